What follows belongs to an exercise in optimizing a design on an open flow for small area, a short achievable clock period and few clock cycles; a production flow would make more cautious choices.
Where RTL was checked, it was by simulation tests only, not by an equivalence proof against the original.
Runs are listed by start time; runs that overlapped did not see each other's results, and the first one shown may already differ from the original design.
The series may have gaps, and a smaller design here may also do less where the tests do not look.
No functional check of the RTL was part of runs 5 to 11 and 20 to 22.
Power is estimated from default activity; no workload was simulated.

==> flow/design.v <==
module dot_core (
    input  wire        clk,
    input  wire        rst,           
    input  wire        op_valid,
    output wire        op_ready,
    input  wire [4:0]  op,
    input  wire [7:0]  arg_x,         
    input  wire [7:0]  arg_y,         
    input  wire        arg_state,
    input  wire [7:0]  arg_width,
    input  wire [7:0]  arg_height,
    input  wire [7:0]  arg_rows,      
    input  wire [7:0]  arg_addr,
    input  wire [7:0]  arg_data,
    input  wire [15:0] arg_level,     
    input  wire [7:0]  arg_button,
    input  wire [15:0] arg_fps,
    output reg         done,
    output reg         refused,
    output reg  [31:0] result,
    output wire [7:0]  spr_addr,
    input  wire [7:0]  spr_data,
    input  wire        in_left,
    input  wire        in_right,
    input  wire [31:0] now_ms,
    output reg         din,
    output reg         sclk,
    output reg         cs_n
);
    localparam [4:0] OP_CLEAR      = 5'h01;
    localparam [4:0] OP_FILL       = 5'h02;
    localparam [4:0] OP_SETPIXEL   = 5'h03;
    localparam [4:0] OP_GETPIXEL   = 5'h04;
    localparam [4:0] OP_DRAWSPRITE = 5'h05;
    localparam [4:0] OP_SENDCMD    = 5'h09;
    localparam [4:0] OP_BEGIN      = 5'h0A;
    localparam [4:0] OP_SHOW       = 5'h0B;
    localparam [4:0] OP_SETBRIGHT  = 5'h0C;
    localparam [4:0] OP_UPDATE     = 5'h10;
    localparam [4:0] OP_PRESSED    = 5'h11;
    localparam [4:0] OP_RELEASED   = 5'h12;
    localparam [4:0] OP_HELD       = 5'h13;
    localparam [4:0] OP_CHORD      = 5'h14;
    localparam [4:0] OP_HOLDTIME   = 5'h15;
    localparam [4:0] OP_WAITFRAME  = 5'h18;
    localparam [4:0] OP_FRAMECOUNT = 5'h19;
    localparam [7:0] INTENSITY_DEFAULT = 8'h08;
    localparam [2:0] S_IDLE    = 3'd0;
    localparam [2:0] S_EXEC    = 3'd1;
    localparam [2:0] S_SPRITE  = 3'd2;
    localparam [2:0] S_LOAD    = 3'd3;
    localparam [2:0] S_TX      = 3'd4;
    localparam [2:0] S_WF_DIV  = 3'd5;
    localparam [2:0] S_WF_WAIT = 3'd6;
    reg [2:0] state;
    reg [4:0]  op_q;
    reg [7:0]  x_q, y_q, width_q, height_q, rows_q, addr_q, data_q, button_q;
    reg        state_q;
    reg [15:0] level_q, fps_q;
    reg        inl_q, inr_q;
    reg [31:0] now_q;
    reg [7:0]  fb [0:7];
    reg        curr_left, curr_right, last_left, last_right, chord_latch;
    reg [15:0] left_hold_ms, right_hold_ms;
    reg [31:0] last_sample_ts;
    reg [31:0] last_frame_ts;
    reg [31:0] frame_counter;
    reg [7:0]  sy;
    reg [3:0]  seq_idx;        
    reg [3:0]  seq_last;       
    reg [15:0] tx_word;        
    reg [1:0]  tx_phase;       
    reg [3:0]  tx_bit;         
    reg [1:0]  tx_part;        
    reg [15:0] period_q;
    integer i;
    assign op_ready = (state == S_IDLE);
    assign spr_addr = sy;
    wire signed [7:0] xs = x_q;
    wire signed [7:0] ys = y_q;
    wire        in_range = (xs >= 0) && (xs < 8) && (ys >= 0) && (ys < 8);
    wire [2:0]  xi = x_q[2:0];
    wire [2:0]  yi = y_q[2:0];
    wire signed [15:0] level_s = level_q;
    wire [7:0] bright = (level_s < 0)  ? 8'h00 :
                        (level_s > 15) ? 8'h0F : {4'h0, level_q[3:0]};
    wire signed [9:0] row_pos = $signed({{2{y_q[7]}}, y_q}) + $signed({2'b00, sy});
    wire        row_in = (row_pos >= 0) && (row_pos < 8);
    wire [7:0]  width_mask = (width_q >= 8) ? 8'hFF : ((8'h01 << width_q[2:0]) - 8'h01);
    wire [7:0]  spr_bits = spr_data & width_mask;
    wire [7:0]  neg_x = 8'd0 - x_q;
    wire [7:0]  spr_shifted = xs[7] ? ((neg_x >= 8) ? 8'h00 : (spr_bits >> neg_x[2:0]))
                                    : ((x_q >= 8)   ? 8'h00 : (spr_bits << x_q[2:0]));
    wire [2:0] begin_row = seq_idx[2:0] - 3'd5;    
    reg [15:0] cmd_word;
    always @(*) begin
        cmd_word = 16'h0000;
        case (op_q)
            OP_SENDCMD:   cmd_word = {addr_q, data_q};
            OP_SETBRIGHT: cmd_word = {8'h0A, bright};
            OP_SHOW:      cmd_word = {4'h0, {1'b0, seq_idx[2:0]} + 4'd1, fb[seq_idx[2:0]]};
            OP_BEGIN: begin
                case (seq_idx)
                    4'd0: cmd_word = 16'h0F00;
                    4'd1: cmd_word = 16'h0900;
                    4'd2: cmd_word = 16'h0B07;
                    4'd3: cmd_word = {8'h0A, INTENSITY_DEFAULT};
                    4'd4: cmd_word = 16'h0C01;
                    default: cmd_word = {4'h0, {1'b0, begin_row} + 4'd1, fb[begin_row]};
                endcase
            end
            default:      cmd_word = 16'h0000;
        endcase
    end
    wire chord_now  = curr_left && curr_right;
    wire chord_last = last_left && last_right;
    reg q_pressed, q_released, q_held;
    reg [15:0] q_hold;
    always @(*) begin
        q_pressed = 1'b0; q_released = 1'b0; q_held = 1'b0; q_hold = 16'h0000;
        case (button_q)
            8'd0: begin
                q_pressed  = curr_left && !last_left && !curr_right;
                q_released = last_left && !curr_left && !chord_latch;
                q_held     = curr_left && !curr_right;
                q_hold     = left_hold_ms;
            end
            8'd1: begin
                q_pressed  = curr_right && !last_right && !curr_left;
                q_released = last_right && !curr_right && !chord_latch;
                q_held     = curr_right && !curr_left;
                q_hold     = right_hold_ms;
            end
            8'd2: begin
                q_pressed  = chord_now && !chord_last;
                q_released = chord_last && !chord_now;
                q_held     = chord_now;
            end
            default: ;
        endcase
    end
    wire [31:0] dt = now_q - last_sample_ts;
    wire [31:0] elapsed = now_ms - last_frame_ts;
    always @(posedge clk) begin
        if (rst) begin
            state          <= S_IDLE;
            done           <= 1'b0;
            refused        <= 1'b0;
            result         <= 32'h0;
            curr_left      <= 1'b0;
            curr_right     <= 1'b0;
            last_left      <= 1'b0;
            last_right     <= 1'b0;
            chord_latch    <= 1'b0;
            left_hold_ms   <= 16'h0;
            right_hold_ms  <= 16'h0;
            last_sample_ts <= 32'h0;
            last_frame_ts  <= 32'h0;
            frame_counter  <= 32'h0;
            sy             <= 8'h0;
            seq_idx        <= 4'h0;
            seq_last       <= 4'h0;
            tx_word        <= 16'h0;
            tx_phase       <= 2'd0;
            tx_bit         <= 4'd0;
            tx_part        <= 2'd0;
            period_q       <= 16'h0;
            din            <= 1'b0;
            sclk           <= 1'b1;
            cs_n           <= 1'b1;
        end else begin
            done <= 1'b0;
            case (state)
                S_IDLE: begin
                    if (op_valid) begin
                        op_q     <= op;
                        x_q      <= arg_x;
                        y_q      <= arg_y;
                        state_q  <= arg_state;
                        width_q  <= arg_width;
                        height_q <= arg_height;
                        rows_q   <= arg_rows;
                        addr_q   <= arg_addr;
                        data_q   <= arg_data;
                        level_q  <= arg_level;
                        button_q <= arg_button;
                        fps_q    <= arg_fps;
                        inl_q    <= in_left;
                        inr_q    <= in_right;
                        now_q    <= now_ms;
                        state    <= S_EXEC;
                    end
                end
                S_EXEC: begin
                    state   <= S_IDLE;
                    done    <= 1'b1;
                    refused <= 1'b0;
                    result  <= 32'h0;
                    case (op_q)
                        OP_CLEAR: begin
                            for (i = 0; i < 8; i = i + 1) fb[i] <= 8'h00;
                        end
                        OP_FILL: begin
                            for (i = 0; i < 8; i = i + 1) fb[i] <= {8{state_q}};
                        end
                        OP_SETPIXEL: begin
                            if (in_range) fb[yi][xi] <= state_q;
                        end
                        OP_GETPIXEL: begin
                            result <= {31'h0, in_range ? fb[yi][xi] : 1'b0};
                        end
                        OP_DRAWSPRITE: begin
                            if (width_q > 8 || rows_q < height_q) begin
                                refused <= 1'b1;
                            end else if (height_q != 0) begin
                                done  <= 1'b0;
                                sy    <= 8'h0;
                                state <= S_SPRITE;
                            end
                        end
                        OP_SENDCMD, OP_SETBRIGHT: begin
                            done     <= 1'b0;
                            seq_idx  <= 4'd0;
                            seq_last <= 4'd0;
                            state    <= S_LOAD;
                        end
                        OP_SHOW: begin
                            done     <= 1'b0;
                            seq_idx  <= 4'd0;
                            seq_last <= 4'd7;
                            state    <= S_LOAD;
                        end
                        OP_BEGIN: begin
                            for (i = 0; i < 8; i = i + 1) fb[i] <= 8'h00;
                            curr_left   <= inl_q;
                            curr_right  <= inr_q;
                            last_left   <= inl_q;
                            last_right  <= inr_q;
                            if (inl_q && inr_q)        chord_latch <= 1'b1;
                            else if (!inl_q && !inr_q) chord_latch <= 1'b0;
                            done     <= 1'b0;
                            seq_idx  <= 4'd0;
                            seq_last <= 4'd12;
                            state    <= S_LOAD;
                        end
                        OP_UPDATE: begin
                            last_left      <= curr_left;
                            last_right     <= curr_right;
                            curr_left      <= inl_q;
                            curr_right     <= inr_q;
                            last_sample_ts <= now_q;
                            left_hold_ms   <= inl_q ? left_hold_ms + dt[15:0] : 16'h0;
                            right_hold_ms  <= inr_q ? right_hold_ms + dt[15:0] : 16'h0;
                            if (inl_q && inr_q)        chord_latch <= 1'b1;
                            else if (!inl_q && !inr_q) chord_latch <= 1'b0;
                        end
                        OP_PRESSED:    result <= {31'h0, q_pressed};
                        OP_RELEASED:   result <= {31'h0, q_released};
                        OP_HELD:       result <= {31'h0, q_held};
                        OP_CHORD:      result <= {31'h0, chord_now};
                        OP_HOLDTIME:   result <= {16'h0, q_hold};
                        OP_WAITFRAME: begin
                            if (fps_q == 16'h0) begin
                                refused <= 1'b1;
                            end else begin
                                done  <= 1'b0;
                                state <= S_WF_DIV;
                            end
                        end
                        OP_FRAMECOUNT: result <= frame_counter;
                        default:       refused <= 1'b1;   
                    endcase
                end
                S_SPRITE: begin
                    if (row_in)
                        fb[row_pos[2:0]] <= fb[row_pos[2:0]] | spr_shifted;
                    if (sy == height_q - 8'd1) begin
                        state   <= S_IDLE;
                        done    <= 1'b1;
                        refused <= 1'b0;
                        result  <= 32'h0;
                    end else begin
                        sy <= sy + 8'd1;
                    end
                end
                S_LOAD: begin
                    tx_word  <= cmd_word;
                    tx_part  <= 2'd0;
                    tx_phase <= 2'd0;
                    tx_bit   <= 4'd0;
                    state    <= S_TX;
                end
                S_TX: begin
                    case (tx_part)
                        2'd0: begin
                            cs_n    <= 1'b0;
                            tx_part <= 2'd1;
                        end
                        2'd1: begin
                            case (tx_phase)
                                2'd0: begin
                                    sclk     <= 1'b0;
                                    tx_phase <= 2'd1;
                                end
                                2'd1: begin
                                    din      <= tx_word[15];
                                    tx_phase <= 2'd2;
                                end
                                default: begin
                                    sclk     <= 1'b1;
                                    tx_phase <= 2'd0;
                                    tx_word  <= {tx_word[14:0], 1'b0};
                                    tx_bit   <= tx_bit + 4'd1;
                                    if (tx_bit == 4'd15) tx_part <= 2'd2;
                                end
                            endcase
                        end
                        default: begin
                            cs_n <= 1'b1;
                            if (seq_idx == seq_last) begin
                                state   <= S_IDLE;
                                done    <= 1'b1;
                                refused <= 1'b0;
                                result  <= 32'h0;
                            end else begin
                                seq_idx <= seq_idx + 4'd1;
                                state   <= S_LOAD;
                            end
                        end
                    endcase
                end
                S_WF_DIV: begin
                    period_q <= 16'd1000 / fps_q;
                    state    <= S_WF_WAIT;
                end
                S_WF_WAIT: begin
                    if (elapsed >= {16'h0, period_q}) begin
                        last_frame_ts <= now_ms;
                        frame_counter <= frame_counter + 32'd1;
                        state   <= S_IDLE;
                        done    <= 1'b1;
                        refused <= 1'b0;
                        result  <= 32'h0;
                    end
                end
                default: state <= S_IDLE;
            endcase
        end
    end
endmodule
==> flow/run.sh <==
#!/bin/bash
# synth_recipe.tcl (not shown) runs the flow's synth.tcl, then flattens the netlist and writes it again
# the make line also repeats each setting of config.mk as NAME=value (left out here)
make -C /OpenROAD-flow-scripts/flow DESIGN_CONFIG=/design/flow/config.mk WORK_HOME=/design/flow/orfs CLKGATE_MAP_FILE= SYNTH_SCRIPT=/design/flow/synth_recipe.tcl finish
==> flow/config.mk <==
export PLATFORM = sky130hd
export DESIGN_NAME = dot_core
export DESIGN_NICKNAME = dot_core
export VERILOG_FILES = /design/flow/design.v
export SDC_FILE = /design/flow/constraint.sdc
export NUM_CORES = 4
export LEC_CHECK = 0
export CAP_MARGIN = 20
export CORE_MARGIN = 2
export CORE_UTILIZATION = 40
export SLEW_MARGIN = 20
==> flow/constraint.sdc <==
create_clock -name core_clock -period 30.0 [get_ports {clk}]
set_input_delay 6.0000 -clock core_clock [delete_from_list [all_inputs] [get_ports {clk}]]
set_output_delay 6.0000 -clock core_clock [all_outputs]
set_load 0.01 [all_outputs]
==> results.toml, run 1 <==
[outcome]
status = "complete, no violations"

[cells_and_area]
seqCellArea_um2 = 9890
final_cells = 4773
final_common_cell = "nand2_1"
multiInputGateArea_um2 = 20100
num-nets-final = 4088
drive_gt1_share_pct = 8.15
area_growth_pct = 15.1
final_cell_mix = "nand2_1 (342), nor2_1 (300), a21oi_1 (247), ha_1 (246), o21ai_0 (227)"
nFillCells = 7497

[sta]
hold_violations = 0
slew_violations = 0
max_freq_ghz = 0.0365
setup_viol = 0
worst_pin_slew_ps = 1150
rsz0062_at_grt = "false"
relSlewSlack_pct = 23.2
holdWs_ps = 453
min_period_ps = 27420
fin_skew_ps = 28.8
finalSetupTns_ps = 0
finalCritPeriodShare_pct = 91.4

[worst_setup_path]
cp_max_fo = 18
crit_type = "reg -> reg"
arrival_ps = 27880
start_kind = "register"
cp_num_buf_inv = 5
cpMostUsedCell = "ha_1"
crit_family = "compound AO/OA/AOI/OAI gates"
crit_path_top_delay_cell = "nor4_2"
required_ps = 30460
slowest_delay_ps = 530
cp-end-kind = "register"

[clock_network]
cts_tree = "built"
cts_sinks = 402
clk_path_buf_depth = 3
cts-root-buf = "clkbuf_16"
cts_made_buffers = 49
htreeDepth = 2
cts-hold-fix-buffers = 0
clock_latency_ps = 620
cts.clk_slew.worst_paths_ps = 60

[floorplan]
core-area_um2 = 77300
start_util_pct = 40.3
die_h_um = 283
ios = 193
row_count = 102
fp.dieArea_um2 = 80200
die_w_um = 283

[detailed_routing]
first_iter_violations = 2239
wl_per_cell_um = 19.3
totalWireLength_mm = 92.0
drc = 0
vias = 27400
drtAntennaViolNets = 0
viasPerCell = 5.74
dr.pass1.iters = 6

[logic_synthesis]
synthCells = 3571
synth-async-reset-ratio_pct = 0
synth_comb_area_leader = "compound AO/OA/AOI/OAI gates"
synth_warnings = 1
synth_compound_area_share_pct = 19.4
synth_edf_count = 184
synth_ff_type = "dfxtp_1"
synth_nets = 3970
netlist_area_um2 = 31200
ys_ff_latch = 402
post_synth.cell_area_avg_um2 = 8.73
ys_types = 87
synthMuxAreaShare_pct = 10.7
synthXorXnorAreaFrac_pct = 4.44
yosysSeqAreaShare_pct = 31.7
synthAdderAreaFrac_pct = 10.2
synth-simple-area-share_pct = 19.3

[grt]
grt_pass1_vias = 26500
grt_max_degree = 101
grt_overflow = 0
grt_pass1_wl_mm = 145
grt.total_usage_pct = 22.3
antenna_found_initial = 6

[worst_hold_path]
hold_class = "reg -> reg"

[run]
maxCapViolations = 0

[pwr]
p_per_area_nw_per_um2 = 38.5
leakagePower_nw = 13.2
ir_worst_vdd_uv = 42.0

[placed_design]
dpl.hpwl_mm = 67.3
dp.cells = 4672
gp_congestion = 0.924
port_buffers = 192
==> per-layer routing <==
metal,wire length (um),vias to the layer above,track usage (%)
met2,42100,818,36.5
met5,54,-,0
met3,6050,183,4.56
met1,40500,13000,29.1
met4,3340,10,7.95
li1,-,13400,-
==> final timing paths <==
kind	from	end	slack [ps]	cells past startpoint
worst max register to register	fps_q[11]$_DFFE_PP_	period_q[0]$_SDFFE_PP0N_	2580	107
worst max-delay path	fps_q[11]$_DFFE_PP_	period_q[0]$_SDFFE_PP0N_	2580	107
worst min-delay path	period_q[11]$_SDFFE_PP0N_	period_q[11]$_SDFFE_PP0N_	450	2
worst min register to register	period_q[11]$_SDFFE_PP0N_	period_q[11]$_SDFFE_PP0N_	450	2
==> stage by stage <==
step	utilization, %	power (W)	setup slack [ps]	instance area (um2)
global route	46.4	0.00144	22.3	35900
floorplan	-	0.000712	5010	31200
global placement	44.0	0.000769	2360	34100
detailed placement	44.1	0.000770	1510	34100
finish	46.4	0.00138	2580	35900
CTS	46.2	0.00140	1430	35800
==> layout make-up <==
type	count	share of cell area (%)
diodes	3	0.0209
clock buffers	65	3.73
clock inverters	27	0.959
inverters	181	1.93
multi-input cells	2823	56.0
flip-flops and latches	402	27.6
well taps	1040	3.63
repair buffers	232	6.21
==> report_power, final <==
group | switching, W | internal [W]
registers | 0.00000927 | 0.000582
logic | 0.0000944 | 0.0000746
clock network | 0.000254 | 0.000368
==> cell usage after synthesis (56+ instances only) <==
library cell,number,share of area [%]
a21o_1,56,1.3
a21oi_1,248,4.0
clkbuf_1,138,1.7
dfxtp_1,218,14
edfxtp_1,184,18
ha_1,247,9.9
inv_1,179,2.2
mux2i_1,107,3.4
mux4_2,70,5.1
nand2_1,342,4.1
nand2b_1,118,2.4
nand3_1,90,1.4
nor2_1,302,3.6
nor2b_1,61,1.2
nor3_1,100,1.6
o21ai_0,228,3.7
xnor2_1,105,3.0
==> cells by family after synthesis <==
group | count (synthesis)
compound gates | 939
flops | 402
buf+inv | 347
mux | 238
simple gates | 1235
xor+xnor | 158
fa+ha+maj | 252
==> worst min-delay path: stages (launching register included) <==
cell	delay, ps
dfxtp_1	300
nand2_1	50
a21oi_1	50
==> timing repair <==
item | CTS | global route
setup buffers | 0 | 5
resized for setup | 0 | 13
setup endpoints to repair | 0 | 2
==> sequential cells by signal (all words and copies together) (netlist names), 16 cells and up, named ones only <==
| signal | cells |
|---|---|
| tx_word | 16 |
| fps_q | 16 |
| last_frame_ts | 32 |
| right_hold_ms | 16 |
| left_hold_ms | 16 |
| now_q | 16 |
| result | 32 |
| last_sample_ts | 16 |
| fb | 64 |
| period_q | 16 |
| level_q | 16 |
| frame_counter | 32 |
Testbench counts, summed over its fixed seeds: cycles 113,741.
==> run 2, diff against run 1 <==
==> flow/design.v (replaced) <==
module dot_core (
    input  wire        clk,
    input  wire        rst,           
    input  wire        op_valid,
    output wire        op_ready,
    input  wire [4:0]  op,
    input  wire [7:0]  arg_x,         
    input  wire [7:0]  arg_y,         
    input  wire        arg_state,
    input  wire [7:0]  arg_width,
    input  wire [7:0]  arg_height,
    input  wire [7:0]  arg_rows,      
    input  wire [7:0]  arg_addr,
    input  wire [7:0]  arg_data,
    input  wire [15:0] arg_level,     
    input  wire [7:0]  arg_button,
    input  wire [15:0] arg_fps,
    output reg         done,
    output reg         refused,
    output reg  [31:0] result,
    output wire [7:0]  spr_addr,
    input  wire [7:0]  spr_data,
    input  wire        in_left,
    input  wire        in_right,
    input  wire [31:0] now_ms,
    output reg         din,
    output reg         sclk,
    output reg         cs_n
);
    localparam [4:0] OP_CLEAR      = 5'h01;
    localparam [4:0] OP_FILL       = 5'h02;
    localparam [4:0] OP_SETPIXEL   = 5'h03;
    localparam [4:0] OP_GETPIXEL   = 5'h04;
    localparam [4:0] OP_DRAWSPRITE = 5'h05;
    localparam [4:0] OP_SENDCMD    = 5'h09;
    localparam [4:0] OP_BEGIN      = 5'h0A;
    localparam [4:0] OP_SHOW       = 5'h0B;
    localparam [4:0] OP_SETBRIGHT  = 5'h0C;
    localparam [4:0] OP_UPDATE     = 5'h10;
    localparam [4:0] OP_PRESSED    = 5'h11;
    localparam [4:0] OP_RELEASED   = 5'h12;
    localparam [4:0] OP_HELD       = 5'h13;
    localparam [4:0] OP_CHORD      = 5'h14;
    localparam [4:0] OP_HOLDTIME   = 5'h15;
    localparam [4:0] OP_WAITFRAME  = 5'h18;
    localparam [4:0] OP_FRAMECOUNT = 5'h19;
    localparam [7:0] INTENSITY_DEFAULT = 8'h08;
    localparam integer DIV_STEPS = 5;
    reg rdy;
    assign op_ready = rdy;
    wire acc = op_valid & rdy;
    reg [7:0]  fb [0:7];
    reg        curr_left, curr_right, last_left, last_right, chord_latch;
    reg [15:0] left_hold_g, right_hold_g;
    reg [31:0] last_sample_ts;
    reg [31:0] last_frame_ts;
    reg [31:0] frame_counter;
    wire [15:0] left_hold_ms  = last_sample_ts[15:0] - left_hold_g;
    wire [15:0] right_hold_ms = last_sample_ts[15:0] - right_hold_g;
    reg [4:0]  op_q;
    reg        state_q;
    reg [7:0]  x_q, y_q;
    reg [3:0]  width_q;       
    reg [7:0]  height_q;
    reg        spr_bad_q;     
    reg [7:0]  addr_q, data_q;
    reg        fps_zero_q, fps_big_q;
    reg [9:0]  fps_q;
    wire signed [15:0] level_s = arg_level;
    wire [7:0] bright = (level_s < 0)  ? 8'h00 :
                        (level_s > 15) ? 8'h0F : {4'h0, arg_level[3:0]};
    always @(posedge clk) begin
        if (rdy) begin
            op_q       <= op;
            state_q    <= arg_state;
            x_q        <= arg_x;
            y_q        <= arg_y;
            width_q    <= arg_width[3:0];
            height_q   <= arg_height;
            spr_bad_q  <= (arg_width > 8'd8) || (arg_rows < arg_height);
            addr_q     <= arg_addr;
            data_q     <= (op == OP_SETBRIGHT) ? bright : arg_data;
            fps_zero_q <= (arg_fps == 16'd0);
            fps_big_q  <= (arg_fps > 16'd1000);
            fps_q      <= arg_fps[9:0];
        end
    end
    reg one_cycle;       
    reg bad_op;
    always @(*) begin
        one_cycle = 1'b0;
        bad_op    = 1'b0;
        case (op)
            OP_CLEAR, OP_FILL, OP_SETPIXEL, OP_UPDATE,
            OP_PRESSED, OP_RELEASED, OP_HELD, OP_CHORD, OP_HOLDTIME,
            OP_FRAMECOUNT: one_cycle = 1'b1;
            OP_GETPIXEL, OP_DRAWSPRITE, OP_SENDCMD, OP_BEGIN, OP_SHOW,
            OP_SETBRIGHT, OP_WAITFRAME: one_cycle = 1'b0;
            default: begin one_cycle = 1'b1; bad_op = 1'b1; end
        endcase
    end
    wire chord_now  = curr_left && curr_right;
    wire chord_last = last_left && last_right;
    wire btn_l = (arg_button == 8'd0);
    wire btn_r = (arg_button == 8'd1);
    wire btn_c = (arg_button == 8'd2);
    reg [31:0] q_result;
    always @(*) begin
        q_result = 32'h0;
        case (op)
            OP_PRESSED:  q_result[0] = (btn_l & curr_left & !last_left & !curr_right) |
                                       (btn_r & curr_right & !last_right & !curr_left) |
                                       (btn_c & chord_now & !chord_last);
            OP_RELEASED: q_result[0] = (btn_l & last_left & !curr_left & !chord_latch) |
                                       (btn_r & last_right & !curr_right & !chord_latch) |
                                       (btn_c & chord_last & !chord_now);
            OP_HELD:     q_result[0] = (btn_l & curr_left & !curr_right) |
                                       (btn_r & curr_right & !curr_left) |
                                       (btn_c & chord_now);
            OP_CHORD:    q_result[0] = chord_now;
            OP_HOLDTIME: q_result[15:0] = ({16{btn_l}} & left_hold_ms) |
                                          ({16{btn_r}} & right_hold_ms);
            OP_FRAMECOUNT: q_result = frame_counter;
            default: ;
        endcase
    end
    reg pend;            
    always @(posedge clk) begin
        if (rst) pend <= 1'b0;
        else     pend <= acc;
    end
    wire pend_clear = pend && (op_q == OP_CLEAR || op_q == OP_FILL || op_q == OP_BEGIN);
    wire pend_set   = pend && (op_q == OP_SETPIXEL);
    wire pend_get   = pend && (op_q == OP_GETPIXEL);
    wire pend_cmd   = pend && (op_q == OP_SENDCMD || op_q == OP_SETBRIGHT ||
                               op_q == OP_SHOW || op_q == OP_BEGIN);
    wire pend_wf    = pend && (op_q == OP_WAITFRAME);
    wire signed [7:0] xs = x_q;
    wire signed [7:0] ys = y_q;
    wire in_range = (x_q[7:3] == 5'd0) && (y_q[7:3] == 5'd0);
    wire [2:0] xi = x_q[2:0];
    wire [2:0] yi = y_q[2:0];
    wire fill_val = (op_q == OP_FILL) ? state_q : 1'b0;
    reg        spr_act;
    reg [7:0]  sy;
    reg [7:0]  spr_q;
    reg [2:0]  spr_row;
    reg        spr_wr;
    assign spr_addr = sy;
    wire signed [9:0] ys10 = {{2{y_q[7]}}, y_q};
    wire signed [9:0] xs10 = {{2{x_q[7]}}, x_q};
    wire signed [9:0] h10  = {2'b00, height_q};
    wire signed [9:0] w10  = {6'b0, width_q};
    wire spr_empty = (height_q == 8'd0) || (width_q == 4'd0) ||
                     (ys10 >= 10'sd8) || (ys10 + h10 <= 10'sd0) ||
                     (xs10 >= 10'sd8) || (xs10 + w10 <= 10'sd0);
    wire signed [9:0] last_a = h10 - 10'sd1;
    wire signed [9:0] last_b = 10'sd7 - ys10;
    wire signed [9:0] spr_last = (last_a < last_b) ? last_a : last_b;
    wire signed [9:0] row_pos = ys10 + $signed({2'b00, sy});
    wire spr_done_now = spr_bad_q || spr_empty || ($signed({2'b00, sy}) == spr_last);
    wire [7:0] width_mask = width_q[3] ? 8'hFF : ((8'h01 << width_q[2:0]) - 8'h01);
    wire [7:0] spr_bits = spr_q & width_mask;
    wire [2:0] neg_x = 3'd0 - x_q[2:0];
    wire [7:0] spr_shifted = x_q[7] ? (spr_bits >> neg_x) : (spr_bits << x_q[2:0]);
    reg        tx_act;
    reg [1:0]  tx_part;       
    reg [1:0]  tx_phase;      
    reg [3:0]  tx_bit;
    reg [3:0]  seq_idx;
    wire [3:0] seq_last = (op_q == OP_BEGIN) ? 4'd12 : (op_q == OP_SHOW) ? 4'd7 : 4'd0;
    wire [2:0] begin_row = seq_idx[2:0] - 3'd5;
    reg [15:0] cmd_word;
    always @(*) begin
        case (op_q)
            OP_SENDCMD:   cmd_word = {addr_q, data_q};
            OP_SETBRIGHT: cmd_word = {8'h0A, data_q};
            OP_SHOW:      cmd_word = {4'h0, {1'b0, seq_idx[2:0]} + 4'd1, fb[seq_idx[2:0]]};
            default: begin
                case (seq_idx)
                    4'd0: cmd_word = 16'h0F00;
                    4'd1: cmd_word = 16'h0900;
                    4'd2: cmd_word = 16'h0B07;
                    4'd3: cmd_word = {8'h0A, INTENSITY_DEFAULT};
                    4'd4: cmd_word = 16'h0C01;
                    default: cmd_word = {4'h0, {1'b0, begin_row} + 4'd1, 8'h00};
                endcase
            end
        endcase
    end
    wire tx_bit_val = cmd_word[~tx_bit];
    reg        wf_div;        
    reg        wf_wait;       
    reg [3:0]  div_i;         
    reg [10:0] div_rem;
    reg [9:0]  period_q;
    localparam [9:0] DIVIDEND = 10'd1000;
    reg [10:0] r_n;
    reg [9:0]  q_n;
    reg [3:0]  i_n;
    integer s;
    always @(*) begin
        r_n = wf_div ? div_rem  : 11'd0;
        q_n = wf_div ? period_q : 10'd0;
        i_n = wf_div ? div_i    : 4'd9;
        for (s = 0; s < DIV_STEPS; s = s + 1) begin
            if (i_n != 4'hF) begin
                r_n = {r_n[9:0], DIVIDEND[i_n]};
                if (r_n >= {1'b0, fps_q}) begin
                    r_n = r_n - {1'b0, fps_q};
                    q_n[i_n] = 1'b1;
                end
                i_n = i_n - 4'd1;
            end
        end
    end
    wire [32:0] thr_sum = {1'b0, last_frame_ts} + {23'h0, period_q};
    wire        thr_wrap = thr_sum[32];
    wire        ge_thr = (now_ms >= thr_sum[31:0]);
    wire        ge_last = (now_ms >= last_frame_ts);
    wire        frame_due = thr_wrap ? (ge_thr & !ge_last) : (ge_thr | !ge_last);
    integer i;
    always @(posedge clk) begin
        if (rst) begin
            rdy            <= 1'b1;
            done           <= 1'b0;
            refused        <= 1'b0;
            result         <= 32'h0;
            curr_left      <= 1'b0;
            curr_right     <= 1'b0;
            last_left      <= 1'b0;
            last_right     <= 1'b0;
            chord_latch    <= 1'b0;
            left_hold_g    <= 16'h0;
            right_hold_g   <= 16'h0;
            last_sample_ts <= 32'h0;
            last_frame_ts  <= 32'h0;
            frame_counter  <= 32'h0;
            spr_act        <= 1'b0;
            sy             <= 8'h0;
            spr_wr         <= 1'b0;
            tx_act         <= 1'b0;
            tx_part        <= 2'd0;
            tx_phase       <= 2'd0;
            tx_bit         <= 4'd0;
            seq_idx        <= 4'd0;
            wf_div         <= 1'b0;
            wf_wait        <= 1'b0;
            din            <= 1'b0;
            sclk           <= 1'b1;
            cs_n           <= 1'b1;
        end else begin
            done    <= 1'b0;
            spr_wr  <= 1'b0;
            if (acc) begin
                rdy     <= one_cycle;
                done    <= one_cycle;
                refused <= bad_op;
                result  <= q_result;
                if (op == OP_UPDATE) begin
                    last_left      <= curr_left;
                    last_right     <= curr_right;
                    curr_left      <= in_left;
                    curr_right     <= in_right;
                    last_sample_ts <= now_ms;
                    if (!in_left)  left_hold_g  <= now_ms[15:0];
                    if (!in_right) right_hold_g <= now_ms[15:0];
                    if (in_left && in_right)        chord_latch <= 1'b1;
                    else if (!in_left && !in_right) chord_latch <= 1'b0;
                end
                if (op == OP_BEGIN) begin
                    curr_left  <= in_left;
                    curr_right <= in_right;
                    last_left  <= in_left;
                    last_right <= in_right;
                    if (in_left && in_right)        chord_latch <= 1'b1;
                    else if (!in_left && !in_right) chord_latch <= 1'b0;
                end
                if (op == OP_DRAWSPRITE) spr_act <= 1'b1;
            end
            if (pend_clear) begin
                for (i = 0; i < 8; i = i + 1) fb[i] <= {8{fill_val}};
            end
            if (pend_set && in_range) fb[yi][xi] <= state_q;
            if (spr_wr) fb[spr_row] <= fb[spr_row] | spr_shifted;
            if (pend_get) begin
                done    <= 1'b1;
                refused <= 1'b0;
                result  <= {31'h0, in_range & fb[yi][xi]};
                rdy     <= 1'b1;
            end
            if (spr_act) begin
                spr_q   <= spr_data;
                spr_row <= row_pos[2:0];
                spr_wr  <= !spr_bad_q && !spr_empty && (row_pos >= 10'sd0);
                if (spr_done_now) begin
                    spr_act <= 1'b0;
                    sy      <= 8'h0;
                    done    <= 1'b1;
                    refused <= spr_bad_q;
                    rdy     <= 1'b1;
                end else begin
                    sy <= sy + 8'd1;
                end
            end
            if (pend_cmd) begin
                cs_n     <= 1'b0;
                tx_act   <= 1'b1;
                tx_part  <= 2'd0;
                tx_phase <= 2'd0;
                tx_bit   <= 4'd0;
                seq_idx  <= 4'd0;
            end else if (tx_act) begin
                if (tx_part == 2'd0) begin
                    case (tx_phase)
                        2'd0: begin
                            sclk     <= 1'b0;
                            tx_phase <= 2'd1;
                        end
                        2'd1: begin
                            din      <= tx_bit_val;
                            tx_phase <= 2'd2;
                        end
                        default: begin
                            sclk     <= 1'b1;
                            tx_phase <= 2'd0;
                            tx_bit   <= tx_bit + 4'd1;
                            if (tx_bit == 4'd15) tx_part <= 2'd1;
                        end
                    endcase
                end else if (tx_part == 2'd1) begin
                    cs_n <= 1'b1;
                    if (seq_idx == seq_last) begin
                        tx_act  <= 1'b0;
                        done    <= 1'b1;
                        refused <= 1'b0;
                        rdy     <= 1'b1;
                    end else begin
                        tx_part <= 2'd2;
                        seq_idx <= seq_idx + 4'd1;
                    end
                end else begin
                    cs_n    <= 1'b0;
                    tx_part <= 2'd0;
                end
            end
            if (pend_wf) begin
                if (fps_zero_q) begin
                    done    <= 1'b1;
                    refused <= 1'b1;
                    rdy     <= 1'b1;
                end else begin
                    div_rem  <= r_n;
                    period_q <= fps_big_q ? 10'd0 : q_n;
                    div_i    <= i_n;
                    if (fps_big_q || i_n == 4'hF) wf_wait <= 1'b1;
                    else                          wf_div  <= 1'b1;
                end
            end
            if (wf_div) begin
                div_rem  <= r_n;
                period_q <= q_n;
                div_i    <= i_n;
                if (i_n == 4'hF) begin
                    wf_div  <= 1'b0;
                    wf_wait <= 1'b1;
                end
            end
            if (wf_wait && frame_due) begin
                wf_wait       <= 1'b0;
                last_frame_ts <= now_ms;
                frame_counter <= frame_counter + 32'd1;
                done          <= 1'b1;
                refused       <= 1'b0;
                rdy           <= 1'b1;
            end
        end
    end
endmodule
==> run 2 against run 1 <==
Effect of this change:
- still clean
- combinational power is 14% higher
- synthesized cell count is 8.4% lower
- total power is 9.8% lower
- wire length is 10% lower
- sequential share of layout area is 0.074 points lower
- critical path depth is 45 lower
- hold slack worse by 5.2 ps
- first-iteration DRC count is 8.8% lower
- global-route usage is 0.73 points higher
- synthesized area is 12% lower
- largest power group is now sequential cells
==> results.toml, run 2 <==
[sta]
min_period_ps = 14080
worst_pin_slew_ps = 1170
holdWs_ps = 447
setup_viol = 0
fin_skew_ps = 32.5
rsz0062_at_grt = "false"
finalCritPeriodShare_pct = 46.9
finalSetupTns_ps = 0
max_freq_ghz = 0.0710
hold_violations = 0
relSlewSlack_pct = 22.0
slew_violations = 0

[detailed_routing]
drc = 0
viasPerCell = 5.81
totalWireLength_mm = 82.7
wl_per_cell_um = 19.3
dr.pass1.iters = 6
vias = 24900
first_iter_violations = 2042
drtAntennaViolNets = 0

[clock_network]
cts-root-buf = "clkbuf_16"
htreeDepth = 2
cts.clk_slew.worst_paths_ps = 60
cts_tree = "built"
cts_made_buffers = 44
ctsResizeCount = 0
cts_sinks = 352
clock_latency_ps = 600
cts-hold-fix-buffers = 0
clk_path_buf_depth = 3
cts_setup_buffers = 0

[worst_setup_path]
arrival_ps = 14460
cpMostUsedCell = "o21ai_0"
crit_path_top_delay_cell = "nor2_1"
required_ps = 30380
cp_max_fo = 43
r2r_start = "wf_div$_SDFF_PP0_"
slowest_delay_ps = 500
crit_family = "compound AO/OA/AOI/OAI gates"
reg2reg_to = "div_rem[8]$_DFFE_PP_"
crit_type = "reg -> reg"
r2r_slack_ps = 15920
cp_num_buf_inv = 4
start_kind = "register"
r2r_cells = 62
cp-end-kind = "register"

[cells_and_area]
final_cell_mix = "nand2_1 (399), o21ai_0 (323), a21oi_1 (240), ha_1 (226), nor2_1 (210)"
area_growth_pct = 14.4
final_common_cell = "nand2_1"
drive_gt1_share_pct = 7.08
num-nets-final = 3753
nFillCells = 6739
largest_reg_flops = 64
diodes = 0
fin_util_pct = 46.1
regMostFlops = "fb"

[logic_synthesis]
synth_top_area_share_pct = 17.6
synth_ff_type = "dfxtp_1"
synth_top_area_cell = "edfxtp_1"
synth-async-reset-ratio_pct = 0
post_synth.cell_area_avg_um2 = 8.43
netlist_area_um2 = 27600
synth_warnings = 1
synthTopCellsByCount = "nand2_1 (400), o21ai_0 (323), a21oi_1 (241)"
synth_area_leaders = "edfxtp_1 (18%), dfxtp_1 (14%), ha_1 (10%)"
yosysSeqAreaShare_pct = 31.4
ys_ff_latch = 352
synth_edf_count = 162
synthCells = 3270
ys_types = 106
synth_nets = 3654
yosysMostFrequentCell = "nand2_1"

[placed_design]
dpl.hpwl_mm = 60.9
port_buffers = 192
gp_congestion = 0.921

[worst_hold_path]
hp-start = "result[25]$_SDFFE_PP0P_"
hold_depth = 2
whs_endpoint = "result[25]$_SDFFE_PP0P_"
hold_class = "reg -> reg"

[grt]
grt_pass1_wl_mm = 131
grt_pass1_vias = 23500
grt_overflow = 0
grt.total_usage_pct = 23.0
antenna_found_initial = 0
grt_max_degree = 91

[pwr]
ir_worst_vdd_uv = 37.1
p_per_area_nw_per_um2 = 39.5
leakagePower_nw = 11.5
total_power_w = 0.00125

[floorplan]
die_h_um = 267
ios = 193
fp.dieArea_um2 = 71100
die_w_um = 267
start_util_pct = 40.3
core-area_um2 = 68500
row_count = 96

[outcome]
status = "complete, no violations"

[run]
maxCapViolations = 0
==> run 2: cell types whose count changed in the layout (fill, tap and decap cells not counted), moves of 37 or more <==
cell      previous run  this run
a22oi_1             45         8
mux2i_1            107        38
nand2_1            342       399
nand2b_1           118        36
nor2_1             300       210
o21ai_0            227       323
==> run 2: metrics by stage <==
step	area, um2	instances	setup WS [ps]
2_1_floorplan	27600	3270	18130
3_3_place_gp	30100	4205	16390
3_5_place_dp	30100	4205	16200
4_1_cts	31500	4287	16210
5_1_grt	31500	4287	14260
6_report	31500	4287	15920
==> run 2: routing by layer <==
layer | global-route usage [%] | routed length, um | vias up
met1 | 32.7 | 37700 | 11700
met3 | 3.17 | 6000 | 121
li1 | - | - | 12200
met5 | 0 | 0 | -
met4 | 6.13 | 1950 | 0
met2 | 36.6 | 37000 | 902
==> run 2: cell type report <==
class | count | area, um2 | area share, %
sequential | 352 | 8670 | 27.5
multi-input combinational | 2555 | 17500 | 55.5
inverter | 198 | 743 | 2.36
tap | 882 | 1100 | 3.50
timing repair buffer | 218 | 2110 | 6.70
clock buffer | 59 | 1200 | 3.80
clock inverter | 23 | 204 | 0.647
==> run 2: cell families after synthesis <==
kind of cell    after synthesis  synth area share, %
compound gates              947                 21.5
flops                       352                 31.4
xor+xnor                    149                 4.81
mux                         112                 6.73
simple gates               1110                 19.3
buf+inv                     363                 5.15
fa+ha+maj                   237                 11.1
==> run 2: power breakdown <==
group          total [W]  internal [W]  switching (W)
combinational   0.000193     0.0000854       0.000107
clock           0.000523      0.000300       0.000223
sequential      0.000530      0.000514      0.0000158
==> run 2: worst max path at each step <==
stage / startpoint / to / depth (start not counted)
global placement: wf_div$_SDFF_PP0_ / div_rem[8]$_DFFE_PP_ / 62
floorplan: wf_div$_SDFF_PP0_ / period_q[7]$_DFFE_PP_ / 63
CTS: wf_div$_SDFF_PP0_ / div_rem[8]$_DFFE_PP_ / 62
global route: wf_div$_SDFF_PP0_ / div_rem[8]$_DFFE_PP_ / 62
detailed placement: wf_div$_SDFF_PP0_ / div_rem[8]$_DFFE_PP_ / 62
finish: wf_div$_SDFF_PP0_ / div_rem[8]$_DFFE_PP_ / 62
==> run 2: worst register-to-register path, delay by kind of cell (launching register included) <==
family          cells  cell delay (ps)
compound gates     35             7940
buf+inv             4              750
simple gates       17             3130
flops               1              300
fa+ha+maj           6             1780
Testbench counts for the RTL of run 2, summed over its fixed seeds: cycles 108,744.
==> run 3, diff against run 2 <==
==> flow/design.v (replaced) <==
module dot_core (
    input  wire        clk,
    input  wire        rst,           
    input  wire        op_valid,
    output wire        op_ready,
    input  wire [4:0]  op,
    input  wire [7:0]  arg_x,         
    input  wire [7:0]  arg_y,         
    input  wire        arg_state,
    input  wire [7:0]  arg_width,
    input  wire [7:0]  arg_height,
    input  wire [7:0]  arg_rows,      
    input  wire [7:0]  arg_addr,
    input  wire [7:0]  arg_data,
    input  wire [15:0] arg_level,     
    input  wire [7:0]  arg_button,
    input  wire [15:0] arg_fps,
    output reg         done,
    output reg         refused,
    output wire [31:0] result,
    output wire [7:0]  spr_addr,
    input  wire [7:0]  spr_data,
    input  wire        in_left,
    input  wire        in_right,
    input  wire [31:0] now_ms,
    output reg         din,
    output reg         sclk,
    output reg         cs_n
);
    localparam [4:0] OP_CLEAR      = 5'h01;
    localparam [4:0] OP_FILL       = 5'h02;
    localparam [4:0] OP_SETPIXEL   = 5'h03;
    localparam [4:0] OP_GETPIXEL   = 5'h04;
    localparam [4:0] OP_DRAWSPRITE = 5'h05;
    localparam [4:0] OP_SENDCMD    = 5'h09;
    localparam [4:0] OP_BEGIN      = 5'h0A;
    localparam [4:0] OP_SHOW       = 5'h0B;
    localparam [4:0] OP_SETBRIGHT  = 5'h0C;
    localparam [4:0] OP_UPDATE     = 5'h10;
    localparam [4:0] OP_PRESSED    = 5'h11;
    localparam [4:0] OP_RELEASED   = 5'h12;
    localparam [4:0] OP_HELD       = 5'h13;
    localparam [4:0] OP_CHORD      = 5'h14;
    localparam [4:0] OP_HOLDTIME   = 5'h15;
    localparam [4:0] OP_WAITFRAME  = 5'h18;
    localparam [4:0] OP_FRAMECOUNT = 5'h19;
    localparam [7:0] INTENSITY_DEFAULT = 8'h08;
    reg rdy;
    assign op_ready = rdy;
    wire acc = op_valid & rdy;
    reg [7:0]  fb [0:7];
    reg        curr_left, curr_right, last_left, last_right, chord_latch;
    reg [15:0] left_hold_g, right_hold_g;
    reg [15:0] last_sample_ts;
    reg [31:0] last_frame_ts;
    reg [31:0] frame_counter;
    reg [4:0]  op_q;
    reg        state_q;
    reg [7:0]  a_q, b_q;
    reg [3:0]  width_q;       
    reg [7:0]  height_q;
    reg        spr_bad_q;     
    reg        res_hi_q;      
    wire signed [15:0] level_s = arg_level;
    wire [7:0] bright = (level_s < 0)  ? 8'h00 :
                        (level_s > 15) ? 8'h0F : {4'h0, arg_level[3:0]};
    always @(posedge clk) begin
        if (rdy) begin
            op_q      <= op;
            state_q   <= arg_state;
            a_q       <= op[3] ? (op[4] ? arg_fps[7:0]  : arg_addr) : arg_x;
            b_q       <= op[3] ? (op[4] ? arg_fps[15:8] : (op[2] ? bright : arg_data)) : arg_y;
            width_q   <= arg_width[3:0];
            height_q  <= arg_height;
            spr_bad_q <= (arg_width > 8'd8) || (arg_rows < arg_height);
            res_hi_q  <= (op == OP_FRAMECOUNT);
        end
    end
    reg one_cycle;       
    reg bad_op;
    always @(*) begin
        one_cycle = 1'b0;
        bad_op    = 1'b0;
        case (op)
            OP_CLEAR, OP_FILL, OP_SETPIXEL, OP_UPDATE,
            OP_PRESSED, OP_RELEASED, OP_HELD, OP_CHORD, OP_HOLDTIME,
            OP_FRAMECOUNT: one_cycle = 1'b1;
            OP_GETPIXEL, OP_DRAWSPRITE, OP_SENDCMD, OP_BEGIN, OP_SHOW,
            OP_SETBRIGHT, OP_WAITFRAME: one_cycle = 1'b0;
            default: begin one_cycle = 1'b1; bad_op = 1'b1; end
        endcase
    end
    wire chord_now  = curr_left && curr_right;
    wire chord_last = last_left && last_right;
    wire btn_l = (arg_button == 8'd0);
    wire btn_r = (arg_button == 8'd1);
    wire btn_c = (arg_button == 8'd2);
    wire [15:0] hold_ms = last_sample_ts - (arg_button[0] ? right_hold_g : left_hold_g);
    reg [15:0] q_result;
    always @(*) begin
        q_result = 16'h0;
        case (op)
            OP_PRESSED:  q_result[0] = (btn_l & curr_left & !last_left & !curr_right) |
                                       (btn_r & curr_right & !last_right & !curr_left) |
                                       (btn_c & chord_now & !chord_last);
            OP_RELEASED: q_result[0] = (btn_l & last_left & !curr_left & !chord_latch) |
                                       (btn_r & last_right & !curr_right & !chord_latch) |
                                       (btn_c & chord_last & !chord_now);
            OP_HELD:     q_result[0] = (btn_l & curr_left & !curr_right) |
                                       (btn_r & curr_right & !curr_left) |
                                       (btn_c & chord_now);
            OP_CHORD:    q_result[0] = chord_now;
            OP_HOLDTIME: q_result = {16{btn_l | btn_r}} & hold_ms;
            OP_FRAMECOUNT: q_result = frame_counter[15:0];
            default: ;
        endcase
    end
    reg [15:0] res_lo;
    assign result = {frame_counter[31:16] & {16{res_hi_q}}, res_lo};
    reg pend;            
    always @(posedge clk) begin
        if (rst) pend <= 1'b0;
        else     pend <= acc;
    end
    wire pend_clear = pend && (op_q == OP_CLEAR || op_q == OP_FILL || op_q == OP_BEGIN);
    wire pend_set   = pend && (op_q == OP_SETPIXEL);
    wire pend_get   = pend && (op_q == OP_GETPIXEL);
    wire pend_cmd   = pend && (op_q == OP_SENDCMD || op_q == OP_SETBRIGHT ||
                               op_q == OP_SHOW || op_q == OP_BEGIN);
    wire pend_wf    = pend && (op_q == OP_WAITFRAME);
    wire in_range = (a_q[7:3] == 5'd0) && (b_q[7:3] == 5'd0);
    wire fill_val = (op_q == OP_FILL) ? state_q : 1'b0;
    reg        tx_act;
    reg [1:0]  tx_part;       
    reg [1:0]  tx_phase;      
    reg [3:0]  tx_bit;
    reg [3:0]  seq_idx;
    wire [3:0] seq_last = (op_q == OP_BEGIN) ? 4'd12 : (op_q == OP_SHOW) ? 4'd7 : 4'd0;
    wire [2:0] rd_row = tx_act ? seq_idx[2:0] : b_q[2:0];
    wire [7:0] fb_row = fb[rd_row];
    wire [2:0] begin_row = seq_idx[2:0] - 3'd5;
    reg [15:0] cmd_word;
    always @(*) begin
        case (op_q)
            OP_SENDCMD:   cmd_word = {a_q, b_q};
            OP_SETBRIGHT: cmd_word = {8'h0A, b_q};
            OP_SHOW:      cmd_word = {4'h0, {1'b0, seq_idx[2:0]} + 4'd1, fb_row};
            default: begin
                case (seq_idx)
                    4'd0: cmd_word = 16'h0F00;
                    4'd1: cmd_word = 16'h0900;
                    4'd2: cmd_word = 16'h0B07;
                    4'd3: cmd_word = {8'h0A, INTENSITY_DEFAULT};
                    4'd4: cmd_word = 16'h0C01;
                    default: cmd_word = {4'h0, {1'b0, begin_row} + 4'd1, 8'h00};
                endcase
            end
        endcase
    end
    wire tx_bit_val = cmd_word[~tx_bit];
    reg        spr_act;
    reg [7:0]  sy;
    assign spr_addr = sy;
    wire signed [9:0] ys10 = {{2{b_q[7]}}, b_q};
    wire signed [9:0] xs10 = {{2{a_q[7]}}, a_q};
    wire signed [9:0] h10  = {2'b00, height_q};
    wire signed [9:0] w10  = {6'b0, width_q};
    wire spr_empty = (height_q == 8'd0) || (width_q == 4'd0) ||
                     (ys10 >= 10'sd8) || (ys10 + h10 <= 10'sd0) ||
                     (xs10 >= 10'sd8) || (xs10 + w10 <= 10'sd0);
    wire signed [9:0] last_a = h10 - 10'sd1;
    wire signed [9:0] last_b = 10'sd7 - ys10;
    wire signed [9:0] spr_last = (last_a < last_b) ? last_a : last_b;
    wire signed [9:0] sy10 = {2'b00, sy};
    wire signed [9:0] row_pos = ys10 + sy10;
    wire spr_skip = spr_bad_q || spr_empty;
    wire spr_wr   = spr_act && !spr_skip && (row_pos >= 10'sd0);
    wire spr_end  = spr_skip || (sy10 == spr_last);
    wire spr_pre  = (sy10 + 10'sd1 == spr_last);    
    wire [7:0] width_mask = width_q[3] ? 8'hFF : ((8'h01 << width_q[2:0]) - 8'h01);
    wire [7:0] spr_bits = spr_data & width_mask;
    wire [2:0] neg_x = 3'd0 - a_q[2:0];
    wire [7:0] spr_shifted = a_q[7] ? (spr_bits >> neg_x) : (spr_bits << a_q[2:0]);
    reg        wf_div;        
    reg        wf_wait;       
    reg [3:0]  div_n;         
    reg [10:0] div_r;         
    reg [9:0]  div_q;         
    wire [15:0] fps_full = {b_q, a_q};
    wire [9:0]  fps_lo   = fps_full[9:0];
    wire        fps_zero = (fps_full == 16'd0);
    wire        fps_big  = (fps_full > 16'd1000);
    wire [10:0] dr_in = wf_div ? div_r : 11'd0;
    wire [9:0]  dq_in = wf_div ? div_q : 10'd1000;
    wire [10:0] d_t   = {dr_in[9:0], dq_in[9]};
    wire        d_ge  = (d_t >= {1'b0, fps_lo});
    wire [10:0] d_r   = d_ge ? d_t - {1'b0, fps_lo} : d_t;
    wire [9:0]  d_q   = {dq_in[8:0], d_ge};
    wire [32:0] thr_sum = {1'b0, last_frame_ts} + {23'h0, div_q};
    wire        thr_wrap = thr_sum[32];
    wire        ge_thr  = (now_ms >= thr_sum[31:0]);
    wire        ge_last = (now_ms >= last_frame_ts);
    wire        frame_due = thr_wrap ? (ge_thr & !ge_last) : (ge_thr | !ge_last);
    integer i, j;
    always @(posedge clk) begin
        if (rst) begin
            rdy            <= 1'b1;
            done           <= 1'b0;
            refused        <= 1'b0;
            res_lo         <= 16'h0;
            curr_left      <= 1'b0;
            curr_right     <= 1'b0;
            last_left      <= 1'b0;
            last_right     <= 1'b0;
            chord_latch    <= 1'b0;
            left_hold_g    <= 16'h0;
            right_hold_g   <= 16'h0;
            last_sample_ts <= 16'h0;
            last_frame_ts  <= 32'h0;
            frame_counter  <= 32'h0;
            spr_act        <= 1'b0;
            sy             <= 8'h0;
            tx_act         <= 1'b0;
            tx_part        <= 2'd0;
            tx_phase       <= 2'd0;
            tx_bit         <= 4'd0;
            seq_idx        <= 4'd0;
            wf_div         <= 1'b0;
            wf_wait        <= 1'b0;
            din            <= 1'b0;
            sclk           <= 1'b1;
            cs_n           <= 1'b1;
        end else begin
            done <= 1'b0;
            if (pend_clear) begin
                for (i = 0; i < 8; i = i + 1) fb[i] <= {8{fill_val}};
            end
            if (pend_set && in_range) fb[b_q[2:0]][a_q[2:0]] <= state_q;
            if (spr_wr) fb[row_pos[2:0]] <= fb[row_pos[2:0]] | spr_shifted;
            if (pend_get) begin
                done    <= 1'b1;
                refused <= 1'b0;
                res_lo  <= {15'h0, in_range & fb_row[a_q[2:0]]};
                rdy     <= 1'b1;
            end
            if (spr_act) begin
                if (spr_end) begin
                    spr_act <= 1'b0;
                    sy      <= 8'h0;
                    if (spr_skip || sy == 8'd0) begin
                        done    <= 1'b1;
                        refused <= spr_bad_q;
                        rdy     <= 1'b1;
                    end
                end else begin
                    sy <= sy + 8'd1;
                    if (spr_pre) begin
                        done    <= 1'b1;
                        refused <= 1'b0;
                        rdy     <= 1'b1;
                    end
                end
            end
            if (acc) begin
                rdy     <= one_cycle;
                done    <= one_cycle;
                refused <= bad_op;
                res_lo  <= q_result;
                if (op == OP_UPDATE) begin
                    last_left      <= curr_left;
                    last_right     <= curr_right;
                    curr_left      <= in_left;
                    curr_right     <= in_right;
                    last_sample_ts <= now_ms[15:0];
                    if (!in_left)  left_hold_g  <= now_ms[15:0];
                    if (!in_right) right_hold_g <= now_ms[15:0];
                    if (in_left && in_right)        chord_latch <= 1'b1;
                    else if (!in_left && !in_right) chord_latch <= 1'b0;
                end
                if (op == OP_BEGIN) begin
                    curr_left  <= in_left;
                    curr_right <= in_right;
                    last_left  <= in_left;
                    last_right <= in_right;
                    if (in_left && in_right)        chord_latch <= 1'b1;
                    else if (!in_left && !in_right) chord_latch <= 1'b0;
                end
                if (op == OP_DRAWSPRITE) spr_act <= 1'b1;
            end
            if (pend_cmd) begin
                cs_n     <= 1'b0;
                tx_act   <= 1'b1;
                tx_part  <= 2'd0;
                tx_phase <= 2'd0;
                tx_bit   <= 4'd0;
                seq_idx  <= 4'd0;
            end else if (tx_act) begin
                if (tx_part == 2'd0) begin
                    case (tx_phase)
                        2'd0: begin
                            sclk     <= 1'b0;
                            tx_phase <= 2'd1;
                        end
                        2'd1: begin
                            din      <= tx_bit_val;
                            tx_phase <= 2'd2;
                        end
                        default: begin
                            sclk     <= 1'b1;
                            tx_phase <= 2'd0;
                            tx_bit   <= tx_bit + 4'd1;
                            if (tx_bit == 4'd15) tx_part <= 2'd1;
                        end
                    endcase
                end else if (tx_part == 2'd1) begin
                    cs_n <= 1'b1;
                    if (seq_idx == seq_last) begin
                        tx_act  <= 1'b0;
                        done    <= 1'b1;
                        refused <= 1'b0;
                        rdy     <= 1'b1;
                    end else begin
                        tx_part <= 2'd2;
                        seq_idx <= seq_idx + 4'd1;
                    end
                end else begin
                    cs_n    <= 1'b0;
                    tx_part <= 2'd0;
                end
            end
            if (pend_wf) begin
                if (fps_zero) begin
                    done    <= 1'b1;
                    refused <= 1'b1;
                    rdy     <= 1'b1;
                end else if (fps_big) begin
                    div_q   <= 10'd0;
                    wf_wait <= 1'b1;
                end else begin
                    div_r  <= d_r;
                    div_q  <= d_q;
                    div_n  <= 4'd1;
                    wf_div <= 1'b1;
                end
            end
            if (wf_div) begin
                div_r <= d_r;
                div_q <= d_q;
                div_n <= div_n + 4'd1;
                if (div_n == 4'd9) begin
                    wf_div  <= 1'b0;
                    wf_wait <= 1'b1;
                end
            end
            if (wf_wait && frame_due) begin
                wf_wait       <= 1'b0;
                last_frame_ts <= now_ms;
                frame_counter <= frame_counter + 32'd1;
                done          <= 1'b1;
                refused       <= 1'b0;
                rdy           <= 1'b1;
            end
        end
    end
endmodule
==> run 3 against run 2 <==
Effect of this change:
- synthesized area down 22%
- wire length down 14%
- clock-buffer cell count down 16
- sequential power down 18%
- flip-flop and latch count down 64
- total power down 8.1%
- synthesized cell count down 23%
- first-iteration DRC count up 9.8%
- die area down 22%
- critical path type is now in -> reg
==> results.toml, run 3 <==
[outcome]
status = "complete, no violations"

[clock_network]
clk_path_buf_depth = 3
htreeDepth = 2
cts_sinks = 288
cts_made_buffers = 36
clock_latency_ps = 580
ctsResizeCount = 0
cts.clk_slew.worst_paths_ps = 60
cts-root-buf = "clkbuf_16"
cts-hold-fix-buffers = 0
cts_tree = "built"
cts_setup_buffers = 0

[detailed_routing]
vias = 20300
first_iter_violations = 2243
totalWireLength_mm = 71.2
wl_per_cell_um = 21.3
viasPerCell = 6.06
drtAntennaViolNets = 0
dr.pass1.iters = 6
drc = 0

[placed_design]
dp.cells = 3282
port_buffers = 192
dpl.hpwl_mm = 51.1
gp_congestion = 0.925

[sta]
relSlewSlack_pct = 18.3
fin_skew_ps = 20.6
max_freq_ghz = 0.0987
rsz0062_at_grt = "false"
min_period_ps = 10130
finalCritPeriodShare_pct = 33.8
slew_violations = 0
worst_pin_slew_ps = 1220
hold_violations = 0
setup_viol = 0
finalSetupTns_ps = 0

[grt]
grt_pass1_wl_mm = 111
grt_overflow = 0
antenna_found_initial = 5
grt_pass1_vias = 19800
grt.total_usage_pct = 25.1
grt_max_degree = 85

[floorplan]
ios = 193
row_count = 85
die_h_um = 236
start_util_pct = 40.3
fp.dieArea_um2 = 55700
die_w_um = 236
core-area_um2 = 53500

[worst_setup_path]
slowest_delay_ps = 590
crit_chain = "clkdlybuf4s50_1 -> ha_1 -> a2111o_1 -> a221o_1 -> a31oi_1 -> o211ai_1 -> a211oi_1 -> o21ai_4 -> o2bb2ai_4 -> buf_4 -> nand3_1 -> or3_1 -> a21oi_1"
start_kind = "input pin"
cp-end-kind = "register"
cp_max_fo = 28
crit_type = "in -> reg"
required_ps = 30490
arrival_ps = 10620
crit_path_top_delay_cell = "clkdlybuf4s50_1"

[pwr]
ir_worst_vdd_uv = 40.6
p_sw_w = 0.000357
leakagePower_nw = 9.66
seqPwrFrac_pct = 37.7
p_per_area_nw_per_um2 = 45.4
p_int_w = 0.000789
p_sw_share_pct = 31.2
power.share.combinational_pct = 21.9
pwr-share-clk_pct = 40.5

[cells_and_area]
area_growth_pct = 17.0
diodes = 0
final_cells = 3348
drive_gt1_share_pct = 6.60
final_cell_mix = "nand2_1 (274), a21oi_1 (233), nor2_1 (204), clkdlybuf4s50_1 (190), dfxtp_1 (163)"
reg_top3 = "fb: 64 flops, frame_counter: 32 flops, last_frame_ts: 32 flops"
final_common_cell = "nand2_1"
largest_reg_flops = 64
regMostFlops = "fb"
num-nets-final = 2935

[logic_synthesis]
ys_types = 79
synth_warnings = 1
synth_top_area_share_pct = 17.3
yosysSeqAreaShare_pct = 32.5
synth_ff_type = "dfxtp_1"
ys_ff_latch = 288
synth_area_leaders = "edfxtp_1 (17%), dfxtp_1 (15%), ha_1 (9.2%)"
synth-async-reset-ratio_pct = 0
synthTopCellsByCount = "nand2_1 (274), a21oi_1 (233), nor2_1 (204)"
netlist_area_um2 = 21500
synth_edf_count = 124
post_synth.cell_area_avg_um2 = 8.57
synth_nets = 2824
yosysMostFrequentCell = "nand2_1"
synthCells = 2513
synth_top_area_cell = "edfxtp_1"

[run]
maxCapViolations = 0

[worst_hold_path]
hold_class = "reg -> reg"
[run 3: final timing paths]
kind                               start                             end  slack [ps]  cells past startpoint
max                            now_ms[9]  frame_counter[12]$_SDFFE_PP0P_       19870                     13
min          left_hold_g[3]$_SDFFE_PP0P_     left_hold_g[3]$_SDFFE_PP0P_         450                      2
max reg2reg           div_q[0]$_DFFE_PP_  frame_counter[12]$_SDFFE_PP0P_       23940                     22
min reg2reg  left_hold_g[3]$_SDFFE_PP0P_     left_hold_g[3]$_SDFFE_PP0P_         450                      2
[run 3: layer usage]
layer,GRT usage (%),vias to the layer above,share of wire [%]
met5,0,-,0.066
met1,32.3,9719,42
li1,-,9459,-
met4,10.4,8,3.7
met3,3.73,185,7.5
met2,42.0,921,47
[run 3: cells by family (layout without fill, tap and decap cells)]
family	after synthesis	after routing	synth area share, %
xor gates and xnor gates	109	109	4.43
AOI/OAI and AO/OA	638	638	18.9
muxes	166	166	9.30
and+or+nand+nor	882	882	19.8
adders and majority gates	164	164	9.73
DFF	288	288	32.5
buffers and inverters	266	405	5.31
[run 3: final cells by class]
class	count	area, um2
fillers	5128	28300
multi-input cells	1959	13500
flip-flops and latches	288	7010
repair buffers	229	2190
clock buffers	43	1000
well taps	696	871
inverters	110	413
clock inverters	23	254
[run 3: power by group through the flow]
stage | logic (W) | registers [W] | clock network (W)
2_1_floorplan | 0.000155 | 0.000435 | 0
3_3_place_gp | 0.000239 | 0.000440 | 0
3_5_place_dp | 0.000244 | 0.000440 | 0
4_1_cts | 0.000245 | 0.000431 | 0.000470
5_1_grt | 0.000271 | 0.000433 | 0.000487
6_report | 0.000250 | 0.000432 | 0.000464
[run 3: critical path: cells and delay by family]
family / cells / cell delay (ps)
compound gates: 8 / 2400
fa+ha+maj: 1 / 400
buf+inv: 2 / 1060
simple gates: 2 / 740
[run 3: stage by stage]
step / hold slack [ps] / worst slack [ps] / instance area (um2) / utilization (%) / total power (W)
final: 454 / 19870 / 25200 / 47.1 / 0.00115
after global routing: 471 / 19590 / 25200 / 47.1 / 0.00119
after CTS: 454 / 19930 / 25200 / 47.1 / 0.00115
after detailed placement: 446 / 19330 / 23900 / 44.8 / 0.000684
after global placement: 441 / 19470 / 23900 / 44.7 / 0.000678
after floorplan: 433 / 20760 / 21500 / - / 0.000590
Testbench counts for the RTL of run 3, summed over its fixed seeds: cycles 110,128.
==> run 4, diff against run 3 <==
--- a/flow/design.v
+++ b/flow/design.v
@@ -45,6 +45,81 @@
     localparam [4:0] OP_WAITFRAME  = 5'h18;
     localparam [4:0] OP_FRAMECOUNT = 5'h19;
     localparam [7:0] INTENSITY_DEFAULT = 8'h08;
+    function [15:0] sub16;
+        input [15:0] a, b;
+        reg [15:0] g, p;
+        reg [16:0] c;
+        reg [3:0] gg, gp;
+        integer k, m;
+        begin
+            g = a & ~b;
+            p = a ^ ~b;
+            for (k = 0; k < 4; k = k + 1) begin
+                gg[k] = g[4*k+3] | (p[4*k+3] & (g[4*k+2] | (p[4*k+2] & (g[4*k+1] | (p[4*k+1] & g[4*k])))));
+                gp[k] = p[4*k+3] & p[4*k+2] & p[4*k+1] & p[4*k];
+            end
+            c[0] = 1'b1;
+            for (k = 0; k < 4; k = k + 1) begin
+                for (m = 0; m < 3; m = m + 1)
+                    c[4*k+m+1] = g[4*k+m] | (p[4*k+m] & c[4*k+m]);
+                c[4*k+4] = gg[k] | (gp[k] & c[4*k]);
+            end
+            sub16 = p ^ c[15:0];
+        end
+    endfunction
+    function [31:0] inc32;
+        input [31:0] a;
+        reg [7:0] ga;
+        reg [31:0] c;
+        integer k, m;
+        begin
+            for (k = 0; k < 8; k = k + 1) ga[k] = &a[4*k +: 4];
+            for (k = 0; k < 8; k = k + 1) begin
+                c[4*k] = (k == 0) ? 1'b1 : (c[4*k-4] & ga[k-1]);
+                for (m = 1; m < 4; m = m + 1) c[4*k+m] = c[4*k+m-1] & a[4*k+m-1];
+            end
+            inc32 = a ^ c;
+        end
+    endfunction
+    function ge10;
+        input [9:0] a, b;
+        reg [9:0] gt, eq;
+        reg [4:0] gt1, eq1;
+        reg [2:0] gt2, eq2;
+        reg gt3, eq3;
+        integer k;
+        begin
+            gt = a & ~b;
+            eq = ~(a ^ b);
+            for (k = 0; k < 5; k = k + 1) begin
+                gt1[k] = gt[2*k+1] | (eq[2*k+1] & gt[2*k]);
+                eq1[k] = eq[2*k+1] & eq[2*k];
+            end
+            gt2[0] = gt1[1] | (eq1[1] & gt1[0]);  eq2[0] = eq1[1] & eq1[0];
+            gt2[1] = gt1[3] | (eq1[3] & gt1[2]);  eq2[1] = eq1[3] & eq1[2];
+            gt2[2] = gt1[4];                       eq2[2] = eq1[4];
+            gt3 = gt2[1] | (eq2[1] & gt2[0]);      eq3 = eq2[1] & eq2[0];
+            ge10 = gt2[2] | (eq2[2] & (gt3 | eq3));
+        end
+    endfunction
+    function lt8;
+        input [7:0] a, b;
+        reg [7:0] lt, eq;
+        reg [3:0] lt1, eq1;
+        reg [1:0] lt2, eq2;
+        integer k;
+        begin
+            lt = ~a & b;
+            eq = ~(a ^ b);
+            for (k = 0; k < 4; k = k + 1) begin
+                lt1[k] = lt[2*k+1] | (eq[2*k+1] & lt[2*k]);
+                eq1[k] = eq[2*k+1] & eq[2*k];
+            end
+            lt2[0] = lt1[1] | (eq1[1] & lt1[0]);  eq2[0] = eq1[1] & eq1[0];
+            lt2[1] = lt1[3] | (eq1[3] & lt1[2]);  eq2[1] = eq1[3] & eq1[2];
+            lt8 = lt2[1] | (eq2[1] & lt2[0]);
+        end
+    endfunction
     reg rdy;
     assign op_ready = rdy;
     wire acc = op_valid & rdy;
@@ -61,19 +136,33 @@
     reg [7:0]  height_q;
     reg        spr_bad_q;     
     reg        res_hi_q;      
-    wire signed [15:0] level_s = arg_level;
-    wire [7:0] bright = (level_s < 0)  ? 8'h00 :
-                        (level_s > 15) ? 8'h0F : {4'h0, arg_level[3:0]};
+    reg [1:0]  btn_q;         
+    wire btn_l = (arg_button == 8'd0);
+    wire btn_r = (arg_button == 8'd1);
+    wire btn_c = (arg_button == 8'd2);
+    wire       lvl_neg  = arg_level[15];
+    wire       lvl_big  = |arg_level[14:4];
+    wire [7:0] bright   = lvl_neg ? 8'h00 : lvl_big ? 8'h0F : {4'h0, arg_level[3:0]};
+    wire       wide     = (|arg_width[7:4]) | (arg_width[3] & (|arg_width[2:0]));
+    wire       spr_step;
+    wire [7:0] b_inc = b_q + 8'd1;
+    wire [7:0] h_dec = height_q - 8'd1;
     always @(posedge clk) begin
         if (rdy) begin
             op_q      <= op;
             state_q   <= arg_state;
-            a_q       <= op[3] ? (op[4] ? arg_fps[7:0]  : arg_addr) : arg_x;
-            b_q       <= op[3] ? (op[4] ? arg_fps[15:8] : (op[2] ? bright : arg_data)) : arg_y;
+            a_q       <= op[3] ? (op[4] ? arg_fps[7:0]  : arg_addr)
+                               : (op[4] ? now_ms[7:0]   : arg_x);
+            b_q       <= op[3] ? (op[4] ? arg_fps[15:8] : (op[2] ? bright : arg_data))
+                               : (op[4] ? now_ms[15:8]  : arg_y);
             width_q   <= arg_width[3:0];
             height_q  <= arg_height;
-            spr_bad_q <= (arg_width > 8'd8) || (arg_rows < arg_height);
+            spr_bad_q <= wide | lt8(arg_rows, arg_height);
             res_hi_q  <= (op == OP_FRAMECOUNT);
+            btn_q     <= {!(btn_l | btn_r), btn_r};
+        end else if (spr_step) begin
+            b_q      <= b_inc;
+            height_q <= h_dec;
         end
     end
     reg one_cycle;       
@@ -83,19 +172,14 @@
         bad_op    = 1'b0;
         case (op)
             OP_CLEAR, OP_FILL, OP_SETPIXEL, OP_UPDATE,
-            OP_PRESSED, OP_RELEASED, OP_HELD, OP_CHORD, OP_HOLDTIME,
-            OP_FRAMECOUNT: one_cycle = 1'b1;
+            OP_PRESSED, OP_RELEASED, OP_HELD, OP_CHORD: one_cycle = 1'b1;
             OP_GETPIXEL, OP_DRAWSPRITE, OP_SENDCMD, OP_BEGIN, OP_SHOW,
-            OP_SETBRIGHT, OP_WAITFRAME: one_cycle = 1'b0;
+            OP_SETBRIGHT, OP_HOLDTIME, OP_WAITFRAME, OP_FRAMECOUNT: one_cycle = 1'b0;
             default: begin one_cycle = 1'b1; bad_op = 1'b1; end
         endcase
     end
     wire chord_now  = curr_left && curr_right;
     wire chord_last = last_left && last_right;
-    wire btn_l = (arg_button == 8'd0);
-    wire btn_r = (arg_button == 8'd1);
-    wire btn_c = (arg_button == 8'd2);
-    wire [15:0] hold_ms = last_sample_ts - (arg_button[0] ? right_hold_g : left_hold_g);
     reg [15:0] q_result;
     always @(*) begin
         q_result = 16'h0;
@@ -110,11 +194,11 @@
                                        (btn_r & curr_right & !curr_left) |
                                        (btn_c & chord_now);
             OP_CHORD:    q_result[0] = chord_now;
-            OP_HOLDTIME: q_result = {16{btn_l | btn_r}} & hold_ms;
-            OP_FRAMECOUNT: q_result = frame_counter[15:0];
             default: ;
         endcase
     end
+    wire [15:0] hold_g  = btn_q[0] ? right_hold_g : left_hold_g;
+    wire [15:0] hold_ms = {16{!btn_q[1]}} & sub16(last_sample_ts, hold_g);
     reg [15:0] res_lo;
     assign result = {frame_counter[31:16] & {16{res_hi_q}}, res_lo};
     reg pend;            
@@ -125,6 +209,9 @@
     wire pend_clear = pend && (op_q == OP_CLEAR || op_q == OP_FILL || op_q == OP_BEGIN);
     wire pend_set   = pend && (op_q == OP_SETPIXEL);
     wire pend_get   = pend && (op_q == OP_GETPIXEL);
+    wire pend_hold  = pend && (op_q == OP_HOLDTIME);
+    wire pend_fc    = pend && (op_q == OP_FRAMECOUNT);
+    wire pend_upd   = pend && (op_q == OP_UPDATE);
     wire pend_cmd   = pend && (op_q == OP_SENDCMD || op_q == OP_SETBRIGHT ||
                                op_q == OP_SHOW || op_q == OP_BEGIN);
     wire pend_wf    = pend && (op_q == OP_WAITFRAME);
@@ -161,48 +248,92 @@
     reg        spr_act;
     reg [7:0]  sy;
     assign spr_addr = sy;
-    wire signed [9:0] ys10 = {{2{b_q[7]}}, b_q};
-    wire signed [9:0] xs10 = {{2{a_q[7]}}, a_q};
-    wire signed [9:0] h10  = {2'b00, height_q};
-    wire signed [9:0] w10  = {6'b0, width_q};
-    wire spr_empty = (height_q == 8'd0) || (width_q == 4'd0) ||
-                     (ys10 >= 10'sd8) || (ys10 + h10 <= 10'sd0) ||
-                     (xs10 >= 10'sd8) || (xs10 + w10 <= 10'sd0);
-    wire signed [9:0] last_a = h10 - 10'sd1;
-    wire signed [9:0] last_b = 10'sd7 - ys10;
-    wire signed [9:0] spr_last = (last_a < last_b) ? last_a : last_b;
-    wire signed [9:0] sy10 = {2'b00, sy};
-    wire signed [9:0] row_pos = ys10 + sy10;
-    wire spr_skip = spr_bad_q || spr_empty;
-    wire spr_wr   = spr_act && !spr_skip && (row_pos >= 10'sd0);
-    wire spr_end  = spr_skip || (sy10 == spr_last);
-    wire spr_pre  = (sy10 + 10'sd1 == spr_last);    
-    wire [7:0] width_mask = width_q[3] ? 8'hFF : ((8'h01 << width_q[2:0]) - 8'h01);
-    wire [7:0] spr_bits = spr_data & width_mask;
-    wire [2:0] neg_x = 3'd0 - a_q[2:0];
-    wire [7:0] spr_shifted = a_q[7] ? (spr_bits >> neg_x) : (spr_bits << a_q[2:0]);
+    wire spr_skip = spr_bad_q || (height_q == 8'd0) || (width_q == 4'd0) ||
+                    (!b_q[7] && (|b_q[6:3])) ||               
+                    (!a_q[7] && (|a_q[6:3])) ||               
+                    ( a_q[7] && (!(&a_q[6:3]) || (a_q[2:0] == 3'd0)));   
+    wire row_ok   = (b_q[7:3] == 5'd0);
+    wire spr_wr   = spr_act && !spr_skip && row_ok;
+    wire spr_end  = spr_skip || (height_q == 8'd1) || (b_q == 8'd7);
+    wire spr_pre  = (height_q == 8'd2) || (b_q == 8'd6);    
+    assign spr_step = spr_act && !spr_end;
+    wire [2:0] rot_n = a_q[2:0];
+    wire [7:0] rot1 = rot_n[0] ? {spr_data[6:0], spr_data[7]} : spr_data;
+    wire [7:0] rot2 = rot_n[1] ? {rot1[5:0], rot1[7:6]} : rot1;
+    wire [7:0] rot4 = rot_n[2] ? {rot2[3:0], rot2[7:4]} : rot2;
+    wire [4:0] x_end = {a_q[3], a_q[3:0]} + {1'b0, width_q};    
+    reg  [7:0] col_mask;
+    integer wi;
+    always @(*)
+        for (wi = 0; wi < 8; wi = wi + 1)
+            col_mask[wi] = (a_q[7] || (wi >= a_q[2:0])) &&
+                           !x_end[4] && (x_end[3:0] > wi);
+    wire [7:0] spr_cols = rot4 & col_mask;
     reg        wf_div;        
     reg        wf_wait;       
+    reg        fire_q;        
     reg [3:0]  div_n;         
     reg [10:0] div_r;         
     reg [9:0]  div_q;         
     wire [15:0] fps_full = {b_q, a_q};
     wire [9:0]  fps_lo   = fps_full[9:0];
     wire        fps_zero = (fps_full == 16'd0);
-    wire        fps_big  = (fps_full > 16'd1000);
+    wire        fps_big  = (|fps_full[15:10]) ||
+                           ((&fps_full[9:5]) && (fps_full[4] || (fps_full[3] && (|fps_full[2:0]))));
     wire [10:0] dr_in = wf_div ? div_r : 11'd0;
     wire [9:0]  dq_in = wf_div ? div_q : 10'd1000;
     wire [10:0] d_t   = {dr_in[9:0], dq_in[9]};
-    wire        d_ge  = (d_t >= {1'b0, fps_lo});
-    wire [10:0] d_r   = d_ge ? d_t - {1'b0, fps_lo} : d_t;
+    reg  [11:0] d_bw;
+    reg  [10:0] d_diff;
+    integer di;
+    always @(*) begin
+        d_bw[0] = 1'b0;
+        for (di = 0; di < 11; di = di + 1) begin
+            d_diff[di]  = d_t[di] ^ (di < 10 ? fps_lo[di] : 1'b0) ^ d_bw[di];
+            d_bw[di+1]  = (!d_t[di] & ((di < 10 ? fps_lo[di] : 1'b0) | d_bw[di])) |
+                          ((di < 10 ? fps_lo[di] : 1'b0) & d_bw[di]);
+        end
+    end
+    wire        d_ge  = !d_bw[11];
+    wire [10:0] d_r   = d_ge ? d_diff : d_t;
     wire [9:0]  d_q   = {dq_in[8:0], d_ge};
-    wire [32:0] thr_sum = {1'b0, last_frame_ts} + {23'h0, div_q};
-    wire        thr_wrap = thr_sum[32];
-    wire        ge_thr  = (now_ms >= thr_sum[31:0]);
-    wire        ge_last = (now_ms >= last_frame_ts);
-    wire        frame_due = thr_wrap ? (ge_thr & !ge_last) : (ge_thr | !ge_last);
+    reg  [10:0] tl_sum;
+    reg  [10:0] tl_c;
+    integer ti;
+    always @(*) begin
+        tl_c[0] = 1'b0;
+        for (ti = 0; ti < 10; ti = ti + 1) begin
+            tl_sum[ti] = last_frame_ts[ti] ^ div_q[ti] ^ tl_c[ti];
+            tl_c[ti+1] = (last_frame_ts[ti] & div_q[ti]) | (tl_c[ti] & (last_frame_ts[ti] ^ div_q[ti]));
+        end
+        tl_sum[10] = tl_c[10];
+    end
+    wire        win_cross = tl_sum[10];
+    reg  [21:0] hi_flip;
+    integer fi;
+    always @(*) begin
+        hi_flip[0] = 1'b1;
+        for (fi = 1; fi < 22; fi = fi + 1) hi_flip[fi] = hi_flip[fi-1] & last_frame_ts[fi+9];
+    end
+    wire [21:0] hi_x   = now_ms[31:10] ^ last_frame_ts[31:10];
+    wire        eq_a   = (hi_x == 22'd0);
+    wire        eq_b   = (hi_x == hi_flip);
+    wire        ge_ll  = ge10(now_ms[9:0], last_frame_ts[9:0]);
+    wire        lt_tl  = !ge10(now_ms[9:0], tl_sum[9:0]);
+    wire        in_win = win_cross ? ((eq_a & ge_ll) | (eq_b & lt_tl)) : (eq_a & ge_ll & lt_tl);
+    wire        frame_due = !in_win;
+    wire [31:0] fc_inc = inc32(frame_counter);
+    wire       fb_wdata = pend_clear ? fill_val : (pend_set ? state_q : 1'b1);
+    wire       row_any  = (pend_set && in_range) || spr_wr;
+    wire [7:0] row_sel  = {8{row_any}} & (8'd1 << b_q[2:0]);
+    wire [7:0] col_sel  = pend_set ? (8'd1 << a_q[2:0]) : spr_cols;
     integer i, j;
     always @(posedge clk) begin
+        for (i = 0; i < 8; i = i + 1)
+            for (j = 0; j < 8; j = j + 1)
+                if (pend_clear || (row_sel[i] && col_sel[j])) fb[i][j] <= fb_wdata;
+    end
+    always @(posedge clk) begin
         if (rst) begin
             rdy            <= 1'b1;
             done           <= 1'b0;
@@ -227,22 +358,24 @@
             seq_idx        <= 4'd0;
             wf_div         <= 1'b0;
             wf_wait        <= 1'b0;
+            fire_q         <= 1'b0;
             din            <= 1'b0;
             sclk           <= 1'b1;
             cs_n           <= 1'b1;
         end else begin
             done <= 1'b0;
-            if (pend_clear) begin
-                for (i = 0; i < 8; i = i + 1) fb[i] <= {8{fill_val}};
-            end
-            if (pend_set && in_range) fb[b_q[2:0]][a_q[2:0]] <= state_q;
-            if (spr_wr) fb[row_pos[2:0]] <= fb[row_pos[2:0]] | spr_shifted;
-            if (pend_get) begin
+            if (pend_get || pend_hold || pend_fc) begin
                 done    <= 1'b1;
                 refused <= 1'b0;
-                res_lo  <= {15'h0, in_range & fb_row[a_q[2:0]]};
+                res_lo  <= pend_get  ? {15'h0, in_range & fb_row[a_q[2:0]]} :
+                           pend_hold ? hold_ms : frame_counter[15:0];
                 rdy     <= 1'b1;
             end
+            if (pend_upd) begin
+                last_sample_ts <= {b_q, a_q};
+                if (!curr_left)  left_hold_g  <= {b_q, a_q};
+                if (!curr_right) right_hold_g <= {b_q, a_q};
+            end
             if (spr_act) begin
                 if (spr_end) begin
                     spr_act <= 1'b0;
@@ -271,9 +404,6 @@
                     last_right     <= curr_right;
                     curr_left      <= in_left;
                     curr_right     <= in_right;
-                    last_sample_ts <= now_ms[15:0];
-                    if (!in_left)  left_hold_g  <= now_ms[15:0];
-                    if (!in_right) right_hold_g <= now_ms[15:0];
                     if (in_left && in_right)        chord_latch <= 1'b1;
                     else if (!in_left && !in_right) chord_latch <= 1'b0;
                 end
@@ -352,10 +482,11 @@
                     wf_wait <= 1'b1;
                 end
             end
+            fire_q <= wf_wait && frame_due;
+            if (fire_q) frame_counter <= fc_inc;
             if (wf_wait && frame_due) begin
                 wf_wait       <= 1'b0;
                 last_frame_ts <= now_ms;
-                frame_counter <= frame_counter + 32'd1;
                 done          <= 1'b1;
                 refused       <= 1'b0;
                 rdy           <= 1'b1;
==> run 4 against run 3 <==
Effect of this change:
- synthesized cell count down 24%
- flip-flop and latch count up 3
- largest power group is now sequential cells
- cell count down 21%
==> results.toml, run 4 <==
[worst_setup_path]
required_ps = 30420
r2r_start = "div_q[0]$_DFFE_PP_"
cp-end-kind = "register"
cp_max_fo = 15
start_kind = "input pin"
crit_start = "op[2]"
arrival_ps = 8960
crit_type = "in -> reg"

[placed_design]
gp_congestion = 0.886
dpl.hpwl_mm = 37.2
port_buffers = 192
placement.cell_area_um2 = 20000

[floorplan]
start_util_pct = 40.6
core-area_um2 = 43300
row_count = 76
die_w_um = 214
ios = 193
die_h_um = 214
fp.dieArea_um2 = 45600

[grt]
busiest_layer = "met2"
grt_pass1_wl_mm = 80.4
grt_pass1_vias = 14300
grt.total_usage_pct = 22.8
grt_max_degree = 73
grt_util_met3_pct = 4.32
use_met2_pct = 36.3
grt_overflow = 0
use_met1_pct = 30.8
antenna_found_initial = 2

[detailed_routing]
dr.pass1.iters = 5
totalWireLength_mm = 51.7
first_iter_violations = 1314
wl_per_cell_um = 19.4
drtAntennaViolNets = 0
vias = 14900
viasPerCell = 5.60
drc = 0

[sta]
max_freq_ghz = 0.117
hold_violations = 0
fin_skew_ps = 28.8
min_period_ps = 8540
rsz0062_at_grt = "false"
slew_violations = 0
worst_pin_slew_ps = 1070
relSlewSlack_pct = 28.0
finalCritPeriodShare_pct = 28.5
setup_viol = 0
finalSetupTns_ps = 0

[clock_network]
clock_latency_ps = 560
cts-root-buf = "clkbuf_16"
clk_path_buf_depth = 3
cts-hold-fix-buffers = 0
cts_tree = "built"
cts_made_buffers = 36
ctsResizeCount = 0
cts.clk_slew.worst_paths_ps = 60
cts_sinks = 291
htreeDepth = 2
cts_setup_buffers = 0

[logic_synthesis]
ys_types = 79
yosysSeqAreaShare_pct = 40.3
ys_ff_latch = 291
netlist_area_um2 = 17600
yosysMostFrequentCell = "nand2_1"
synth_edf_count = 126
synth_top_area_cell = "edfxtp_1"
synth_area_leaders = "edfxtp_1 (22%), dfxtp_1 (19%), nand2_1 (6.5%)"
synth_nets = 2170
synth_warnings = 2
synth_ff_type = "dfxtp_1"
post_synth.cell_area_avg_um2 = 9.22
synthCells = 1906
synthTopCellsByCount = "nand2_1 (303), dfxtp_1 (165), o21ai_0 (149)"
synth_top_area_share_pct = 21.5
synth-async-reset-ratio_pct = 0

[cells_and_area]
final_cell_area_um2 = 21200
regMostFlops = "fb"
nFillCells = 4061
multiInputGateArea_um2 = 9790
final_cell_mix = "nand2_1 (303), clkdlybuf4s50_1 (191), dfxtp_1 (164), o21ai_0 (149), nor2_1 (134)"
drive_gt1_share_pct = 6.70
final_common_cell = "nand2_1"
seqCellArea_um2 = 7090
num-nets-final = 2312
reg_top3 = "fb: 64 flops, frame_counter: 32 flops, last_frame_ts: 32 flops"
largest_reg_flops = 64
area_growth_pct = 20.4
diodes = 0

[worst_hold_path]
hold_class = "reg -> reg"
hp-start = "right_hold_g[14]$_SDFFE_PP0P_"

[outcome]
status = "complete, no violations"

[pwr]
p_per_area_nw_per_um2 = 48.3
ir_worst_vdd_uv = 36.0
leakagePower_nw = 7.61

[run]
maxCapViolations = 0
-- run 4: cell count changes in the layout (fill, tap and decap cells not counted), sizes merged, moves of 23 or more --
| cell | change |
|---|---|
| a21oi | -124 |
| ha | -71 |
| o21ai | +44 |
| nor3 | -39 |
| nand2 | +29 |
| a21o | -23 |
| o311ai | -32 |
| inv | -27 |
| nor2 | -70 |
| mux2i | -27 |
| nand3 | -39 |
| fa | +24 |
-- run 4: report_power, final --
part / internal (W) / switching (W)
logic: 0.0000636 / 0.0000862
clock network: 0.000257 / 0.000175
registers: 0.000423 / 0.0000188
total: 0.000744 / 0.000280
-- run 4: worst max-delay path, stage by stage --
cell	delay (ps)
clkdlybuf4s50_1	930
nor2_1	750
a22oi_1	180
o22a_1	240
o32ai_1	130
nand3_1	200
or4_4	510
-- run 4: per-layer routing --
metal / part of all wire, % / wire (um)
met1: 44 / 22800
met2: 45 / 23400
met3: 7.1 / 3650
met4: 3.4 / 1770
met5: 0 / 0
-- run 4: logic make-up (layout without fill, tap and decap cells) --
family / Yosys count / after routing / synth area share [%]
AND/OR/NAND/NOR: 684 / 684 / 18.3
AO/OA/AOI/OAI: 408 / 408 / 13.9
flip-flops: 291 / 291 / 40.3
buffers and inverters: 194 / 363 / 4.29
multiplexers: 139 / 139 / 9.88
adder cells (fa/ha/maj): 117 / 117 / 9.61
XOR/XNOR: 73 / 73 / 3.64
-- run 4: through the flow --
step                power [W]  cells  setup WS [ps]  utilization (%)  hold WS (ps)
CTS                   0.00103   2660          21550             48.9           453
global placement     0.000596   2595          21060             46.2           441
global route          0.00106   2660          21360             48.9           467
detailed placement   0.000599   2595          20970             46.2           446
floorplan            0.000532   1906          22050                -           435
finish                0.00102   2660          21460             48.9           454
-- run 4: area by class of cell --
class | instances | area share [%]
inverter | 83 | 1.47
sequential | 291 | 33.5
timing repair buffer | 215 | 9.87
clock buffer | 57 | 5.12
clock inverter | 8 | 0.390
tap | 585 | 3.46
multi-input combinational | 1421 | 46.2
-- run 4: worst paths after layout --
check | end | slack (ps) | cells after the start
worst min register to register | right_hold_g[14]$_SDFFE_PP0P_ | 450 | 2
worst max register to register | last_frame_ts[25]$_SDFFE_PP0P_ | 24070 | 20
worst min-delay path | right_hold_g[14]$_SDFFE_PP0P_ | 450 | 2
worst max-delay path | rdy$_SDFF_PP1_ | 21460 | 7
Testbench counts for the RTL of run 4, summed over its fixed seeds: cycles 110,563.
==> run 5, diff against run 4 <==
--- a/flow/design.v
+++ b/flow/design.v
@@ -69,13 +69,14 @@
     endfunction
     function [31:0] inc32;
         input [31:0] a;
+        input ci;
         reg [7:0] ga;
         reg [31:0] c;
         integer k, m;
         begin
             for (k = 0; k < 8; k = k + 1) ga[k] = &a[4*k +: 4];
             for (k = 0; k < 8; k = k + 1) begin
-                c[4*k] = (k == 0) ? 1'b1 : (c[4*k-4] & ga[k-1]);
+                c[4*k] = (k == 0) ? ci : (c[4*k-4] & ga[k-1]);
                 for (m = 1; m < 4; m = m + 1) c[4*k+m] = c[4*k+m-1] & a[4*k+m-1];
             end
             inc32 = a ^ c;
@@ -145,6 +146,9 @@
     wire [7:0] bright   = lvl_neg ? 8'h00 : lvl_big ? 8'h0F : {4'h0, arg_level[3:0]};
     wire       wide     = (|arg_width[7:4]) | (arg_width[3] & (|arg_width[2:0]));
     wire       spr_step;
+    wire       div_step;
+    wire       fps_big;
+    wire [9:0] d_q;
     wire [7:0] b_inc = b_q + 8'd1;
     wire [7:0] h_dec = height_q - 8'd1;
     always @(posedge clk) begin
@@ -163,6 +167,9 @@
         end else if (spr_step) begin
             b_q      <= b_inc;
             height_q <= h_dec;
+        end else if (div_step) begin
+            {height_q, btn_q} <= fps_big ? 10'd0 : d_q;
+            width_q           <= wf_div ? width_q + 4'd1 : 4'd1;
         end
     end
     reg one_cycle;       
@@ -272,13 +279,13 @@
     reg        wf_div;        
     reg        wf_wait;       
     reg        fire_q;        
-    reg [3:0]  div_n;         
-    reg [10:0] div_r;         
-    reg [9:0]  div_q;         
+    wire [10:0] div_r = res_lo[10:0];
+    wire [9:0]  div_q = {height_q, btn_q};
+    wire [3:0]  div_n = width_q;
     wire [15:0] fps_full = {b_q, a_q};
     wire [9:0]  fps_lo   = fps_full[9:0];
     wire        fps_zero = (fps_full == 16'd0);
-    wire        fps_big  = (|fps_full[15:10]) ||
+    assign      fps_big  = (|fps_full[15:10]) ||
                            ((&fps_full[9:5]) && (fps_full[4] || (fps_full[3] && (|fps_full[2:0]))));
     wire [10:0] dr_in = wf_div ? div_r : 11'd0;
     wire [9:0]  dq_in = wf_div ? div_q : 10'd1000;
@@ -296,7 +303,8 @@
     end
     wire        d_ge  = !d_bw[11];
     wire [10:0] d_r   = d_ge ? d_diff : d_t;
-    wire [9:0]  d_q   = {dq_in[8:0], d_ge};
+    assign      d_q   = {dq_in[8:0], d_ge};
+    assign      div_step = (pend_wf && !fps_zero) || wf_div;
     reg  [10:0] tl_sum;
     reg  [10:0] tl_c;
     integer ti;
@@ -322,16 +330,18 @@
     wire        lt_tl  = !ge10(now_ms[9:0], tl_sum[9:0]);
     wire        in_win = win_cross ? ((eq_a & ge_ll) | (eq_b & lt_tl)) : (eq_a & ge_ll & lt_tl);
     wire        frame_due = !in_win;
-    wire [31:0] fc_inc = inc32(frame_counter);
+    wire [31:0] fc_inc = inc32(frame_counter, fire_q);
     wire       fb_wdata = pend_clear ? fill_val : (pend_set ? state_q : 1'b1);
     wire       row_any  = (pend_set && in_range) || spr_wr;
-    wire [7:0] row_sel  = {8{row_any}} & (8'd1 << b_q[2:0]);
-    wire [7:0] col_sel  = pend_set ? (8'd1 << a_q[2:0]) : spr_cols;
+    wire [7:0] row_sel  = {8{pend_clear}} | ({8{row_any}} & (8'd1 << b_q[2:0]));
+    wire [7:0] col_sel  = {8{pend_clear}} | (pend_set ? (8'd1 << a_q[2:0]) : spr_cols);
+    wire [7:0] row_set  = row_sel & {8{fb_wdata}};
+    wire [7:0] row_clr  = row_sel & {8{!fb_wdata}};
     integer i, j;
     always @(posedge clk) begin
         for (i = 0; i < 8; i = i + 1)
             for (j = 0; j < 8; j = j + 1)
-                if (pend_clear || (row_sel[i] && col_sel[j])) fb[i][j] <= fb_wdata;
+                fb[i][j] <= (fb[i][j] & !(row_clr[i] & col_sel[j])) | (row_set[i] & col_sel[j]);
     end
     always @(posedge clk) begin
         if (rst) begin
@@ -464,26 +474,21 @@
                     refused <= 1'b1;
                     rdy     <= 1'b1;
                 end else if (fps_big) begin
-                    div_q   <= 10'd0;
                     wf_wait <= 1'b1;
                 end else begin
-                    div_r  <= d_r;
-                    div_q  <= d_q;
-                    div_n  <= 4'd1;
-                    wf_div <= 1'b1;
+                    res_lo[10:0] <= d_r;
+                    wf_div       <= 1'b1;
                 end
             end
             if (wf_div) begin
-                div_r <= d_r;
-                div_q <= d_q;
-                div_n <= div_n + 4'd1;
+                res_lo[10:0] <= d_r;
                 if (div_n == 4'd9) begin
                     wf_div  <= 1'b0;
                     wf_wait <= 1'b1;
                 end
             end
             fire_q <= wf_wait && frame_due;
-            if (fire_q) frame_counter <= fc_inc;
+            frame_counter <= fc_inc;
             if (wf_wait && frame_due) begin
                 wf_wait       <= 1'b0;
                 last_frame_ts <= now_ms;
==> flow/flow/run.sh (new file) <==
#!/bin/bash
# The standard layout, with a plain buffer cell on every input and output
# port in place of the delay cell that buffer_ports picks by default.
set -euo pipefail
export BUFFER_PORTS_ARGS="-buffer_cell sky130_fd_sc_hd__buf_2"
bash standard.sh > standard.log 2>&1
==> flow/standard.sh (new file) <==
#!/bin/bash
# synth_recipe.tcl (not shown) runs the flow's synth.tcl, then flattens the netlist and writes it again
# the make line also repeats each setting of config.mk as NAME=value (left out here)
make -C /OpenROAD-flow-scripts/flow DESIGN_CONFIG=/design/flow/config.mk WORK_HOME=/design/flow/orfs CLKGATE_MAP_FILE= SYNTH_SCRIPT=/design/flow/synth_recipe.tcl "${@:-finish}"
--- a/flow/config.mk
+++ b/flow/config.mk
@@ -5,6 +5,7 @@
 export SDC_FILE = /design/flow/constraint.sdc
 export NUM_CORES = 4
 export LEC_CHECK = 0
+export ABC_AREA = 1
 export CAP_MARGIN = 20
 export CORE_MARGIN = 2
 export CORE_UTILIZATION = 40
removed: flow/run.sh
==> run 5 against run 4 <==
Effect of this change:
- non-clock buffer count is 7 lower
- combinational power is 45% higher
- global-route usage up 2.9 points
- first-iteration DRC count down 14%
- critical path type unchanged
- final area decreased by 10%
- register-to-register slack worse by 710 ps
- largest power group unchanged
- sequential share of layout area shrank 3.3 points
- worst setup slack better by 160 ps
==> results.toml, run 5 <==
[worst_setup_path]
required_ps = 30480
cp-end-kind = "register"
start_kind = "input pin"
arrival_ps = 8860
crit_type = "in -> reg"
cp_max_fo = 36

[logic_synthesis]
synth_nets = 2527
synth-async-reset-ratio_pct = 0
post_synth.cell_area_avg_um2 = 7.25
synth_warnings = 2
synth_ff_type = "dfxtp_1"
synthCells = 2261
yosysMostFrequentCell = "nand2_1"
synth_top_area_share_pct = 28.0
yosysSeqAreaShare_pct = 34.9
synth_edf_count = 38
synth_top_area_cell = "dfxtp_1"
synthTopCellsByCount = "nand2_1 (420), inv_1 (291), nor2_1 (248)"
ys_types = 57
ys_ff_latch = 267
synth_area_leaders = "dfxtp_1 (28%), nand2_1 (9.6%), o21ai_0 (7.1%)"
netlist_area_um2 = 16400

[grt]
antenna_found_initial = 3
grt_max_degree = 98
grt_overflow = 0
grt_pass1_wl_mm = 84.8
grt_pass1_vias = 15200
grt.total_usage_pct = 25.6

[pwr]
leakagePower_nw = 8.39
p_per_area_nw_per_um2 = 57.5
ir_worst_vdd_uv = 29.8

[sta]
finalCritPeriodShare_pct = 27.9
hold_violations = 0
setup_viol = 0
min_period_ps = 8380
finalSetupTns_ps = 0
relSlewSlack_pct = 26.5
max_freq_ghz = 0.119
fin_skew_ps = 23.1
rsz0062_at_grt = "false"
slew_violations = 0
worst_pin_slew_ps = 1090

[clock_network]
ctsResizeCount = 0
htreeDepth = 2
cts_tree = "built"
clk_path_buf_depth = 3
clock_latency_ps = 550
cts_sinks = 267
cts-root-buf = "clkbuf_16"
cts_made_buffers = 35
cts.clk_slew.worst_paths_ps = 60
cts_setup_buffers = 0
cts-hold-fix-buffers = 0

[detailed_routing]
first_iter_violations = 1126
drtAntennaViolNets = 0
totalWireLength_mm = 54.5
drc = 0
vias = 16100
wl_per_cell_um = 18.3
dr.pass1.iters = 6
viasPerCell = 5.41

[placed_design]
placement.cell_area_um2 = 17800
port_buffers = 192
gp_congestion = 0.943
dpl.hpwl_mm = 40.8

[cells_and_area]
fin_util_pct = 46.7
final_cell_mix = "nand2_1 (420), inv_1 (291), nor2_1 (246), o21ai_0 (233), dfxtp_1 (228)"
drive_gt1_share_pct = 11.9
final_cell_area_um2 = 19000
final_common_cell = "nand2_1"
diodes = 0
largest_reg_flops = 64
regMostFlops = "fb"
nFillCells = 4078
num-nets-final = 2683
area_growth_pct = 15.8
seqCellArea_um2 = 5730
reg_top3 = "fb: 64 flops, frame_counter: 32 flops, last_frame_ts: 32 flops"
multiInputGateArea_um2 = 9200

[worst_hold_path]
hold_class = "reg -> reg"

[run]
maxCapViolations = 0

[floorplan]
ios = 193
start_util_pct = 40.3
row_count = 74
core-area_um2 = 40600
fp.dieArea_um2 = 42600
die_w_um = 206
die_h_um = 206

[outcome]
status = "complete, no violations"
## run 5: path summary, 6_finish.rpt
path | start | cells past startpoint | endpoint | slack [ps]
worst min register to register | sclk$_SDFFE_PP1P_ | 2 | sclk$_SDFFE_PP1P_ | 450
worst min-delay path | sclk$_SDFFE_PP1P_ | 2 | sclk$_SDFFE_PP1P_ | 450
worst max-delay path | now_ms[3] | 17 | wf_wait$_SDFF_PP0_ | 21620
worst max register to register | btn_q[1]$_DFFE_PP_ | 29 | wf_wait$_SDFF_PP0_ | 23360
## run 5: per-stage QoR
stage,hold WS [ps],instances,power (W),setup WS [ps]
floorplan,423,2261,0.000570,22030
global placement,434,2912,0.000652,21100
detailed placement,440,2912,0.000657,21090
CTS,454,2974,0.00110,21670
global route,478,2974,0.00114,21320
finish,448,2974,0.00109,21620
## run 5: per-layer routing
metal  track usage, %  wire length [um]
met5                0                36
met3             4.59              3770
met4             8.57              1720
met2             41.9             25100
met1             34.1             23900
## run 5: kinds of logic (layout without fill, tap and decap cells)
| group | Yosys count | count (layout) | share of synthesized area, % |
|---|---|---|---|
| buf+inv | 387 | 568 | 9.03 |
| fa+ha+maj | 119 | 119 | 10.5 |
| compound gates | 521 | 521 | 18.6 |
| simple gates | 902 | 902 | 23.4 |
| flops | 267 | 267 | 34.9 |
| xor+xnor | 54 | 54 | 2.89 |
| mux | 11 | 11 | 0.672 |
## run 5: worst max-delay path, cell delays in order
cell	delay [ps]
buf_2	130
ha_1	310
a21oi_1	150
o21ai_0	100
nand2_1	70
o2111ai_1	120
nand3_1	100
nand2_1	130
nor3_1	220
nand3_1	90
nor2_1	90
nand2_1	60
nor2_2	130
nand3_4	370
nand2_4	510
nand2_1	130
nor2_1	120
## run 5: cell type report
| type | instances | area share, % |
|---|---|---|
| multi-input combinational | 1607 | 48.5 |
| sequential | 267 | 30.2 |
| inverter | 298 | 5.90 |
| timing repair buffer | 208 | 5.70 |
| clock buffer | 44 | 5.11 |
| tap | 532 | 3.51 |
| clock inverter | 18 | 1.12 |
## run 5: where the power goes
part / switching, W / internal [W]
Sequential: 0.0000328 / 0.000404
Combinational: 0.000144 / 0.0000732
Clock: 0.000173 / 0.000265
==> run 6, diff against run 5 <==
--- a/flow/design.v
+++ b/flow/design.v
@@ -170,6 +170,9 @@
         end else if (div_step) begin
             {height_q, btn_q} <= fps_big ? 10'd0 : d_q;
             width_q           <= wf_div ? width_q + 4'd1 : 4'd1;
+        end else if (wf_wait) begin
+            a_q <= now_ms[7:0];
+            b_q <= now_ms[15:8];
         end
     end
     reg one_cycle;       
@@ -488,10 +491,11 @@
                 end
             end
             fire_q <= wf_wait && frame_due;
+            if (wf_wait) res_lo <= now_ms[31:16];
+            if (fire_q) last_frame_ts <= {res_lo, b_q, a_q};
             frame_counter <= fc_inc;
             if (wf_wait && frame_due) begin
                 wf_wait       <= 1'b0;
-                last_frame_ts <= now_ms;
                 done          <= 1'b1;
                 refused       <= 1'b0;
                 rdy           <= 1'b1;
==> run 6 against run 5 <==
Effect of this change:
- still clean on timing, DRC and antenna
- total power increased by 0.26%
- clock power down 7.1%
- final area rose by 0.35%
- register-to-register slack improved by 370 ps
- wire length grew 5.7%
- via count is 2.5% higher
- critical endpoint is now refused$_SDFF_PP0_
- highest routed layer is now met4
==> results.toml, run 6 <==
[sta]
hold_violations = 0
setup_viol = 0
max_freq_ghz = 0.125
min_period_ps = 7990
fin_ws_ps = 22010
worst_pin_slew_ps = 1100
fin_skew_ps = 18.8
finalSetupTns_ps = 0
rsz0062_at_grt = "false"
slew_violations = 0
relSlewSlack_pct = 26.2
finalCritPeriodShare_pct = 26.6

[worst_setup_path]
crit_path_top_delay_cell = "o41ai_1"
required_ps = 30480
cp_num_buf_inv = 1
slowest_delay_ps = 900
arrival_ps = 8470
r2r_slack_ps = 23730
crit_type = "in -> reg"
r2r_cells = 21
crit_chain = "buf_2 -> ha_1 -> nand2_1 -> o41ai_1 -> nand3_1 -> a2111oi_0 -> nor2_1 -> nand2_2 -> nand2_2 -> nor2_1"
start_kind = "input pin"
r2r_start = "wf_div$_SDFF_PP0_"
reg2reg_to = "res_lo[7]$_SDFF_PP0_"
cp_max_fo = 4
crit_family = "compound AO/OA/AOI/OAI gates"
cp-end-kind = "register"

[detailed_routing]
dr.pass1.iters = 7
drtAntennaViolNets = 0
vias = 16500
totalWireLength_mm = 57.6
first_iter_violations = 1366
wl_per_cell_um = 19.3
viasPerCell = 5.53
drc = 0

[placed_design]
gp_congestion = 0.934
dp_slack_ps = 21490
dp.cells = 2919
port_buffers = 192
placement.cell_area_um2 = 17900
dpl.hpwl_mm = 44.4

[worst_hold_path]
hold_depth = 2
hold_class = "reg -> reg"
hp-start = "fb[0][6]$_DFF_P_"
whs_endpoint = "fb[0][6]$_DFF_P_"

[logic_synthesis]
post_synth.cell_area_avg_um2 = 7.30
synth_edf_count = 38
synthMuxAreaShare_pct = 0.665
synth_nets = 2533
synth_top_area_cell = "dfxtp_1"
synthAdderAreaFrac_pct = 10.4
synth_comb_area_leader = "simple AND/OR/NAND/NOR gates"
synth-async-reset-ratio_pct = 0
synthTopCellsByCount = "nand2_1 (342), o21ai_0 (292), inv_1 (286)"
synth_warnings = 2
synth_top_area_share_pct = 27.7
synth-simple-area-share_pct = 21.4
synth_area_leaders = "dfxtp_1 (28%), o21ai_0 (8.8%), nand2_1 (7.8%)"
ys_types = 62
netlist_area_um2 = 16500
synth_compound_area_share_pct = 20.9
synth_ff_type = "dfxtp_1"
synthCells = 2267
ys_ff_latch = 267
yosysMostFrequentCell = "nand2_1"
synthXorXnorAreaFrac_pct = 3.18
yosysSeqAreaShare_pct = 34.6

[pwr]
seqPwrFrac_pct = 40.7
ir_worst_vdd_uv = 33.5
power.share.combinational_pct = 22.2
p_sw_share_pct = 33.4
p_int_w = 0.000729
p_per_area_nw_per_um2 = 57.5
leakagePower_nw = 8.36
pwr-share-clk_pct = 37.1
p_sw_w = 0.000365

[cells_and_area]
final_cell_mix = "nand2_1 (342), o21ai_0 (292), inv_1 (286), nor2_1 (255), dfxtp_1 (228)"
final_common_cell = "nand2_1"
largest_reg_flops = 64
area_growth_pct = 15.0
regMostFlops = "fb"
final_cell_area_um2 = 19000
drive_gt1_share_pct = 12.7
final_cells = 2982
num-nets-final = 2689
reg_top3 = "fb: 64 flops, frame_counter: 32 flops, last_frame_ts: 32 flops"

[grt]
use_met2_pct = 42.9
grt_pass1_wl_mm = 88.9
grt_overflow = 0
use_met1_pct = 33.9
antenna_found_initial = 4
grt_max_degree = 45
grt.total_usage_pct = 26.2
grt_pass1_vias = 15600
busiest_layer = "met2"
grt_util_met3_pct = 4.93

[floorplan]
die_h_um = 207
die_w_um = 207
core-area_um2 = 40800
start_util_pct = 40.5
fp.dieArea_um2 = 43000
row_count = 74
ios = 193

[clock_network]
ctsResizeCount = 0
cts_tree = "built"
clock_latency_ps = 550
cts_setup_buffers = 0
cts-root-buf = "clkbuf_16"
clk_path_buf_depth = 3
cts.clk_slew.worst_paths_ps = 50
cts_sinks = 267
cts_made_buffers = 34
cts-hold-fix-buffers = 0
htreeDepth = 2

[outcome]
status = "complete, no violations"

[run]
maxCapViolations = 0
## run 6: routing by layer
metal  part of all wire, %  vias to the layer above
met5                     0                        -
met2                    46                      643
met3                   7.3                      129
met4                   4.2                        0
met1                    43                     7732
li1                      -                     7989
## run 6: logic make-up after synthesis
kind of cell | after synthesis
AO/OA/AOI/OAI | 602
flip-flops | 267
AND/OR/NAND/NOR | 820
buffers and inverters | 388
adder cells (fa/ha/maj) | 119
multiplexers | 11
XOR/XNOR | 60
## run 6: final cells by class
| type | instances | area, um2 |
|---|---|---|
| fillers | 4194 | 21800 |
| multi-input cells | 1612 | 9350 |
| flip-flops and latches | 267 | 5730 |
| inverters | 304 | 1140 |
| repair buffers | 204 | 1050 |
| clock buffers | 46 | 956 |
| well taps | 532 | 666 |
| clock inverters | 14 | 138 |
| diodes | 3 | 7.51 |
## run 6: how the worst max path moves through the flow
| stage | startpoint | to | slack (ps) | depth (start not counted) |
|---|---|---|---|---|
| finish | now_ms[7] | refused$_SDFF_PP0_ | 22010 | 10 |
| global route | now_ms[7] | refused$_SDFF_PP0_ | 21680 | 10 |
| CTS | now_ms[7] | refused$_SDFF_PP0_ | 22030 | 10 |
| detailed placement | now_ms[7] | done$_SDFF_PP0_ | 21490 | 9 |
| global placement | now_ms[7] | wf_wait$_SDFF_PP0_ | 21480 | 10 |
| floorplan | now_ms[3] | done$_SDFF_PP0_ | 22420 | 15 |
## run 6: tightest hold or removal path, stage by stage (launching register included)
cell and delay (ps):
dfxtp_1 320, nand2_1 50, o21ai_0 60
## run 6: power by group through the flow
| stage | logic [W] | clock network [W] | registers, W |
|---|---|---|---|
| 2_1_floorplan | 0.000157 | 0 | 0.000437 |
| 3_3_place_gp | 0.000234 | 0 | 0.000451 |
| 3_5_place_dp | 0.000239 | 0 | 0.000452 |
| 4_1_cts | 0.000240 | 0.000413 | 0.000445 |
| 5_1_grt | 0.000272 | 0.000426 | 0.000450 |
| 6_report | 0.000243 | 0.000406 | 0.000446 |
## run 6: through the flow
stage | util (%) | total power (W) | hold slack (ps)
finish | 46.6 | 0.00109 | 460
global route | 46.6 | 0.00115 | 479
CTS | 46.6 | 0.00110 | 455
detailed placement | 43.9 | 0.000691 | 441
global placement | 43.9 | 0.000685 | 433
floorplan | - | 0.000594 | 421
==> run 7, diff against run 6 <==
==> flow/flow/run.sh (replaced) <==
#!/bin/bash
# The standard layout, with plain buffer cells on the ports (see
# ports.tcl) in place of the delay cell that buffer_ports picks by default.
set -euo pipefail
export DONT_BUFFER_PORTS=1
export PRE_GLOBAL_PLACE_TCL="$(pwd)/flow/ports.tcl"
bash standard.sh > standard.log 2>&1
==> flow/flow/ports.tcl (new file) <==
# Port buffers: a buf_4 on every input, a buf_1 on every output.
buffer_ports -inputs -buffer_cell sky130_fd_sc_hd__buf_4
buffer_ports -outputs -buffer_cell sky130_fd_sc_hd__buf_1
==> run 7 against run 6 <==
Effect of this change:
- total power down 0.21%
- critical endpoint unchanged
- clock power up 3%
- critical path type unchanged
- critical path depth down 1
- clock skew up 3.2 ps
- largest power group unchanged
- clock-buffer cell count up 5
- flip-flop and latch count unchanged
==> results.toml, run 7 <==
[cells_and_area]
largest_reg_flops = 64
drive_gt1_share_pct = 5.32
multiInputGateArea_um2 = 9350
num-nets-final = 2495
reg_top3 = "fb: 64 flops, frame_counter: 32 flops, last_frame_ts: 32 flops"
seqCellArea_um2 = 5730
nFillCells = 4174
final_cell_mix = "nand2_1 (342), o21ai_0 (292), inv_1 (286), nor2_1 (255), dfxtp_1 (228)"
final_common_cell = "nand2_1"
area_growth_pct = 9.44
regMostFlops = "fb"
final_cells = 2788

[sta]
fin_ws_ps = 22060
relSlewSlack_pct = 22.2
finalCritPeriodShare_pct = 26.5
finalSetupTns_ps = 0
hold_violations = 0
min_period_ps = 7940
holdWs_ps = 453
max_freq_ghz = 0.126
setup_viol = 0
rsz0062_at_grt = "false"
worst_pin_slew_ps = 1160
slew_violations = 0
fin_skew_ps = 22.0

[clock_network]
ctsResizeCount = 0
cts_sinks = 267
clock_latency_ps = 540
cts_setup_buffers = 0
clk_path_buf_depth = 3
cts-root-buf = "clkbuf_16"
cts.clk_slew.worst_paths_ps = 60
cts_made_buffers = 34
htreeDepth = 2
cts-hold-fix-buffers = 0
cts_tree = "built"

[worst_setup_path]
cp_max_fo = 4
r2r_start = "btn_q[0]$_DFFE_PP_"
start_kind = "input pin"
reg2reg_to = "refused$_SDFF_PP0_"
r2r_slack_ps = 23710
cp-end-kind = "register"
crit_type = "in -> reg"
r2r_cells = 27
arrival_ps = 8390
required_ps = 30460

[detailed_routing]
wl_met3_mm = 4.00
dr.pass1.iters = 6
vias = 15700
totalWireLength_mm = 56.9
drc = 0
topRoutingLayerUsed = "met4"
drtAntennaViolNets = 0
met2WireLength_mm = 25.9
first_iter_violations = 1221
wl_met1_mm = 24.7
wl_per_cell_um = 20.4
viasPerCell = 5.63

[pwr]
p_per_area_nw_per_um2 = 60.3
power.share.combinational_pct = 20.5
p_int_w = 0.000734
seqPwrFrac_pct = 41.0
leakagePower_nw = 7.56
p_sw_share_pct = 32.8
pwr-share-clk_pct = 38.5
p_sw_w = 0.000358
ir_worst_vdd_uv = 39.2

[placed_design]
dp.cells = 2725
dp_slack_ps = 21580
port_buffers = 192
dpl.hpwl_mm = 43.1
gp_congestion = 0.935

[logic_synthesis]
netlist_area_um2 = 16500
yosysSeqAreaShare_pct = 34.6
ys_ff_latch = 267
synth_warnings = 2
synth_edf_count = 38
synth_nets = 2533
synth_ff_type = "dfxtp_1"
synth_area_leaders = "dfxtp_1 (28%), o21ai_0 (8.8%), nand2_1 (7.8%)"
post_synth.cell_area_avg_um2 = 7.30
synth-async-reset-ratio_pct = 0
yosysMostFrequentCell = "nand2_1"
synthCells = 2267
synthTopCellsByCount = "nand2_1 (342), o21ai_0 (292), inv_1 (286)"
synth_top_area_share_pct = 27.7
synth_top_area_cell = "dfxtp_1"
ys_types = 62

[grt]
grt_overflow = 0
grt_max_degree = 77
antenna_found_initial = 1
grt_pass1_vias = 14700
grt.total_usage_pct = 25.6
grt_pass1_wl_mm = 86.8

[floorplan]
ios = 193
die_w_um = 207
fp.dieArea_um2 = 43000
row_count = 74
core-area_um2 = 40800
start_util_pct = 40.5
die_h_um = 207

[worst_hold_path]
hp-start = "fb[0][2]$_DFF_P_"
hold_class = "reg -> reg"
whs_endpoint = "fb[0][2]$_DFF_P_"
hold_depth = 2

[outcome]
status = "complete, no violations"

[run]
maxCapViolations = 0
==> run 7: cell counts after synthesis <==
Identical to the previous run, type by type.
==> run 7: through the flow <==
stage / utilization [%] / power (W) / instance area [um2]
after floorplan: - / 0.000594 / 16500
after global placement: 41.5 / 0.000667 / 17000
after detailed placement: 41.5 / 0.000673 / 17000
after CTS: 44.3 / 0.00109 / 18100
after global routing: 44.3 / 0.00114 / 18100
final: 44.4 / 0.00109 / 18100
==> run 7: worst max-delay path by stage <==
stage	depth (start not counted)	slack (ps)	from	endpoint
after CTS	9	22110	now_ms[7]	refused$_SDFF_PP0_
after detailed placement	9	21580	now_ms[7]	refused$_SDFF_PP0_
after global placement	9	21540	now_ms[7]	refused$_SDFF_PP0_
after global routing	9	21850	now_ms[7]	refused$_SDFF_PP0_
final	9	22060	now_ms[7]	refused$_SDFF_PP0_
after floorplan	15	22420	now_ms[3]	done$_SDFF_PP0_
==> run 7: routing by layer <==
metal | up-vias | global-route usage [%]
li1 | 7590 | -
met1 | 7355 | 33.6
met2 | 643 | 42.0
met3 | 121 | 4.36
met4 | 0 | 10.1
met5 | - | 0
==> run 7: critical path, cell delays in order <==
cell and delay (ps):
ha_1 280, nand2_1 100, o41ai_1 920, nand3_1 220
a2111oi_0 460, nor2_1 100, nand2_2 130, nand2_2 60
nor2_1 110
==> run 7: power groups by stage <==
stage	combinational (W)	clock [W]	sequential [W]
global route	0.000250	0.000441	0.000452
floorplan	0.000157	0	0.000437
detailed placement	0.000219	0	0.000453
global placement	0.000214	0	0.000453
CTS	0.000220	0.000426	0.000446
finish	0.000224	0.000420	0.000448
==> run 7: cell families (layout without fill, tap and decap cells) <==
family	count (synthesis)	count (layout)	share of synthesized area, %
muxes	11	11	0.665
buffers and inverters	388	376	8.95
xor gates and xnor gates	60	60	3.18
DFF	267	267	34.6
adders and majority gates	119	119	10.4
AOI/OAI and AO/OA	602	602	20.9
and+or+nand+nor	820	820	21.4
other	0	1	0
==> run 7: layout make-up <==
type | count | area share, %
Antenna cell | 1 | 0.0138
Clock buffer | 51 | 5.66
Clock inverter | 11 | 0.684
Inverter | 304 | 6.30
Multi-Input combinational cell | 1612 | 51.6
Sequential cell | 267 | 31.6
Tap cell | 532 | 3.68
Timing Repair Buffer | 10 | 0.415
==> run 8, diff against run 7 <==
--- a/flow/design.v
+++ b/flow/design.v
@@ -154,12 +154,12 @@
     always @(posedge clk) begin
         if (rdy) begin
             op_q      <= op;
-            state_q   <= arg_state;
+            state_q   <= (op[4] | op[3]) ? in_left : arg_state;
             a_q       <= op[3] ? (op[4] ? arg_fps[7:0]  : arg_addr)
                                : (op[4] ? now_ms[7:0]   : arg_x);
             b_q       <= op[3] ? (op[4] ? arg_fps[15:8] : (op[2] ? bright : arg_data))
                                : (op[4] ? now_ms[15:8]  : arg_y);
-            width_q   <= arg_width[3:0];
+            width_q   <= (op[4] | op[3]) ? {3'b000, in_right} : arg_width[3:0];
             height_q  <= arg_height;
             spr_bad_q <= wide | lt8(arg_rows, arg_height);
             res_hi_q  <= (op == OP_FRAMECOUNT);
@@ -188,20 +188,30 @@
             default: begin one_cycle = 1'b1; bad_op = 1'b1; end
         endcase
     end
-    wire chord_now  = curr_left && curr_right;
-    wire chord_last = last_left && last_right;
+    wire pend_upd_w = pend && (op_q == OP_UPDATE);
+    wire smp_left   = state_q;
+    wire smp_right  = width_q[0];
+    wire cur_l  = pend_upd_w ? smp_left  : curr_left;
+    wire cur_r  = pend_upd_w ? smp_right : curr_right;
+    wire lst_l  = pend_upd_w ? curr_left  : last_left;
+    wire lst_r  = pend_upd_w ? curr_right : last_right;
+    wire latch_now = (smp_left && smp_right) ? 1'b1 :
+                     (!smp_left && !smp_right) ? 1'b0 : chord_latch;
+    wire latch  = pend_upd_w ? latch_now : chord_latch;
+    wire chord_now  = cur_l && cur_r;
+    wire chord_last = lst_l && lst_r;
     reg [15:0] q_result;
     always @(*) begin
         q_result = 16'h0;
         case (op)
-            OP_PRESSED:  q_result[0] = (btn_l & curr_left & !last_left & !curr_right) |
-                                       (btn_r & curr_right & !last_right & !curr_left) |
+            OP_PRESSED:  q_result[0] = (btn_l & cur_l & !lst_l & !cur_r) |
+                                       (btn_r & cur_r & !lst_r & !cur_l) |
                                        (btn_c & chord_now & !chord_last);
-            OP_RELEASED: q_result[0] = (btn_l & last_left & !curr_left & !chord_latch) |
-                                       (btn_r & last_right & !curr_right & !chord_latch) |
+            OP_RELEASED: q_result[0] = (btn_l & lst_l & !cur_l & !latch) |
+                                       (btn_r & lst_r & !cur_r & !latch) |
                                        (btn_c & chord_last & !chord_now);
-            OP_HELD:     q_result[0] = (btn_l & curr_left & !curr_right) |
-                                       (btn_r & curr_right & !curr_left) |
+            OP_HELD:     q_result[0] = (btn_l & cur_l & !cur_r) |
+                                       (btn_r & cur_r & !cur_l) |
                                        (btn_c & chord_now);
             OP_CHORD:    q_result[0] = chord_now;
             default: ;
@@ -221,7 +231,8 @@
     wire pend_get   = pend && (op_q == OP_GETPIXEL);
     wire pend_hold  = pend && (op_q == OP_HOLDTIME);
     wire pend_fc    = pend && (op_q == OP_FRAMECOUNT);
-    wire pend_upd   = pend && (op_q == OP_UPDATE);
+    wire pend_upd   = pend_upd_w;
+    wire pend_begin = pend && (op_q == OP_BEGIN);
     wire pend_cmd   = pend && (op_q == OP_SENDCMD || op_q == OP_SETBRIGHT ||
                                op_q == OP_SHOW || op_q == OP_BEGIN);
     wire pend_wf    = pend && (op_q == OP_WAITFRAME);
@@ -385,9 +396,21 @@
                 rdy     <= 1'b1;
             end
             if (pend_upd) begin
+                last_left      <= curr_left;
+                last_right     <= curr_right;
+                curr_left      <= smp_left;
+                curr_right     <= smp_right;
+                chord_latch    <= latch_now;
                 last_sample_ts <= {b_q, a_q};
-                if (!curr_left)  left_hold_g  <= {b_q, a_q};
-                if (!curr_right) right_hold_g <= {b_q, a_q};
+                if (!smp_left)  left_hold_g  <= {b_q, a_q};
+                if (!smp_right) right_hold_g <= {b_q, a_q};
+            end
+            if (pend_begin) begin
+                curr_left   <= smp_left;
+                curr_right  <= smp_right;
+                last_left   <= smp_left;
+                last_right  <= smp_right;
+                chord_latch <= latch_now;
             end
             if (spr_act) begin
                 if (spr_end) begin
@@ -412,22 +435,6 @@
                 done    <= one_cycle;
                 refused <= bad_op;
                 res_lo  <= q_result;
-                if (op == OP_UPDATE) begin
-                    last_left      <= curr_left;
-                    last_right     <= curr_right;
-                    curr_left      <= in_left;
-                    curr_right     <= in_right;
-                    if (in_left && in_right)        chord_latch <= 1'b1;
-                    else if (!in_left && !in_right) chord_latch <= 1'b0;
-                end
-                if (op == OP_BEGIN) begin
-                    curr_left  <= in_left;
-                    curr_right <= in_right;
-                    last_left  <= in_left;
-                    last_right <= in_right;
-                    if (in_left && in_right)        chord_latch <= 1'b1;
-                    else if (!in_left && !in_right) chord_latch <= 1'b0;
-                end
                 if (op == OP_DRAWSPRITE) spr_act <= 1'b1;
             end
             if (pend_cmd) begin
==> flow/flow/run.sh (replaced) <==
#!/bin/bash
# The standard layout, with a plain buffer cell on every input and output
# port in place of the delay cell that buffer_ports picks by default.
set -euo pipefail
export BUFFER_PORTS_ARGS="-buffer_cell sky130_fd_sc_hd__buf_1"
bash standard.sh > standard.log 2>&1
--- a/flow/config.mk
+++ b/flow/config.mk
@@ -8,5 +8,8 @@
 export ABC_AREA = 1
 export CAP_MARGIN = 20
 export CORE_MARGIN = 2
-export CORE_UTILIZATION = 40
+export CORE_UTILIZATION = 70
+export CTS_BUF_LIST = sky130_fd_sc_hd__clkbuf_8
+export CTS_CLUSTER_SIZE = 20
+export PLACE_DENSITY = 0.8
 export SLEW_MARGIN = 20
removed: flow/flow/ports.tcl
==> run 8 against run 7 <==
Effect of this change:
- final area increased by 1.8%
- synthesized cell count decreased by 1.0%
- maximum frequency increased by 1.0%
- hold slack improved by 4.8 ps
- wire length decreased by 7.4%
- synthesized area increased by 0.42%
- cell count decreased by 0.86%
- first-iteration DRC count increased by 57%
- clock power decreased by about 20%
- die area decreased by 42%
- critical path depth increased by 1
==> results.toml, run 8 <==
[sta]
fin_skew_ps = 35.7
slew_violations = 0
rsz0062_at_grt = "false"
relSlewSlack_pct = 26.1
finalSetupTns_ps = 0
max_freq_ghz = 0.127
min_period_ps = 7860
setup_viol = 0
hold_violations = 0
worst_pin_slew_ps = 1110
finalCritPeriodShare_pct = 26.2

[worst_setup_path]
crit_type = "in -> reg"
crit_chain = "buf_1 -> buf_4 -> inv_1 -> nor2_1 -> inv_1 -> nor3_1 -> a21oi_1 -> nand2_1 -> nand2_1 -> a21oi_1"
slowest_delay_ps = 800
arrival_ps = 8350
r2r_start = "wf_div$_SDFF_PP0_"
required_ps = 30500
crit_path_top_delay_cell = "nor2_1"
reg2reg_to = "res_lo[8]$_SDFF_PP0_"
r2r_slack_ps = 24010
cp-end-kind = "register"
r2r_cells = 20
start_kind = "input pin"
cp_max_fo = 23

[worst_hold_path]
whs_endpoint = "fb[0][0]$_DFF_P_"
hp-start = "fb[0][0]$_DFF_P_"
hold_class = "reg -> reg"
hold_depth = 2

[floorplan]
fp.dieArea_um2 = 25000
die_w_um = 158
core-area_um2 = 23400
die_h_um = 158
start_util_pct = 71.0
row_count = 56
ios = 193

[clock_network]
clk_path_buf_depth = 3
cts_sinks = 267
cts-hold-fix-buffers = 0
cts_tree = "built"
htreeDepth = 2
cts.clk_slew.worst_paths_ps = 60
ctsResizeCount = 0
clock_latency_ps = 600
cts-root-buf = "clkbuf_8"
cts_setup_buffers = 0
cts_made_buffers = 44

[cells_and_area]
final_common_cell = "inv_1"
regMostFlops = "fb"
reg_top3 = "fb: 64 flops, frame_counter: 32 flops, last_frame_ts: 32 flops"
diodes = 0
fin_util_pct = 78.8
largest_reg_flops = 64
area_growth_pct = 10.9
num-nets-final = 2677
final_cell_mix = "inv_1 (321), nand2_1 (304), nor2_1 (293), o21ai_0 (266), dfxtp_1 (229)"
drive_gt1_share_pct = 5.07

[logic_synthesis]
synth_warnings = 2
synth_nets = 2511
synth_ff_type = "dfxtp_1"
ys_types = 70
ys_ff_latch = 267
netlist_area_um2 = 16600
yosysSeqAreaShare_pct = 34.5
synth_top_area_share_pct = 27.6
yosysMostFrequentCell = "inv_1"
synth-async-reset-ratio_pct = 0
synth_area_leaders = "dfxtp_1 (28%), o21ai_0 (8.0%), inv_1 (7.0%)"
post_synth.cell_area_avg_um2 = 7.40
synthTopCellsByCount = "inv_1 (308), nand2_1 (304), nor2_1 (293)"
synth_edf_count = 38
synth_top_area_cell = "dfxtp_1"
synthCells = 2244

[placed_design]
gp_congestion = 1.02
dpl.hpwl_mm = 39.1
port_buffers = 192

[grt]
grt.total_usage_pct = 41.2
grt_pass1_vias = 15900
grt_max_degree = 50
grt_pass1_wl_mm = 80.8
antenna_found_initial = 0
grt_overflow = 0

[detailed_routing]
totalWireLength_mm = 52.7
wl_per_cell_um = 19.1
first_iter_violations = 1920
drc = 0
drtAntennaViolNets = 0
dr.pass1.iters = 6
viasPerCell = 6.21
vias = 17200

[pwr]
seqPwrFrac_pct = 43.9
p_sw_share_pct = 34.5
p_int_w = 0.000670
pwr-share-clk_pct = 32.9
power.share.combinational_pct = 23.2
p_sw_w = 0.000353
leakagePower_nw = 7.87
p_per_area_nw_per_um2 = 55.5
ir_worst_vdd_uv = 44.3

[run]
maxCapViolations = 0

[outcome]
status = "complete, no violations"
run 8: cell types whose count changed after synthesis, moves of 22 or more:
cell,change
o21ai_0,-26
nand2_1,-38
nor2_1,+36
a21oi_1,-39
nand4_1,-23
inv_1,+22
run 8: cell families after synthesis:
kind of cell	count (synthesis)	synth area share [%]
AO/OA/AOI/OAI	592	21.4
multiplexers	15	0.904
buffers and inverters	404	9.32
AND/OR/NAND/NOR	786	20.4
adder cells (fa/ha/maj)	120	10.4
flip-flops	267	34.5
XOR/XNOR	60	3.16
run 8: area by class of cell:
type	count	area, um2
clock buffers	57	785
clock inverters	24	145
fillers	1767	4970
inverters	319	1200
multi-input cells	1573	9360
flip-flops and latches	267	5730
well taps	319	399
repair buffers	205	820
run 8: routing by layer:
layer  track usage, %  share of wire (%)  vias to the layer above
met2             66.9                 45                     1104
met4             23.0                5.9                        0
met3             8.65                 11                      230
met5                0                  0                        -
li1                 -                  -                     7936
met1             51.3                 38                     7884
run 8: power by group through the flow:
stage,Combinational (W),Clock (W),Sequential (W)
final,0.000237,0.000337,0.000449
after floorplan,0.000158,0,0.000440
after global routing,0.000262,0.000350,0.000452
after CTS,0.000228,0.000334,0.000447
after detailed placement,0.000225,0,0.000454
after global placement,0.000216,0,0.000452
run 8: critical path, delay by kind of cell:
kind                   cells  cell delay, ps
buffers and inverters      4             890
AND/OR/NAND/NOR            4            1220
AO/OA/AOI/OAI              2             210
run 8: worst max-delay path by stage:
stage,start,end
floorplan,now_ms[0],rdy$_SDFF_PP1_
finish,op[4],res_lo[0]$_SDFF_PP0_
CTS,res_hi_q$_DFFE_PP_,result[25]
global placement,op[4],res_lo[0]$_SDFF_PP0_
detailed placement,op[4],res_lo[0]$_SDFF_PP0_
global route,op[4],done$_SDFF_PP0_
run 8: through the flow:
stage / setup slack (ps) / std cells / area [um2] / total power [W] / hold slack, ps
after global routing: 21980 / 2764 / 18400 / 0.00106 / 485
after CTS: 22210 / 2764 / 18400 / 0.00101 / 457
after floorplan: 22480 / 2244 / 16600 / 0.000598 / 421
after detailed placement: 21700 / 2683 / 17500 / 0.000679 / 443
after global placement: 21740 / 2683 / 17500 / 0.000669 / 438
final: 22140 / 2764 / 18400 / 0.00102 / 458
==> run 9, diff against run 8 <==
==> flow/flow/run.sh (replaced) <==
#!/bin/bash
# The standard layout, with a plain buffer cell on every input and output
# port in place of the delay cell that buffer_ports picks by default.
set -euo pipefail
export BUFFER_PORTS_ARGS="-buffer_cell sky130_fd_sc_hd__buf_2"
bash standard.sh > standard.log 2>&1
--- a/flow/config.mk
+++ b/flow/config.mk
@@ -9,7 +9,5 @@
 export CAP_MARGIN = 20
 export CORE_MARGIN = 2
 export CORE_UTILIZATION = 70
-export CTS_BUF_LIST = sky130_fd_sc_hd__clkbuf_8
-export CTS_CLUSTER_SIZE = 20
 export PLACE_DENSITY = 0.8
 export SLEW_MARGIN = 20
==> run 9 against run 8 <==
Effect of this change:
- still clean on timing, DRC and antenna
- clock-buffer cell count decreased by 19
- flip-flop and latch count unchanged
- clock skew decreased by 20 ps
- total power increased by 6.7%
- die area unchanged
- maximum frequency decreased by 1.6%
- wire length increased by 4.2%
- worst setup slack got worse by 130 ps
- non-clock buffer count decreased by 3
- final area increased by 1.9%
- largest power group unchanged
- highest routed layer unchanged
==> results.toml, run 9 <==
[sta]
finalSetupTns_ps = 0
holdWs_ps = 460
finalCritPeriodShare_pct = 26.6
min_period_ps = 7990
max_freq_ghz = 0.125
slew_violations = 0
relSlewSlack_pct = 25.6
worst_pin_slew_ps = 1100
setup_viol = 0
rsz0062_at_grt = "false"
fin_ws_ps = 22010
hold_violations = 0
fin_skew_ps = 15.7

[cells_and_area]
area_growth_pct = 13.0
nFillCells = 1634
final_common_cell = "inv_1"
num-nets-final = 2659
drive_gt1_share_pct = 12.1
final_cell_mix = "inv_1 (308), nand2_1 (304), nor2_1 (293), o21ai_0 (266), dfxtp_1 (229)"
regMostFlops = "fb"
reg_top3 = "fb: 64 flops, frame_counter: 32 flops, last_frame_ts: 32 flops"
seqCellArea_um2 = 5730
multiInputGateArea_um2 = 9360
largest_reg_flops = 64

[logic_synthesis]
ys_ff_latch = 267
yosysMostFrequentCell = "inv_1"
synthTopCellsByCount = "inv_1 (308), nand2_1 (304), nor2_1 (293)"
synth_edf_count = 38
synth_nets = 2511
synth-async-reset-ratio_pct = 0
synthCells = 2244
synth_top_area_share_pct = 27.6
netlist_area_um2 = 16600
synth_top_area_cell = "dfxtp_1"
yosysSeqAreaShare_pct = 34.5
synth_warnings = 2
synth_area_leaders = "dfxtp_1 (28%), o21ai_0 (8.0%), inv_1 (7.0%)"
synth_ff_type = "dfxtp_1"
ys_types = 70
post_synth.cell_area_avg_um2 = 7.40

[grt]
grt_pass1_vias = 16400
grt_max_degree = 75
grt.total_usage_pct = 42.9
antenna_found_initial = 3
grt_overflow = 0
grt_pass1_wl_mm = 84.0

[run]
maxCapViolations = 0

[worst_setup_path]
r2r_start = "wf_div$_SDFF_PP0_"
crit_chain = "buf_2 -> inv_1 -> nor2_1 -> inv_1 -> nor3_1 -> a21oi_1 -> nand2_1 -> nand2_1 -> a21oi_1"
required_ps = 30490
cp_max_fo = 23
slowest_delay_ps = 800
crit_type = "in -> reg"
arrival_ps = 8480
crit_path_top_delay_cell = "nor2_1"
crit_start = "op[4]"
start_kind = "input pin"
cp-end-kind = "register"
r2r_cells = 20

[pwr]
ir_worst_vdd_uv = 48.1
seqPwrFrac_pct = 41.2
p_sw_w = 0.000356
p_sw_share_pct = 32.6
p_int_w = 0.000736
leakagePower_nw = 8.43
p_per_area_nw_per_um2 = 58.2
power.share.combinational_pct = 22.3
total_power_w = 0.00109
pwr-share-clk_pct = 36.5

[floorplan]
fp.dieArea_um2 = 25000
die_w_um = 158
row_count = 56
core-area_um2 = 23400
die_h_um = 158
start_util_pct = 71.0
ios = 193

[outcome]
status = "complete, no violations"

[clock_network]
ctsResizeCount = 0
clock_latency_ps = 570
htreeDepth = 1
cts_made_buffers = 29
cts-root-buf = "clkbuf_16"
cts_tree = "built"
cts_sinks = 267
clk_path_buf_depth = 3
cts_setup_buffers = 0
cts.clk_slew.worst_paths_ps = 70
cts-hold-fix-buffers = 0

[detailed_routing]
dr.pass1.iters = 7
drc = 0
first_iter_violations = 2079
totalWireLength_mm = 54.9
vias = 17400
drtAntennaViolNets = 0
viasPerCell = 6.35
wl_per_cell_um = 20.1

[placed_design]
dpl.hpwl_mm = 39.1
port_buffers = 192
gp_congestion = 1.01
dp_slack_ps = 21550

[worst_hold_path]
hold_class = "reg -> reg"
hp-start = "left_hold_g[15]$_SDFFE_PP0P_"
hold_depth = 2
[run 9: cell counts after synthesis]
No cell type changed its count.
[run 9: power by group through the flow]
stage | Combinational, W | Clock [W] | Sequential, W
5_1_grt | 0.000265 | 0.000411 | 0.000454
4_1_cts | 0.000233 | 0.000397 | 0.000447
3_3_place_gp | 0.000220 | 0 | 0.000452
3_5_place_dp | 0.000229 | 0 | 0.000454
6_report | 0.000243 | 0.000399 | 0.000450
2_1_floorplan | 0.000158 | 0 | 0.000440
[run 9: through the flow]
| stage | area (um2) | instances | util [%] |
|---|---|---|---|
| global placement | 17700 | 2680 | 75.6 |
| CTS | 18700 | 2732 | 80.1 |
| detailed placement | 17700 | 2680 | 75.6 |
| finish | 18800 | 2734 | 80.2 |
| floorplan | 16600 | 2244 | - |
| global route | 18800 | 2733 | 80.2 |
[run 9: kinds of logic (layout without fill, tap and decap cells)]
kind of cell	Yosys count	count (layout)	share of synthesized area, %
DFF	267	267	34.5
AOI/OAI and AO/OA	592	592	21.4
and+or+nand+nor	786	786	20.4
buffers and inverters	404	573	9.32
xor gates and xnor gates	60	60	3.16
adders and majority gates	120	120	10.4
other	0	2	0
muxes	15	15	0.904
[run 9: critical path: cells and delay by family]
family	cells	cell delay, ps
AND/OR/NAND/NOR	4	1250
AO/OA/AOI/OAI	2	240
buffers and inverters	3	970
[run 9: worst paths after layout]
check / endpoint / slack (ps)
min: left_hold_g[15]$_SDFFE_PP0P_ / 460
min reg2reg: left_hold_g[15]$_SDFFE_PP0P_ / 460
max: res_lo[0]$_SDFF_PP0_ / 22010
max reg2reg: res_lo[8]$_SDFF_PP0_ / 24000
[run 9: routing by layer]
| metal | GRT usage [%] | wire (um) | part of all wire (%) |
|---|---|---|---|
| met1 | 53.1 | 20300 | 37 |
| met2 | 69.5 | 24800 | 45 |
| met3 | 9.12 | 6490 | 12 |
| met4 | 23.9 | 3390 | 6.2 |
| met5 | 0 | 0 | 0 |
[run 9: area by class of cell]
| class | count | area share [%] |
|---|---|---|
| Antenna cell | 2 | 0.0267 |
| Inverter | 319 | 6.38 |
| Clock inverter | 14 | 1.26 |
| Multi-Input combinational cell | 1573 | 49.9 |
| Timing Repair Buffer | 202 | 5.52 |
| Tap cell | 319 | 2.13 |
| Clock buffer | 38 | 4.33 |
| Sequential cell | 267 | 30.5 |
==> run 10, diff against run 9 <==
--- a/flow/design.v
+++ b/flow/design.v
@@ -344,6 +344,7 @@
     wire        lt_tl  = !ge10(now_ms[9:0], tl_sum[9:0]);
     wire        in_win = win_cross ? ((eq_a & ge_ll) | (eq_b & lt_tl)) : (eq_a & ge_ll & lt_tl);
     wire        frame_due = !in_win;
+    wire        wf_fire = wf_wait && !fire_q && frame_due;
     wire [31:0] fc_inc = inc32(frame_counter, fire_q);
     wire       fb_wdata = pend_clear ? fill_val : (pend_set ? state_q : 1'b1);
     wire       row_any  = (pend_set && in_range) || spr_wr;
@@ -358,11 +359,128 @@
                 fb[i][j] <= (fb[i][j] & !(row_clr[i] & col_sel[j])) | (row_set[i] & col_sel[j]);
     end
     always @(posedge clk) begin
+        done <= 1'b0;
+        if (pend_get || pend_hold || pend_fc) begin
+            done    <= 1'b1;
+            refused <= 1'b0;
+            res_lo  <= pend_get  ? {15'h0, in_range & fb_row[a_q[2:0]]} :
+                       pend_hold ? hold_ms : frame_counter[15:0];
+            rdy     <= 1'b1;
+        end
+        if (pend_upd) begin
+            last_left      <= curr_left;
+            last_right     <= curr_right;
+            curr_left      <= smp_left;
+            curr_right     <= smp_right;
+            chord_latch    <= latch_now;
+            last_sample_ts <= {b_q, a_q};
+            if (!smp_left)  left_hold_g  <= {b_q, a_q};
+            if (!smp_right) right_hold_g <= {b_q, a_q};
+        end
+        if (pend_begin) begin
+            curr_left   <= smp_left;
+            curr_right  <= smp_right;
+            last_left   <= smp_left;
+            last_right  <= smp_right;
+            chord_latch <= latch_now;
+        end
+        if (spr_act) begin
+            if (spr_end) begin
+                spr_act <= 1'b0;
+                sy      <= 8'h0;
+                if (spr_skip || sy == 8'd0) begin
+                    done    <= 1'b1;
+                    refused <= spr_bad_q;
+                    rdy     <= 1'b1;
+                end
+            end else begin
+                sy <= sy + 8'd1;
+                if (spr_pre) begin
+                    done    <= 1'b1;
+                    refused <= 1'b0;
+                    rdy     <= 1'b1;
+                end
+            end
+        end
+        if (acc) begin
+            rdy     <= one_cycle;
+            done    <= one_cycle;
+            refused <= bad_op;
+            res_lo  <= q_result;
+            if (op == OP_DRAWSPRITE) spr_act <= 1'b1;
+        end
+        if (pend_cmd) begin
+            cs_n     <= 1'b0;
+            tx_act   <= 1'b1;
+            tx_part  <= 2'd0;
+            tx_phase <= 2'd0;
+            tx_bit   <= 4'd0;
+            seq_idx  <= 4'd0;
+        end else if (tx_act) begin
+            if (tx_part == 2'd0) begin
+                case (tx_phase)
+                    2'd0: begin
+                        sclk     <= 1'b0;
+                        tx_phase <= 2'd1;
+                    end
+                    2'd1: begin
+                        din      <= tx_bit_val;
+                        tx_phase <= 2'd2;
+                    end
+                    default: begin
+                        sclk     <= 1'b1;
+                        tx_phase <= 2'd0;
+                        tx_bit   <= tx_bit + 4'd1;
+                        if (tx_bit == 4'd15) tx_part <= 2'd1;
+                    end
+                endcase
+            end else if (tx_part == 2'd1) begin
+                cs_n <= 1'b1;
+                if (seq_idx == seq_last) begin
+                    tx_act  <= 1'b0;
+                    done    <= 1'b1;
+                    refused <= 1'b0;
+                    rdy     <= 1'b1;
+                end else begin
+                    tx_part <= 2'd2;
+                    seq_idx <= seq_idx + 4'd1;
+                end
+            end else begin
+                cs_n    <= 1'b0;
+                tx_part <= 2'd0;
+            end
+        end
+        if (pend_wf) begin
+            if (fps_zero) begin
+                done    <= 1'b1;
+                refused <= 1'b1;
+                rdy     <= 1'b1;
+            end else if (fps_big) begin
+                wf_wait <= 1'b1;
+            end else begin
+                res_lo[10:0] <= d_r;
+                wf_div       <= 1'b1;
+            end
+        end
+        if (wf_div) begin
+            res_lo[10:0] <= d_r;
+            if (div_n == 4'd9) begin
+                wf_div  <= 1'b0;
+                wf_wait <= 1'b1;
+            end
+        end
+        fire_q <= wf_fire;
+        if (wf_wait && !fire_q) res_lo <= now_ms[31:16];
+        if (fire_q) last_frame_ts <= {res_lo, b_q, a_q};
+        frame_counter <= fc_inc;
+        if (wf_fire) begin
+            done <= 1'b1;
+            rdy  <= 1'b1;
+        end
+        if (fire_q) wf_wait <= 1'b0;
         if (rst) begin
             rdy            <= 1'b1;
             done           <= 1'b0;
-            refused        <= 1'b0;
-            res_lo         <= 16'h0;
             curr_left      <= 1'b0;
             curr_right     <= 1'b0;
             last_left      <= 1'b0;
@@ -376,137 +494,12 @@
             spr_act        <= 1'b0;
             sy             <= 8'h0;
             tx_act         <= 1'b0;
-            tx_part        <= 2'd0;
-            tx_phase       <= 2'd0;
-            tx_bit         <= 4'd0;
-            seq_idx        <= 4'd0;
             wf_div         <= 1'b0;
             wf_wait        <= 1'b0;
             fire_q         <= 1'b0;
             din            <= 1'b0;
             sclk           <= 1'b1;
             cs_n           <= 1'b1;
-        end else begin
-            done <= 1'b0;
-            if (pend_get || pend_hold || pend_fc) begin
-                done    <= 1'b1;
-                refused <= 1'b0;
-                res_lo  <= pend_get  ? {15'h0, in_range & fb_row[a_q[2:0]]} :
-                           pend_hold ? hold_ms : frame_counter[15:0];
-                rdy     <= 1'b1;
-            end
-            if (pend_upd) begin
-                last_left      <= curr_left;
-                last_right     <= curr_right;
-                curr_left      <= smp_left;
-                curr_right     <= smp_right;
-                chord_latch    <= latch_now;
-                last_sample_ts <= {b_q, a_q};
-                if (!smp_left)  left_hold_g  <= {b_q, a_q};
-                if (!smp_right) right_hold_g <= {b_q, a_q};
-            end
-            if (pend_begin) begin
-                curr_left   <= smp_left;
-                curr_right  <= smp_right;
-                last_left   <= smp_left;
-                last_right  <= smp_right;
-                chord_latch <= latch_now;
-            end
-            if (spr_act) begin
-                if (spr_end) begin
-                    spr_act <= 1'b0;
-                    sy      <= 8'h0;
-                    if (spr_skip || sy == 8'd0) begin
-                        done    <= 1'b1;
-                        refused <= spr_bad_q;
-                        rdy     <= 1'b1;
-                    end
-                end else begin
-                    sy <= sy + 8'd1;
-                    if (spr_pre) begin
-                        done    <= 1'b1;
-                        refused <= 1'b0;
-                        rdy     <= 1'b1;
-                    end
-                end
-            end
-            if (acc) begin
-                rdy     <= one_cycle;
-                done    <= one_cycle;
-                refused <= bad_op;
-                res_lo  <= q_result;
-                if (op == OP_DRAWSPRITE) spr_act <= 1'b1;
-            end
-            if (pend_cmd) begin
-                cs_n     <= 1'b0;
-                tx_act   <= 1'b1;
-                tx_part  <= 2'd0;
-                tx_phase <= 2'd0;
-                tx_bit   <= 4'd0;
-                seq_idx  <= 4'd0;
-            end else if (tx_act) begin
-                if (tx_part == 2'd0) begin
-                    case (tx_phase)
-                        2'd0: begin
-                            sclk     <= 1'b0;
-                            tx_phase <= 2'd1;
-                        end
-                        2'd1: begin
-                            din      <= tx_bit_val;
-                            tx_phase <= 2'd2;
-                        end
-                        default: begin
-                            sclk     <= 1'b1;
-                            tx_phase <= 2'd0;
-                            tx_bit   <= tx_bit + 4'd1;
-                            if (tx_bit == 4'd15) tx_part <= 2'd1;
-                        end
-                    endcase
-                end else if (tx_part == 2'd1) begin
-                    cs_n <= 1'b1;
-                    if (seq_idx == seq_last) begin
-                        tx_act  <= 1'b0;
-                        done    <= 1'b1;
-                        refused <= 1'b0;
-                        rdy     <= 1'b1;
-                    end else begin
-                        tx_part <= 2'd2;
-                        seq_idx <= seq_idx + 4'd1;
-                    end
-                end else begin
-                    cs_n    <= 1'b0;
-                    tx_part <= 2'd0;
-                end
-            end
-            if (pend_wf) begin
-                if (fps_zero) begin
-                    done    <= 1'b1;
-                    refused <= 1'b1;
-                    rdy     <= 1'b1;
-                end else if (fps_big) begin
-                    wf_wait <= 1'b1;
-                end else begin
-                    res_lo[10:0] <= d_r;
-                    wf_div       <= 1'b1;
-                end
-            end
-            if (wf_div) begin
-                res_lo[10:0] <= d_r;
-                if (div_n == 4'd9) begin
-                    wf_div  <= 1'b0;
-                    wf_wait <= 1'b1;
-                end
-            end
-            fire_q <= wf_wait && frame_due;
-            if (wf_wait) res_lo <= now_ms[31:16];
-            if (fire_q) last_frame_ts <= {res_lo, b_q, a_q};
-            frame_counter <= fc_inc;
-            if (wf_wait && frame_due) begin
-                wf_wait       <= 1'b0;
-                done          <= 1'b1;
-                refused       <= 1'b0;
-                rdy           <= 1'b1;
-            end
         end
     end
 endmodule
==> flow/flow/run.sh (replaced) <==
#!/bin/bash
# The standard layout, with a plain buffer cell on every input and output
# port in place of the delay cell that buffer_ports picks by default.
set -euo pipefail
export BUFFER_PORTS_ARGS="-buffer_cell sky130_fd_sc_hd__buf_1"
bash standard.sh > standard.log 2>&1
--- a/flow/config.mk
+++ b/flow/config.mk
@@ -6,8 +6,10 @@
 export NUM_CORES = 4
 export LEC_CHECK = 0
 export ABC_AREA = 1
-export CAP_MARGIN = 20
+export CAP_MARGIN = 50
 export CORE_MARGIN = 2
-export CORE_UTILIZATION = 70
-export PLACE_DENSITY = 0.8
-export SLEW_MARGIN = 20
+export CORE_UTILIZATION = 55
+export CTS_BUF_LIST = sky130_fd_sc_hd__clkbuf_8
+export CTS_CLUSTER_SIZE = 20
+export PLACE_DENSITY = 0.7
+export SLEW_MARGIN = 50
==> run 10 against run 9 <==
Effect of this change:
- clock skew is 8.7 ps higher
- critical path depth fell by 1
- sequential share of layout area up 0.65 points
- total power shrank 0.75%
- cell count rose by 4.3%
- sequential power increased by 4%
- clock-buffer cell count is 20 higher
- die area up 26%
- highest routed layer unchanged
- synthesized area decreased by 0.70%
- non-clock buffer count up 4
- register-to-register slack about the same
- flip-flop and latch count did not move
- critical endpoint is now b_q[3]$_DFFE_PP_
==> results.toml, run 10 <==
[worst_hold_path]
hp-start = "fb[7][0]$_DFF_P_"
whs_endpoint = "fb[7][0]$_DFF_P_"
hold_class = "reg -> reg"
hold_depth = 2

[worst_setup_path]
slowest_delay_ps = 630
r2r_start = "wf_div$_SDFF_PP0_"
crit_chain = "buf_1 -> buf_4 -> inv_1 -> nor2_1 -> inv_1 -> o221ai_1 -> a31oi_1 -> a221o_1"
cp_max_fo = 25
required_ps = 30310
r2r_cells = 18
arrival_ps = 8170
cp-end-kind = "register"
cp_num_buf_inv = 4
crit_start = "op[4]"
crit_path_top_delay_cell = "nor2_1"
r2r_slack_ps = 24010
reg2reg_to = "res_lo[7]$_DFF_P_"
cpMostUsedCell = "inv_1"
crit_family = "buffers and inverters"
crit_type = "in -> reg"
start_kind = "input pin"

[clock_network]
cts_made_buffers = 49
cts-root-buf = "clkbuf_8"
cts-hold-fix-buffers = 0
ctsResizeCount = 0
cts_setup_buffers = 0
cts.clk_slew.worst_paths_ps = 60
clk_path_buf_depth = 3
clock_latency_ps = 570
htreeDepth = 2
cts_tree = "built"
cts_sinks = 267

[logic_synthesis]
ys_ff_latch = 267
synthCells = 2239
synth-async-reset-ratio_pct = 0
synth_nets = 2506
yosysSeqAreaShare_pct = 35.0
yosysMostFrequentCell = "nand2_1"
synth_ff_type = "dfxtp_1"
synthTopCellsByCount = "nand2_1 (451), inv_1 (257), nor2_1 (232)"
synth_edf_count = 43
ys_types = 65
synth_top_area_share_pct = 27.2
synth_area_leaders = "dfxtp_1 (27%), nand2_1 (10%), edfxtp_1 (7.8%)"
netlist_area_um2 = 16500
synth_warnings = 2
synth_top_area_cell = "dfxtp_1"
post_synth.cell_area_avg_um2 = 7.37

[cells_and_area]
fin_util_pct = 62.7
final_common_cell = "nand2_1"
reg_top3 = "fb: 64 flops, frame_counter: 32 flops, last_frame_ts: 32 flops"
largest_reg_flops = 64
drive_gt1_share_pct = 6.75
regMostFlops = "fb"
num-nets-final = 2687
nFillCells = 2711
area_growth_pct = 12.4
diodes = 0
final_cell_mix = "nand2_1 (450), inv_1 (268), nor2_1 (230), dfxtp_1 (223), buf_1 (191)"

[pwr]
p_sw_w = 0.000387
p_per_area_nw_per_um2 = 58.5
p_int_w = 0.000697
ir_worst_vdd_uv = 32.6
power.share.combinational_pct = 24.8
p_sw_share_pct = 35.7
pwr-share-clk_pct = 32.1
seqPwrFrac_pct = 43.1
leakagePower_nw = 7.81

[detailed_routing]
drc = 0
dr.pass1.iters = 9
totalWireLength_mm = 52.4
viasPerCell = 5.76
drtAntennaViolNets = 0
vias = 16400
wl_per_cell_um = 18.4
first_iter_violations = 1775

[floorplan]
start_util_pct = 55.8
die_w_um = 177
fp.dieArea_um2 = 31400
core-area_um2 = 29600
ios = 193
row_count = 63
die_h_um = 177

[grt]
grt_pass1_wl_mm = 81.5
grt_util_met3_pct = 4.51
grt_max_degree = 75
grt.total_usage_pct = 33.1
grt_pass1_vias = 15200
antenna_found_initial = 0
busiest_layer = "met2"
use_met2_pct = 53.8
grt_overflow = 0
use_met1_pct = 45.1

[sta]
finalSetupTns_ps = 0
finalCritPeriodShare_pct = 26.2
hold_violations = 0
max_freq_ghz = 0.127
slew_violations = 0
setup_viol = 0
worst_pin_slew_ps = 719
fin_ws_ps = 22140
fin_skew_ps = 24.4
rsz0062_at_grt = "false"
min_period_ps = 7860
relSlewSlack_pct = 52.0

[placed_design]
dpl.hpwl_mm = 38.8
port_buffers = 192
gp_congestion = 0.937
dp_slack_ps = 21660

[outcome]
status = "complete, no violations"

[run]
maxCapViolations = 0
## run 10: cell count changes after synthesis, moves of 7 or more
cell	previous run	this run
o21a_1	14	2
o31ai_1	3	14
o21ai_1	7	55
a21oi_1	115	155
a31oi_1	24	10
nand4_1	22	29
inv_2	6	22
o211ai_1	24	14
inv_1	308	257
nand2_1	304	451
a211oi_1	32	2
o21ai_0	266	183
nor2_1	293	232
## run 10: power by group through the flow
stage | logic [W] | clock network, W | registers, W
final | 0.000269 | 0.000348 | 0.000467
after global routing | 0.000300 | 0.000368 | 0.000472
after global placement | 0.000251 | 0 | 0.000473
after floorplan | 0.000190 | 0 | 0.000451
after CTS | 0.000261 | 0.000351 | 0.000467
after detailed placement | 0.000259 | 0 | 0.000474
## run 10: cell families after synthesis
group / share of synthesized area (%)
and+or+nand+nor: 22.4
AOI/OAI and AO/OA: 19.5
buffers and inverters: 8.25
DFF: 35.0
adders and majority gates: 10.5
xor gates and xnor gates: 3.50
muxes: 0.910
## run 10: stage by stage
step	instance area [um2]	hold WS (ps)	total power [W]	cells
final	18500	455	0.00108	2851
after global routing	18500	469	0.00114	2851
after CTS	18500	454	0.00108	2847
after detailed placement	17500	445	0.000733	2755
after global placement	17500	438	0.000725	2753
after floorplan	16500	427	0.000641	2239
## run 10: layout make-up
class                      count  area (um2)  share of cell area (%)
clock buffer                  58         798                    4.30
clock inverter                34         183                   0.985
inverter                     282        1060                    5.74
multi-input combinational   1614        9390                    50.7
sequential                   267        5780                    31.2
tap                          390         488                    2.63
timing repair buffer         206         841                    4.53
## run 10: worst max-delay path by stage
stage,cells after the start,slack [ps],endpoint
detailed placement,8,21660,b_q[6]$_DFFE_PP_
global route,8,21990,b_q[6]$_DFFE_PP_
CTS,8,22250,b_q[3]$_DFFE_PP_
finish,8,22140,b_q[3]$_DFFE_PP_
global placement,8,21760,b_q[6]$_DFFE_PP_
floorplan,14,22420,rdy$_SDFF_PP1_
## run 10: worst register-to-register path: cells and delay by family (launching register included)
| family | cells | cell delay [ps] |
|---|---|---|
| adders and majority gates | 10 | 3840 |
| and+or+nand+nor | 3 | 320 |
| buffers and inverters | 3 | 710 |
| DFF | 1 | 490 |
| AOI/OAI and AO/OA | 2 | 510 |
## run 10: metal layers
metal / vias up / routed length [um]
met2: 797 / 23600
met5: - / 0
met1: 7591 / 22800
met3: 122 / 4190
li1: 7911 / -
met4: 0 / 1740
==> run 11, diff against run 10 <==
--- a/flow/config.mk
+++ b/flow/config.mk
@@ -6,10 +6,10 @@
 export NUM_CORES = 4
 export LEC_CHECK = 0
 export ABC_AREA = 1
-export CAP_MARGIN = 50
+export CAP_MARGIN = 20
 export CORE_MARGIN = 2
 export CORE_UTILIZATION = 55
 export CTS_BUF_LIST = sky130_fd_sc_hd__clkbuf_8
 export CTS_CLUSTER_SIZE = 20
 export PLACE_DENSITY = 0.7
-export SLEW_MARGIN = 50
+export SLEW_MARGIN = 75
==> run 11 against run 10 <==
Effect of this change:
- wire length rose by 1.1%
- flip-flop and latch count stayed put
- sequential power shrank 1%
- clock-buffer cell count up 5
- combinational power is about 10% higher
- critical path depth decreased by 3
- maximum frequency is 3.0% higher
- global-route usage is 0.32 points higher
- critical endpoint is now result[27]
- largest power group unchanged
- highest routed layer unchanged
==> results.toml, run 11 <==
[placed_design]
port_buffers = 192
gp_congestion = 0.937
dp.cells = 2800
dpl.hpwl_mm = 40.3
placement.cell_area_um2 = 18200
dp_slack_ps = 22030

[floorplan]
die_h_um = 177
die_w_um = 177
fp.dieArea_um2 = 31400
start_util_pct = 55.8
core-area_um2 = 29600
ios = 193
row_count = 63

[logic_synthesis]
post_synth.cell_area_avg_um2 = 7.37
synthCells = 2239
yosysSeqAreaShare_pct = 35.0
synth_top_area_share_pct = 27.2
synth-async-reset-ratio_pct = 0
synth_edf_count = 43
synth_top_area_cell = "dfxtp_1"
yosysMostFrequentCell = "nand2_1"
synth_nets = 2506
synthTopCellsByCount = "nand2_1 (451), inv_1 (257), nor2_1 (232)"
synth_area_leaders = "dfxtp_1 (27%), nand2_1 (10%), edfxtp_1 (7.8%)"
netlist_area_um2 = 16500
synth_ff_type = "dfxtp_1"
ys_types = 65
ys_ff_latch = 267
synth_warnings = 2

[clock_network]
clock_latency_ps = 580
ctsResizeCount = 0
cts-root-buf = "clkbuf_8"
cts_setup_buffers = 0
cts_sinks = 267
htreeDepth = 2
cts-hold-fix-buffers = 0
cts_tree = "built"
cts_made_buffers = 49
clk_path_buf_depth = 3
cts.clk_slew.worst_paths_ps = 60

[sta]
hold_violations = 0
holdWs_ps = 452
fin_skew_ps = 17.1
relSlewSlack_pct = 72.7
worst_pin_slew_ps = 406
min_period_ps = 7630
finalSetupTns_ps = 0
fin_ws_ps = 22370
finalCritPeriodShare_pct = 25.4
setup_viol = 0
slew_violations = 0
rsz0062_at_grt = "false"
max_freq_ghz = 0.131

[grt]
grt_overflow = 0
grt_max_degree = 65
grt.total_usage_pct = 33.4
grt_pass1_wl_mm = 82.3
antenna_found_initial = 0
grt_pass1_vias = 15700

[outcome]
status = "complete, no violations"

[detailed_routing]
wl_per_cell_um = 18.3
viasPerCell = 5.69
totalWireLength_mm = 53.0
dr.pass1.iters = 7
drc = 0
vias = 16500
drtAntennaViolNets = 0
first_iter_violations = 1567

[cells_and_area]
final_cell_mix = "nand2_1 (440), inv_1 (263), dfxtp_1 (218), nor2_1 (217), buf_1 (192)"
reg_top3 = "fb: 64 flops, frame_counter: 32 flops, last_frame_ts: 32 flops"
diodes = 0
num-nets-final = 2731
final_cells = 2891
area_growth_pct = 17.4
final_cell_area_um2 = 19400
final_common_cell = "nand2_1"
largest_reg_flops = 64
drive_gt1_share_pct = 10.8
regMostFlops = "fb"

[worst_setup_path]
crit_type = "reg -> out"
arrival_ps = 1630
cp-end-kind = "output pin"
required_ps = 24000
cp_max_fo = 9
start_kind = "register"

[worst_hold_path]
hold_class = "reg -> reg"

[run]
maxCapViolations = 0

[pwr]
leakagePower_nw = 8.17
ir_worst_vdd_uv = 32.2
p_per_area_nw_per_um2 = 57.8
-- run 11: cell counts after synthesis --
No cell type changed its count.
-- run 11: report_power, final --
group / total [W] / internal [W] / switching (W)
Sequential: 0.000460 / 0.000418 / 0.0000419
Combinational: 0.000297 / 0.000105 / 0.000192
Clock: 0.000362 / 0.000205 / 0.000158
-- run 11: routing by layer --
| layer | global-route usage, % | wire length (um) | vias to the layer above |
|---|---|---|---|
| li1 | - | - | 7991 |
| met1 | 44.0 | 22600 | 7590 |
| met2 | 53.4 | 23600 | 721 |
| met3 | 6.27 | 4370 | 151 |
| met4 | 14.5 | 2390 | 0 |
| met5 | 0 | 0 | - |
-- run 11: through the flow --
stage | utilization (%) | total power, W
after floorplan | - | 0.000641
final | 65.5 | 0.00112
after CTS | 65.1 | 0.00111
after global placement | 59.1 | 0.000725
after global routing | 65.5 | 0.00118
after detailed placement | 61.6 | 0.000752
-- run 11: kinds of logic (layout without fill, tap and decap cells) --
logic type,after synthesis,in the layout,share of synthesized area [%]
AO/OA/AOI/OAI,539,539,19.5
XOR/XNOR,66,66,3.50
adder cells (fa/ha/maj),120,120,10.5
buffers and inverters,358,620,8.25
flip-flops,267,267,35.0
multiplexers,15,15,0.910
AND/OR/NAND/NOR,874,874,22.4
-- run 11: layout make-up --
class,count,area [um2]
fillers,2646,10200
multi-input cells,1614,9780
flip-flops and latches,267,5780
repair buffers,250,1210
inverters,282,1080
clock buffers,63,867
well taps,390,488
clock inverters,25,158
-- run 11: worst paths after layout --
check	start	to	slack, ps	cells after the start
worst max-delay path	res_hi_q$_DFFE_PP_	result[27]	22370	5
worst min-delay path	fb[7][0]$_DFF_P_	fb[7][0]$_DFF_P_	450	2
worst max register to register	btn_q[0]$_DFFE_PP_	done$_SDFF_PP0_	24150	24
worst min register to register	fb[7][0]$_DFF_P_	fb[7][0]$_DFF_P_	450	2
-- run 11: critical path, cell delays in order, from the launching register on --
cell	delay (ps)
edfxtp_1	380
buf_4	200
buf_2	200
nand2_1	80
inv_1	50
buf_1	140
==> run 12, diff against run 11 <==
--- a/flow/design.v
+++ b/flow/design.v
@@ -15,7 +15,7 @@
     input  wire [15:0] arg_level,     
     input  wire [7:0]  arg_button,
     input  wire [15:0] arg_fps,
-    output reg         done,
+    output wire        done,
     output reg         refused,
     output wire [31:0] result,
     output wire [7:0]  spr_addr,
@@ -121,9 +121,13 @@
             lt8 = lt2[1] | (eq2[1] & lt2[0]);
         end
     endfunction
-    reg rdy;
-    assign op_ready = rdy;
-    wire acc = op_valid & rdy;
+    reg rdy, stall, done_r;
+    reg rdy_n;
+    wire fire_q_w;
+    assign op_ready = rdy | fire_q_w;
+    assign done     = done_r | fire_q_w;
+    wire ready = !stall | fire_q_w;
+    wire acc = op_valid & ready;
     reg [7:0]  fb [0:7];
     reg        curr_left, curr_right, last_left, last_right, chord_latch;
     reg [15:0] left_hold_g, right_hold_g;
@@ -136,7 +140,7 @@
     reg [3:0]  width_q;       
     reg [7:0]  height_q;
     reg        spr_bad_q;     
-    reg        res_hi_q;      
+    reg  [3:0] res_hi_q;      
     reg [1:0]  btn_q;         
     wire btn_l = (arg_button == 8'd0);
     wire btn_r = (arg_button == 8'd1);
@@ -152,7 +156,7 @@
     wire [7:0] b_inc = b_q + 8'd1;
     wire [7:0] h_dec = height_q - 8'd1;
     always @(posedge clk) begin
-        if (rdy) begin
+        if (ready) begin
             op_q      <= op;
             state_q   <= (op[4] | op[3]) ? in_left : arg_state;
             a_q       <= op[3] ? (op[4] ? arg_fps[7:0]  : arg_addr)
@@ -162,7 +166,10 @@
             width_q   <= (op[4] | op[3]) ? {3'b000, in_right} : arg_width[3:0];
             height_q  <= arg_height;
             spr_bad_q <= wide | lt8(arg_rows, arg_height);
-            res_hi_q  <= (op == OP_FRAMECOUNT);
+            res_hi_q  <= {op == OP_FRAMECOUNT,
+                          op[4] & op[3] & !op[1] & op[0],
+                          op[4] & op[3] & !op[2] & op[0],
+                          op[4] & op[3] & !op[2] & !op[1] & op[0]};
             btn_q     <= {!(btn_l | btn_r), btn_r};
         end else if (spr_step) begin
             b_q      <= b_inc;
@@ -220,7 +227,10 @@
     wire [15:0] hold_g  = btn_q[0] ? right_hold_g : left_hold_g;
     wire [15:0] hold_ms = {16{!btn_q[1]}} & sub16(last_sample_ts, hold_g);
     reg [15:0] res_lo;
-    assign result = {frame_counter[31:16] & {16{res_hi_q}}, res_lo};
+    assign result = {frame_counter[31:28] & {4{res_hi_q[3]}},
+                     frame_counter[27:24] & {4{res_hi_q[2]}},
+                     frame_counter[23:20] & {4{res_hi_q[1]}},
+                     frame_counter[19:16] & {4{res_hi_q[0]}}, res_lo};
     reg pend;            
     always @(posedge clk) begin
         if (rst) pend <= 1'b0;
@@ -293,6 +303,7 @@
     reg        wf_div;        
     reg        wf_wait;       
     reg        fire_q;        
+    assign fire_q_w = fire_q;
     wire [10:0] div_r = res_lo[10:0];
     wire [9:0]  div_q = {height_q, btn_q};
     wire [3:0]  div_n = width_q;
@@ -359,13 +370,15 @@
                 fb[i][j] <= (fb[i][j] & !(row_clr[i] & col_sel[j])) | (row_set[i] & col_sel[j]);
     end
     always @(posedge clk) begin
-        done <= 1'b0;
+        done_r <= 1'b0;
+        rdy_n   = rdy;
+        if (fire_q) rdy_n = 1'b1;
         if (pend_get || pend_hold || pend_fc) begin
-            done    <= 1'b1;
+            done_r    <= 1'b1;
             refused <= 1'b0;
             res_lo  <= pend_get  ? {15'h0, in_range & fb_row[a_q[2:0]]} :
                        pend_hold ? hold_ms : frame_counter[15:0];
-            rdy     <= 1'b1;
+            rdy_n      = 1'b1;
         end
         if (pend_upd) begin
             last_left      <= curr_left;
@@ -389,22 +402,22 @@
                 spr_act <= 1'b0;
                 sy      <= 8'h0;
                 if (spr_skip || sy == 8'd0) begin
-                    done    <= 1'b1;
+                    done_r    <= 1'b1;
                     refused <= spr_bad_q;
-                    rdy     <= 1'b1;
+                    rdy_n      = 1'b1;
                 end
             end else begin
                 sy <= sy + 8'd1;
                 if (spr_pre) begin
-                    done    <= 1'b1;
+                    done_r    <= 1'b1;
                     refused <= 1'b0;
-                    rdy     <= 1'b1;
+                    rdy_n      = 1'b1;
                 end
             end
         end
         if (acc) begin
-            rdy     <= one_cycle;
-            done    <= one_cycle;
+            rdy_n      = one_cycle;
+            done_r    <= one_cycle;
             refused <= bad_op;
             res_lo  <= q_result;
             if (op == OP_DRAWSPRITE) spr_act <= 1'b1;
@@ -438,9 +451,9 @@
                 cs_n <= 1'b1;
                 if (seq_idx == seq_last) begin
                     tx_act  <= 1'b0;
-                    done    <= 1'b1;
+                    done_r    <= 1'b1;
                     refused <= 1'b0;
-                    rdy     <= 1'b1;
+                    rdy_n      = 1'b1;
                 end else begin
                     tx_part <= 2'd2;
                     seq_idx <= seq_idx + 4'd1;
@@ -452,9 +465,9 @@
         end
         if (pend_wf) begin
             if (fps_zero) begin
-                done    <= 1'b1;
+                done_r    <= 1'b1;
                 refused <= 1'b1;
-                rdy     <= 1'b1;
+                rdy_n      = 1'b1;
             end else if (fps_big) begin
                 wf_wait <= 1'b1;
             end else begin
@@ -473,14 +486,10 @@
         if (wf_wait && !fire_q) res_lo <= now_ms[31:16];
         if (fire_q) last_frame_ts <= {res_lo, b_q, a_q};
         frame_counter <= fc_inc;
-        if (wf_fire) begin
-            done <= 1'b1;
-            rdy  <= 1'b1;
-        end
         if (fire_q) wf_wait <= 1'b0;
         if (rst) begin
-            rdy            <= 1'b1;
-            done           <= 1'b0;
+            rdy_n           = 1'b1;
+            done_r         <= 1'b0;
             curr_left      <= 1'b0;
             curr_right     <= 1'b0;
             last_left      <= 1'b0;
@@ -501,5 +510,7 @@
             sclk           <= 1'b1;
             cs_n           <= 1'b1;
         end
+        rdy   <= rdy_n;
+        stall <= !rdy_n;
     end
 endmodule
--- a/flow/config.mk
+++ b/flow/config.mk
@@ -6,10 +6,10 @@
 export NUM_CORES = 4
 export LEC_CHECK = 0
 export ABC_AREA = 1
-export CAP_MARGIN = 20
+export CAP_MARGIN = 60
 export CORE_MARGIN = 2
 export CORE_UTILIZATION = 55
 export CTS_BUF_LIST = sky130_fd_sc_hd__clkbuf_8
 export CTS_CLUSTER_SIZE = 20
 export PLACE_DENSITY = 0.7
-export SLEW_MARGIN = 75
+export SLEW_MARGIN = 90
==> run 12 against run 11 <==
Effect of this change:
- the flow now stops in detailed placement (3_5_place_dp)
- synthesized cell count grew 1.1%
- synthesized area grew 1.2%
==> results.toml, run 12 <==
[logic_synthesis]
ys_ff_latch = 271
synth-async-reset-ratio_pct = 0
synth_edf_count = 46
synth_top_area_share_pct = 27.0
yosysMostFrequentCell = "nand2_1"
yosysSeqAreaShare_pct = 35.2
post_synth.cell_area_avg_um2 = 7.38
synth_area_leaders = "dfxtp_1 (27%), nand2_1 (8.7%), edfxtp_1 (8.3%)"
synth_nets = 2530
synth_warnings = 2
netlist_area_um2 = 16700
synth_top_area_cell = "dfxtp_1"
ys_types = 64
synthCells = 2263
synth_ff_type = "dfxtp_1"
synthTopCellsByCount = "nand2_1 (387), inv_1 (296), o21ai_0 (263)"

[outcome]
haltStage = "detailed placement (3_5_place_dp)"
status = "stopped before the end"
stop_error = "[ERROR DPL-0038] Utilization greater than 100%, impossible to legalize"

[floorplan]
start_util_pct = 56.1
ios = 193
die_w_um = 178
row_count = 63
die_h_um = 178

[placed_design]
gp_congestion = 0.959
port_buffers = 192
run 12: changes by cell type after synthesis, sizes merged, moves of 7 or more:
| cell | delta |
|---|---|
| nand2 | -64 |
| o21ai | +29 |
| inv | +26 |
| nand3 | +20 |
| a21oi | -14 |
| o22ai | +13 |
| o211ai | +12 |
| a211oi | +10 |
| or2 | +9 |
| nor2 | +8 |
| o311ai | -8 |
| o2111ai | -7 |
run 12: worst max path at each step:
stage	startpoint	to	slack, ps
after floorplan	now_ms[3]	fire_q$_SDFF_PP0_	22520
after global placement	op[4]	b_q[5]$_DFFE_PP_	21960
run 12: through the flow:
stage | area, um2 | hold slack (ps) | setup WS [ps] | power [W] | instances
after global placement | 17700 | 432 | 21960 | 0.000718 | 2779
after floorplan | 16700 | 421 | 22520 | 0.000634 | 2263
run 12: kinds of logic after synthesis:
logic type,Yosys count,synth area share [%]
buffers and inverters,385,8.76
XOR/XNOR,68,3.57
multiplexers,12,0.719
flip-flops,271,35.2
AO/OA/AOI/OAI,559,19.3
adder cells (fa/ha/maj),120,10.3
AND/OR/NAND/NOR,848,22.1
run 12: power by group through the flow:
| stage | registers [W] | logic (W) | clock network, W |
|---|---|---|---|
| floorplan | 0.000456 | 0.000178 | 0 |
| global placement | 0.000474 | 0.000244 | 0 |
Testbench counts for the RTL of run 12, summed over its fixed seeds: cycles 110,563.
==> run 13, diff against run 12 <==
--- a/flow/config.mk
+++ b/flow/config.mk
@@ -6,10 +6,10 @@
 export NUM_CORES = 4
 export LEC_CHECK = 0
 export ABC_AREA = 1
-export CAP_MARGIN = 60
+export CAP_MARGIN = 20
 export CORE_MARGIN = 2
 export CORE_UTILIZATION = 55
 export CTS_BUF_LIST = sky130_fd_sc_hd__clkbuf_8
 export CTS_CLUSTER_SIZE = 20
 export PLACE_DENSITY = 0.7
-export SLEW_MARGIN = 90
+export SLEW_MARGIN = 75
==> run 13 against run 12 <==
Effect of this change:
- now clean on timing, DRC and antenna
- synthesized area stayed put
- synthesized cell count stayed put
==> results.toml, run 13 <==
[cells_and_area]
largest_reg_flops = 64
final_cell_mix = "nand2_1 (381), inv_1 (293), o21ai_0 (255), nor2_1 (225), dfxtp_1 (222)"
regMostFlops = "fb"
diodes = 0
reg_top3 = "fb: 64 flops, frame_counter: 32 flops, last_frame_ts: 32 flops"
final_common_cell = "nand2_1"
area_growth_pct = 16.5
nFillCells = 2759
drive_gt1_share_pct = 9.77
num-nets-final = 2755
fin_util_pct = 65.3

[placed_design]
dpl.hpwl_mm = 42.3
port_buffers = 192
dp_slack_ps = 22150
gp_congestion = 0.959

[worst_setup_path]
arrival_ps = 1470
r2r_start = "wf_div$_SDFF_PP0_"
cp-end-kind = "output pin"
reg2reg_to = "res_lo[4]$_DFF_P_"
r2r_slack_ps = 24050
r2r_cells = 19
cp_max_fo = 13
start_kind = "register"
crit_start = "fire_q$_SDFF_PP0_"
crit_type = "reg -> out"
crit_end = "done"
required_ps = 24000

[pwr]
p_sw_share_pct = 34.5
ir_worst_vdd_uv = 30.1
seqPwrFrac_pct = 41.3
p_int_w = 0.000731
pwr-share-clk_pct = 33.4
leakagePower_nw = 8.43
p_sw_w = 0.000385
power.share.combinational_pct = 25.2
p_per_area_nw_per_um2 = 57.3

[detailed_routing]
dr.pass1.iters = 7
vias = 16700
met2WireLength_mm = 24.4
drtAntennaViolNets = 0
wl_per_cell_um = 18.9
wl_met1_mm = 23.8
totalWireLength_mm = 55.0
first_iter_violations = 1575
topRoutingLayerUsed = "met4"
wl_met3_mm = 4.92
drc = 0
viasPerCell = 5.71

[clock_network]
clock_latency_ps = 590
cts.clk_slew.worst_paths_ps = 60
cts-hold-fix-buffers = 0
cts_tree = "built"
cts_made_buffers = 49
cts_setup_buffers = 0
cts-root-buf = "clkbuf_8"
clk_path_buf_depth = 3
ctsResizeCount = 0
cts_sinks = 271
htreeDepth = 2

[floorplan]
core-area_um2 = 29800
die_h_um = 178
die_w_um = 178
ios = 193
row_count = 63
fp.dieArea_um2 = 31800
start_util_pct = 56.1

[sta]
hold_violations = 0
rsz0062_at_grt = "false"
setup_viol = 0
fin_ws_ps = 22530
min_period_ps = 7470
fin_skew_ps = 20.9
finalCritPeriodShare_pct = 24.9
slew_violations = 0
worst_pin_slew_ps = 393
relSlewSlack_pct = 73.5
max_freq_ghz = 0.134
finalSetupTns_ps = 0

[logic_synthesis]
netlist_area_um2 = 16700
synth_area_leaders = "dfxtp_1 (27%), nand2_1 (8.7%), edfxtp_1 (8.3%)"
yosysSeqAreaShare_pct = 35.2
post_synth.cell_area_avg_um2 = 7.38
synth_top_area_cell = "dfxtp_1"
synth_nets = 2530
synth_warnings = 2
synth_top_area_share_pct = 27.0
synthTopCellsByCount = "nand2_1 (387), inv_1 (296), o21ai_0 (263)"
yosysMostFrequentCell = "nand2_1"
ys_types = 64
synth_ff_type = "dfxtp_1"
synthCells = 2263
synth-async-reset-ratio_pct = 0
ys_ff_latch = 271
synth_edf_count = 46

[grt]
antenna_found_initial = 0
grt_max_degree = 46
grt_overflow = 0
grt_pass1_vias = 15400
grt.total_usage_pct = 34.5
grt_pass1_wl_mm = 84.9

[outcome]
status = "complete, no violations"

[run]
maxCapViolations = 0

[worst_hold_path]
hold_class = "reg -> reg"
[run 13: cell counts after synthesis]
Identical to the previous run, type by type.
[run 13: cell families (layout without fill, tap and decap cells)]
family	after synthesis	count (layout)	share of synthesized area, %
fa+ha+maj	120	120	10.3
simple gates	848	848	22.1
flops	271	271	35.2
xor+xnor	68	68	3.57
mux	12	12	0.719
buf+inv	385	651	8.76
compound gates	559	559	19.3
[run 13: power by group through the flow]
| stage | combinational, W | sequential (W) | clock (W) |
|---|---|---|---|
| floorplan | 0.000178 | 0.000456 | 0 |
| global placement | 0.000244 | 0.000474 | 0 |
| detailed placement | 0.000271 | 0.000467 | 0 |
| CTS | 0.000272 | 0.000460 | 0.000379 |
| global route | 0.000315 | 0.000467 | 0.000392 |
| finish | 0.000282 | 0.000461 | 0.000373 |
[run 13: final cells by class]
cell class	instances	area, um2	area share [%]
Multi-Input combinational cell	1607	9670	49.7
Sequential cell	271	5890	30.3
Timing Repair Buffer	252	1180	6.08
Inverter	307	1160	5.99
Clock buffer	62	853	4.39
Tap cell	390	488	2.51
Clock inverter	30	208	1.07
[run 13: worst min-delay path by stage]
stage               cells after the start             start          endpoint
finish                                  2  fb[7][2]$_DFF_P_  fb[7][2]$_DFF_P_
global route                            2  fb[7][2]$_DFF_P_  fb[7][2]$_DFF_P_
CTS                                     2  fb[7][2]$_DFF_P_  fb[7][2]$_DFF_P_
detailed placement                      2  fb[4][6]$_DFF_P_  fb[4][6]$_DFF_P_
global placement                        2  fb[0][0]$_DFF_P_  fb[0][0]$_DFF_P_
floorplan                               2  fb[0][0]$_DFF_P_  fb[0][0]$_DFF_P_
[run 13: worst max-delay path: stages (launching register included)]
cell and delay (ps):
dfxtp_2 390, or2_2 350, buf_1 150
[run 13: metrics by stage]
stage | std cells | instance area (um2) | total power (W) | hold slack, ps
finish | 2919 | 19500 | 0.00112 | 455
global route | 2919 | 19500 | 0.00117 | 465
floorplan | 2263 | 16700 | 0.000634 | 421
detailed placement | 2824 | 18300 | 0.000737 | 442
global placement | 2779 | 17700 | 0.000718 | 432
CTS | 2916 | 19300 | 0.00111 | 456
[run 13: metal layers]
layer  GRT usage, %  up-vias
li1               -     8073
met1           46.7     7714
met2           55.7      759
met3           5.95      122
met4           11.9        0
met5              0        -
==> run 14, diff against run 13 <==
--- a/flow/design.v
+++ b/flow/design.v
@@ -123,9 +123,10 @@
     endfunction
     reg rdy, stall, done_r;
     reg rdy_n;
+    reg fire_o;
     wire fire_q_w;
-    assign op_ready = rdy | fire_q_w;
-    assign done     = done_r | fire_q_w;
+    assign op_ready = rdy | fire_o;
+    assign done     = done_r | fire_o;
     wire ready = !stall | fire_q_w;
     wire acc = op_valid & ready;
     reg [7:0]  fb [0:7];
@@ -142,9 +143,7 @@
     reg        spr_bad_q;     
     reg  [3:0] res_hi_q;      
     reg [1:0]  btn_q;         
-    wire btn_l = (arg_button == 8'd0);
-    wire btn_r = (arg_button == 8'd1);
-    wire btn_c = (arg_button == 8'd2);
+    wire       btn_ok   = (arg_button[7:2] == 6'd0);
     wire       lvl_neg  = arg_level[15];
     wire       lvl_big  = |arg_level[14:4];
     wire [7:0] bright   = lvl_neg ? 8'h00 : lvl_big ? 8'h0F : {4'h0, arg_level[3:0]};
@@ -170,7 +169,7 @@
                           op[4] & op[3] & !op[1] & op[0],
                           op[4] & op[3] & !op[2] & op[0],
                           op[4] & op[3] & !op[2] & !op[1] & op[0]};
-            btn_q     <= {!(btn_l | btn_r), btn_r};
+            btn_q     <= {!(btn_ok & !arg_button[1]), arg_button[0]};
         end else if (spr_step) begin
             b_q      <= b_inc;
             height_q <= h_dec;
@@ -207,23 +206,15 @@
     wire latch  = pend_upd_w ? latch_now : chord_latch;
     wire chord_now  = cur_l && cur_r;
     wire chord_last = lst_l && lst_r;
-    reg [15:0] q_result;
-    always @(*) begin
-        q_result = 16'h0;
-        case (op)
-            OP_PRESSED:  q_result[0] = (btn_l & cur_l & !lst_l & !cur_r) |
-                                       (btn_r & cur_r & !lst_r & !cur_l) |
-                                       (btn_c & chord_now & !chord_last);
-            OP_RELEASED: q_result[0] = (btn_l & lst_l & !cur_l & !latch) |
-                                       (btn_r & lst_r & !cur_r & !latch) |
-                                       (btn_c & chord_last & !chord_now);
-            OP_HELD:     q_result[0] = (btn_l & cur_l & !cur_r) |
-                                       (btn_r & cur_r & !cur_l) |
-                                       (btn_c & chord_now);
-            OP_CHORD:    q_result[0] = chord_now;
-            default: ;
-        endcase
-    end
+    wire [3:0] q_press = {1'b0, chord_now & !chord_last,
+                          cur_r & !lst_r & !cur_l, cur_l & !lst_l & !cur_r};
+    wire [3:0] q_rel   = {1'b0, chord_last & !chord_now,
+                          lst_r & !cur_r & !latch, lst_l & !cur_l & !latch};
+    wire [3:0] q_held  = {1'b0, chord_now, cur_r & !cur_l, cur_l & !cur_r};
+    wire [3:0] q_sel   = (op[1:0] == 2'd1) ? q_press :
+                         (op[1:0] == 2'd2) ? q_rel : q_held;
+    wire [15:0] q_result = {15'h0, op[2] ? chord_now
+                                         : (btn_ok & q_sel[arg_button[1:0]])};
     wire [15:0] hold_g  = btn_q[0] ? right_hold_g : left_hold_g;
     wire [15:0] hold_ms = {16{!btn_q[1]}} & sub16(last_sample_ts, hold_g);
     reg [15:0] res_lo;
@@ -483,6 +474,7 @@
             end
         end
         fire_q <= wf_fire;
+        fire_o <= wf_wait && !fire_o && frame_due;
         if (wf_wait && !fire_q) res_lo <= now_ms[31:16];
         if (fire_q) last_frame_ts <= {res_lo, b_q, a_q};
         frame_counter <= fc_inc;
@@ -506,6 +498,7 @@
             wf_div         <= 1'b0;
             wf_wait        <= 1'b0;
             fire_q         <= 1'b0;
+            fire_o         <= 1'b0;
             din            <= 1'b0;
             sclk           <= 1'b1;
             cs_n           <= 1'b1;
==> run 14 against run 13 <==
Effect of this change:
- highest routed layer unchanged
- critical endpoint is now fire_q$_SDFF_PP0_
- register-to-register slack improved by 30 ps
- largest cell class unchanged
- synthesized cell count rose by 1.9%
- synthesized area rose by 1.4%
- maximum frequency rose by 0.94%
- global-route usage fell by 2.1 points
- flip-flop and latch count rose by 1
- clock-buffer cell count fell by 3
- sequential share of layout area barely moved
==> results.toml, run 14 <==
[outcome]
status = "complete, no violations"

[sta]
max_freq_ghz = 0.135
slew_violations = 0
fin_skew_ps = 33.8
setup_viol = 0
worst_pin_slew_ps = 384
rsz0062_at_grt = "false"
fin_ws_ps = 22600
finalSetupTns_ps = 0
relSlewSlack_pct = 74.4
finalCritPeriodShare_pct = 24.7
hold_violations = 0
min_period_ps = 7400

[placed_design]
port_buffers = 192
dpl.hpwl_mm = 41.1
dp_slack_ps = 22060
dp.cells = 2866
gp_congestion = 0.993

[floorplan]
fp.dieArea_um2 = 32200
start_util_pct = 55.6
core-area_um2 = 30400
die_w_um = 179
row_count = 64
die_h_um = 179
ios = 193

[logic_synthesis]
synth-async-reset-ratio_pct = 0
synth_top_area_cell = "dfxtp_1"
yosysSeqAreaShare_pct = 34.9
synth_area_leaders = "dfxtp_1 (27%), nand2_1 (8.5%), edfxtp_1 (8.2%)"
yosysMostFrequentCell = "nand2_1"
ys_ff_latch = 272
ys_types = 68
netlist_area_um2 = 16900
synthCells = 2306
synth_ff_type = "dfxtp_1"
synth_top_area_share_pct = 26.7
synth_warnings = 2
synthTopCellsByCount = "nand2_1 (385), inv_1 (298), dfxtp_1 (226)"
post_synth.cell_area_avg_um2 = 7.34
synth_edf_count = 46
synth_nets = 2572

[cells_and_area]
nFillCells = 2819
regMostFlops = "fb"
fin_util_pct = 64.2
multiInputGateArea_um2 = 9710
final_common_cell = "nand2_1"
final_cells = 2950
largest_reg_flops = 64
final_cell_mix = "nand2_1 (378), inv_1 (297), dfxtp_1 (223), o21ai_0 (199), nor2_1 (195)"
diodes = 0
reg_top3 = "fb: 64 flops, frame_counter: 32 flops, last_frame_ts: 32 flops"
num-nets-final = 2788
drive_gt1_share_pct = 10.8
seqCellArea_um2 = 5910
area_growth_pct = 15.4

[clock_network]
cts_setup_buffers = 0
cts_made_buffers = 48
ctsResizeCount = 0
cts-hold-fix-buffers = 0
cts-root-buf = "clkbuf_8"
cts.clk_slew.worst_paths_ps = 60
clock_latency_ps = 590
cts_tree = "built"
clk_path_buf_depth = 3
htreeDepth = 2
cts_sinks = 272

[worst_setup_path]
crit_path_top_delay_cell = "ha_1"
start_kind = "input pin"
slowest_delay_ps = 310
cpMostUsedCell = "nor2_1"
crit_family = "simple AND/OR/NAND/NOR gates"
crit_chain = "buf_1 -> ha_1 -> o21ai_0 -> nand2_1 -> a21oi_1 -> nor2_1 -> nor2_1 -> o21a_1 -> o21ai_0 -> nand3_1 -> nand2_1 -> nor2_1 -> nand3_1 -> nor2_1 -> nand2_1 -> nand2_1 -> nor2_1"
cp_num_buf_inv = 1
arrival_ps = 7890
required_ps = 30490
r2r_start = "btn_q[0]$_DFFE_PP_"
reg2reg_to = "fire_q$_SDFF_PP0_"
cp_max_fo = 3
r2r_slack_ps = 24080
crit_type = "in -> reg"
cp-end-kind = "register"
r2r_cells = 30

[pwr]
p_per_area_nw_per_um2 = 59.5
leakagePower_nw = 8.35
ir_worst_vdd_uv = 43.3

[detailed_routing]
totalWireLength_mm = 53.6
viasPerCell = 5.70
drtAntennaViolNets = 0
wl_per_cell_um = 18.2
drc = 0
first_iter_violations = 1344
dr.pass1.iters = 5
vias = 16800

[run]
maxCapViolations = 0

[grt]
grt_pass1_vias = 15900
grt_pass1_wl_mm = 84.5
grt_max_degree = 45
grt.total_usage_pct = 32.4
grt_overflow = 0
antenna_found_initial = 0

[worst_hold_path]
whs_endpoint = "fb[3][7]$_DFF_P_"
hold_depth = 2
hp-start = "fb[3][7]$_DFF_P_"
hold_class = "reg -> reg"
==> run 14: cell count changes after synthesis, moves of 6 or more <==
cell / delta
nor3_1: +9
o22ai_1: -12
a22oi_1: +6
o21ai_1: +104
inv_2: +18
nor2_2: +9
a21oi_1: +22
xor2_1: -8
nor2_1: -36
nand2_2: +10
o21ai_0: -61
==> run 14: routing by layer <==
metal / GRT usage, % / up-vias / wire [um]
li1: - / 8163 / -
met1: 42.8 / 7780 / 22600
met5: 0 / - / 0
met3: 4.66 / 147 / 4220
met2: 53.4 / 726 / 24800
met4: 12.9 / 0 / 2090
==> run 14: how the worst max path moves through the flow <==
stage	startpoint	endpoint	slack (ps)	depth (start not counted)
global placement	now_ms[0]	fire_q$_SDFF_PP0_	22100	17
detailed placement	now_ms[0]	fire_o$_SDFF_PP0_	22060	17
floorplan	now_ms[0]	fire_o$_SDFF_PP0_	22550	16
CTS	fire_o$_SDFF_PP0_	done	22630	2
finish	now_ms[0]	fire_q$_SDFF_PP0_	22600	17
global route	now_ms[0]	fire_q$_SDFF_PP0_	22360	17
==> run 14: metrics by stage <==
stage | hold slack (ps) | instance area [um2] | power, W
2_1_floorplan | 434 | 16900 | 0.000684
3_3_place_gp | 444 | 17900 | 0.000778
3_5_place_dp | 452 | 18500 | 0.000798
4_1_cts | 465 | 19400 | 0.00116
5_1_grt | 479 | 19500 | 0.00123
6_report | 465 | 19500 | 0.00116
==> run 14: kinds of logic (layout without fill, tap and decap cells) <==
kind of cell    count (synthesis)  in the layout  share of synthesized area [%]
fa+ha+maj                     119            119                           10.1
simple gates                  829            829                           21.4
mux                            12             12                          0.717
xor+xnor                       58             58                           3.00
flops                         272            272                           34.9
buf+inv                       408            656                           9.37
compound gates                608            608                           20.5
==> run 14: tightest hold or removal path, cell delays in order, from the launching register on <==
cell and delay, ps:
dfxtp_1 300, o21ai_0 60, o21ai_1 60
==> run 14: where the power goes <==
| part | total [W] | leakage, nW | switching, W | internal, W |
|---|---|---|---|---|
| Sequential | 0.000471 | 2.32 | 0.0000410 | 0.000429 |
| Combinational | 0.000330 | 5.47 | 0.000216 | 0.000114 |
| Clock | 0.000362 | 0.563 | 0.000159 | 0.000203 |
| Total | 0.00116 | 8.35 | 0.000416 | 0.000746 |
==> run 14: layout make-up <==
type,count,share of cell area [%]
Clock buffer,59,4.15
Clock inverter,23,0.935
Inverter,330,6.41
Multi-Input combinational cell,1626,49.7
Sequential cell,272,30.3
Tap cell,396,2.54
Timing Repair Buffer,244,6.01
Testbench counts for the RTL of run 14, summed over its fixed seeds: cycles 110,563.
==> run 15, diff against run 14 <==
--- a/flow/config.mk
+++ b/flow/config.mk
@@ -9,7 +9,8 @@
 export CAP_MARGIN = 20
 export CORE_MARGIN = 2
 export CORE_UTILIZATION = 55
-export CTS_BUF_LIST = sky130_fd_sc_hd__clkbuf_8
-export CTS_CLUSTER_SIZE = 20
+export CTS_BUF_LIST = sky130_fd_sc_hd__clkbuf_16
+export CTS_CLUSTER_DIAMETER = 80
+export CTS_CLUSTER_SIZE = 24
 export PLACE_DENSITY = 0.7
 export SLEW_MARGIN = 75
==> run 15 against run 14 <==
Effect of this change:
- clock skew shrank 18 ps
- synthesized cell count is the same
- still clean
- combinational power is essentially flat
- highest routed layer unchanged
- largest power group unchanged
- clock power shrank 24%
- clock-buffer cell count shrank 40
- utilization shrank 1.3 points
==> results.toml, run 15 <==
[outcome]
status = "complete, no violations"

[worst_setup_path]
start_kind = "input pin"
r2r_slack_ps = 24010
crit_chain = "buf_1 -> ha_1 -> o21ai_0 -> nand2_1 -> a21oi_1 -> nor2_1 -> nor2_1 -> o21a_1 -> o21ai_0 -> nand3_1 -> nand2_1 -> nor2_1 -> nand3_1 -> nor2_1 -> nand2_1 -> nand2_1 -> nor2_1"
cpMostUsedCell = "nor2_1"
cp-end-kind = "register"
crit_type = "in -> reg"
crit_family = "simple AND/OR/NAND/NOR gates"
required_ps = 30430
cp_max_fo = 3
cp_num_buf_inv = 1
crit_path_top_delay_cell = "ha_1"
arrival_ps = 7850
slowest_delay_ps = 310

[clock_network]
clock_latency_ps = 530
ctsResizeCount = 0
cts_setup_buffers = 0
cts-hold-fix-buffers = 0
cts_sinks = 272
cts_tree = "built"
cts-root-buf = "clkbuf_16"
cts.clk_slew.worst_paths_ps = 90
htreeDepth = 1
cts_made_buffers = 18
clk_path_buf_depth = 3

[cells_and_area]
diodes = 0
final_cell_mix = "nand2_1 (378), inv_1 (286), dfxtp_1 (223), o21ai_0 (198), nor2_1 (195)"
drive_gt1_share_pct = 9.47
largest_reg_flops = 64
final_cells = 2899
fin_util_pct = 63.0
final_common_cell = "nand2_1"
reg_top3 = "fb: 64 flops, frame_counter: 32 flops, last_frame_ts: 32 flops"
num-nets-final = 2758
regMostFlops = "fb"
area_growth_pct = 13.2

[logic_synthesis]
synth_edf_count = 46
synth-async-reset-ratio_pct = 0
netlist_area_um2 = 16900
synth_top_area_cell = "dfxtp_1"
ys_types = 68
synthCells = 2306
synth_ff_type = "dfxtp_1"
synth_top_area_share_pct = 26.7
synth_nets = 2572
yosysMostFrequentCell = "nand2_1"
synthTopCellsByCount = "nand2_1 (385), inv_1 (298), dfxtp_1 (226)"
ys_ff_latch = 272
yosysSeqAreaShare_pct = 34.9
synth_area_leaders = "dfxtp_1 (27%), nand2_1 (8.5%), edfxtp_1 (8.2%)"
synth_warnings = 2
post_synth.cell_area_avg_um2 = 7.34

[sta]
worst_pin_slew_ps = 364
relSlewSlack_pct = 75.5
slew_violations = 0
hold_violations = 0
finalSetupTns_ps = 0
min_period_ps = 7420
max_freq_ghz = 0.135
setup_viol = 0
rsz0062_at_grt = "false"
finalCritPeriodShare_pct = 24.7
fin_skew_ps = 15.4

[grt]
grt_util_met3_pct = 3.85
grt_overflow = 0
use_met2_pct = 53.2
use_met1_pct = 43.0
grt_max_degree = 45
antenna_found_initial = 0
busiest_layer = "met2"
grt_pass1_vias = 15600
grt.total_usage_pct = 32.0
grt_pass1_wl_mm = 83.8

[floorplan]
ios = 193
die_h_um = 179
die_w_um = 179
fp.dieArea_um2 = 32200
start_util_pct = 55.6
row_count = 64
core-area_um2 = 30400

[placed_design]
gp_congestion = 0.993
port_buffers = 192
dp.cells = 2866
dpl.hpwl_mm = 41.1

[detailed_routing]
drc = 0
totalWireLength_mm = 53.1
vias = 16700
drtAntennaViolNets = 0
first_iter_violations = 1368
viasPerCell = 5.76
dr.pass1.iters = 5
wl_per_cell_um = 18.3

[pwr]
total_power_w = 0.00108
ir_worst_vdd_uv = 42.7
p_per_area_nw_per_um2 = 56.1
leakagePower_nw = 8.10

[worst_hold_path]
hold_class = "reg -> reg"

[run]
maxCapViolations = 0
run 15: changes by cell type in the layout (fill, tap and decap cells not counted), moves of 2 or more:
| cell | delta |
|---|---|
| bufinv_16 | -2 |
| clkbuf_16 | +19 |
| clkbuf_2 | +2 |
| clkbuf_8 | -59 |
| clkinv_2 | -5 |
| inv_1 | -11 |
| inv_6 | +3 |
run 15: cells by family after synthesis:
group / share of synthesized area [%]
compound gates: 20.5
mux: 0.717
xor+xnor: 3.00
simple gates: 21.4
fa+ha+maj: 10.1
buf+inv: 9.37
flops: 34.9
run 15: worst paths after layout:
kind | endpoint | cells after the start | startpoint
max reg2reg | fire_q$_SDFF_PP0_ | 30 | btn_q[0]$_DFFE_PP_
min reg2reg | fb[3][7]$_DFF_P_ | 2 | fb[3][7]$_DFF_P_
max | fire_q$_SDFF_PP0_ | 17 | now_ms[0]
min | fb[3][7]$_DFF_P_ | 2 | fb[3][7]$_DFF_P_
run 15: per-stage QoR:
step / hold WS [ps] / setup WS (ps) / cell area [um2]
6_report: 470 / 22580 / 19200
5_1_grt: 486 / 22310 / 19200
4_1_cts: 472 / 22590 / 19100
3_5_place_dp: 452 / 22060 / 18500
3_3_place_gp: 444 / 22100 / 17900
2_1_floorplan: 434 / 22550 / 16900
run 15: per-layer routing:
layer  part of all wire [%]  vias up  wire length (um)
li1                       -     8092                 -
met4                    3.9        0              2090
met1                     42     7696             22500
met3                    7.6      144              4030
met2                     46      756             24500
met5                      0        -                 0
run 15: power by group:
part | total [W] | switching (W) | internal, W
registers | 0.000470 | 0.0000409 | 0.000429
logic | 0.000330 | 0.000216 | 0.000114
clock network | 0.000276 | 0.000145 | 0.000130
run 15: cell type report:
| cell class | instances | area [um2] |
|---|---|---|
| clock buffer | 19 | 475 |
| clock inverter | 12 | 135 |
| fill | 2847 | 11300 |
| inverter | 330 | 1250 |
| multi-input combinational | 1626 | 9710 |
| sequential | 272 | 5910 |
| tap | 396 | 495 |
| timing repair buffer | 244 | 1180 |
run 15: tightest hold or removal path, delay by kind of cell (launching register included):
kind,cells,cell delay (ps)
AO/OA/AOI/OAI,2,120
flip-flops,1,310
==> run 16, diff against run 15 <==
--- a/flow/config.mk
+++ b/flow/config.mk
@@ -8,9 +8,9 @@
 export ABC_AREA = 1
 export CAP_MARGIN = 20
 export CORE_MARGIN = 2
-export CORE_UTILIZATION = 55
+export CORE_UTILIZATION = 60
 export CTS_BUF_LIST = sky130_fd_sc_hd__clkbuf_16
 export CTS_CLUSTER_DIAMETER = 80
-export CTS_CLUSTER_SIZE = 24
-export PLACE_DENSITY = 0.7
-export SLEW_MARGIN = 75
+export CTS_CLUSTER_SIZE = 30
+export PLACE_DENSITY = 0.75
+export SLEW_MARGIN = 60
==> run 16 against run 15 <==
Effect of this change:
- still clean on timing, DRC and antenna
- flip-flop and latch count unchanged
- non-clock buffer count fell by 27
- clock power down 8.7%
- clock-buffer cell count decreased by 2
- sequential share of layout area increased by 0.91 points
- worst setup slack worse by 72 ps
- synthesized area did not move
- sequential power rose by 0.9%
- via count grew 0.40%
- critical endpoint is now fb[6][4]$_DFF_P_
==> results.toml, run 16 <==
[logic_synthesis]
synth_ff_type = "dfxtp_1"
synth_nets = 2572
synth_top_area_share_pct = 26.7
yosysMostFrequentCell = "nand2_1"
yosysSeqAreaShare_pct = 34.9
synth_edf_count = 46
synth_warnings = 2
synthTopCellsByCount = "nand2_1 (385), inv_1 (298), dfxtp_1 (226)"
synthCells = 2306
post_synth.cell_area_avg_um2 = 7.34
synth_top_area_cell = "dfxtp_1"
ys_ff_latch = 272
synth_area_leaders = "dfxtp_1 (27%), nand2_1 (8.5%), edfxtp_1 (8.2%)"
ys_types = 68
synth-async-reset-ratio_pct = 0
netlist_area_um2 = 16900

[detailed_routing]
drtAntennaViolNets = 0
drc = 0
dr.pass1.iters = 7
vias = 16800
totalWireLength_mm = 52.1
viasPerCell = 5.88
wl_per_cell_um = 18.3
first_iter_violations = 1590

[clock_network]
clk_path_buf_depth = 3
ctsResizeCount = 0
cts_tree = "built"
cts-hold-fix-buffers = 0
cts_made_buffers = 16
clock_latency_ps = 530
htreeDepth = 1
cts.clk_slew.worst_paths_ps = 110
cts_setup_buffers = 0
cts_sinks = 272
cts-root-buf = "clkbuf_16"

[pwr]
ir_worst_vdd_uv = 58.2
p_sw_w = 0.000395
pwr-share-clk_pct = 24.1
leakagePower_nw = 7.89
power.share.combinational_pct = 30.4
seqPwrFrac_pct = 45.4
p_sw_share_pct = 37.9
p_int_w = 0.000648
p_per_area_nw_per_um2 = 56.1

[grt]
grt_max_degree = 72
grt_pass1_vias = 15100
grt_pass1_wl_mm = 80.3
grt_overflow = 0
antenna_found_initial = 0
grt.total_usage_pct = 34.5

[worst_setup_path]
crit_path_top_delay_cell = "clkinv_1"
required_ps = 30420
start_kind = "input pin"
arrival_ps = 7910
cp-end-kind = "register"
cp_max_fo = 16
crit_type = "in -> reg"
cpMostUsedCell = "nand2_1"
crit_chain = "buf_1 -> nand2_1 -> nand2_1 -> inv_1 -> nand2_1 -> o21ai_0 -> o21ai_0 -> o211ai_1 -> nor3_1 -> a31oi_1 -> nand2_1 -> clkinv_1 -> o21ai_0 -> o21ai_1"
slowest_delay_ps = 400
r2r_cells = 19

[cells_and_area]
final_common_cell = "nand2_1"
regMostFlops = "fb"
diodes = 0
largest_reg_flops = 64
reg_top3 = "fb: 64 flops, frame_counter: 32 flops, last_frame_ts: 32 flops"
nFillCells = 2491
area_growth_pct = 9.80
num-nets-final = 2729
final_cell_mix = "nand2_1 (384), inv_1 (292), dfxtp_1 (224), o21ai_0 (201), nor2_1 (200)"
fin_util_pct = 66.9
drive_gt1_share_pct = 6.96

[sta]
finalSetupTns_ps = 0
rsz0062_at_grt = "false"
relSlewSlack_pct = 62.2
worst_pin_slew_ps = 553
finalCritPeriodShare_pct = 25.0
hold_violations = 0
fin_skew_ps = 32.0
slew_violations = 0
setup_viol = 0
max_freq_ghz = 0.133
min_period_ps = 7490

[worst_hold_path]
hold_depth = 2
hold_class = "reg -> reg"

[floorplan]
die_h_um = 172
core-area_um2 = 27800
row_count = 61
die_w_um = 172
start_util_pct = 61.0
fp.dieArea_um2 = 29600
ios = 193

[outcome]
status = "complete, no violations"

[placed_design]
gp_congestion = 1.00
port_buffers = 192
dpl.hpwl_mm = 39.4

[run]
maxCapViolations = 0
run 16: cell count changes in the layout (fill, tap and decap cells not counted), moves of 4 or more:
cell and change:
buf_2 -19, inv_1 +6, inv_4 -4, inv_6 -4, nand2_1 +6, nand2_2 -4, nor2_1 +5, nor2_4 -5
nor3_1 +8, nor3_2 -7
run 16: cells by family after synthesis:
| family | count (synthesis) | share of synthesized area [%] |
|---|---|---|
| simple gates | 829 | 21.4 |
| compound gates | 608 | 20.5 |
| buf+inv | 408 | 9.37 |
| flops | 272 | 34.9 |
| fa+ha+maj | 119 | 10.1 |
| xor+xnor | 58 | 3.00 |
| mux | 12 | 0.717 |
run 16: per-stage QoR:
| step | setup WS (ps) | total power (W) | cells | hold slack [ps] | cell area [um2] |
|---|---|---|---|---|---|
| 2_1_floorplan | 22550 | 0.000684 | 2306 | 434 | 16900 |
| 3_3_place_gp | 22090 | 0.000775 | 2814 | 444 | 17900 |
| 3_5_place_dp | 22070 | 0.000789 | 2822 | 459 | 18000 |
| 4_1_cts | 22570 | 0.00104 | 2850 | 473 | 18600 |
| 5_1_grt | 22160 | 0.00110 | 2851 | 499 | 18600 |
| 6_report | 22510 | 0.00104 | 2851 | 474 | 18600 |
run 16: power groups by stage:
stage | Clock (W) | Combinational [W] | Sequential, W
after detailed placement | 0 | 0.000309 | 0.000481
after CTS | 0.000254 | 0.000311 | 0.000472
after global placement | 0 | 0.000294 | 0.000482
final | 0.000252 | 0.000317 | 0.000474
after global routing | 0.000265 | 0.000354 | 0.000480
after floorplan | 0 | 0.000219 | 0.000464
run 16: path summary, 6_finish.rpt:
path	startpoint	end	slack, ps
max	spr_data[6]	fb[6][4]$_DFF_P_	22510
min	fb[3][7]$_DFF_P_	fb[3][7]$_DFF_P_	470
min reg2reg	fb[3][7]$_DFF_P_	fb[3][7]$_DFF_P_	470
max reg2reg	wf_div$_SDFF_PP0_	res_lo[1]$_DFF_P_	23940
run 16: layout make-up:
| class | instances | area, um2 | area share, % |
|---|---|---|---|
| Sequential cell | 272 | 5910 | 31.8 |
| Inverter | 330 | 1240 | 6.68 |
| Clock buffer | 17 | 425 | 2.29 |
| Timing Repair Buffer | 217 | 927 | 4.99 |
| Clock inverter | 11 | 115 | 0.619 |
| Tap cell | 378 | 473 | 2.54 |
| Multi-Input combinational cell | 1626 | 9500 | 51.1 |
run 16: per-layer routing:
metal | wire length (um) | share of wire, % | global-route usage (%) | vias to the layer above
li1 | - | - | - | 8026
met1 | 21800 | 42 | 46.4 | 7801
met2 | 24300 | 47 | 57.4 | 798
met3 | 4260 | 8.2 | 4.67 | 129
met4 | 1750 | 3.4 | 11.7 | 0
met5 | 0 | 0 | 0.348 | -
run 16: critical path: cells and delay by family:
| family | cells | cell delay, ps |
|---|---|---|
| simple gates | 5 | 440 |
| buf+inv | 3 | 550 |
| compound gates | 6 | 920 |
==> run 17, diff against run 16 <==
--- a/flow/design.v
+++ b/flow/design.v
@@ -152,6 +152,7 @@
     wire       div_step;
     wire       fps_big;
     wire [9:0] d_q;
+    wire [3:0] div_n0;
     wire [7:0] b_inc = b_q + 8'd1;
     wire [7:0] h_dec = height_q - 8'd1;
     always @(posedge clk) begin
@@ -175,7 +176,7 @@
             height_q <= h_dec;
         end else if (div_step) begin
             {height_q, btn_q} <= fps_big ? 10'd0 : d_q;
-            width_q           <= wf_div ? width_q + 4'd1 : 4'd1;
+            width_q           <= wf_div ? width_q + 4'd1 : div_n0;
         end else if (wf_wait) begin
             a_q <= now_ms[7:0];
             b_q <= now_ms[15:8];
@@ -303,8 +304,13 @@
     wire        fps_zero = (fps_full == 16'd0);
     assign      fps_big  = (|fps_full[15:10]) ||
                            ((&fps_full[9:5]) && (fps_full[4] || (fps_full[3] && (|fps_full[2:0]))));
-    wire [10:0] dr_in = wf_div ? div_r : 11'd0;
-    wire [9:0]  dq_in = wf_div ? div_q : 10'd1000;
+    wire        f_ge32 = |fps_lo[9:5];
+    wire        f_ge16 = fps_lo[4];
+    wire [10:0] dr_0   = f_ge32 ? 11'd31  : f_ge16 ? 11'd15  : 11'd0;
+    wire [9:0]  dq_0   = f_ge32 ? 10'd256 : f_ge16 ? 10'd640 : 10'd1000;
+    assign      div_n0 = f_ge32 ? 4'd6    : f_ge16 ? 4'd5    : 4'd1;
+    wire [10:0] dr_in = wf_div ? div_r : dr_0;
+    wire [9:0]  dq_in = wf_div ? div_q : dq_0;
     wire [10:0] d_t   = {dr_in[9:0], dq_in[9]};
     reg  [11:0] d_bw;
     reg  [10:0] d_diff;
--- a/flow/config.mk
+++ b/flow/config.mk
@@ -8,9 +8,9 @@
 export ABC_AREA = 1
 export CAP_MARGIN = 20
 export CORE_MARGIN = 2
-export CORE_UTILIZATION = 60
+export CORE_UTILIZATION = 55
 export CTS_BUF_LIST = sky130_fd_sc_hd__clkbuf_16
 export CTS_CLUSTER_DIAMETER = 80
-export CTS_CLUSTER_SIZE = 30
-export PLACE_DENSITY = 0.75
-export SLEW_MARGIN = 60
+export CTS_CLUSTER_SIZE = 24
+export PLACE_DENSITY = 0.7
+export SLEW_MARGIN = 75
==> run 17 against run 16 <==
Effect of this change:
- clock power increased by 6%
- utilization decreased by 4.4 points
- via count decreased by 0.71%
- first-iteration DRC count increased by 4.7%
- total power increased by 0.64%
- combinational power about the same
- final area increased by 2.1%
- wire length increased by 0.97%
- hold slack got worse by 6.3 ps
- largest cell class unchanged
==> results.toml, run 17 <==
[outcome]
status = "complete, no violations"

[clock_network]
cts_sinks = 272
cts-root-buf = "clkbuf_16"
cts_setup_buffers = 0
htreeDepth = 1
cts_tree = "built"
cts.clk_slew.worst_paths_ps = 100
cts_made_buffers = 18
ctsResizeCount = 0
clock_latency_ps = 530
cts-hold-fix-buffers = 0
clk_path_buf_depth = 3

[floorplan]
die_h_um = 179
die_w_um = 179
row_count = 64
ios = 193
core-area_um2 = 30300
fp.dieArea_um2 = 32100
start_util_pct = 55.5

[worst_setup_path]
cp_num_buf_inv = 1
cpMostUsedCell = "nor2_1"
crit_path_top_delay_cell = "ha_1"
crit_type = "in -> reg"
crit_chain = "buf_1 -> ha_1 -> o21ai_0 -> nand2_1 -> a21oi_1 -> nor2_1 -> nor2_1 -> o21a_1 -> o21ai_0 -> a21boi_1 -> nand2_1 -> nor2_1 -> nand4_1 -> nand2_1 -> nor2_1"
cp_max_fo = 3
cp-end-kind = "register"
r2r_slack_ps = 23440
slowest_delay_ps = 290
required_ps = 30430
start_kind = "input pin"
crit_family = "compound AO/OA/AOI/OAI gates"
arrival_ps = 7820

[cells_and_area]
seqCellArea_um2 = 5910
reg_top3 = "fb: 64 flops, frame_counter: 32 flops, last_frame_ts: 32 flops"
multiInputGateArea_um2 = 9690
num-nets-final = 2735
largest_reg_flops = 64
final_common_cell = "nand2_1"
fin_util_pct = 62.5
regMostFlops = "fb"
nFillCells = 2810
final_cells = 2875
diodes = 0
area_growth_pct = 12.6
drive_gt1_share_pct = 7.62
final_cell_mix = "nand2_1 (347), inv_1 (295), o21ai_0 (291), nor2_1 (245), dfxtp_1 (223)"

[logic_synthesis]
synthCells = 2294
synth_top_area_share_pct = 26.8
synth_top_area_cell = "dfxtp_1"
synth_ff_type = "dfxtp_1"
yosysSeqAreaShare_pct = 35.0
synth_warnings = 2
synth_nets = 2561
post_synth.cell_area_avg_um2 = 7.35
netlist_area_um2 = 16900
yosysMostFrequentCell = "nand2_1"
synth-async-reset-ratio_pct = 0
synth_edf_count = 46
ys_ff_latch = 272
synthTopCellsByCount = "nand2_1 (355), inv_1 (317), o21ai_0 (295)"
ys_types = 65
synth_area_leaders = "dfxtp_1 (27%), o21ai_0 (8.8%), edfxtp_1 (8.2%)"

[run]
maxCapViolations = 0

[placed_design]
dp_slack_ps = 21970
gp_congestion = 0.973
dp.cells = 2843
port_buffers = 192
dpl.hpwl_mm = 40.0

[grt]
antenna_found_initial = 0
grt_pass1_vias = 15400
grt_pass1_wl_mm = 81.9
grt_overflow = 0
grt_max_degree = 46
grt.total_usage_pct = 32.7

[sta]
finalSetupTns_ps = 0
setup_viol = 0
fin_skew_ps = 22.6
fin_ws_ps = 22610
rsz0062_at_grt = "false"
hold_violations = 0
relSlewSlack_pct = 72.7
slew_violations = 0
finalCritPeriodShare_pct = 24.6
max_freq_ghz = 0.135
holdWs_ps = 468
min_period_ps = 7390
worst_pin_slew_ps = 410

[detailed_routing]
vias = 16600
wl_per_cell_um = 18.3
drtAntennaViolNets = 0
viasPerCell = 5.79
drc = 0
totalWireLength_mm = 52.6
dr.pass1.iters = 6
first_iter_violations = 1664

[pwr]
ir_worst_vdd_uv = 33.0
leakagePower_nw = 8.38
p_per_area_nw_per_um2 = 55.3

[worst_hold_path]
hold_class = "reg -> reg"
-- run 17: worst reg2reg max path: cells and delay by family, from the launching register on --
family                   cells  cell delay (ps)
adder cells (fa/ha/maj)     10             3760
buffers and inverters        6              880
AND/OR/NAND/NOR              5              820
AO/OA/AOI/OAI                5              530
flip-flops                   1              480
-- run 17: area by class of cell --
class | instances | share of cell area, %
Multi-Input combinational cell | 1617 | 51.0
Sequential cell | 272 | 31.2
Clock inverter | 12 | 0.626
Inverter | 328 | 6.58
Timing Repair Buffer | 231 | 5.48
Tap cell | 396 | 2.61
Clock buffer | 19 | 2.50
-- run 17: cells by family after synthesis --
family,after synthesis,share of synthesized area [%]
adder cells (fa/ha/maj),120,10.2
AO/OA/AOI/OAI,593,20.1
buffers and inverters,405,9.15
AND/OR/NAND/NOR,829,21.5
multiplexers,13,0.779
XOR/XNOR,62,3.22
flip-flops,272,35.0
-- run 17: path summary, 6_finish.rpt --
path                                        from           endpoint  cells past startpoint
worst max-delay path                   now_ms[0]  fire_o$_SDFF_PP0_                     15
worst min-delay path            fb[5][0]$_DFF_P_   fb[5][0]$_DFF_P_                      2
worst max register to register  a_q[6]$_DFFE_PP_  res_lo[8]$_DFF_P_                     26
worst min register to register  fb[5][0]$_DFF_P_   fb[5][0]$_DFF_P_                      2
-- run 17: routing by layer --
| layer | track usage (%) | vias up | wire length (um) |
|---|---|---|---|
| met5 | 0 | - | 0 |
| met4 | 11.6 | 0 | 1970 |
| met2 | 55.0 | 754 | 24400 |
| met3 | 3.80 | 109 | 4090 |
| li1 | - | 8025 | - |
| met1 | 43.3 | 7747 | 22200 |
-- run 17: per-stage QoR --
step           cell area [um2]  total power [W]
6_report                 19000          0.00105
5_1_grt                  19000          0.00111
4_1_cts                  18900          0.00104
2_1_floorplan            16900         0.000670
3_5_place_dp             18300         0.000780
3_3_place_gp             17900         0.000760
-- run 17: where the power goes --
| part | internal [W] | switching, W | leakage, nW |
|---|---|---|---|
| sequential | 0.000426 | 0.0000398 | 2.32 |
| combinational | 0.000108 | 0.000210 | 5.76 |
| clock | 0.000122 | 0.000144 | 0.293 |
Testbench counts for the RTL of run 17, summed over its fixed seeds: cycles 109,762.
==> run 18, diff against run 17 <==
--- a/flow/config.mk
+++ b/flow/config.mk
@@ -8,9 +8,9 @@
 export ABC_AREA = 1
 export CAP_MARGIN = 20
 export CORE_MARGIN = 2
-export CORE_UTILIZATION = 55
+export CORE_UTILIZATION = 60
 export CTS_BUF_LIST = sky130_fd_sc_hd__clkbuf_16
 export CTS_CLUSTER_DIAMETER = 80
-export CTS_CLUSTER_SIZE = 24
-export PLACE_DENSITY = 0.7
-export SLEW_MARGIN = 75
+export CTS_CLUSTER_SIZE = 30
+export PLACE_DENSITY = 0.75
+export SLEW_MARGIN = 60
==> run 18 against run 17 <==
Effect of this change:
- still clean
- global-route usage increased by 2.1 points
- worst setup slack got worse by 160 ps
- final area decreased by 2.6%
- critical path depth unchanged
- sequential share of layout area increased by 0.80 points
- synthesized cell count unchanged
- clock power decreased by 7.5%
- clock-buffer cell count decreased by 3
- critical path type unchanged
- critical endpoint unchanged
==> results.toml, run 18 <==
[cells_and_area]
reg_top3 = "fb: 64 flops, frame_counter: 32 flops, last_frame_ts: 32 flops"
area_growth_pct = 9.63
multiInputGateArea_um2 = 9490
seqCellArea_um2 = 5910
nFillCells = 2476
final_common_cell = "nand2_1"
final_cells = 2832
regMostFlops = "fb"
largest_reg_flops = 64
drive_gt1_share_pct = 5.18
fin_util_pct = 66.7
final_cell_mix = "nand2_1 (352), inv_1 (310), o21ai_0 (295), nor2_1 (250), dfxtp_1 (225)"
num-nets-final = 2711

[worst_setup_path]
crit_type = "in -> reg"
arrival_ps = 7960
cp-end-kind = "register"
cp_max_fo = 3
required_ps = 30420
start_kind = "input pin"

[logic_synthesis]
yosysMostFrequentCell = "nand2_1"
ys_types = 65
synthCells = 2294
synth_ff_type = "dfxtp_1"
post_synth.cell_area_avg_um2 = 7.35
synth_top_area_cell = "dfxtp_1"
synth_nets = 2561
synth_compound_area_share_pct = 20.1
synthXorXnorAreaFrac_pct = 3.22
synthTopCellsByCount = "nand2_1 (355), inv_1 (317), o21ai_0 (295)"
synth_area_leaders = "dfxtp_1 (27%), o21ai_0 (8.8%), edfxtp_1 (8.2%)"
synthAdderAreaFrac_pct = 10.2
synth_comb_area_leader = "simple AND/OR/NAND/NOR gates"
ys_ff_latch = 272
synth_edf_count = 46
synth_top_area_share_pct = 26.8
yosysSeqAreaShare_pct = 35.0
synthMuxAreaShare_pct = 0.779
synth-async-reset-ratio_pct = 0
netlist_area_um2 = 16900
synth_warnings = 2
synth-simple-area-share_pct = 21.5

[floorplan]
ios = 193
core-area_um2 = 27700
row_count = 61
die_w_um = 172
start_util_pct = 60.8
fp.dieArea_um2 = 29500
die_h_um = 172

[detailed_routing]
drc = 0
drtAntennaViolNets = 0
totalWireLength_mm = 51.5
dr.pass1.iters = 6
first_iter_violations = 1983
wl_per_cell_um = 18.2
viasPerCell = 5.83
vias = 16500

[sta]
finalCritPeriodShare_pct = 25.2
fin_skew_ps = 19.0
finalSetupTns_ps = 0
setup_viol = 0
hold_violations = 0
holdWs_ps = 467
max_freq_ghz = 0.132
slew_violations = 0
min_period_ps = 7550
relSlewSlack_pct = 60.9
worst_pin_slew_ps = 586
rsz0062_at_grt = "false"

[clock_network]
htreeDepth = 1
cts-root-buf = "clkbuf_16"
clk_path_buf_depth = 3
cts_setup_buffers = 0
cts_sinks = 272
cts_made_buffers = 15
clock_latency_ps = 520
cts.clk_slew.worst_paths_ps = 100
cts_tree = "built"
cts-hold-fix-buffers = 0
ctsResizeCount = 0

[placed_design]
dp.cells = 2804
port_buffers = 192
gp_congestion = 0.955
dpl.hpwl_mm = 38.9

[grt]
antenna_found_initial = 2
grt_pass1_vias = 15300
grt_max_degree = 75
grt_overflow = 0
grt_pass1_wl_mm = 80.3
grt.total_usage_pct = 34.7

[run]
maxCapViolations = 0

[worst_hold_path]
hold_class = "reg -> reg"

[pwr]
total_power_w = 0.00102
leakagePower_nw = 8.19
ir_worst_vdd_uv = 44.6
p_per_area_nw_per_um2 = 55.2

[outcome]
status = "complete, no violations"
[run 18: path summary, 6_finish.rpt]
check	to	slack, ps	start	cells after the start
setup / recovery	fire_o$_SDFF_PP0_	22450	now_ms[0]	15
hold / removal	fb[2][0]$_DFF_P_	470	fb[2][0]$_DFF_P_	2
setup reg to reg	res_lo[8]$_DFF_P_	23180	b_q[1]$_DFFE_PP_	25
hold reg to reg	fb[2][0]$_DFF_P_	470	fb[2][0]$_DFF_P_	2
[run 18: layout make-up]
type / instances / area share (%)
clock inverter: 9 / 0.555
clock buffer: 16 / 2.17
tap: 378 / 2.56
sequential: 272 / 32.0
multi-input combinational: 1617 / 51.4
inverter: 328 / 6.66
timing repair buffer: 210 / 4.70
antenna: 2 / 0.0271
[run 18: power breakdown]
group          switching [W]  internal (W)  total [W]
registers          0.0000439      0.000426   0.000470
clock network       0.000136      0.000111   0.000246
logic               0.000201      0.000103   0.000304
[run 18: stage by stage]
stage	setup slack, ps	area, um2
after floorplan	22530	16900
after global placement	21900	17800
after detailed placement	21790	17900
after CTS	22340	18400
after global routing	22270	18500
final	22450	18500
[run 18: logic make-up (layout without fill, tap and decap cells)]
logic type,after synthesis,after routing
AND/OR/NAND/NOR,829,829
AO/OA/AOI/OAI,593,593
buffers and inverters,405,563
flip-flops,272,272
adder cells (fa/ha/maj),120,120
XOR/XNOR,62,62
multiplexers,13,13
other,0,2
[run 18: routing by layer]
metal / GRT usage [%] / share of wire, %
met5: 0.348 / 0
met1: 46.7 / 41
met3: 5.25 / 9.4
met2: 56.3 / 45
met4: 13.6 / 4.0
[run 18: critical path: stages]
cell,delay (ps)
buf_1,110
ha_1,300
o21ai_0,150
nand2_1,70
a21oi_1,140
nor2_1,50
nor2_1,150
o21a_1,130
o21ai_0,60
a21boi_0,390
nand2_1,100
nor2_1,100
nand4_1,80
nand2_1,100
nor2_1,40
==> run 19, diff against run 18 <==
--- a/flow/config.mk
+++ b/flow/config.mk
@@ -13,4 +13,4 @@
 export CTS_CLUSTER_DIAMETER = 80
 export CTS_CLUSTER_SIZE = 30
 export PLACE_DENSITY = 0.75
-export SLEW_MARGIN = 60
+export SLEW_MARGIN = 45
==> run 19 against run 18 <==
Effect of this change:
- combinational power shrank 3%
- first-iteration DRC count shrank 4.4%
- critical endpoint is now b_q[3]$_DFFE_PP_
- sequential share of layout area grew 0.23 points
- critical path depth shrank 8
- register-to-register slack lost 450 ps
==> results.toml, run 19 <==
[floorplan]
core-area_um2 = 27700
die_h_um = 172
ios = 193
fp.dieArea_um2 = 29500
die_w_um = 172
row_count = 61
start_util_pct = 60.8

[logic_synthesis]
ys_ff_latch = 272
synth_top_area_share_pct = 26.8
synth_top_area_cell = "dfxtp_1"
ys_types = 65
synthTopCellsByCount = "nand2_1 (355), inv_1 (317), o21ai_0 (295)"
netlist_area_um2 = 16900
synth_warnings = 2
synthCells = 2294
yosysMostFrequentCell = "nand2_1"
yosysSeqAreaShare_pct = 35.0
post_synth.cell_area_avg_um2 = 7.35
synth-async-reset-ratio_pct = 0
synth_ff_type = "dfxtp_1"
synth_area_leaders = "dfxtp_1 (27%), o21ai_0 (8.8%), edfxtp_1 (8.2%)"
synth_edf_count = 46
synth_nets = 2561

[pwr]
p_per_area_nw_per_um2 = 55.0
leakagePower_nw = 8.13
p_int_w = 0.000631
ir_worst_vdd_uv = 41.9
p_sw_share_pct = 37.5
seqPwrFrac_pct = 47.0
pwr-share-clk_pct = 23.7
p_sw_w = 0.000378
power.share.combinational_pct = 29.3

[sta]
worst_pin_slew_ps = 786
finalSetupTns_ps = 0
fin_ws_ps = 22280
finalCritPeriodShare_pct = 25.7
min_period_ps = 7720
slew_violations = 0
max_freq_ghz = 0.130
fin_skew_ps = 48.2
relSlewSlack_pct = 47.6
hold_violations = 0
setup_viol = 0
rsz0062_at_grt = "false"

[worst_setup_path]
crit_type = "in -> reg"
arrival_ps = 7950
crit_family = "buffers and inverters"
worst-path-stages = 7
cp_num_buf_inv = 3
start_kind = "input pin"
cp_max_fo = 27
r2r_cells = 24
reg2reg_to = "res_lo[8]$_DFF_P_"
r2r_slack_ps = 22730
crit_chain = "buf_1 -> buf_4 -> clkinv_1 -> nand3b_1 -> o211ai_1 -> a221oi_1 -> o221ai_1"
r2r_start = "b_q[0]$_DFFE_PP_"
required_ps = 30230
slowest_delay_ps = 620
crit_path_top_delay_cell = "clkinv_1"
cp-end-kind = "register"

[worst_hold_path]
hold_depth = 2
whs_endpoint = "fb[1][0]$_DFF_P_"
hp-start = "fb[1][0]$_DFF_P_"
hold_class = "reg -> reg"

[grt]
grt_pass1_wl_mm = 79.9
antenna_found_initial = 3
grt.total_usage_pct = 34.5
grt_pass1_vias = 15100
grt_overflow = 0
grt_max_degree = 75

[clock_network]
cts_setup_buffers = 0
cts.clk_slew.worst_paths_ps = 120
clk_path_buf_depth = 3
cts_tree = "built"
cts_made_buffers = 15
clock_latency_ps = 540
cts-root-buf = "clkbuf_16"
cts-hold-fix-buffers = 0
htreeDepth = 1
cts_sinks = 272
ctsResizeCount = 0

[detailed_routing]
vias = 16600
wl_met3_mm = 4.27
wl_per_cell_um = 18.2
first_iter_violations = 1896
wl_met1_mm = 21.7
drtAntennaViolNets = 0
topRoutingLayerUsed = "met4"
met2WireLength_mm = 23.2
dr.pass1.iters = 5
totalWireLength_mm = 51.4
viasPerCell = 5.87
drc = 0

[run]
maxCapViolations = 0

[cells_and_area]
final_cell_area_um2 = 18400
area_growth_pct = 8.85
nFillCells = 2560
final_cell_mix = "nand2_1 (353), inv_1 (314), o21ai_0 (295), nor2_1 (254), dfxtp_1 (225)"
final_common_cell = "nand2_1"
drive_gt1_share_pct = 4.26
regMostFlops = "fb"
largest_reg_flops = 64
reg_top3 = "fb: 64 flops, frame_counter: 32 flops, last_frame_ts: 32 flops"
num-nets-final = 2703
fin_util_pct = 66.2
final_cells = 2825

[placed_design]
dp.cells = 2797
placement.cell_area_um2 = 17800
dpl.hpwl_mm = 38.6
gp_congestion = 0.955
port_buffers = 192
dp_slack_ps = 21820

[outcome]
status = "complete, no violations"
==> run 19: final cells by class <==
cell class	count	area, um2	area share (%)
multi-input combinational	1617	9450	51.5
sequential	272	5910	32.2
inverter	328	1230	6.71
timing repair buffer	202	797	4.34
tap	378	473	2.58
clock buffer	15	375	2.05
clock inverter	10	115	0.627
antenna	3	7.51	0.0409
==> run 19: worst max-delay path by stage <==
stage / startpoint / to / slack, ps
final: op[4] / b_q[3]$_DFFE_PP_ / 22280
after global routing: op[4] / b_q[3]$_DFFE_PP_ / 22150
after CTS: op[4] / b_q[3]$_DFFE_PP_ / 22340
after detailed placement: op[4] / b_q[3]$_DFFE_PP_ / 21820
after global placement: op[4] / b_q[3]$_DFFE_PP_ / 21900
after floorplan: now_ms[0] / fire_o$_SDFF_PP0_ / 22530
==> run 19: routing by layer <==
layer / vias to the layer above / global-route usage (%)
met5: - / 0
met4: 0 / 13.7
li1: 7950 / -
met3: 136 / 4.26
met1: 7694 / 46.7
met2: 801 / 56.1
==> run 19: logic make-up after synthesis <==
group	Yosys count	synth area share (%)
buf+inv	405	9.15
compound gates	593	20.1
xor+xnor	62	3.22
simple gates	829	21.5
fa+ha+maj	120	10.2
flops	272	35.0
mux	13	0.779
==> run 19: power by group through the flow <==
stage                     clock network, W  logic (W)  registers, W
final                             0.000239   0.000295      0.000474
after global routing              0.000253   0.000330      0.000480
after CTS                         0.000242   0.000289      0.000472
after detailed placement                 0   0.000287      0.000480
after global placement                   0   0.000278      0.000478
after floorplan                          0   0.000210      0.000460
==> run 19: worst register-to-register path, delay by kind of cell (launching register included) <==
kind | cells | cell delay [ps]
AO/OA/AOI/OAI | 5 | 570
flip-flops | 1 | 710
adder cells (fa/ha/maj) | 10 | 3790
AND/OR/NAND/NOR | 4 | 1020
buffers and inverters | 5 | 1070
==> run 19: through the flow <==
stage | hold slack, ps | power (W)
after global placement | 438 | 0.000756
after CTS | 473 | 0.00100
after detailed placement | 445 | 0.000767
after floorplan | 428 | 0.000670
final | 477 | 0.00101
after global routing | 509 | 0.00106
==> run 20, diff against run 19 <==
--- a/flow/design.v
+++ b/flow/design.v
@@ -123,10 +123,9 @@
     endfunction
     reg rdy, stall, done_r;
     reg rdy_n;
-    reg fire_o;
     wire fire_q_w;
-    assign op_ready = rdy | fire_o;
-    assign done     = done_r | fire_o;
+    assign op_ready = rdy | fire_q_w;
+    assign done     = done_r | fire_q_w;
     wire ready = !stall | fire_q_w;
     wire acc = op_valid & ready;
     reg [7:0]  fb [0:7];
@@ -294,7 +293,8 @@
     wire [7:0] spr_cols = rot4 & col_mask;
     reg        wf_div;        
     reg        wf_wait;       
-    reg        fire_q;        
+    reg        wf_arm, win_a_q, win_b_q;
+    wire       fire_q = wf_arm && !win_a_q && !win_b_q;
     assign fire_q_w = fire_q;
     wire [10:0] div_r = res_lo[10:0];
     wire [9:0]  div_q = {height_q, btn_q};
@@ -350,9 +350,8 @@
     wire        eq_b   = (hi_x == hi_flip);
     wire        ge_ll  = ge10(now_ms[9:0], last_frame_ts[9:0]);
     wire        lt_tl  = !ge10(now_ms[9:0], tl_sum[9:0]);
-    wire        in_win = win_cross ? ((eq_a & ge_ll) | (eq_b & lt_tl)) : (eq_a & ge_ll & lt_tl);
-    wire        frame_due = !in_win;
-    wire        wf_fire = wf_wait && !fire_q && frame_due;
+    wire        win_a  = eq_a & ge_ll & (win_cross | lt_tl);
+    wire        win_b  = win_cross & eq_b & lt_tl;
     wire [31:0] fc_inc = inc32(frame_counter, fire_q);
     wire       fb_wdata = pend_clear ? fill_val : (pend_set ? state_q : 1'b1);
     wire       row_any  = (pend_set && in_range) || spr_wr;
@@ -479,8 +478,9 @@
                 wf_wait <= 1'b1;
             end
         end
-        fire_q <= wf_fire;
-        fire_o <= wf_wait && !fire_o && frame_due;
+        wf_arm  <= wf_wait && !fire_q;
+        win_a_q <= win_a;
+        win_b_q <= win_b;
         if (wf_wait && !fire_q) res_lo <= now_ms[31:16];
         if (fire_q) last_frame_ts <= {res_lo, b_q, a_q};
         frame_counter <= fc_inc;
@@ -503,8 +503,7 @@
             tx_act         <= 1'b0;
             wf_div         <= 1'b0;
             wf_wait        <= 1'b0;
-            fire_q         <= 1'b0;
-            fire_o         <= 1'b0;
+            wf_arm         <= 1'b0;
             din            <= 1'b0;
             sclk           <= 1'b1;
             cs_n           <= 1'b1;
--- a/flow/config.mk
+++ b/flow/config.mk
@@ -13,4 +13,4 @@
 export CTS_CLUSTER_DIAMETER = 80
 export CTS_CLUSTER_SIZE = 30
 export PLACE_DENSITY = 0.75
-export SLEW_MARGIN = 45
+export SLEW_MARGIN = 60
==> run 20 against run 19 <==
Effect of this change:
- critical path depth shrank 3
- clock skew shrank 26 ps
- largest power group unchanged
- die area is 1.9% higher
- final area up 2.3%
==> results.toml, run 20 <==
[outcome]
status = "complete, no violations"

[clock_network]
htreeDepth = 1
cts_sinks = 273
cts_made_buffers = 15
cts-hold-fix-buffers = 0
cts-root-buf = "clkbuf_16"
cts_tree = "built"
cts_setup_buffers = 0
cts.clk_slew.worst_paths_ps = 100
clock_latency_ps = 520
clk_path_buf_depth = 3
ctsResizeCount = 0

[sta]
hold_violations = 0
slew_violations = 0
setup_viol = 0
worst_pin_slew_ps = 596
finalCritPeriodShare_pct = 26.1
max_freq_ghz = 0.128
rsz0062_at_grt = "false"
fin_skew_ps = 22.4
finalSetupTns_ps = 0
min_period_ps = 7830
relSlewSlack_pct = 60.3

[cells_and_area]
final_cells = 2906
regMostFlops = "fb"
reg_top3 = "fb: 64 flops, frame_counter: 32 flops, last_frame_ts: 32 flops"
multiInputGateArea_um2 = 9870
area_growth_pct = 9.29
final_common_cell = "nand2_1"
largest_reg_flops = 64
drive_gt1_share_pct = 6.69
seqCellArea_um2 = 5930
diodes = 0
nFillCells = 2551
fin_util_pct = 67.0
final_cell_mix = "nand2_1 (512), inv_1 (254), dfxtp_1 (226), nor2_1 (216), buf_1 (190)"
num-nets-final = 2786

[logic_synthesis]
synth_edf_count = 46
ys_types = 69
synth-simple-area-share_pct = 24.7
synthTopCellsByCount = "nand2_1 (513), inv_1 (257), dfxtp_1 (227)"
synth_top_area_cell = "dfxtp_1"
post_synth.cell_area_avg_um2 = 7.26
synthXorXnorAreaFrac_pct = 2.80
yosysMostFrequentCell = "nand2_1"
synth_warnings = 2
netlist_area_um2 = 17200
ys_ff_latch = 273
synth_ff_type = "dfxtp_1"
synth_area_leaders = "dfxtp_1 (26%), nand2_1 (11%), edfxtp_1 (8.0%)"
yosysSeqAreaShare_pct = 34.5
synthCells = 2365
synthAdderAreaFrac_pct = 9.98
synth-async-reset-ratio_pct = 0
synth_comb_area_leader = "simple AND/OR/NAND/NOR gates"
synth_compound_area_share_pct = 18.4
synth_nets = 2631
synth_top_area_share_pct = 26.5
synthMuxAreaShare_pct = 1.18

[detailed_routing]
drc = 0
totalWireLength_mm = 54.7
dr.pass1.iters = 6
drtAntennaViolNets = 0
wl_per_cell_um = 18.8
viasPerCell = 5.91
first_iter_violations = 1744
vias = 17200

[floorplan]
row_count = 61
fp.dieArea_um2 = 30000
die_w_um = 173
ios = 193
die_h_um = 173
core-area_um2 = 28000
start_util_pct = 61.3

[placed_design]
gp_congestion = 0.957
dpl.hpwl_mm = 41.2
port_buffers = 192
dp.cells = 2880

[pwr]
p_per_area_nw_per_um2 = 52.9
leakagePower_nw = 8.24
ir_worst_vdd_uv = 53.2

[worst_setup_path]
crit_type = "reg -> out"
r2r_cells = 26
slowest_delay_ps = 390
r2r_slack_ps = 23280
required_ps = 24000
crit_path_top_delay_cell = "dfxtp_1"
cp-end-kind = "output pin"
reg2reg_to = "res_lo[1]$_DFF_P_"
crit_chain = "nor3_4 -> buf_4 -> or2_2 -> buf_1"
r2r_start = "a_q[6]$_DFFE_PP_"
arrival_ps = 1830
crit_end = "op_ready"
crit_start = "win_b_q$_DFF_P_"
start_kind = "register"
cp_max_fo = 9

[grt]
grt_pass1_vias = 15900
grt_pass1_wl_mm = 84.6
grt_max_degree = 65
grt_overflow = 0
grt.total_usage_pct = 35.2
antenna_found_initial = 0

[worst_hold_path]
hold_depth = 2
hold_class = "reg -> reg"

[run]
maxCapViolations = 0
run 20: changes by cell type after synthesis, moves of 26 or more:
cell	previous run	this run
nand2_1	355	513
inv_1	317	257
nor2_1	256	221
o21ai_1	7	82
nand4_1	31	57
o21ai_0	295	179
run 20: worst min path at each step:
stage                      from          endpoint  slack, ps
2_1_floorplan  fb[0][1]$_DFF_P_  fb[0][1]$_DFF_P_        430
3_3_place_gp   fb[0][2]$_DFF_P_  fb[0][2]$_DFF_P_        440
3_5_place_dp   fb[6][0]$_DFF_P_  fb[6][0]$_DFF_P_        450
4_1_cts        fb[6][0]$_DFF_P_  fb[6][0]$_DFF_P_        460
5_1_grt        fb[6][1]$_DFF_P_  fb[6][1]$_DFF_P_        480
6_report       fb[4][2]$_DFF_P_  fb[4][2]$_DFF_P_        460
run 20: final cells by class:
class	count	share of cell area, %
well taps	378	2.52
multi-input cells	1717	52.6
inverters	293	5.87
repair buffers	220	5.06
clock buffers	15	2.00
clock inverters	10	0.420
flip-flops and latches	273	31.6
run 20: critical path: cells and delay by family, from the launching register on:
| kind | cells | cell delay (ps) |
|---|---|---|
| flip-flops | 1 | 390 |
| buffers and inverters | 2 | 430 |
| AND/OR/NAND/NOR | 2 | 500 |
run 20: routing by layer:
metal	vias to the layer above	global-route usage (%)	wire (um)
met5	-	0	0
met4	0	14.7	2420
met3	145	5.53	4860
met2	823	57.3	25100
met1	7990	46.7	22300
li1	8210	-	-
run 20: kinds of logic (layout without fill, tap and decap cells):
kind of cell / Yosys count / after routing
flops: 273 / 273
fa+ha+maj: 119 / 119
xor+xnor: 55 / 55
simple gates: 978 / 978
compound gates: 545 / 545
buf+inv: 375 / 538
mux: 20 / 20
run 20: stage by stage:
step	setup WS (ps)	hold slack, ps	total power (W)	cell area, um2
after floorplan	22770	427	0.000663	17200
after global placement	21820	438	0.000749	18100
after detailed placement	22170	447	0.000762	18300
after CTS	22200	463	0.000984	18800
after global routing	22080	478	0.00104	18800
final	22170	461	0.000993	18800
run 20: power by group:
part	total, W	switching [W]	internal, W
Combinational	0.000296	0.000197	0.0000991
Sequential	0.000469	0.0000421	0.000427
Clock	0.000228	0.000132	0.0000963
Total	0.000993	0.000371	0.000622
==> run 21, diff against run 20 <==
--- a/flow/design.v
+++ b/flow/design.v
@@ -124,8 +124,9 @@
     reg rdy, stall, done_r;
     reg rdy_n;
     wire fire_q_w;
-    assign op_ready = rdy | fire_q_w;
-    assign done     = done_r | fire_q_w;
+    wire fire_o;
+    assign op_ready = rdy | fire_o;
+    assign done     = done_r | fire_o;
     wire ready = !stall | fire_q_w;
     wire acc = op_valid & ready;
     reg [7:0]  fb [0:7];
@@ -295,6 +296,8 @@
     reg        wf_wait;       
     reg        wf_arm, win_a_q, win_b_q;
     wire       fire_q = wf_arm && !win_a_q && !win_b_q;
+    reg        wf_arm_o, win_a_o, win_b_o;
+    assign     fire_o = wf_arm_o && !win_a_o && !win_b_o;
     assign fire_q_w = fire_q;
     wire [10:0] div_r = res_lo[10:0];
     wire [9:0]  div_q = {height_q, btn_q};
@@ -481,6 +484,9 @@
         wf_arm  <= wf_wait && !fire_q;
         win_a_q <= win_a;
         win_b_q <= win_b;
+        wf_arm_o <= wf_wait && !fire_o;
+        win_a_o  <= wf_wait && win_a;
+        win_b_o  <= wf_wait && win_b;
         if (wf_wait && !fire_q) res_lo <= now_ms[31:16];
         if (fire_q) last_frame_ts <= {res_lo, b_q, a_q};
         frame_counter <= fc_inc;
@@ -504,6 +510,7 @@
             wf_div         <= 1'b0;
             wf_wait        <= 1'b0;
             wf_arm         <= 1'b0;
+            wf_arm_o       <= 1'b0;
             din            <= 1'b0;
             sclk           <= 1'b1;
             cs_n           <= 1'b1;
==> run 21 against run 20 <==
Effect of this change:
- wire length grew 5.1%
- hold slack better by 4.0 ps
- die area up 0.62%
- flip-flop and latch count up 3
- clock-buffer cell count is 2 higher
- critical path type unchanged
- combinational power increased by 6%
- largest power group unchanged
- total power is 4.9% higher
==> results.toml, run 21 <==
[sta]
holdWs_ps = 465
min_period_ps = 7610
hold_violations = 0
worst_pin_slew_ps = 574
relSlewSlack_pct = 61.7
finalSetupTns_ps = 0
slew_violations = 0
finalCritPeriodShare_pct = 25.4
rsz0062_at_grt = "false"
max_freq_ghz = 0.131
fin_skew_ps = 31.3
setup_viol = 0

[placed_design]
gp_congestion = 1.03
placement.cell_area_um2 = 18300
dp.cells = 2896
dpl.hpwl_mm = 44.2
port_buffers = 192

[grt]
grt.total_usage_pct = 37.1
grt_overflow = 0
grt_pass1_wl_mm = 88.7
grt_pass1_vias = 16300
antenna_found_initial = 0
grt_max_degree = 75

[worst_setup_path]
crit_type = "reg -> out"
cp_max_fo = 3
arrival_ps = 1610
start_kind = "register"
r2r_cells = 22
cp-end-kind = "output pin"
required_ps = 24000

[logic_synthesis]
post_synth.cell_area_avg_um2 = 7.26
synth_top_area_share_pct = 26.6
synth_edf_count = 46
yosysSeqAreaShare_pct = 34.6
yosysMostFrequentCell = "nand2_1"
netlist_area_um2 = 17300
ys_types = 67
synth_ff_type = "dfxtp_1"
synth_top_area_cell = "dfxtp_1"
ys_ff_latch = 276
synthTopCellsByCount = "nand2_1 (548), inv_1 (257), o21ai_0 (257)"
synth_warnings = 2
synthCells = 2380
synth_nets = 2647
synth-async-reset-ratio_pct = 0
synth_area_leaders = "dfxtp_1 (27%), nand2_1 (12%), edfxtp_1 (8.0%)"

[cells_and_area]
nFillCells = 2618
num-nets-final = 2799
final_cell_area_um2 = 18900
final_common_cell = "nand2_1"
area_growth_pct = 9.43
largest_reg_flops = 64
diodes = 0
final_cell_mix = "nand2_1 (547), o21ai_0 (256), inv_1 (252), dfxtp_1 (229), nor2_1 (210)"
reg_top3 = "fb: 64 flops, frame_counter: 32 flops, last_frame_ts: 32 flops"
multiInputGateArea_um2 = 9960
seqCellArea_um2 = 5990
drive_gt1_share_pct = 6.10
regMostFlops = "fb"
final_cells = 2926

[detailed_routing]
totalWireLength_mm = 57.5
vias = 17400
dr.pass1.iters = 9
first_iter_violations = 2040
wl_per_cell_um = 19.7
drc = 0
viasPerCell = 5.96
drtAntennaViolNets = 0

[clock_network]
cts-root-buf = "clkbuf_16"
clock_latency_ps = 520
cts.clk_slew.worst_paths_ps = 100
htreeDepth = 1
clk_path_buf_depth = 3
ctsResizeCount = 0
cts-hold-fix-buffers = 0
cts_tree = "built"
cts_setup_buffers = 0
cts_made_buffers = 16
cts_sinks = 276

[pwr]
p_int_w = 0.000642
seqPwrFrac_pct = 45.5
leakagePower_nw = 8.41
p_sw_w = 0.000399
p_per_area_nw_per_um2 = 55.0
power.share.combinational_pct = 30.2
total_power_w = 0.00104
pwr-share-clk_pct = 24.3
ir_worst_vdd_uv = 49.4
p_sw_share_pct = 38.3

[floorplan]
start_util_pct = 60.6
die_w_um = 174
core-area_um2 = 28500
ios = 193
die_h_um = 174
row_count = 62
fp.dieArea_um2 = 30200

[worst_hold_path]
hold_depth = 2
hold_class = "reg -> reg"

[outcome]
status = "complete, no violations"

[run]
maxCapViolations = 0
-- run 21: cell types whose count changed in the layout (fill, tap and decap cells not counted), sizes merged, moves of 5 or more --
cell / change
xor2: -6
a22oi: -5
inv: -19
buf: -5
xnor2: +7
nand4: -7
nor3: +6
nand2: +36
-- run 21: layout make-up --
class	count	share of cell area, %
Sequential cell	276	31.6
Clock inverter	11	0.694
Tap cell	384	2.54
Multi-Input combinational cell	1748	52.6
Clock buffer	17	2.25
Timing Repair Buffer	215	4.76
Inverter	275	5.47
-- run 21: metrics by stage --
stage               setup slack [ps]  util, %
floorplan                      22720        -
global placement               21910     63.9
detailed placement             22150     64.2
CTS                            22390     66.2
global route                   22360     66.3
finish                         22390     66.3
-- run 21: power by group through the flow --
stage	Sequential, W	Clock, W	Combinational [W]
after CTS	0.000473	0.000254	0.000304
after floorplan	0.000465	0	0.000214
after global routing	0.000479	0.000267	0.000350
after global placement	0.000483	0	0.000290
final	0.000474	0.000253	0.000315
after detailed placement	0.000481	0	0.000303
-- run 21: critical path, stage by stage, from the launching register on --
cell and delay [ps]:
dfxtp_1 310, or3b_2 500, nand2_1 130, buf_1 170
-- run 21: final timing paths --
check,slack [ps],startpoint,to
min reg2reg,470,fb[3][7]$_DFF_P_,fb[3][7]$_DFF_P_
min,470,fb[3][7]$_DFF_P_,fb[3][7]$_DFF_P_
max reg2reg,23540,b_q[1]$_DFFE_PP_,res_lo[5]$_DFF_P_
max,22390,win_a_o$_DFF_P_,op_ready
-- run 21: cell families (layout without fill, tap and decap cells) --
kind of cell	after synthesis	count (layout)	synth area share [%]
AO/OA/AOI/OAI	537	537	17.8
XOR/XNOR	56	56	2.84
adder cells (fa/ha/maj)	120	120	9.99
buffers and inverters	356	518	8.13
flip-flops	276	276	34.6
multiplexers	20	20	1.17
AND/OR/NAND/NOR	1015	1015	25.4
-- run 21: layer usage --
layer / track usage [%] / share of wire, % / vias to the layer above
met5: 0 / 0 / -
met1: 50.5 / 41 / 8094
met3: 7.24 / 10 / 147
met4: 13.9 / 4.2 / 0
met2: 58.7 / 44 / 970
li1: - / - / 8228
==> run 22, diff against run 21 <==
--- a/flow/config.mk
+++ b/flow/config.mk
@@ -8,9 +8,9 @@
 export ABC_AREA = 1
 export CAP_MARGIN = 20
 export CORE_MARGIN = 2
-export CORE_UTILIZATION = 60
+export CORE_UTILIZATION = 55
 export CTS_BUF_LIST = sky130_fd_sc_hd__clkbuf_16
 export CTS_CLUSTER_DIAMETER = 80
-export CTS_CLUSTER_SIZE = 30
-export PLACE_DENSITY = 0.75
-export SLEW_MARGIN = 60
+export CTS_CLUSTER_SIZE = 24
+export PLACE_DENSITY = 0.7
+export SLEW_MARGIN = 75
==> run 22 against run 21 <==
Effect of this change:
- hold slack worse by 6.2 ps
- non-clock buffer count is 29 higher
- cell count is 1.4% higher
- synthesized area stayed put
- critical path depth stayed put
- synthesized cell count stayed put
- sequential power hardly changed
==> results.toml, run 22 <==
[cells_and_area]
largest_reg_flops = 64
nFillCells = 2884
final_cell_mix = "nand2_1 (541), o21ai_0 (255), inv_1 (246), dfxtp_1 (223), nor2_1 (205)"
area_growth_pct = 12.2
num-nets-final = 2829
diodes = 0
reg_top3 = "fb: 64 flops, frame_counter: 32 flops, last_frame_ts: 32 flops"
regMostFlops = "fb"
final_common_cell = "nand2_1"
drive_gt1_share_pct = 8.79

[clock_network]
cts_made_buffers = 17
cts_sinks = 276
cts_tree = "built"
cts.clk_slew.worst_paths_ps = 90
cts_setup_buffers = 0
clk_path_buf_depth = 3
cts-hold-fix-buffers = 0
clock_latency_ps = 530
ctsResizeCount = 0
cts-root-buf = "clkbuf_16"
htreeDepth = 1

[detailed_routing]
totalWireLength_mm = 58.9
wl_per_cell_um = 19.8
drtAntennaViolNets = 0
vias = 17300
dr.pass1.iters = 5
first_iter_violations = 1942
drc = 0
viasPerCell = 5.83

[grt]
grt.total_usage_pct = 35.3
grt_overflow = 0
grt_max_degree = 45
use_met2_pct = 55.6
grt_util_met3_pct = 6.77
busiest_layer = "met2"
antenna_found_initial = 0
grt_pass1_vias = 16100
grt_pass1_wl_mm = 90.8
use_met1_pct = 48.9

[logic_synthesis]
yosysMostFrequentCell = "nand2_1"
synth_area_leaders = "dfxtp_1 (27%), nand2_1 (12%), edfxtp_1 (8.0%)"
ys_ff_latch = 276
synth_ff_type = "dfxtp_1"
synth_top_area_share_pct = 26.6
ys_types = 67
synthCells = 2380
synth_nets = 2647
synthTopCellsByCount = "nand2_1 (548), inv_1 (257), o21ai_0 (257)"
post_synth.cell_area_avg_um2 = 7.26
synth_warnings = 2
synth_edf_count = 46
netlist_area_um2 = 17300
synth-async-reset-ratio_pct = 0
yosysSeqAreaShare_pct = 34.6
synth_top_area_cell = "dfxtp_1"

[sta]
setup_viol = 0
fin_skew_ps = 26.6
rsz0062_at_grt = "false"
hold_violations = 0
relSlewSlack_pct = 74.2
min_period_ps = 7540
fin_ws_ps = 22460
holdWs_ps = 459
finalSetupTns_ps = 0
finalCritPeriodShare_pct = 25.1
max_freq_ghz = 0.133
slew_violations = 0
worst_pin_slew_ps = 386

[worst_setup_path]
crit_path_top_delay_cell = "or3b_2"
arrival_ps = 1540
required_ps = 24000
r2r_start = "a_q[7]$_DFFE_PP_"
crit_start = "win_a_o$_DFF_P_"
crit_chain = "or3b_2 -> nand2_1 -> buf_1"
r2r_slack_ps = 23410
crit_type = "reg -> out"
r2r_cells = 24
cp-end-kind = "output pin"
slowest_delay_ps = 490
start_kind = "register"
reg2reg_to = "res_lo[5]$_DFF_P_"
cp_max_fo = 3

[placed_design]
dp_slack_ps = 22200
dpl.hpwl_mm = 45.9
port_buffers = 192
gp_congestion = 1.03

[worst_hold_path]
whs_endpoint = "fb[7][3]$_DFF_P_"
hold_class = "reg -> reg"
hp-start = "fb[7][3]$_DFF_P_"
hold_depth = 2

[outcome]
status = "complete, no violations"

[floorplan]
ios = 193
core-area_um2 = 30700
die_w_um = 181
start_util_pct = 56.2
row_count = 64
fp.dieArea_um2 = 32900
die_h_um = 181

[pwr]
leakagePower_nw = 8.62
ir_worst_vdd_uv = 36.4
p_per_area_nw_per_um2 = 54.8
total_power_w = 0.00106

[run]
maxCapViolations = 0
==> run 22: critical path: cells and delay by family, from the launching register on <==
family / cells / cell delay, ps
buffers and inverters: 1 / 150
and+or+nand+nor: 2 / 570
DFF: 1 / 300
==> run 22: cell type report <==
type                       instances  area (um2)  share of cell area, %
tap                              396         495                   2.55
inverter                         275        1060                   5.46
multi-input combinational       1748       10200                   52.4
timing repair buffer             244        1130                   5.84
sequential                       276        6000                   30.9
clock inverter                    12         116                  0.600
clock buffer                      17         425                   2.19
==> run 22: layer usage <==
metal  routed length (um)  vias up  part of all wire, %
met5                    0        -                    0
met2                26000      814                   44
met4                 1970        0                  3.4
met1                25200     8086                   43
li1                     -     8291                    -
met3                 5650      117                  9.6
==> run 22: worst max path at each step <==
stage	endpoint	slack [ps]	depth (start not counted)
2_1_floorplan	fb[3][0]$_DFF_P_	22720	11
3_3_place_gp	width_q[0]$_DFFE_PP_	21960	6
5_1_grt	done	22420	3
3_5_place_dp	fb[6][6]$_DFF_P_	22200	11
4_1_cts	op_ready	22450	3
6_report	op_ready	22460	3
==> run 22: through the flow <==
step / cells / area, um2 / util [%]
floorplan: 2380 / 17300 / -
global placement: 2900 / 18200 / 59.3
detailed placement: 2935 / 18800 / 61.0
CTS: 2964 / 19300 / 62.8
global route: 2968 / 19400 / 63.1
finish: 2968 / 19400 / 63.1
==> run 22: where the power goes <==
group	internal (W)	total (W)	switching [W]
clock	0.000117	0.000260	0.000143
sequential	0.000430	0.000471	0.0000408
combinational	0.000108	0.000331	0.000223
total	0.000655	0.00106	0.000407
==> run 22: cell families after synthesis <==
kind of cell	count (synthesis)	share of synthesized area [%]
compound gates	537	17.8
xor+xnor	56	2.84
fa+ha+maj	120	9.99
buf+inv	356	8.13
flops	276	34.6
mux	20	1.17
simple gates	1015	25.4
==> run 23, diff against run 22 <==
--- a/flow/design.v
+++ b/flow/design.v
@@ -123,8 +123,8 @@
     endfunction
     reg rdy, stall, done_r;
     reg rdy_n;
+    reg fire_o;
     wire fire_q_w;
-    wire fire_o;
     assign op_ready = rdy | fire_o;
     assign done     = done_r | fire_o;
     wire ready = !stall | fire_q_w;
@@ -294,10 +294,7 @@
     wire [7:0] spr_cols = rot4 & col_mask;
     reg        wf_div;        
     reg        wf_wait;       
-    reg        wf_arm, win_a_q, win_b_q;
-    wire       fire_q = wf_arm && !win_a_q && !win_b_q;
-    reg        wf_arm_o, win_a_o, win_b_o;
-    assign     fire_o = wf_arm_o && !win_a_o && !win_b_o;
+    reg        fire_q;        
     assign fire_q_w = fire_q;
     wire [10:0] div_r = res_lo[10:0];
     wire [9:0]  div_q = {height_q, btn_q};
@@ -353,8 +350,9 @@
     wire        eq_b   = (hi_x == hi_flip);
     wire        ge_ll  = ge10(now_ms[9:0], last_frame_ts[9:0]);
     wire        lt_tl  = !ge10(now_ms[9:0], tl_sum[9:0]);
-    wire        win_a  = eq_a & ge_ll & (win_cross | lt_tl);
-    wire        win_b  = win_cross & eq_b & lt_tl;
+    wire        in_win = win_cross ? ((eq_a & ge_ll) | (eq_b & lt_tl)) : (eq_a & ge_ll & lt_tl);
+    wire        frame_due = !in_win;
+    wire        wf_fire = wf_wait && !fire_q && frame_due;
     wire [31:0] fc_inc = inc32(frame_counter, fire_q);
     wire       fb_wdata = pend_clear ? fill_val : (pend_set ? state_q : 1'b1);
     wire       row_any  = (pend_set && in_range) || spr_wr;
@@ -481,12 +479,8 @@
                 wf_wait <= 1'b1;
             end
         end
-        wf_arm  <= wf_wait && !fire_q;
-        win_a_q <= win_a;
-        win_b_q <= win_b;
-        wf_arm_o <= wf_wait && !fire_o;
-        win_a_o  <= wf_wait && win_a;
-        win_b_o  <= wf_wait && win_b;
+        fire_q <= wf_fire;
+        fire_o <= wf_wait && !fire_o && frame_due;
         if (wf_wait && !fire_q) res_lo <= now_ms[31:16];
         if (fire_q) last_frame_ts <= {res_lo, b_q, a_q};
         frame_counter <= fc_inc;
@@ -509,8 +503,8 @@
             tx_act         <= 1'b0;
             wf_div         <= 1'b0;
             wf_wait        <= 1'b0;
-            wf_arm         <= 1'b0;
-            wf_arm_o       <= 1'b0;
+            fire_q         <= 1'b0;
+            fire_o         <= 1'b0;
             din            <= 1'b0;
             sclk           <= 1'b1;
             cs_n           <= 1'b1;
--- a/flow/config.mk
+++ b/flow/config.mk
@@ -8,9 +8,9 @@
 export ABC_AREA = 1
 export CAP_MARGIN = 20
 export CORE_MARGIN = 2
-export CORE_UTILIZATION = 55
+export CORE_UTILIZATION = 65
 export CTS_BUF_LIST = sky130_fd_sc_hd__clkbuf_16
 export CTS_CLUSTER_DIAMETER = 80
-export CTS_CLUSTER_SIZE = 24
-export PLACE_DENSITY = 0.7
-export SLEW_MARGIN = 75
+export CTS_CLUSTER_SIZE = 30
+export PLACE_DENSITY = 0.8
+export SLEW_MARGIN = 60
==> run 23 against run 22 <==
Effect of this change:
- utilization up 9.5 points
- global-route usage grew 2.2 points
- die area shrank 17%
- sequential power is essentially flat
- total power fell by 5.8%
- first-iteration DRC count fell by 3.1%
- critical path type is now in -> reg
==> results.toml, run 23 <==
[worst_setup_path]
cp_max_fo = 3
r2r_cells = 25
crit_start = "now_ms[0]"
required_ps = 30420
crit_chain = "buf_1 -> ha_1 -> o21ai_0 -> nand2_1 -> a21oi_1 -> nor2_1 -> nor2_1 -> o21a_1 -> o21ai_0 -> a21boi_0 -> nand2_1 -> nor2_1 -> nand4_1 -> nand2_1 -> nor2_1"
reg2reg_to = "res_lo[8]$_DFF_P_"
crit_path_top_delay_cell = "a21boi_0"
r2r_start = "b_q[1]$_DFFE_PP_"
cpMostUsedCell = "nor2_1"
r2r_slack_ps = 23240
cp-end-kind = "register"
arrival_ps = 7960
start_kind = "input pin"
crit_type = "in -> reg"
slowest_delay_ps = 380
crit_end = "fire_q$_SDFF_PP0_"

[logic_synthesis]
synth-async-reset-ratio_pct = 0
post_synth.cell_area_avg_um2 = 7.35
yosysMostFrequentCell = "nand2_1"
synthTopCellsByCount = "nand2_1 (355), inv_1 (317), o21ai_0 (295)"
yosysSeqAreaShare_pct = 35.0
synth_warnings = 2
synth_edf_count = 46
synth_ff_type = "dfxtp_1"
ys_ff_latch = 272
synthCells = 2294
synth_top_area_share_pct = 26.8
netlist_area_um2 = 16900
synth_nets = 2561
synth_area_leaders = "dfxtp_1 (27%), o21ai_0 (8.8%), edfxtp_1 (8.2%)"
ys_types = 65
synth_top_area_cell = "dfxtp_1"

[clock_network]
htreeDepth = 1
ctsResizeCount = 0
clk_path_buf_depth = 3
clock_latency_ps = 510
cts-hold-fix-buffers = 0
cts-root-buf = "clkbuf_16"
cts_tree = "built"
cts_made_buffers = 15
cts_setup_buffers = 0
cts.clk_slew.worst_paths_ps = 100
cts_sinks = 272

[cells_and_area]
regMostFlops = "fb"
reg_top3 = "fb: 64 flops, frame_counter: 32 flops, last_frame_ts: 32 flops"
final_cell_area_um2 = 18400
drive_gt1_share_pct = 5.02
num-nets-final = 2710
area_growth_pct = 9.06
nFillCells = 2158
final_common_cell = "nand2_1"
final_cell_mix = "nand2_1 (352), inv_1 (313), o21ai_0 (295), nor2_1 (250), dfxtp_1 (225)"
largest_reg_flops = 64
final_cells = 2783

[sta]
min_period_ps = 7540
slew_violations = 0
hold_violations = 0
setup_viol = 0
max_freq_ghz = 0.133
worst_pin_slew_ps = 616
finalCritPeriodShare_pct = 25.1
finalSetupTns_ps = 0
rsz0062_at_grt = "false"
holdWs_ps = 470
fin_skew_ps = 15.0
relSlewSlack_pct = 58.5

[grt]
grt_pass1_vias = 15300
antenna_found_initial = 2
grt_max_degree = 75
grt_overflow = 0
grt.total_usage_pct = 37.4
grt_pass1_wl_mm = 80.0

[floorplan]
start_util_pct = 66.6
die_w_um = 165
core-area_um2 = 25300
ios = 193
row_count = 58
die_h_um = 165
fp.dieArea_um2 = 27200

[detailed_routing]
totalWireLength_mm = 51.2
first_iter_violations = 1881
dr.pass1.iters = 6
drtAntennaViolNets = 0
wl_per_cell_um = 18.4
drc = 0
vias = 16700
viasPerCell = 6.00

[placed_design]
dp.cells = 2753
placement.cell_area_um2 = 17900
port_buffers = 192
dpl.hpwl_mm = 38.4
gp_congestion = 0.986

[worst_hold_path]
hold_class = "reg -> reg"

[pwr]
leakagePower_nw = 8.18
ir_worst_vdd_uv = 56.3
total_power_w = 0.00100
p_per_area_nw_per_um2 = 54.4

[outcome]
status = "complete, no violations"

[run]
maxCapViolations = 0
[run 23: cell types whose count changed in the layout (fill, tap and decap cells not counted), moves of 9 or more]
| cell | previous run | this run |
|---|---|---|
| nand2_1 | 541 | 352 |
| inv_1 | 246 | 313 |
| nor2_1 | 205 | 250 |
| o21ai_0 | 255 | 295 |
| buf_2 | 27 | 3 |
| nand2_2 | 21 | 3 |
| nand4_1 | 49 | 31 |
| nor2_4 | 17 | 5 |
| a21oi_1 | 152 | 142 |
| nand3_1 | 97 | 107 |
| inv_4 | 9 | 0 |
| o22ai_1 | 12 | 21 |
[run 23: cell families after synthesis]
| logic type | after synthesis | share of synthesized area [%] |
|---|---|---|
| simple gates | 829 | 21.5 |
| compound gates | 593 | 20.1 |
| buf+inv | 405 | 9.15 |
| flops | 272 | 35.0 |
| fa+ha+maj | 120 | 10.2 |
| xor+xnor | 62 | 3.22 |
| mux | 13 | 0.779 |
[run 23: how the worst min path moves through the flow]
stage                             startpoint                       end  slack, ps  depth (start not counted)
global route                fb[4][0]$_DFF_P_          fb[4][0]$_DFF_P_        500                          2
global placement            fb[6][0]$_DFF_P_          fb[6][0]$_DFF_P_        440                          2
CTS                 tx_phase[0]$_SDFFE_PP0P_  tx_phase[0]$_SDFFE_PP0P_        470                          2
floorplan                   fb[1][0]$_DFF_P_          fb[1][0]$_DFF_P_        430                          2
detailed placement          fb[2][0]$_DFF_P_          fb[2][0]$_DFF_P_        450                          2
finish              tx_phase[0]$_SDFFE_PP0P_  tx_phase[0]$_SDFFE_PP0P_        470                          2
[run 23: worst max-delay path: cells and delay by family]
family | cells | cell delay [ps]
compound gates | 5 | 870
fa+ha+maj | 1 | 300
buf+inv | 1 | 120
simple gates | 8 | 660
[run 23: layout make-up]
class	count	area, um2	area share, %
tap	330	413	2.25
timing repair buffer	209	862	4.69
antenna	2	5.00	0.0272
sequential	272	5910	32.1
inverter	328	1230	6.70
clock inverter	10	78.8	0.429
multi-input combinational	1617	9510	51.7
clock buffer	15	375	2.04
[run 23: stage by stage]
stage	setup WS, ps	util, %
2_1_floorplan	22530	-
5_1_grt	22210	72.6
3_3_place_gp	21880	70.2
4_1_cts	22440	72.3
6_report	22460	72.6
3_5_place_dp	21910	70.5
[run 23: power breakdown]
group	internal (W)	switching (W)	total [W]	leakage, nW
clock network	0.0000966	0.000134	0.000230	0.228
registers	0.000426	0.0000420	0.000468	2.32
logic	0.000102	0.000201	0.000303	5.63
[run 23: per-layer routing]
layer  wire length, um  GRT usage, %  part of all wire (%)
met5                 0             0                     0
met1             20700          49.8                    40
met4              2210          14.0                   4.3
met3              5080          6.53                   9.9
met2             23300          61.1                    45
Testbench counts for the RTL of run 23, summed over its fixed seeds: cycles 109,762.
==> run 24, diff against run 23 <==
--- a/flow/config.mk
+++ b/flow/config.mk
@@ -8,9 +8,9 @@
 export ABC_AREA = 1
 export CAP_MARGIN = 20
 export CORE_MARGIN = 2
-export CORE_UTILIZATION = 65
+export CORE_UTILIZATION = 60
 export CTS_BUF_LIST = sky130_fd_sc_hd__clkbuf_16
 export CTS_CLUSTER_DIAMETER = 80
 export CTS_CLUSTER_SIZE = 30
-export PLACE_DENSITY = 0.8
-export SLEW_MARGIN = 60
+export PLACE_DENSITY = 0.75
+export SLEW_MARGIN = 70
==> run 24 against run 23 <==
Effect of this change:
- critical path depth is the same
- first-iteration DRC count shrank 1.4%
- wire length grew 0.38%
- worst setup slack gained 140 ps
- clock-buffer cell count grew 2
- clock power grew about 10%
- hold slack gained 6.7 ps
- clock skew grew 11 ps
==> results.toml, run 24 <==
[outcome]
status = "complete, no violations"

[grt]
grt_pass1_wl_mm = 80.9
grt_overflow = 0
antenna_found_initial = 3
grt.total_usage_pct = 34.8
grt_max_degree = 75
grt_pass1_vias = 15300

[floorplan]
die_w_um = 172
fp.dieArea_um2 = 29500
die_h_um = 172
core-area_um2 = 27700
start_util_pct = 60.8
row_count = 61
ios = 193

[pwr]
p_int_w = 0.000641
seqPwrFrac_pct = 45.3
ir_worst_vdd_uv = 37.3
power.share.combinational_pct = 30.1
leakagePower_nw = 8.28
p_sw_share_pct = 37.7
p_sw_w = 0.000389
p_per_area_nw_per_um2 = 55.1
pwr-share-clk_pct = 24.6

[cells_and_area]
nFillCells = 2435
drive_gt1_share_pct = 6.48
final_cell_mix = "nand2_1 (351), inv_1 (303), o21ai_0 (293), nor2_1 (248), dfxtp_1 (224)"
reg_top3 = "fb: 64 flops, frame_counter: 32 flops, last_frame_ts: 32 flops"
num-nets-final = 2726
area_growth_pct = 10.9
regMostFlops = "fb"
fin_util_pct = 67.5
final_common_cell = "nand2_1"
largest_reg_flops = 64

[clock_network]
ctsResizeCount = 0
cts_sinks = 272
cts_tree = "built"
clk_path_buf_depth = 3
cts-root-buf = "clkbuf_16"
cts_made_buffers = 16
htreeDepth = 1
cts-hold-fix-buffers = 0
clock_latency_ps = 540
cts.clk_slew.worst_paths_ps = 110
cts_setup_buffers = 0

[logic_synthesis]
synth_top_area_cell = "dfxtp_1"
yosysMostFrequentCell = "nand2_1"
synth_edf_count = 46
synth_nets = 2561
synth-async-reset-ratio_pct = 0
synth_top_area_share_pct = 26.8
synth_warnings = 2
synth_ff_type = "dfxtp_1"
ys_types = 65
synthTopCellsByCount = "nand2_1 (355), inv_1 (317), o21ai_0 (295)"
synth_area_leaders = "dfxtp_1 (27%), o21ai_0 (8.8%), edfxtp_1 (8.2%)"
post_synth.cell_area_avg_um2 = 7.35
synthCells = 2294
netlist_area_um2 = 16900
ys_ff_latch = 272
yosysSeqAreaShare_pct = 35.0

[worst_setup_path]
cp-end-kind = "register"
r2r_start = "b_q[0]$_DFFE_PP_"
crit_start = "now_ms[0]"
crit_type = "in -> reg"
arrival_ps = 7830
cpMostUsedCell = "nor2_1"
start_kind = "input pin"
cp_num_buf_inv = 1
crit_path_top_delay_cell = "ha_1"
crit_family = "compound AO/OA/AOI/OAI gates"
cp_max_fo = 3
crit_chain = "buf_1 -> ha_1 -> o21ai_0 -> nand2_1 -> a21oi_1 -> nor2_1 -> nor2_1 -> o21a_1 -> o21ai_0 -> a21boi_1 -> nand2_1 -> nor2_1 -> nand4_1 -> nand2_1 -> nor2_1"
required_ps = 30430
slowest_delay_ps = 300

[placed_design]
dpl.hpwl_mm = 39.0
port_buffers = 192
dp_slack_ps = 22050
gp_congestion = 0.955

[worst_hold_path]
hold_class = "reg -> reg"
hp-start = "tx_phase[0]$_SDFFE_PP0P_"

[detailed_routing]
first_iter_violations = 1855
vias = 16700
dr.pass1.iters = 5
drc = 0
viasPerCell = 5.87
totalWireLength_mm = 51.4
wl_met3_mm = 4.41
drtAntennaViolNets = 0
topRoutingLayerUsed = "met5"
wl_met1_mm = 21.6
met2WireLength_mm = 23.3
wl_per_cell_um = 18.1

[sta]
hold_violations = 0
min_period_ps = 7400
finalCritPeriodShare_pct = 24.7
rsz0062_at_grt = "false"
holdWs_ps = 476
worst_pin_slew_ps = 499
fin_ws_ps = 22600
setup_viol = 0
max_freq_ghz = 0.135
finalSetupTns_ps = 0
fin_skew_ps = 26.3
slew_violations = 0
relSlewSlack_pct = 66.3

[run]
maxCapViolations = 0
## run 24: cell counts after synthesis
No cell type changed its count.
## run 24: area by class of cell
| cell class | instances | area, um2 | area share, % |
|---|---|---|---|
| inverter | 328 | 1240 | 6.64 |
| sequential | 272 | 5910 | 31.6 |
| multi-input combinational | 1617 | 9570 | 51.2 |
| tap | 378 | 473 | 2.53 |
| timing repair buffer | 224 | 956 | 5.11 |
| antenna | 2 | 5.00 | 0.0268 |
| clock buffer | 17 | 425 | 2.27 |
| clock inverter | 11 | 116 | 0.622 |
## run 24: cells by family after synthesis
| kind of cell | Yosys count | synth area share (%) |
|---|---|---|
| buffers and inverters | 405 | 9.15 |
| DFF | 272 | 35.0 |
| adders and majority gates | 120 | 10.2 |
| xor gates and xnor gates | 62 | 3.22 |
| AOI/OAI and AO/OA | 593 | 20.1 |
| and+or+nand+nor | 829 | 21.5 |
| muxes | 13 | 0.779 |
## run 24: power by group through the flow
stage | Clock [W] | Sequential (W) | Combinational (W)
global placement | 0 | 0.000478 | 0.000278
floorplan | 0 | 0.000460 | 0.000210
detailed placement | 0 | 0.000473 | 0.000300
CTS | 0.000256 | 0.000465 | 0.000302
finish | 0.000253 | 0.000466 | 0.000311
global route | 0.000268 | 0.000472 | 0.000345
## run 24: worst register-to-register path, stage by stage (launching register included)
cell and delay (ps):
edfxtp_1 500, buf_4 220, inv_2 310, nand4_1 220
nor2_2 330, a21oi_1 110, ha_1 220, fa_1 440
fa_1 430, fa_1 430, fa_1 390, inv_1 90
fa_1 180, inv_1 60, fa_1 410, fa_1 440
fa_1 430, fa_1 420, inv_1 270, nor2_4 150
nand3_1 110, o21ai_0 80, a21oi_1 160, o31ai_1 100
o21ai_0 90, inv_1 50
## run 24: worst paths after layout
kind         cells past startpoint                        to  slack [ps]
max                             15         fire_o$_SDFF_PP0_       22600
min                              2  tx_phase[0]$_SDFFE_PP0P_         480
max reg2reg                     25         res_lo[8]$_DFF_P_       23290
min reg2reg                      2  tx_phase[0]$_SDFFE_PP0P_         480
## run 24: per-stage QoR
step	std cells	instance area (um2)	power, W
2_1_floorplan	2294	16900	0.000670
3_3_place_gp	2797	17800	0.000756
3_5_place_dp	2816	18100	0.000772
4_1_cts	2844	18600	0.00102
5_1_grt	2848	18700	0.00108
6_report	2849	18700	0.00103
## run 24: layer usage
metal | global-route usage (%) | vias up
met5 | 0 | -
met2 | 56.4 | 807
met3 | 4.42 | 140
met1 | 47.3 | 7750
li1 | - | 8015
met4 | 13.4 | 2
==> run 25, diff against run 24 <==
--- a/flow/config.mk
+++ b/flow/config.mk
@@ -8,9 +8,9 @@
 export ABC_AREA = 1
 export CAP_MARGIN = 20
 export CORE_MARGIN = 2
-export CORE_UTILIZATION = 60
+export CORE_UTILIZATION = 65
 export CTS_BUF_LIST = sky130_fd_sc_hd__clkbuf_16
 export CTS_CLUSTER_DIAMETER = 80
 export CTS_CLUSTER_SIZE = 30
-export PLACE_DENSITY = 0.75
+export PLACE_DENSITY = 0.8
 export SLEW_MARGIN = 70
==> run 25 against run 24 <==
Effect of this change:
- still clean
- first-iteration DRC count increased by 0.11%
- sequential power about the same
- combinational power hardly changed
- worst setup slack got worse by 45 ps
- register-to-register slack gained 150 ps
- clock power is 9.9% lower
- total power fell by 2.8%
- sequential share of layout area increased by 0.30 points
- final area decreased by 0.93%
- hold slack worse by 6.2 ps
==> results.toml, run 25 <==
[clock_network]
cts_tree = "built"
cts-root-buf = "clkbuf_16"
cts_setup_buffers = 0
htreeDepth = 1
clk_path_buf_depth = 3
cts_sinks = 272
ctsResizeCount = 0
cts-hold-fix-buffers = 0
cts_made_buffers = 15
clock_latency_ps = 510
cts.clk_slew.worst_paths_ps = 110

[floorplan]
core-area_um2 = 25300
die_h_um = 165
start_util_pct = 66.6
row_count = 58
ios = 193
die_w_um = 165
fp.dieArea_um2 = 27200

[placed_design]
port_buffers = 192
gp_congestion = 0.986
placement.cell_area_um2 = 18000
dpl.hpwl_mm = 38.6

[sta]
fin_skew_ps = 17.0
rsz0062_at_grt = "false"
setup_viol = 0
finalSetupTns_ps = 0
max_freq_ghz = 0.134
finalCritPeriodShare_pct = 24.8
relSlewSlack_pct = 69.8
hold_violations = 0
slew_violations = 0
min_period_ps = 7440
worst_pin_slew_ps = 453

[worst_setup_path]
crit_type = "in -> reg"
r2r_cells = 25
crit_path_top_delay_cell = "ha_1"
reg2reg_to = "res_lo[8]$_DFF_P_"
crit_chain = "buf_1 -> ha_1 -> o21ai_0 -> nand2_1 -> a21oi_1 -> nor2_1 -> nor2_1 -> o21a_1 -> o21ai_0 -> a21boi_1 -> nand2_1 -> nor2_1 -> nand4_1 -> nand2_1 -> nor2_1"
start_kind = "input pin"
required_ps = 30410
worst-path-stages = 15
cp_num_buf_inv = 1
r2r_slack_ps = 23440
arrival_ps = 7860
crit_family = "compound AO/OA/AOI/OAI gates"
slowest_delay_ps = 300
cp-end-kind = "register"
cpMostUsedCell = "nor2_1"
cp_max_fo = 3
r2r_start = "a_q[7]$_DFFE_PP_"

[logic_synthesis]
synth_edf_count = 46
synth_top_area_cell = "dfxtp_1"
yosysSeqAreaShare_pct = 35.0
ys_ff_latch = 272
synth_nets = 2561
synthCells = 2294
synth_warnings = 2
synth_top_area_share_pct = 26.8
netlist_area_um2 = 16900
synth_area_leaders = "dfxtp_1 (27%), o21ai_0 (8.8%), edfxtp_1 (8.2%)"
synth_ff_type = "dfxtp_1"
post_synth.cell_area_avg_um2 = 7.35
synth-async-reset-ratio_pct = 0
synthTopCellsByCount = "nand2_1 (355), inv_1 (317), o21ai_0 (295)"
ys_types = 65
yosysMostFrequentCell = "nand2_1"

[cells_and_area]
final_common_cell = "nand2_1"
reg_top3 = "fb: 64 flops, frame_counter: 32 flops, last_frame_ts: 32 flops"
num-nets-final = 2720
final_cell_mix = "nand2_1 (351), inv_1 (305), o21ai_0 (293), nor2_1 (248), dfxtp_1 (224)"
drive_gt1_share_pct = 6.01
fin_util_pct = 73.1
regMostFlops = "fb"
largest_reg_flops = 64
final_cell_area_um2 = 18500
nFillCells = 2134
area_growth_pct = 9.89

[pwr]
p_sw_share_pct = 37.5
power.share.combinational_pct = 30.8
p_per_area_nw_per_um2 = 54.0
p_int_w = 0.000626
seqPwrFrac_pct = 46.5
p_sw_w = 0.000375
pwr-share-clk_pct = 22.8
ir_worst_vdd_uv = 58.7
leakagePower_nw = 8.22

[worst_hold_path]
whs_endpoint = "tx_phase[0]$_SDFFE_PP0P_"
hp-start = "tx_phase[0]$_SDFFE_PP0P_"
hold_depth = 2
hold_class = "reg -> reg"

[detailed_routing]
drtAntennaViolNets = 0
first_iter_violations = 1857
drc = 0
totalWireLength_mm = 51.0
vias = 16700
viasPerCell = 5.99
dr.pass1.iters = 6
wl_per_cell_um = 18.3

[grt]
grt_max_degree = 75
grt.total_usage_pct = 37.2
antenna_found_initial = 5
grt_pass1_wl_mm = 79.3
grt_overflow = 0
grt_pass1_vias = 15100

[outcome]
status = "complete, no violations"

[run]
maxCapViolations = 0
[run 25: cell counts after synthesis]
Identical to the previous run, type by type.
[run 25: layout make-up]
| cell class | count | area, um2 | share of cell area (%) |
|---|---|---|---|
| Sequential cell | 272 | 5910 | 31.9 |
| Clock inverter | 10 | 77.6 | 0.419 |
| Tap cell | 330 | 413 | 2.23 |
| Antenna cell | 3 | 7.51 | 0.0405 |
| Timing Repair Buffer | 219 | 920 | 4.96 |
| Inverter | 328 | 1240 | 6.71 |
| Multi-Input combinational cell | 1617 | 9580 | 51.7 |
| Clock buffer | 15 | 375 | 2.03 |
[run 25: worst max-delay path by stage]
stage / start / endpoint / slack [ps]
2_1_floorplan: now_ms[0] / fire_o$_SDFF_PP0_ / 22530
3_3_place_gp: op[4] / b_q[3]$_DFFE_PP_ / 21880
3_5_place_dp: now_ms[0] / fire_q$_SDFF_PP0_ / 22030
4_1_cts: now_ms[0] / fire_q$_SDFF_PP0_ / 22570
5_1_grt: now_ms[0] / fire_q$_SDFF_PP0_ / 22370
6_report: now_ms[0] / fire_q$_SDFF_PP0_ / 22560
[run 25: worst reg2reg max path, stage by stage (launching register included)]
cell,delay [ps]
edfxtp_1,360
buf_2,190
inv_1,350
nand4_1,230
nor2_2,350
a21oi_1,120
ha_1,220
fa_1,430
fa_1,430
fa_1,430
fa_1,390
inv_1,80
fa_1,170
inv_1,50
fa_1,430
fa_1,430
fa_1,420
fa_1,410
inv_1,270
nor2_4,150
nand3_1,90
o21ai_0,80
a21oi_1,150
o31ai_1,90
o21ai_0,80
inv_1,60
[run 25: power by group through the flow]
stage | clock network (W) | registers, W | logic [W]
4_1_cts | 0.000228 | 0.000463 | 0.000301
5_1_grt | 0.000238 | 0.000472 | 0.000347
3_3_place_gp | 0 | 0.000474 | 0.000280
2_1_floorplan | 0 | 0.000460 | 0.000210
6_report | 0.000228 | 0.000465 | 0.000308
3_5_place_dp | 0 | 0.000471 | 0.000299
[run 25: cells by family after synthesis]
kind of cell    after synthesis  synth area share [%]
xor+xnor                     62                  3.22
mux                          13                 0.779
flops                       272                  35.0
simple gates                829                  21.5
compound gates              593                  20.1
fa+ha+maj                   120                  10.2
buf+inv                     405                  9.15
[run 25: through the flow]
stage	instances	power, W	setup WS, ps	hold slack [ps]
6_report	2794	0.00100	22560	470
5_1_grt	2794	0.00106	22370	492
4_1_cts	2789	0.000993	22570	474
3_5_place_dp	2764	0.000770	22030	447
3_3_place_gp	2751	0.000754	21880	438
2_1_floorplan	2294	0.000670	22530	428
[run 25: layer usage]
layer | share of wire (%) | up-vias | GRT usage [%]
li1 | - | 8002 | -
met1 | 40 | 7733 | 49.8
met2 | 45 | 850 | 59.4
met3 | 10 | 158 | 5.90
met4 | 4.8 | 6 | 16.7
met5 | 0.15 | - | 1.89

-- static timing again, ports no longer ideal --
How much do the figures lean on ideal ports? The routed layouts below were timed once more, with nothing changed but the port constraints. Step 1 (the two cells are an assumption about what drives the block):
set clk [get_ports {clk}]
set_driving_cell -lib_cell sky130_fd_sc_hd__clkbuf_16 $clk
set_driving_cell -lib_cell sky130_fd_sc_hd__buf_2 [delete_from_list [all_inputs] $clk]
Step 2 also shifts input and output timing later by t, the mid clock arrival at the registers, as if the neighbouring blocks saw the same clock. a / b / c = ideal / step 1 / step 2; a / b = the first two.
| run | t, ns | slack for setup (ns) | worst setup path at the end | worst data-port slew with drivers (ns) | slew violations | capacitance violations |
|---|---|---|---|---|---|---|
| run 1 | 0.663 | 2.580 / 2.580 / 2.580 | register to register | 0.13 | 0 / 0 | 0 / 0 |
| run 2 | 0.647 | 15.921 / 15.921 / 15.921 | register to register | 0.12 | 0 / 0 | 0 / 0 |
| run 3 | 0.625 | 19.872 / 19.898 / 19.274 | input to register | 0.09 | 0 / 0 | 0 / 0 |
| run 4 | 0.597 | 21.459 / 21.487 / 20.890 | input to register | 0.07 | 0 / 0 | 0 / 0 |
| run 5 | 0.601 | 21.621 / 21.659 / 21.058 | input to register | 0.10 | 0 / 0 | 0 / 0 |
| run 6 | 0.596 | 22.015 / 22.040 / 21.444 | input to register | 0.09 | 0 / 0 | 0 / 0 |
| run 7 | 0.587 | 22.064 / 21.718 / 21.130 | input to register | 1.68 | 0 / 77 | 0 / 1 |
| run 8 | 0.632 | 22.143 / 22.138 / 21.540 | input to register | 0.09 | 0 / 0 | 0 / 0 |
| run 9 | 0.617 | 22.011 / 22.043 / 21.426 | input to register | 0.10 | 0 / 0 | 0 / 0 |
| run 10 | 0.612 | 22.143 / 22.170 / 21.558 | input to register | 0.04 | 0 / 0 | 0 / 0 |
| run 11 | 0.621 | 22.371 / 22.320 / 21.990 | input to register | 0.04 | 0 / 0 | 0 / 0 |
| run 13 | 0.631 | 22.535 / 22.483 / 22.036 | input to register | 0.06 | 0 / 0 | 0 / 0 |
| run 14 | 0.627 | 22.604 / 22.595 / 22.009 | input to register | 0.07 | 0 / 0 | 0 / 0 |
| run 15 | 0.577 | 22.577 / 22.610 / 22.033 | input to register | 0.07 | 0 / 0 | 0 / 0 |
| run 16 | 0.571 | 22.505 / 22.535 / 21.965 | input to register | 0.08 | 0 / 0 | 0 / 0 |
| run 17 | 0.574 | 22.606 / 22.637 / 22.063 | input to register | 0.07 | 0 / 0 | 0 / 0 |
| run 18 | 0.565 | 22.450 / 22.487 / 21.922 | input to register | 0.08 | 0 / 0 | 0 / 0 |
| run 19 | 0.567 | 22.280 / 22.311 / 21.745 | input to register | 0.08 | 0 / 0 | 0 / 0 |
| run 20 | 0.558 | 22.174 / 22.122 / 22.087 | input to register | 0.07 | 0 / 0 | 0 / 0 |
| run 21 | 0.562 | 22.388 / 22.333 / 22.058 | input to register | 0.07 | 0 / 0 | 0 / 0 |
| run 22 | 0.576 | 22.456 / 22.401 / 22.150 | input to register | 0.05 | 0 / 0 | 0 / 0 |
| run 23 | 0.555 | 22.459 / 22.485 / 21.930 | input to register | 0.09 | 0 / 0 | 0 / 0 |
| run 24 | 0.575 | 22.601 / 22.610 / 22.060 | input to register | 0.08 | 0 / 0 | 0 / 0 |
| run 25 | 0.548 | 22.556 / 22.580 / 22.032 | input to register | 0.08 | 0 / 0 | 0 / 0 |
After both steps setup and hold are still met in every run listed. With drivers on, slew violations rise in run 7. With drivers on, capacitance violations rise in run 7. For run 7, which loses most, drivers alone change the setup slack by -0.346 ns; drivers and shift together by -0.934 ns.
